Context: an optimization exercise on an open-source flow, tuned for small area, a short achievable clock period and few clock cycles. The choices shown serve that exercise and are no tape-out recipe.
At most, simulation tests tie the RTL to the original design; equivalence was not proved.
Runs are listed by start time; runs that overlapped did not see each other's results, and the first one shown may already differ from the original design.
The series may have gaps, and a smaller design here may also do less where the tests do not look.
For runs 2 to 4, only the layout was checked, not whether the RTL still works.

==> flow/design.v <==
module setun_tadd #(
    parameter N = 18
) (
    input  [2*N-1:0] a,
    input  [2*N-1:0] b,
    input  [1:0]     ci,
    output [2*N-1:0] s,
    output [1:0]     co
);
    wire [1:0] c [0:N];
    assign c[0] = ci;
    genvar k;
    generate
        for (k = 0; k < N; k = k + 1) begin : g_fa
            wire [2:0] t = {a[2*k+1], a[2*k+1:2*k]} + {b[2*k+1], b[2*k+1:2*k]} + {c[k][1], c[k]};
            reg  [1:0] sum, car;
            always @(*) begin
                case (t)
                    3'b010:  begin sum = 2'b11; car = 2'b01; end   
                    3'b011:  begin sum = 2'b00; car = 2'b01; end   
                    3'b110:  begin sum = 2'b01; car = 2'b11; end   
                    3'b101:  begin sum = 2'b00; car = 2'b11; end   
                    default: begin sum = t[1:0]; car = 2'b00; end  
                endcase
            end
            assign s[2*k+1:2*k] = sum;
            assign c[k+1] = car;
        end
    endgenerate
    assign co = c[N];
endmodule
module setun_core (
    input             clk,
    input             rst,
    input             start,
    input      [15:0] fuel,
    output reg        done,
    output reg [2:0]  status,
    output     [9:0]  reg_c,
    output     [9:0]  reg_f,
    output     [1:0]  reg_w,
    output     [35:0] reg_s,
    output     [35:0] reg_r,
    output reg        fram_en,
    output reg        fram_we,
    output reg        fram_page,
    output reg [6:0]  fram_row,
    output reg [17:0] fram_wdata,
    input      [17:0] fram_rdata,
    output reg        drum_en,
    output reg        drum_we,
    output reg [5:0]  drum_zone,
    output reg [5:0]  drum_row,
    output reg [17:0] drum_wdata,
    input      [17:0] drum_rdata
);
    localparam [1:0] TZ = 2'b00, TP = 2'b01, TN = 2'b11;
    localparam [2:0] ST_NONE = 3'd0, ST_DONE = 3'd1, ST_OVER = 3'd2, ST_ERROR = 3'd3,
                     ST_REFUSED = 3'd4, ST_FUEL = 3'd5;
    localparam [4:0] OP_LDS = 5'd22, OP_ADD = 5'd23, OP_SUB = 5'd21, OP_XOR = 5'd19,
                     OP_LDR = 5'd20, OP_HLT = 5'd18, OP_MUL = 5'd25, OP_MULA = 5'd26,
                     OP_MULB = 5'd24, OP_BZ = 5'd16, OP_BP = 5'd17, OP_BN = 5'd15,
                     OP_JMP = 5'd13, OP_STC = 5'd14, OP_STF = 5'd12, OP_LDF = 5'd10,
                     OP_LFC = 5'd11, OP_ADF = 5'd9, OP_SHF = 5'd7, OP_STS = 5'd8,
                     OP_NRM = 5'd6, OP_F2D = 5'd5, OP_D2F = 5'd3, OP_IO = 5'd4;
    localparam [3:0] S_IDLE = 4'd0, S_FETCH = 4'd1, S_KWAIT = 4'd2, S_ADDR = 4'd3,
                     S_RD1 = 4'd4, S_RD2 = 4'd5, S_EXEC = 4'd6, S_MULW = 4'd7,
                     S_MULF = 4'd8, S_STORE2 = 4'd9, S_XRD = 4'd10, S_XWR = 4'd11,
                     S_DONE = 4'd12;
    function [1:0] tneg(input [1:0] t);
        tneg = {t[0] & ~t[1], t[0]};
    endfunction
    function [35:0] wneg18(input [35:0] w);
        integer k;
        begin
            for (k = 0; k < 18; k = k + 1)
                wneg18[2*k+1 -: 2] = tneg(w[2*k+1 -: 2]);
        end
    endfunction
    function [1:0] wsgn18(input [35:0] w);
        integer k;
        begin
            wsgn18 = TZ;
            for (k = 0; k < 18; k = k + 1)
                if (w[2*k]) wsgn18 = w[2*k+1 -: 2];
        end
    endfunction
    function [1:0] wsgn5(input [9:0] w);
        integer k;
        begin
            wsgn5 = TZ;
            for (k = 0; k < 5; k = k + 1)
                if (w[2*k]) wsgn5 = w[2*k+1 -: 2];
        end
    endfunction
    function [1:0] txor(input [1:0] a, input [1:0] b);
        reg [2:0] t;
        begin
            t = {a[1], a} + {b[1], b};
            if (t == 3'b000) txor = TZ;
            else if (t[2]) txor = TP;
            else txor = TN;
        end
    endfunction
    function signed [7:0] tval(input [1:0] t);
        tval = {{6{t[1]}}, t};
    endfunction
    function [6:0] frow(input [9:0] a);
        reg signed [7:0] v;
        begin
            v = 8'sd40 + 8'sd27 * tval(a[9:8]) + 8'sd9 * tval(a[7:6])
                + 8'sd3 * tval(a[5:4]) + tval(a[3:2]);
            frow = v[6:0];
        end
    endfunction
    function [7:0] negsmall(input [4:0] m);
        case (m)
            5'd1:    negsmall = {TZ, TZ, TZ, TN};
            5'd2:    negsmall = {TZ, TZ, TN, TP};
            5'd3:    negsmall = {TZ, TZ, TN, TZ};
            5'd4:    negsmall = {TZ, TZ, TN, TN};
            5'd5:    negsmall = {TZ, TN, TP, TP};
            5'd6:    negsmall = {TZ, TN, TP, TZ};
            5'd7:    negsmall = {TZ, TN, TP, TN};
            5'd8:    negsmall = {TZ, TN, TZ, TP};
            5'd9:    negsmall = {TZ, TN, TZ, TZ};
            5'd10:   negsmall = {TZ, TN, TZ, TN};
            5'd11:   negsmall = {TZ, TN, TN, TP};
            5'd12:   negsmall = {TZ, TN, TN, TZ};
            5'd13:   negsmall = {TZ, TN, TN, TN};
            5'd14:   negsmall = {TN, TP, TP, TP};
            5'd15:   negsmall = {TN, TP, TP, TZ};
            5'd16:   negsmall = {TN, TP, TP, TN};
            default: negsmall = {TZ, TZ, TZ, TZ};
        endcase
    endfunction
    reg [3:0]  state;
    reg [17:0] k_reg;         
    reg [9:0]  f_reg;         
    reg [9:0]  c_reg;         
    reg [1:0]  w_reg;         
    reg [35:0] s_reg;         
    reg [35:0] r_reg;         
    reg [15:0] fuel_left;
    reg [17:0] m_hi, m_lo;    
    reg [17:0] wbuf;          
    reg [71:0] mul_mc;        
    reg [35:0] mul_mp;        
    reg [71:0] mul_acc;       
    reg [4:0]  mul_cnt;
    reg [5:0]  x_idx;         
    assign reg_c = c_reg;
    assign reg_f = f_reg;
    assign reg_w = w_reg;
    assign reg_s = s_reg;
    assign reg_r = r_reg;
    wire [1:0] k_mod = k_reg[1:0];
    wire signed [7:0] op_val = 8'sd9 * tval(k_reg[7:6]) + 8'sd3 * tval(k_reg[5:4]) + tval(k_reg[3:2]);
    wire [7:0] op_idx8 = op_val + 8'sd13;
    wire [4:0] op = op_idx8[4:0];
    wire [9:0] ct_sum;
    wire [1:0] ct_co;
    setun_tadd #(.N(5)) u_ct (
        .a(k_reg[17:8]),
        .b(k_mod == TN ? {tneg(f_reg[9:8]), tneg(f_reg[7:6]), tneg(f_reg[5:4]), tneg(f_reg[3:2]), tneg(f_reg[1:0])} : f_reg),
        .ci(TZ), .s(ct_sum), .co(ct_co)
    );
    wire [9:0] ea = (k_mod == TZ) ? k_reg[17:8] : ct_sum;
    wire [6:0] ea_row  = frow(ea);
    wire       ea_page = (ea[1:0] == TP);
    wire       ea_long = (ea[1:0] == TN);
    wire       ea_refuse_long = ea_long && (ea_row == 7'd80);
    wire signed [7:0] zone_v = 8'sd27 * tval(ea[7:6]) + 8'sd9 * tval(ea[5:4])
                             + 8'sd3 * tval(ea[3:2]) + tval(ea[1:0]) - 8'sd1;
    wire [5:0] ea_zone = zone_v < 0 ? 6'd0 : (zone_v > 35 ? 6'd35 : zone_v[5:0]);
    wire [6:0] x_base = (ea[9:8] == TN) ? 7'd0 : (ea[9:8] == TZ) ? 7'd27 : 7'd54;
    wire [6:0] x_row  = x_base + {2'b00, x_idx[5:1]};
    wire       x_page = x_idx[0];
    wire [9:0] na1, na2;
    wire [1:0] na1_co, na2_co;
    setun_tadd #(.N(5)) u_na1 (.a(c_reg), .b(10'd0), .ci(TP), .s(na1), .co(na1_co));
    setun_tadd #(.N(5)) u_na2 (.a(na1),   .b(10'd0), .ci(TP), .s(na2), .co(na2_co));
    wire [9:0] c_next = (na1[1:0] == TN) ? na2 : na1;
    wire [6:0] c_row  = frow(c_reg);
    wire       c_page = (c_reg[1:0] == TP);
    reg        m_long;
    wire [35:0] m18  = m_long ? {m_hi, m_lo} : {m_hi, 18'd0};      
    wire [35:0] mraw = m_long ? {m_hi, m_lo} : {18'd0, m_hi};      
    wire [9:0]  m5   = m_long ? m_lo[9:0] : m_hi[9:0];             
    reg signed [31:0] shf_d;
    integer i, j, n;
    always @(*) begin
        shf_d = 32'sd0;
        for (i = 17; i >= 0; i = i - 1)
            shf_d = shf_d * 3 + {{30{mraw[2*i+1]}}, mraw[2*i+1 -: 2]};
    end
    reg [35:0] shf_res;
    always @(*) begin
        if (shf_d >= 18 || shf_d <= -18)
            shf_res = 36'd0;
        else if (shf_d >= 0)
            shf_res = s_reg >> (2 * shf_d);
        else
            shf_res = s_reg << (2 * (-shf_d));
    end
    reg [35:0] xor_res;
    always @(*) begin
        for (j = 0; j < 18; j = j + 1)
            xor_res[2*j+1 -: 2] = txor(m18[2*j+1 -: 2], s_reg[2*j+1 -: 2]);
    end
    wire [9:0] fa_sum;
    wire [1:0] fa_co;
    setun_tadd #(.N(5)) u_fa (
        .a(op == OP_LFC ? c_reg : f_reg), .b(m5), .ci(TZ), .s(fa_sum), .co(fa_co)
    );
    reg [4:0] s_lz;    
    always @(*) begin
        s_lz = 5'd18;
        for (n = 0; n < 18; n = n + 1)
            if (s_reg[2*n]) s_lz = 17 - n;
    end
    reg [35:0] nrm_store;
    reg [35:0] nrm_n;
    always @(*) begin
        if (s_lz == 5'd18 || s_lz == 5'd1) begin
            nrm_store = s_reg;
            nrm_n     = 36'd0;
        end else if (s_lz == 5'd0) begin
            nrm_store = s_reg >> 2;
            nrm_n     = {34'd0, TP};
        end else begin
            nrm_store = s_reg << (2 * (s_lz - 5'd1));
            nrm_n     = {28'd0, negsmall(s_lz - 5'd1)};
        end
    end
    wire [1:0]  mul_t = mul_mp[1:0];
    wire [71:0] mul_addend = (mul_t == TP) ? mul_mc :
                             (mul_t == TN) ? {wneg18(mul_mc[71:36]), wneg18(mul_mc[35:0])} : 72'd0;
    wire [71:0] mul_sum;
    wire [1:0]  mul_co;
    setun_tadd #(.N(36)) u_mul (.a(mul_acc), .b(mul_addend), .ci(TZ), .s(mul_sum), .co(mul_co));
    wire [35:0] mulsel = {mul_acc[71:54], 18'd0};    
    reg [35:0] add_a, add_b;
    always @(*) begin
        case (op)
            OP_ADD:  begin add_a = s_reg; add_b = m18;         end
            OP_SUB:  begin add_a = s_reg; add_b = wneg18(m18); end
            OP_MUL:  begin add_a = 36'd0; add_b = mulsel;      end
            OP_MULA: begin add_a = s_reg; add_b = mulsel;      end
            default: begin add_a = m18;   add_b = mulsel;      end   
        endcase
    end
    wire [35:0] add_sum;
    wire [1:0]  add_co;
    setun_tadd #(.N(18)) u_add (.a(add_a), .b(add_b), .ci(TZ), .s(add_sum), .co(add_co));
    wire add_ovf = (add_co != TZ);
    reg [35:0] st_val;    
    always @(*) begin
        case (op)
            OP_STC:  st_val = {26'd0, c_reg};
            OP_STF:  st_val = {26'd0, f_reg};
            OP_STS:  st_val = s_reg;
            default: st_val = nrm_store;    
        endcase
    end
    wire st_op = (op == OP_STC) || (op == OP_STF) || (op == OP_STS) || (op == OP_NRM);
    wire ld_op = (op == OP_LDS) || (op == OP_ADD) || (op == OP_SUB) || (op == OP_XOR) ||
                 (op == OP_LDR) || (op == OP_HLT) || (op == OP_MUL) || (op == OP_MULA) ||
                 (op == OP_MULB) || (op == OP_LDF) || (op == OP_LFC) || (op == OP_ADF) ||
                 (op == OP_SHF);
    always @(*) begin
        fram_en    = 1'b0;
        fram_we    = 1'b0;
        fram_page  = 1'b0;
        fram_row   = 7'd0;
        fram_wdata = 18'd0;
        drum_en    = 1'b0;
        drum_we    = 1'b0;
        drum_zone  = ea_zone;
        drum_row   = x_idx;
        drum_wdata = fram_rdata;
        case (state)
            S_FETCH: begin
                if (fuel_left != 16'd0 && c_reg[1:0] != TN) begin
                    fram_en   = 1'b1;
                    fram_page = c_page;
                    fram_row  = c_row;
                end
            end
            S_ADDR: begin
                if ((st_op || ld_op) && !ea_refuse_long) begin
                    fram_en    = 1'b1;
                    fram_we    = st_op;
                    fram_page  = ea_page;
                    fram_row   = ea_row;
                    fram_wdata = ea_long ? st_val[35:18] : st_val[17:0];
                end
            end
            S_RD1: begin
                if (m_long) begin
                    fram_en  = 1'b1;
                    fram_row = ea_row + 7'd1;
                end
            end
            S_STORE2: begin
                fram_en    = 1'b1;
                fram_we    = 1'b1;
                fram_row   = ea_row + 7'd1;
                fram_wdata = wbuf;
            end
            S_XRD: begin
                if (op == OP_F2D) begin
                    fram_en   = 1'b1;
                    fram_page = x_page;
                    fram_row  = x_row;
                end else begin
                    drum_en = 1'b1;
                end
            end
            S_XWR: begin
                if (op == OP_F2D) begin
                    drum_en = 1'b1;
                    drum_we = 1'b1;
                end else begin
                    fram_en    = 1'b1;
                    fram_we    = 1'b1;
                    fram_page  = x_page;
                    fram_row   = x_row;
                    fram_wdata = drum_rdata;
                end
            end
            default: begin
            end
        endcase
    end
    always @(posedge clk) begin
        if (rst) begin
            state     <= S_IDLE;
            done      <= 1'b0;
            status    <= ST_NONE;
            k_reg     <= 18'd0;
            f_reg     <= 10'd0;
            c_reg     <= 10'd0;
            w_reg     <= TZ;
            s_reg     <= 36'd0;
            r_reg     <= 36'd0;
            fuel_left <= 16'd0;
        end else begin
            case (state)
                S_IDLE: begin
                    if (start) begin
                        fuel_left <= fuel;
                        state     <= S_FETCH;
                    end
                end
                S_FETCH: begin
                    if (fuel_left == 16'd0) begin
                        status <= ST_FUEL;
                        done   <= 1'b1;
                        state  <= S_DONE;
                    end else if (c_reg[1:0] == TN) begin
                        status <= ST_REFUSED;
                        done   <= 1'b1;
                        state  <= S_DONE;
                    end else begin
                        state     <= S_KWAIT;
                    end
                end
                S_KWAIT: begin
                    k_reg <= fram_rdata;
                    state <= S_ADDR;
                end
                S_ADDR: begin
                    m_long <= ea_long;
                    case (op)
                        OP_JMP: begin
                            c_reg     <= ea;
                            fuel_left <= fuel_left - 16'd1;
                            state     <= S_FETCH;
                        end
                        OP_BZ, OP_BP, OP_BN: begin
                            if ((op == OP_BZ && w_reg == TZ) || (op == OP_BP && w_reg == TP) ||
                                (op == OP_BN && w_reg == TN))
                                c_reg <= ea;
                            else
                                c_reg <= c_next;
                            fuel_left <= fuel_left - 16'd1;
                            state     <= S_FETCH;
                        end
                        OP_IO: begin
                            c_reg     <= c_next;
                            fuel_left <= fuel_left - 16'd1;
                            state     <= S_FETCH;
                        end
                        OP_STC, OP_STF, OP_STS, OP_NRM: begin
                            if (ea_refuse_long) begin
                                status <= ST_REFUSED;
                                done   <= 1'b1;
                                state  <= S_DONE;
                            end else begin
                                case (op)
                                    OP_STC: begin
                                        wbuf       <= {8'd0, c_reg};
                                    end
                                    OP_STF: begin
                                        wbuf       <= {8'd0, f_reg};
                                        w_reg      <= wsgn5(f_reg);
                                    end
                                    OP_STS: begin
                                        wbuf       <= s_reg[17:0];
                                        w_reg      <= wsgn18(s_reg);
                                    end
                                    default: begin   
                                        wbuf       <= nrm_store[17:0];
                                        s_reg      <= nrm_n;
                                        w_reg      <= wsgn18(nrm_n);
                                    end
                                endcase
                                if (ea_long) begin
                                    state <= S_STORE2;
                                end else begin
                                    c_reg     <= c_next;
                                    fuel_left <= fuel_left - 16'd1;
                                    state     <= S_FETCH;
                                end
                            end
                        end
                        OP_F2D, OP_D2F: begin
                            x_idx <= 6'd0;
                            state <= S_XRD;
                        end
                        OP_LDS, OP_ADD, OP_SUB, OP_XOR, OP_LDR, OP_HLT, OP_MUL, OP_MULA,
                        OP_MULB, OP_LDF, OP_LFC, OP_ADF, OP_SHF: begin
                            if (ea_refuse_long) begin
                                status <= ST_REFUSED;
                                done   <= 1'b1;
                                state  <= S_DONE;
                            end else begin
                                state     <= S_RD1;
                            end
                        end
                        default: begin   
                            status <= ST_ERROR;
                            done   <= 1'b1;
                            state  <= S_DONE;
                        end
                    endcase
                end
                S_RD1: begin
                    m_hi <= fram_rdata;
                    if (m_long) begin
                        state     <= S_RD2;
                    end else begin
                        state <= S_EXEC;
                    end
                end
                S_RD2: begin
                    m_lo  <= fram_rdata;
                    state <= S_EXEC;
                end
                S_EXEC: begin
                    case (op)
                        OP_LDS: begin
                            s_reg     <= m18;
                            w_reg     <= wsgn18(m18);
                            c_reg     <= c_next;
                            fuel_left <= fuel_left - 16'd1;
                            state     <= S_FETCH;
                        end
                        OP_ADD, OP_SUB: begin
                            s_reg <= add_sum;
                            if (add_ovf) begin
                                status <= ST_OVER;
                                done   <= 1'b1;
                                state  <= S_DONE;
                            end else begin
                                w_reg     <= wsgn18(add_sum);
                                c_reg     <= c_next;
                                fuel_left <= fuel_left - 16'd1;
                                state     <= S_FETCH;
                            end
                        end
                        OP_XOR: begin
                            s_reg     <= xor_res;
                            w_reg     <= wsgn18(xor_res);
                            c_reg     <= c_next;
                            fuel_left <= fuel_left - 16'd1;
                            state     <= S_FETCH;
                        end
                        OP_LDR: begin
                            r_reg     <= m18;
                            c_reg     <= c_next;
                            fuel_left <= fuel_left - 16'd1;
                            state     <= S_FETCH;
                        end
                        OP_HLT: begin
                            r_reg  <= m18;
                            status <= ST_DONE;
                            done   <= 1'b1;
                            state  <= S_DONE;
                        end
                        OP_MUL: begin
                            r_reg   <= {s_reg[35:18], 18'd0};
                            mul_mc  <= {36'd0, m18};
                            mul_mp  <= {s_reg[35:18], 18'd0};
                            mul_acc <= 72'd0;
                            mul_cnt <= 5'd0;
                            state   <= S_MULW;
                        end
                        OP_MULA: begin
                            mul_mc  <= {36'd0, m18};
                            mul_mp  <= r_reg;
                            mul_acc <= 72'd0;
                            mul_cnt <= 5'd0;
                            state   <= S_MULW;
                        end
                        OP_MULB: begin
                            mul_mc  <= {36'd0, s_reg};
                            mul_mp  <= r_reg;
                            mul_acc <= 72'd0;
                            mul_cnt <= 5'd0;
                            state   <= S_MULW;
                        end
                        OP_LDF: begin
                            f_reg     <= m5;
                            w_reg     <= wsgn5(m5);
                            c_reg     <= c_next;
                            fuel_left <= fuel_left - 16'd1;
                            state     <= S_FETCH;
                        end
                        OP_LFC, OP_ADF: begin
                            f_reg     <= fa_sum;
                            w_reg     <= wsgn5(fa_sum);
                            c_reg     <= c_next;
                            fuel_left <= fuel_left - 16'd1;
                            state     <= S_FETCH;
                        end
                        default: begin   
                            s_reg     <= shf_res;
                            w_reg     <= wsgn18(shf_res);
                            c_reg     <= c_next;
                            fuel_left <= fuel_left - 16'd1;
                            state     <= S_FETCH;
                        end
                    endcase
                end
                S_MULW: begin
                    mul_acc <= mul_sum;
                    mul_mc  <= {mul_mc[69:0], 2'b00};
                    mul_mp  <= {2'b00, mul_mp[35:2]};
                    mul_cnt <= mul_cnt + 5'd1;
                    if (mul_cnt == 5'd17)
                        state <= S_MULF;
                end
                S_MULF: begin
                    s_reg <= add_sum;
                    if (add_ovf) begin
                        status <= ST_OVER;
                        done   <= 1'b1;
                        state  <= S_DONE;
                    end else begin
                        w_reg     <= wsgn18(add_sum);
                        c_reg     <= c_next;
                        fuel_left <= fuel_left - 16'd1;
                        state     <= S_FETCH;
                    end
                end
                S_STORE2: begin
                    c_reg      <= c_next;
                    fuel_left  <= fuel_left - 16'd1;
                    state      <= S_FETCH;
                end
                S_XRD: begin
                    if (op == OP_F2D) begin
                    end else begin
                    end
                    state <= S_XWR;
                end
                S_XWR: begin
                    if (op == OP_F2D) begin
                    end else begin
                    end
                    if (x_idx == 6'd53) begin
                        c_reg     <= c_next;
                        fuel_left <= fuel_left - 16'd1;
                        state     <= S_FETCH;
                    end else begin
                        x_idx <= x_idx + 6'd1;
                        state <= S_XRD;
                    end
                end
                default: begin   
                end
            endcase
        end
    end
endmodule
==> flow/run.sh <==
#!/bin/bash
# synth_recipe.tcl (not shown) runs the flow's synth.tcl, then flattens the netlist and writes it again
# the make line also repeats each setting of config.mk as NAME=value (left out here)
make -C /OpenROAD-flow-scripts/flow DESIGN_CONFIG=/design/flow/config.mk WORK_HOME=/design/flow/orfs CLKGATE_MAP_FILE= SYNTH_SCRIPT=/design/flow/synth_recipe.tcl finish
==> flow/config.mk <==
export PLATFORM = sky130hd
export DESIGN_NAME = setun_core
export DESIGN_NICKNAME = setun_core
export VERILOG_FILES = /design/flow/design.v
export SDC_FILE = /design/flow/constraint.sdc
export NUM_CORES = 4
export LEC_CHECK = 0
export CAP_MARGIN = 20
export CORE_MARGIN = 2
export CORE_UTILIZATION = 40
export PLACE_DENSITY = 0.6
export SLEW_MARGIN = 20
==> flow/constraint.sdc <==
create_clock -name core_clock -period 55.0 [get_ports {clk}]
set_input_delay 11.0000 -clock core_clock [delete_from_list [all_inputs] [get_ports {clk}]]
set_output_delay 11.0000 -clock core_clock [all_outputs]
set_load 0.01 [all_outputs]
==> results of run 1 <==
==> logic make-up after synthesis <==
logic type / share of synthesized area [%]
compound gates: 20.8
buf+inv: 5.70
flops: 14.3
fa+ha+maj: 29.5
xor+xnor: 9.70
simple gates: 16.6
mux: 3.41
==> final cells by class <==
class,count,area (um^2)
clock inverter,22,245
sequential,382,10100
multi-input combinational,7099,56700
inverter,661,2480
clock buffer,61,1210
fill,17600,98600
tap,2340,2930
antenna,2,5.00
timing repair buffer,394,3480
==> critical path, delay by kind of cell, from the launching register on <==
family                   cells  cell delay, ns
adder cells (fa/ha/maj)     71           23.64
XOR/XNOR                    92           18.69
AND/OR/NAND/NOR             38            5.11
buffers and inverters       16            1.23
flip-flops                   1            0.32
AO/OA/AOI/OAI                1            0.27
==> Yosys cell counts (17+ instances only) <==
master	n	area, um^2
nand2b_1	139	870
and2_1	128	801
or3_1	75	469
o31ai_1	42	315
o21a_1	65	488
a211oi_1	115	863
a222oi_1	17	170
nor4_1	54	338
fa_1	624	12500
dfxtp_1	136	2720
buf_4	22	165
inv_1	658	2470
a21oi_1	746	3730
o211a_1	17	170
o21bai_1	84	631
nand3_1	138	691
clkbuf_1	314	1180
a22oi_1	38	285
a211o_1	20	175
xnor2_1	528	4620
mux2i_1	165	1650
a21o_1	173	1300
a221o_1	17	170
and3_1	38	238
ha_1	663	8300
o22ai_1	23	144
mux4_2	23	518
a311oi_1	44	385
nor3_1	129	646
nor2_1	590	2210
mux2_2	17	191
nor2b_1	115	719
xor2_1	227	1990
o21ai_0	545	2730
a31oi_1	82	513
o221ai_1	42	368
buf_1	33	124
a221oi_1	32	280
o211ai_1	51	383
edfxtp_1	246	7390
nand4_1	56	350
nand2_1	949	3560
==> per-layer routing <==
layer  share of wire (%)  vias to the layer above  track usage, %
met2                  44                     2353            43.1
met3                 7.7                      636            4.78
met5               0.043                        -               0
met4                 5.4                       14            12.1
li1                    -                    30100               -
met1                  42                    31400            36.6
==> placed cells by master, fill, tap and decap left out, drive strengths merged, types with 65 or more instances in the layout <==
cell type        n
nor2b          115
fa             624
o21ai          558
dfxtp          136
o21bai          84
inv            660
clkdlybuf4s50  211
nand3          138
nand2          950
a21o           173
a21oi          747
and2           129
a211oi         116
ha             663
nand2b         139
nor2           592
buf            183
a31oi           83
nor3           131
edfxtp         246
or3             76
mux2i          168
xor2           228
o21a            65
xnor2          529
==> through the flow <==
stage          instances  hold WS, ns  worst slack (ns)  instance area (um^2)
2_1_floorplan       8524        0.436             10.61                 70500
3_3_place_gp       10900        0.445              8.04                 75700
3_5_place_dp       10900        0.452              5.76                 75700
4_1_cts            11000        0.460              5.55                 77100
5_1_grt            11000        0.479              1.63                 77100
6_report           11000        0.456              5.44                 77200
==> worst paths after layout <==
| check | start | end | slack (ns) | depth (start not counted) |
|---|---|---|---|---|
| setup / recovery | mul_mp[1]$_DFFE_PP_ | mul_acc[70]$_SDFFCE_PN0P_ | 5.44 | 218 |
| hold / removal | done$_SDFFE_PP0P_ | done$_SDFFE_PP0P_ | 0.46 | 2 |
| setup reg to reg | mul_mp[1]$_DFFE_PP_ | mul_acc[70]$_SDFFCE_PN0P_ | 5.44 | 218 |
| hold reg to reg | done$_SDFFE_PP0P_ | done$_SDFFE_PP0P_ | 0.46 | 2 |
==> impl_metrics.ini, run 1 <==
[run_status]
status = complete, no violations

[clocking]
cts_hold_buf = 0
cts_made_buffers = 45
post_cts_buffers = 0
cts_tree = done
ctsResizeCount = 0
root_buffer = clkbuf_16
htreeDepth = 2
clk_latency_ns = 0.64
cts.sinks = 382
clk_pin_slew_ns = 0.06
clockBufferDepth = 3

[floorplanning]
die_w_um = 424
core-area_um2 = 176000
rows = 154
ios = 213
fp.dieArea_um2 = 180000
initial_utilization_pct = 40.1
die_y_um = 424

[placement]
portBuffers = 212
place_hpwl_um = 197000
place_congestion = 1.02

[detailed_routing]
post_drt_wl_per_cell_um = 23.0
ant_nets = 0
vias_per_cell = 5.89
drtPass1Iterations = 7
wl_um = 252000
dr_total_vias = 64500
drc = 0
dr.first_iter.drc_count = 6170

[setup_path]
worstSetupPathType = reg2reg
critPathMaxFanout = 32
start_kind = flop
required_ns = 55.36
worstSetupEndpointType = flop
cp.arrival_ns = 49.92
path_common_cell = xnor2_1
critPathMaxStageDelay_ns = 0.61
cp_slowest_cell = fa_1

[layout]
nets = 9925
top_regs = mul_acc x72, mul_mc x72
utilization_pct = 43.9
drive_gt1_share_pct = 4.49
area_delta_synth_final_pct = 9.39

[logic_synthesis]
ys_ff_latch = 382
synthArstFlopShare_pct = 0
synth_edf_count = 246
syn_avg_cell_area_um2 = 8.27
synth_cells = 8524
seq_area_frac_synth_pct = 14.3
postSynthNetCount = 9866
yosysWarnings = 4
synth_area_um2 = 70500
synth_ff_type = edfxtp_1
synthDistinctLibCells = 108

[timing]
relSlewSlack_pct = 15.8
fin_skew_ns = 0.0551
drv_slew = 0
finalSetupTns_ns = 0
hold_viol_final = 0
maxClockFrequency_mhz = 20.2
fin_crit_ns = 49.56
rsz0062_at_grt = no
worst_pin_slew_ns = 1.25
setup_viol = 0
fin_crit_sh_pct = 90.1

[global_route]
antenna_found_initial = 13
grt_pass1_wl_um = 384000
track_usage_pct = 27.3
grt_pass1_vias = 62700
grt_max_degree = 88
grt.overflow.total = 0

[flow_run]
maxCapViolCount = 0

[worst_hold_path]
min_path_type = reg2reg
Testbench counts, summed over its fixed seeds: cycles 450,141.
Power of run 1 is left out: the tool's default activity adds up to more than one toggle a clock period on the data nets, which glitch-free logic cannot reach.
==> run 2, diff against run 1 <==
==> flow/design.v (replaced) <==
module sc_tadd #(
    parameter N = 18
) (
    input  [2*N-1:0] a,
    input  [2*N-1:0] b,
    input  [1:0]     ci,
    output [2*N-1:0] s,
    output [1:0]     co
);
    wire [1:0] c [0:N];
    assign c[0] = ci;
    genvar k;
    generate
        for (k = 0; k < N; k = k + 1) begin : g_fa
            wire [2:0] t = {a[2*k+1], a[2*k+1:2*k]} + {b[2*k+1], b[2*k+1:2*k]} + {c[k][1], c[k]};
            reg  [1:0] sum, car;
            always @(*) begin
                case (t)
                    3'b010:  begin sum = 2'b11; car = 2'b01; end   
                    3'b011:  begin sum = 2'b00; car = 2'b01; end   
                    3'b110:  begin sum = 2'b01; car = 2'b11; end   
                    3'b101:  begin sum = 2'b00; car = 2'b11; end   
                    default: begin sum = t[1:0]; car = 2'b00; end  
                endcase
            end
            assign s[2*k+1:2*k] = sum;
            assign c[k+1] = car;
        end
    endgenerate
    assign co = c[N];
endmodule
module setun_core (
    input             clk,
    input             rst,
    input             start,
    input      [15:0] fuel,
    output reg        done,
    output reg [2:0]  status,
    output     [9:0]  reg_c,
    output     [9:0]  reg_f,
    output     [1:0]  reg_w,
    output     [35:0] reg_s,
    output     [35:0] reg_r,
    output reg        fram_en,
    output reg        fram_we,
    output reg        fram_page,
    output reg [6:0]  fram_row,
    output reg [17:0] fram_wdata,
    input      [17:0] fram_rdata,
    output reg        drum_en,
    output reg        drum_we,
    output reg [5:0]  drum_zone,
    output reg [5:0]  drum_row,
    output reg [17:0] drum_wdata,
    input      [17:0] drum_rdata
);
    localparam [1:0] TZ = 2'b00, TP = 2'b01, TN = 2'b11;
    localparam [2:0] ST_NONE = 3'd0, ST_DONE = 3'd1, ST_OVER = 3'd2, ST_ERROR = 3'd3,
                     ST_REFUSED = 3'd4, ST_FUEL = 3'd5;
    localparam [5:0] OP_LDS = {TP, TZ, TZ}, OP_ADD = {TP, TZ, TP}, OP_SUB = {TP, TZ, TN},
                     OP_XOR = {TP, TN, TZ}, OP_LDR = {TP, TN, TP}, OP_HLT = {TP, TN, TN},
                     OP_MUL = {TP, TP, TZ}, OP_MULA = {TP, TP, TP}, OP_MULB = {TP, TP, TN},
                     OP_BZ  = {TZ, TP, TZ}, OP_BP = {TZ, TP, TP}, OP_BN = {TZ, TP, TN},
                     OP_JMP = {TZ, TZ, TZ}, OP_STC = {TZ, TZ, TP}, OP_STF = {TZ, TZ, TN},
                     OP_LDF = {TZ, TN, TZ}, OP_LFC = {TZ, TN, TP}, OP_ADF = {TZ, TN, TN},
                     OP_SHF = {TN, TP, TZ}, OP_STS = {TN, TP, TP}, OP_NRM = {TN, TP, TN},
                     OP_F2D = {TN, TZ, TP}, OP_D2F = {TN, TZ, TN}, OP_IO = {TN, TZ, TZ};
    localparam [3:0] S_IDLE = 4'd0, S_FETCH = 4'd1, S_DEC = 4'd2, S_OP1 = 4'd3,
                     S_OP2 = 4'd4, S_RECV = 4'd5, S_EXEC = 4'd6, S_MUL = 4'd7,
                     S_SHF0 = 4'd8, S_SHF = 4'd9, S_NRM = 4'd10, S_XFER = 4'd11,
                     S_DONE = 4'd12;
    function [1:0] tneg(input [1:0] t);
        tneg = {t[0] & ~t[1], t[0]};
    endfunction
    function [35:0] wneg18(input [35:0] w);
        integer k;
        begin
            for (k = 0; k < 18; k = k + 1)
                wneg18[2*k+1 -: 2] = tneg(w[2*k+1 -: 2]);
        end
    endfunction
    function [9:0] wneg5(input [9:0] w);
        integer k;
        begin
            for (k = 0; k < 5; k = k + 1)
                wneg5[2*k+1 -: 2] = tneg(w[2*k+1 -: 2]);
        end
    endfunction
    function [1:0] wsgn18(input [35:0] w);
        integer k;
        begin
            wsgn18 = TZ;
            for (k = 0; k < 18; k = k + 1)
                if (w[2*k]) wsgn18 = w[2*k+1 -: 2];
        end
    endfunction
    function [1:0] wsgn5(input [9:0] w);
        integer k;
        begin
            wsgn5 = TZ;
            for (k = 0; k < 5; k = k + 1)
                if (w[2*k]) wsgn5 = w[2*k+1 -: 2];
        end
    endfunction
    function [1:0] txor(input [1:0] a, input [1:0] b);
        reg [2:0] t;
        begin
            t = {a[1], a} + {b[1], b};
            if (t == 3'b000) txor = TZ;
            else if (t[2]) txor = TP;
            else txor = TN;
        end
    endfunction
    function signed [7:0] tval(input [1:0] t);
        tval = {{6{t[1]}}, t};
    endfunction
    function [6:0] frow(input [9:0] a);
        reg signed [7:0] v;
        begin
            v = 8'sd40 + 8'sd27 * tval(a[9:8]) + 8'sd9 * tval(a[7:6])
                + 8'sd3 * tval(a[5:4]) + tval(a[3:2]);
            frow = v[6:0];
        end
    endfunction
    function [7:0] negsmall(input [4:0] m);
        case (m)
            5'd1:    negsmall = {TZ, TZ, TZ, TN};
            5'd2:    negsmall = {TZ, TZ, TN, TP};
            5'd3:    negsmall = {TZ, TZ, TN, TZ};
            5'd4:    negsmall = {TZ, TZ, TN, TN};
            5'd5:    negsmall = {TZ, TN, TP, TP};
            5'd6:    negsmall = {TZ, TN, TP, TZ};
            5'd7:    negsmall = {TZ, TN, TP, TN};
            5'd8:    negsmall = {TZ, TN, TZ, TP};
            5'd9:    negsmall = {TZ, TN, TZ, TZ};
            5'd10:   negsmall = {TZ, TN, TZ, TN};
            5'd11:   negsmall = {TZ, TN, TN, TP};
            5'd12:   negsmall = {TZ, TN, TN, TZ};
            5'd13:   negsmall = {TZ, TN, TN, TN};
            5'd14:   negsmall = {TN, TP, TP, TP};
            5'd15:   negsmall = {TN, TP, TP, TZ};
            5'd16:   negsmall = {TN, TP, TP, TN};
            default: negsmall = {TZ, TZ, TZ, TZ};
        endcase
    endfunction
    reg [3:0]  state;
    reg [9:0]  pc;            
    reg [9:0]  cex;           
    reg [9:0]  f_reg;         
    reg [1:0]  w_reg;         
    reg [35:0] s_reg;         
    reg [35:0] r_reg;         
    reg [15:0] fuel_left;
    reg [5:0]  op;            
    reg [9:0]  ea;            
    reg        m_long;        
    reg        ex;            
    reg [35:0] m_reg;         
    reg [35:0] acc;           
    reg [4:0]  cnt;           
    reg        dir;           
    reg        npos;          
    reg [5:0]  xi;            
    reg [17:0] xd;            
    assign reg_c = pc;
    assign reg_f = f_reg;
    assign reg_w = w_reg;
    assign reg_s = s_reg;
    assign reg_r = r_reg;
    wire [9:0] na1, na2;
    wire [1:0] na1_co, na2_co;
    sc_tadd #(.N(5)) u_na1 (.a(pc),  .b(10'd0), .ci(TP), .s(na1), .co(na1_co));
    sc_tadd #(.N(5)) u_na2 (.a(na1), .b(10'd0), .ci(TP), .s(na2), .co(na2_co));
    wire [9:0] pc_next = (na1[1:0] == TN) ? na2 : na1;
    wire [35:0] mraw = m_long ? m_reg : {18'd0, m_reg[35:18]};
    wire [9:0]  m5   = mraw[9:0];
    wire is_mul  = (op == OP_MUL);
    wire is_mula = (op == OP_MULA);
    wire is_mulb = (op == OP_MULB);
    wire is_mulx = is_mul | is_mula | is_mulb;
    wire [35:0] add_a = is_mulb ? m_reg : is_mul ? 36'd0 : s_reg;
    wire [35:0] add_b = (op == OP_ADD) ? m_reg : (op == OP_SUB) ? wneg18(m_reg) : {acc[35:18], 18'd0};
    wire [35:0] add_sum;
    wire [1:0]  add_co;
    sc_tadd #(.N(18)) u_add (.a(add_a), .b(add_b), .ci(TZ), .s(add_sum), .co(add_co));
    wire add_ovf = (add_co != TZ);
    reg [35:0] xor_res;
    integer j;
    always @(*) begin
        for (j = 0; j < 18; j = j + 1)
            xor_res[2*j+1 -: 2] = txor(m_reg[2*j+1 -: 2], s_reg[2*j+1 -: 2]);
    end
    wire [9:0] fa_sum;
    wire [1:0] fa_co;
    sc_tadd #(.N(5)) u_fa (.a(op == OP_LFC ? cex : f_reg), .b(m5), .ci(TZ), .s(fa_sum), .co(fa_co));
    reg        e_sw, e_rw, e_fw, e_ww;    
    reg [35:0] e_s, e_r;
    reg [9:0]  e_f;
    reg [1:0]  e_w;
    reg        e_stop;
    reg [2:0]  e_status;
    always @(*) begin
        e_sw = 1'b0; e_rw = 1'b0; e_fw = 1'b0; e_ww = 1'b0;
        e_s = add_sum; e_r = m_reg; e_f = fa_sum; e_w = wsgn18(add_sum);
        e_stop = 1'b0; e_status = ST_OVER;
        case (op)
            OP_LDS: begin e_sw = 1'b1; e_s = m_reg; e_ww = 1'b1; e_w = wsgn18(m_reg); end
            OP_ADD, OP_SUB, OP_MULA, OP_MULB: begin
                e_sw = 1'b1;
                if (add_ovf) e_stop = 1'b1;
                else e_ww = 1'b1;
            end
            OP_MUL: begin e_sw = 1'b1; e_ww = 1'b1; end
            OP_XOR: begin e_sw = 1'b1; e_s = xor_res; e_ww = 1'b1; e_w = wsgn18(xor_res); end
            OP_LDR: begin e_rw = 1'b1; end
            OP_HLT: begin e_rw = 1'b1; e_stop = 1'b1; e_status = ST_DONE; end
            OP_LDF: begin e_fw = 1'b1; e_f = m5; e_ww = 1'b1; e_w = wsgn5(m5); end
            OP_LFC, OP_ADF: begin e_fw = 1'b1; e_ww = 1'b1; e_w = wsgn5(fa_sum); end
            OP_SHF: begin e_ww = 1'b1; e_w = wsgn18(s_reg); end
            default: begin end
        endcase
    end
    wire [9:0] f_fwd = (ex && e_fw) ? e_f : f_reg;
    wire [1:0] w_fwd = (ex && e_ww) ? e_w : w_reg;
    wire [17:0] kw   = fram_rdata;
    wire [5:0]  kop  = kw[7:2];
    wire [1:0]  kmod = kw[1:0];
    wire [9:0]  ct_sum;
    wire [1:0]  ct_co;
    sc_tadd #(.N(5)) u_ct (.a(kw[17:8]), .b(kmod == TN ? wneg5(f_fwd) : f_fwd), .ci(TZ),
                           .s(ct_sum), .co(ct_co));
    wire [9:0] k_ea = (kmod == TZ) ? kw[17:8] : ct_sum;
    wire       k_refuse = (k_ea == {TP, TP, TP, TP, TN});    
    wire k_ld = (kop == OP_LDS) || (kop == OP_ADD) || (kop == OP_SUB) || (kop == OP_XOR) ||
                (kop == OP_LDR) || (kop == OP_HLT) || (kop == OP_MUL) || (kop == OP_MULA) ||
                (kop == OP_MULB) || (kop == OP_LDF) || (kop == OP_LFC) || (kop == OP_ADF) ||
                (kop == OP_SHF);
    wire k_st = (kop == OP_STC) || (kop == OP_STF) || (kop == OP_STS) || (kop == OP_NRM);
    wire k_br = (kop == OP_JMP) || (kop == OP_BZ) || (kop == OP_BP) || (kop == OP_BN) ||
                (kop == OP_IO);
    wire k_taken = (kop == OP_JMP) || (kop == OP_BZ && w_fwd == TZ) ||
                   (kop == OP_BP && w_fwd == TP) || (kop == OP_BN && w_fwd == TN);
    wire k_xf = (kop == OP_F2D) || (kop == OP_D2F);
    wire [6:0] ea_row  = frow(ea);
    wire       ea_page = (ea[1:0] == TP);
    wire       st_nrm  = (op == OP_NRM);
    reg [35:0] st_val;
    always @(*) begin
        case (op)
            OP_STC:  st_val = {26'd0, cex};
            OP_STF:  st_val = {26'd0, f_reg};
            default: st_val = s_reg;             
        endcase
    end
    wire [35:0] nrm_n = npos ? {34'd0, TP} : {28'd0, negsmall(cnt)};
    wire [35:0] mc = is_mulb ? s_reg : m_reg;
    wire [1:0]  mt = r_reg[1:0];
    wire [35:0] mul_addend = (mt == TP) ? mc : (mt == TN) ? wneg18(mc) : 36'd0;
    wire [35:0] mul_sum;
    wire [1:0]  mul_co;
    sc_tadd #(.N(18)) u_mul (.a(acc), .b(mul_addend), .ci(TZ), .s(mul_sum), .co(mul_co));
    wire        shf_hi0 = (mraw[35:8] == 28'd0);
    wire signed [7:0] shf_lo = 8'sd27 * tval(mraw[7:6]) + 8'sd9 * tval(mraw[5:4])
                             + 8'sd3 * tval(mraw[3:2]) + tval(mraw[1:0]);
    wire        shf_big = !shf_hi0 || shf_lo >= 8'sd18 || shf_lo <= -8'sd18;
    wire [7:0]  shf_abs = shf_lo[7] ? -shf_lo : shf_lo;
    wire       x_f2d  = (op == OP_F2D);
    wire [5:0] x_fidx = x_f2d ? xi : xi - 6'd2;       
    wire [5:0] x_didx = x_f2d ? xi - 6'd2 : xi;       
    wire [6:0] x_base = (ea[9:8] == TN) ? 7'd0 : (ea[9:8] == TZ) ? 7'd27 : 7'd54;
    wire [6:0] x_row  = x_base + {2'b00, x_fidx[5:1]};
    wire signed [7:0] zone_v = 8'sd27 * tval(ea[7:6]) + 8'sd9 * tval(ea[5:4])
                             + 8'sd3 * tval(ea[3:2]) + tval(ea[1:0]) - 8'sd1;
    wire [5:0] ea_zone = zone_v < 0 ? 6'd0 : (zone_v > 35 ? 6'd35 : zone_v[5:0]);
    wire       x_rd = (xi <= 6'd53);
    wire       x_wr = (xi >= 6'd2);
    reg fetch_req;      
    always @(*) begin
        case (state)
            S_FETCH: fetch_req = 1'b1;
            S_RECV:  fetch_req = !is_mulx && (op != OP_SHF);
            S_MUL:   fetch_req = (cnt == 5'd1);
            S_SHF0:  fetch_req = shf_big || shf_abs == 8'd0;
            S_SHF:   fetch_req = (cnt == 5'd1);
            S_XFER:  fetch_req = x_f2d && xi == 6'd55;
            default: fetch_req = 1'b0;
        endcase
    end
    wire fetch_ok = (fuel_left != 16'd0) && (pc[1:0] != TN);
    wire fetch_go = fetch_req && fetch_ok;
    always @(*) begin
        fram_en    = 1'b0;
        fram_we    = 1'b0;
        fram_page  = ea_page;
        fram_row   = ea_row;
        fram_wdata = m_long ? st_val[35:18] : st_val[17:0];
        drum_en    = 1'b0;
        drum_we    = 1'b0;
        drum_zone  = ea_zone;
        drum_row   = x_didx;
        drum_wdata = xd;
        if (fetch_go) begin
            fram_en   = 1'b1;
            fram_page = (pc[1:0] == TP);
            fram_row  = frow(pc);
        end
        case (state)
            S_OP1: begin
                fram_en = 1'b1;
                fram_we = !(k_ldop(op));
            end
            S_OP2: begin
                fram_en    = 1'b1;
                fram_we    = !(k_ldop(op));
                fram_page  = 1'b0;
                fram_row   = ea_row + 7'd1;
                fram_wdata = st_val[17:0];
            end
            S_XFER: begin
                if (x_f2d) begin
                    if (x_rd) begin
                        fram_en   = 1'b1;
                        fram_page = x_fidx[0];
                        fram_row  = x_row;
                    end
                    drum_en = x_wr;
                    drum_we = 1'b1;
                end else begin
                    drum_en = x_rd;
                    if (x_wr) begin
                        fram_en    = 1'b1;
                        fram_we    = 1'b1;
                        fram_page  = x_fidx[0];
                        fram_row   = x_row;
                        fram_wdata = xd;
                    end
                end
            end
            default: begin end
        endcase
    end
    function k_ldop(input [5:0] o);
        k_ldop = (o == OP_LDS) || (o == OP_ADD) || (o == OP_SUB) || (o == OP_XOR) ||
                 (o == OP_LDR) || (o == OP_HLT) || (o == OP_MUL) || (o == OP_MULA) ||
                 (o == OP_MULB) || (o == OP_LDF) || (o == OP_LFC) || (o == OP_ADF) ||
                 (o == OP_SHF);
    endfunction
    task stop(input [2:0] st);
        begin
            status <= st;
            done   <= 1'b1;
            state  <= S_DONE;
        end
    endtask
    task after_fetch;
        begin
            ex <= 1'b1;
            if (fetch_ok) state <= S_DEC;
            else state <= S_EXEC;
        end
    endtask
    always @(posedge clk) begin
        if (rst) begin
            state     <= S_IDLE;
            done      <= 1'b0;
            status    <= ST_NONE;
            pc        <= 10'd0;
            f_reg     <= 10'd0;
            w_reg     <= TZ;
            s_reg     <= 36'd0;
            r_reg     <= 36'd0;
            fuel_left <= 16'd0;
            ex        <= 1'b0;
        end else begin
            case (state)
                S_IDLE: begin
                    if (start) begin
                        fuel_left <= fuel;
                        state     <= S_FETCH;
                    end
                end
                S_FETCH: begin
                    ex <= 1'b0;
                    if (fuel_left == 16'd0) stop(ST_FUEL);
                    else if (pc[1:0] == TN) stop(ST_REFUSED);
                    else state <= S_DEC;
                end
                S_EXEC, S_DEC: begin
                    if (ex) begin
                        if (e_sw) s_reg <= e_s;
                        if (e_rw) r_reg <= e_r;
                        if (e_fw) f_reg <= e_f;
                        if (e_ww) w_reg <= e_w;
                    end
                    ex <= 1'b0;
                    if (ex && e_stop) begin
                        pc <= cex;
                        stop(e_status);
                    end else if (state == S_EXEC) begin
                        state <= S_FETCH;
                    end else begin
                        op     <= kop;
                        ea     <= k_ea;
                        m_long <= (k_ea[1:0] == TN);
                        cex    <= pc;
                        if (k_br) begin
                            pc        <= k_taken ? k_ea : pc_next;
                            fuel_left <= fuel_left - 16'd1;
                            state     <= S_FETCH;
                        end else if (k_xf) begin
                            pc        <= pc_next;
                            fuel_left <= fuel_left - 16'd1;
                            xi        <= 6'd0;
                            state     <= S_XFER;
                        end else if (k_ld || k_st) begin
                            if (k_refuse) begin
                                stop(ST_REFUSED);
                            end else begin
                                pc        <= pc_next;
                                fuel_left <= fuel_left - 16'd1;
                                cnt       <= 5'd0;
                                npos      <= 1'b0;
                                state     <= (kop == OP_NRM) ? S_NRM : S_OP1;
                            end
                        end else begin
                            stop(ST_ERROR);
                        end
                    end
                end
                S_NRM: begin
                    if (cnt == 5'd0 && s_reg[35:34] != TZ) begin
                        s_reg <= {2'b00, s_reg[35:2]};
                        npos  <= 1'b1;
                        state <= S_OP1;
                    end else if (s_reg[33:32] != TZ || s_reg == 36'd0) begin
                        state <= S_OP1;
                    end else begin
                        s_reg <= {s_reg[33:0], 2'b00};
                        cnt   <= cnt + 5'd1;
                    end
                end
                S_OP1: begin
                    if (k_ldop(op)) begin
                        state <= m_long ? S_OP2 : S_RECV;
                    end else begin
                        if (!m_long) store_done();
                        else state <= S_OP2;
                    end
                end
                S_OP2: begin
                    if (k_ldop(op)) begin
                        m_reg[35:18] <= fram_rdata;
                        state <= S_RECV;
                    end else begin
                        store_done();
                    end
                end
                S_RECV: begin
                    if (m_long) m_reg[17:0] <= fram_rdata;
                    else m_reg <= {fram_rdata, 18'd0};
                    if (is_mulx) begin
                        acc <= 36'd0;
                        if (is_mul) begin
                            r_reg <= {18'd0, s_reg[35:18]};
                            cnt   <= 5'd9;
                        end else if (r_reg[17:0] == 18'd0) begin
                            r_reg <= {r_reg[17:0], r_reg[35:18]};
                            cnt   <= 5'd9;
                        end else begin
                            cnt   <= 5'd18;
                        end
                        state <= S_MUL;
                    end else if (op == OP_SHF) begin
                        state <= S_SHF0;
                    end else begin
                        after_fetch();
                    end
                end
                S_MUL: begin
                    acc   <= {mul_co, mul_sum[35:2]};
                    r_reg <= {r_reg[1:0], r_reg[35:2]};
                    cnt   <= cnt - 5'd1;
                    if (cnt == 5'd1) after_fetch();
                end
                S_SHF0: begin
                    cnt <= shf_abs[4:0];
                    dir <= shf_lo[7];
                    if (shf_big) begin
                        s_reg <= 36'd0;
                        after_fetch();
                    end else if (shf_abs == 8'd0) begin
                        after_fetch();
                    end else begin
                        state <= S_SHF;
                    end
                end
                S_SHF: begin
                    s_reg <= dir ? {s_reg[33:0], 2'b00} : {2'b00, s_reg[35:2]};
                    cnt   <= cnt - 5'd1;
                    if (cnt == 5'd1) after_fetch();
                end
                S_XFER: begin
                    xd <= x_f2d ? fram_rdata : drum_rdata;
                    xi <= xi + 6'd1;
                    if (xi == 6'd55) begin
                        if (x_f2d) begin
                            ex <= 1'b0;
                            state <= fetch_ok ? S_DEC : S_FETCH;
                        end else begin
                            state <= S_FETCH;
                        end
                    end
                end
                default: begin   
                end
            endcase
        end
    end
    task store_done;
        begin
            case (op)
                OP_STF: w_reg <= wsgn5(f_reg);
                OP_STS: w_reg <= wsgn18(s_reg);
                OP_NRM: begin
                    s_reg <= nrm_n;
                    w_reg <= npos ? TP : (cnt == 5'd0 ? TZ : TN);
                end
                default: begin end
            endcase
            state <= S_FETCH;
        end
    endtask
endmodule
==> impl_metrics.ini, run 2 <==
[run_status]
status = complete, no violations

[clocking]
cts_tree = done
cts_hold_buf = 0
htreeDepth = 2
cts.sinks = 256
ctsResizeCount = 0
clk_latency_ns = 0.59
clk_pin_slew_ns = 0.06
post_cts_buffers = 0
clockBufferDepth = 3
cts_made_buffers = 34
root_buffer = clkbuf_16

[timing]
maxClockFrequency_mhz = 33.1
worst_pin_slew_ns = 1.16
fin_skew_ns = 0.0373
finalSetupTns_ns = 0
fin_crit_sh_pct = 55.0
rsz0062_at_grt = no
hold_viol_final = 0
relSlewSlack_pct = 22.7
setup_viol = 0
drv_slew = 0
hold-worst-slack_ns = 0.478
fin_crit_ns = 30.25

[floorplanning]
rows = 100
die_y_um = 278
core-area_um2 = 74400
die_w_um = 278
initial_utilization_pct = 40.4
fp.dieArea_um2 = 77500
ios = 213

[global_route]
track_usage_pct = 29.0
grt_pass1_wl_um = 171000
met2_usage_pct = 44.2
grt.overflow.total = 0
busiest_layer = met2
grt_max_degree = 78
grt_use_met3_pct = 6.68
met1_usage_pct = 39.8
grt_pass1_vias = 27000
antenna_found_initial = 4

[layout]
num-fill-cells = 7327
layout_commonest_cell = nand2_1
drive_gt1_share_pct = 6.88
final_cell_mix = 461 x nand2_1, 293 x inv_1, 271 x nor2_1
utilization_pct = 46.5
nets = 4174
area_delta_synth_final_pct = 15.0

[setup_path]
cp_slowest_cell = edfxtp_1
required_ns = 55.51
rr_startpoint = op[1]$_DFFE_PP_
critPathMaxFanout = 39
reg2reg_depth = 115
start_kind = flop
regToRegSetupSlack_ns = 24.75
cp.arrival_ns = 30.76
worstSetupEndpointType = flop
path_common_cell = ha_1
critPathMaxStageDelay_ns = 0.84
worstSetupPathType = reg2reg

[worst_hold_path]
min_path_type = reg2reg
worstHoldStart = done$_SDFFE_PP0P_
min_path_cells = 2
holdPathEnd = done$_SDFFE_PP0P_

[flow_run]
maxCapViolCount = 0

[logic_synthesis]
synthArstFlopShare_pct = 0
synth_ff_type = edfxtp_1
synthTopCellsByArea = edfxtp_1 13%, fa_1 13%, dfxtp_1 8.4%
yosysTopAreaCell = edfxtp_1
synth_edf_count = 130
syn_avg_cell_area_um2 = 8.28
postSynthNetCount = 4057
synthDistinctLibCells = 108
yosysMostFrequentCell = nand2_1
yosysWarnings = 3
synth_area_um2 = 30100
yosys.area.top_type_share_pct = 13.0
yosys-top-cells-count = 461 x nand2_1, 293 x inv_1, 277 x nor2_1
synth_cells = 3636
ys_ff_latch = 256
seq_area_frac_synth_pct = 21.3

[detailed_routing]
dr_total_vias = 28300
post_drt_wl_per_cell_um = 24.1
vias_per_cell = 5.96
dr.first_iter.drc_count = 3046
ant_nets = 0
drc = 0
wl_um = 114000
drtPass1Iterations = 5

[placement]
portBuffers = 212
place_congestion = 1.01
place_hpwl_um = 86400
==> run 2: cell count changes after synthesis, moves of 116 or more <==
cell | previous run | this run
a21o_1 | 173 | 12
ha_1 | 663 | 175
a21oi_1 | 746 | 241
edfxtp_1 | 246 | 130
o21ai_0 | 545 | 176
nand2_1 | 949 | 461
xnor2_1 | 528 | 163
nor2_1 | 590 | 277
inv_1 | 658 | 293
fa_1 | 624 | 191
xor2_1 | 227 | 71
==> run 2: layout make-up <==
cell class	count	area, um^2	area share (%)
diodes	4	10.0	0.0289
clock buffers	41	927	2.68
clock inverters	21	285	0.824
inverters	296	1110	3.21
multi-input cells	2850	21700	62.8
flip-flops and latches	256	6430	18.6
well taps	969	1210	3.50
repair buffers	315	2900	8.37
==> run 2: layer usage <==
layer / vias up / routed length [um]
met5: - / 74
met2: 1416 / 49900
li1: 13000 / -
met4: 4 / 4490
met3: 254 / 12000
met1: 13700 / 47900
==> run 2: kinds of logic (layout without fill, tap and decap cells) <==
group	after synthesis	in the layout	share of synthesized area, %
fa+ha+maj	366	366	20.0
compound gates	890	890	19.5
buf+inv	530	673	6.76
xor+xnor	263	263	9.05
flops	256	256	21.3
mux	118	118	4.37
other cells	0	4	0
simple gates	1213	1213	19.0
==> run 2: worst max-delay path by stage <==
stage	from	end	slack (ns)	cells after the start
6_report	op[1]$_DFFE_PP_	flop	24.75	115
5_1_grt	op[1]$_DFFE_PP_	flop	23.17	115
4_1_cts	op[3]$_DFFE_PP_	flop	24.51	115
3_5_place_dp	op[3]$_DFFE_PP_	flop	24.61	116
3_3_place_gp	op[3]$_DFFE_PP_	flop	25.14	115
2_1_floorplan	op[5]$_DFFE_PP_	cex[0]$_DFFE_PP_	26.28	116
==> run 2: critical path: cells and delay by family (launching register included) <==
family | cells | cell delay, ns
flip-flops | 1 | 0.84
AO/OA/AOI/OAI | 10 | 2.69
adder cells (fa/ha/maj) | 37 | 12.71
XOR/XNOR | 28 | 7.65
AND/OR/NAND/NOR | 21 | 4.17
multiplexers | 1 | 0.54
buffers and inverters | 18 | 1.48
==> run 2: per-stage QoR <==
| step | cell area (um^2) | cells | setup slack (ns) |
|---|---|---|---|
| final | 34600 | 4752 | 24.75 |
| after global routing | 34600 | 4748 | 23.17 |
| after CTS | 34600 | 4747 | 24.51 |
| after detailed placement | 33400 | 4685 | 24.61 |
| after global placement | 33400 | 4685 | 25.14 |
| after floorplan | 30100 | 3636 | 26.28 |
Power of run 2 is left out for the same reason.
==> run 3, diff against run 2 <==
==> flow/design.v (replaced) <==
module sc_tadd #(
    parameter N = 18
) (
    input  [2*N-1:0] a,
    input  [2*N-1:0] b,
    input  [1:0]     ci,
    output [2*N-1:0] s,
    output [1:0]     co
);
    wire [N:0] x1, x2;
    assign x1[0] = ~ci[1];
    assign x2[0] = ci[0] & ~ci[1];
    genvar k;
    generate
        for (k = 0; k < N; k = k + 1) begin : g_fa
            wire pa = a[2*k] & ~a[2*k+1], na = a[2*k+1], za = ~a[2*k];
            wire pb = b[2*k] & ~b[2*k+1], nb = b[2*k+1], zb = ~b[2*k];
            wire p2 = pa & pb, n2 = na & nb;                                
            wire p1 = (pa & zb) | (za & pb), n1 = (na & zb) | (za & nb);   
            assign x1[k+1] = ~((n1 & ~x1[k]) | (n2 & ~x2[k]));
            assign x2[k+1] = (p2 & x1[k]) | (p1 & x2[k]);
            wire s1p = p1 | n2, s1n = n1 | p2, s1z = ~(s1p | s1n);         
            wire cp = x2[k], cn = ~x1[k], cz = x1[k] & ~x2[k];
            wire sp = (s1p & cz) | (s1z & cp) | (s1n & cn);
            wire sn = (s1n & cz) | (s1z & cn) | (s1p & cp);
            assign s[2*k+1:2*k] = {sn, sp | sn};
        end
    endgenerate
    assign co = {~x1[N], x2[N] | ~x1[N]};
endmodule
module setun_core (
    input             clk,
    input             rst,
    input             start,
    input      [15:0] fuel,
    output reg        done,
    output reg [2:0]  status,
    output     [9:0]  reg_c,
    output     [9:0]  reg_f,
    output     [1:0]  reg_w,
    output     [35:0] reg_s,
    output     [35:0] reg_r,
    output reg        fram_en,
    output reg        fram_we,
    output reg        fram_page,
    output reg [6:0]  fram_row,
    output reg [17:0] fram_wdata,
    input      [17:0] fram_rdata,
    output reg        drum_en,
    output reg        drum_we,
    output reg [5:0]  drum_zone,
    output reg [5:0]  drum_row,
    output reg [17:0] drum_wdata,
    input      [17:0] drum_rdata
);
    localparam [1:0] TZ = 2'b00, TP = 2'b01, TN = 2'b11;
    localparam [2:0] ST_NONE = 3'd0, ST_DONE = 3'd1, ST_OVER = 3'd2, ST_ERROR = 3'd3,
                     ST_REFUSED = 3'd4, ST_FUEL = 3'd5;
    localparam [5:0] OP_LDS = {TP, TZ, TZ}, OP_ADD = {TP, TZ, TP}, OP_SUB = {TP, TZ, TN},
                     OP_XOR = {TP, TN, TZ}, OP_LDR = {TP, TN, TP}, OP_HLT = {TP, TN, TN},
                     OP_MUL = {TP, TP, TZ}, OP_MULA = {TP, TP, TP}, OP_MULB = {TP, TP, TN},
                     OP_BZ  = {TZ, TP, TZ}, OP_BP = {TZ, TP, TP}, OP_BN = {TZ, TP, TN},
                     OP_JMP = {TZ, TZ, TZ}, OP_STC = {TZ, TZ, TP}, OP_STF = {TZ, TZ, TN},
                     OP_LDF = {TZ, TN, TZ}, OP_LFC = {TZ, TN, TP}, OP_ADF = {TZ, TN, TN},
                     OP_SHF = {TN, TP, TZ}, OP_STS = {TN, TP, TP}, OP_NRM = {TN, TP, TN},
                     OP_F2D = {TN, TZ, TP}, OP_D2F = {TN, TZ, TN}, OP_IO = {TN, TZ, TZ};
    localparam [3:0] S_IDLE = 4'd0, S_FETCH = 4'd1, S_DEC = 4'd2, S_OP1 = 4'd3,
                     S_OP2 = 4'd4, S_RECV = 4'd5, S_EXEC = 4'd6, S_MUL = 4'd7,
                     S_SHF0 = 4'd8, S_SHF = 4'd9, S_NRM = 4'd10, S_XF0 = 4'd11,
                     S_XFER = 4'd12, S_DONE = 4'd13;
    function [1:0] tneg(input [1:0] t);
        tneg = {t[0] & ~t[1], t[0]};
    endfunction
    function [35:0] wneg18(input [35:0] w);
        integer k;
        begin
            for (k = 0; k < 18; k = k + 1)
                wneg18[2*k+1 -: 2] = tneg(w[2*k+1 -: 2]);
        end
    endfunction
    function [9:0] wneg5(input [9:0] w);
        integer k;
        begin
            for (k = 0; k < 5; k = k + 1)
                wneg5[2*k+1 -: 2] = tneg(w[2*k+1 -: 2]);
        end
    endfunction
    function [1:0] wsgn18(input [35:0] w);
        integer k;
        begin
            wsgn18 = TZ;
            for (k = 0; k < 18; k = k + 1)
                if (w[2*k]) wsgn18 = w[2*k+1 -: 2];
        end
    endfunction
    function [1:0] wsgn5(input [9:0] w);
        integer k;
        begin
            wsgn5 = TZ;
            for (k = 0; k < 5; k = k + 1)
                if (w[2*k]) wsgn5 = w[2*k+1 -: 2];
        end
    endfunction
    function [1:0] txor(input [1:0] a, input [1:0] b);
        reg [2:0] t;
        begin
            t = {a[1], a} + {b[1], b};
            if (t == 3'b000) txor = TZ;
            else if (t[2]) txor = TP;
            else txor = TN;
        end
    endfunction
    function signed [7:0] tval(input [1:0] t);
        tval = {{6{t[1]}}, t};
    endfunction
    function [6:0] frow(input [9:0] a);
        case (a[9:2])
            {TN, TN, TN, TN}: frow = 7'd0;
            {TN, TN, TN, TZ}: frow = 7'd1;
            {TN, TN, TN, TP}: frow = 7'd2;
            {TN, TN, TZ, TN}: frow = 7'd3;
            {TN, TN, TZ, TZ}: frow = 7'd4;
            {TN, TN, TZ, TP}: frow = 7'd5;
            {TN, TN, TP, TN}: frow = 7'd6;
            {TN, TN, TP, TZ}: frow = 7'd7;
            {TN, TN, TP, TP}: frow = 7'd8;
            {TN, TZ, TN, TN}: frow = 7'd9;
            {TN, TZ, TN, TZ}: frow = 7'd10;
            {TN, TZ, TN, TP}: frow = 7'd11;
            {TN, TZ, TZ, TN}: frow = 7'd12;
            {TN, TZ, TZ, TZ}: frow = 7'd13;
            {TN, TZ, TZ, TP}: frow = 7'd14;
            {TN, TZ, TP, TN}: frow = 7'd15;
            {TN, TZ, TP, TZ}: frow = 7'd16;
            {TN, TZ, TP, TP}: frow = 7'd17;
            {TN, TP, TN, TN}: frow = 7'd18;
            {TN, TP, TN, TZ}: frow = 7'd19;
            {TN, TP, TN, TP}: frow = 7'd20;
            {TN, TP, TZ, TN}: frow = 7'd21;
            {TN, TP, TZ, TZ}: frow = 7'd22;
            {TN, TP, TZ, TP}: frow = 7'd23;
            {TN, TP, TP, TN}: frow = 7'd24;
            {TN, TP, TP, TZ}: frow = 7'd25;
            {TN, TP, TP, TP}: frow = 7'd26;
            {TZ, TN, TN, TN}: frow = 7'd27;
            {TZ, TN, TN, TZ}: frow = 7'd28;
            {TZ, TN, TN, TP}: frow = 7'd29;
            {TZ, TN, TZ, TN}: frow = 7'd30;
            {TZ, TN, TZ, TZ}: frow = 7'd31;
            {TZ, TN, TZ, TP}: frow = 7'd32;
            {TZ, TN, TP, TN}: frow = 7'd33;
            {TZ, TN, TP, TZ}: frow = 7'd34;
            {TZ, TN, TP, TP}: frow = 7'd35;
            {TZ, TZ, TN, TN}: frow = 7'd36;
            {TZ, TZ, TN, TZ}: frow = 7'd37;
            {TZ, TZ, TN, TP}: frow = 7'd38;
            {TZ, TZ, TZ, TN}: frow = 7'd39;
            {TZ, TZ, TZ, TZ}: frow = 7'd40;
            {TZ, TZ, TZ, TP}: frow = 7'd41;
            {TZ, TZ, TP, TN}: frow = 7'd42;
            {TZ, TZ, TP, TZ}: frow = 7'd43;
            {TZ, TZ, TP, TP}: frow = 7'd44;
            {TZ, TP, TN, TN}: frow = 7'd45;
            {TZ, TP, TN, TZ}: frow = 7'd46;
            {TZ, TP, TN, TP}: frow = 7'd47;
            {TZ, TP, TZ, TN}: frow = 7'd48;
            {TZ, TP, TZ, TZ}: frow = 7'd49;
            {TZ, TP, TZ, TP}: frow = 7'd50;
            {TZ, TP, TP, TN}: frow = 7'd51;
            {TZ, TP, TP, TZ}: frow = 7'd52;
            {TZ, TP, TP, TP}: frow = 7'd53;
            {TP, TN, TN, TN}: frow = 7'd54;
            {TP, TN, TN, TZ}: frow = 7'd55;
            {TP, TN, TN, TP}: frow = 7'd56;
            {TP, TN, TZ, TN}: frow = 7'd57;
            {TP, TN, TZ, TZ}: frow = 7'd58;
            {TP, TN, TZ, TP}: frow = 7'd59;
            {TP, TN, TP, TN}: frow = 7'd60;
            {TP, TN, TP, TZ}: frow = 7'd61;
            {TP, TN, TP, TP}: frow = 7'd62;
            {TP, TZ, TN, TN}: frow = 7'd63;
            {TP, TZ, TN, TZ}: frow = 7'd64;
            {TP, TZ, TN, TP}: frow = 7'd65;
            {TP, TZ, TZ, TN}: frow = 7'd66;
            {TP, TZ, TZ, TZ}: frow = 7'd67;
            {TP, TZ, TZ, TP}: frow = 7'd68;
            {TP, TZ, TP, TN}: frow = 7'd69;
            {TP, TZ, TP, TZ}: frow = 7'd70;
            {TP, TZ, TP, TP}: frow = 7'd71;
            {TP, TP, TN, TN}: frow = 7'd72;
            {TP, TP, TN, TZ}: frow = 7'd73;
            {TP, TP, TN, TP}: frow = 7'd74;
            {TP, TP, TZ, TN}: frow = 7'd75;
            {TP, TP, TZ, TZ}: frow = 7'd76;
            {TP, TP, TZ, TP}: frow = 7'd77;
            {TP, TP, TP, TN}: frow = 7'd78;
            {TP, TP, TP, TZ}: frow = 7'd79;
            {TP, TP, TP, TP}: frow = 7'd80;
            default: frow = 7'd0;
        endcase
    endfunction
    function [7:0] negsmall(input [4:0] m);
        case (m)
            5'd1:    negsmall = {TZ, TZ, TZ, TN};
            5'd2:    negsmall = {TZ, TZ, TN, TP};
            5'd3:    negsmall = {TZ, TZ, TN, TZ};
            5'd4:    negsmall = {TZ, TZ, TN, TN};
            5'd5:    negsmall = {TZ, TN, TP, TP};
            5'd6:    negsmall = {TZ, TN, TP, TZ};
            5'd7:    negsmall = {TZ, TN, TP, TN};
            5'd8:    negsmall = {TZ, TN, TZ, TP};
            5'd9:    negsmall = {TZ, TN, TZ, TZ};
            5'd10:   negsmall = {TZ, TN, TZ, TN};
            5'd11:   negsmall = {TZ, TN, TN, TP};
            5'd12:   negsmall = {TZ, TN, TN, TZ};
            5'd13:   negsmall = {TZ, TN, TN, TN};
            5'd14:   negsmall = {TN, TP, TP, TP};
            5'd15:   negsmall = {TN, TP, TP, TZ};
            5'd16:   negsmall = {TN, TP, TP, TN};
            default: negsmall = {TZ, TZ, TZ, TZ};
        endcase
    endfunction
    function is_ldop(input [5:0] o);
        is_ldop = (o == OP_LDS) || (o == OP_ADD) || (o == OP_SUB) || (o == OP_XOR) ||
                  (o == OP_LDR) || (o == OP_HLT) || (o == OP_MUL) || (o == OP_MULA) ||
                  (o == OP_MULB) || (o == OP_LDF) || (o == OP_LFC) || (o == OP_ADF) ||
                  (o == OP_SHF);
    endfunction
    reg [3:0]  state;
    reg [9:0]  pc;            
    reg [9:0]  cex;           
    reg [9:0]  f_reg;         
    reg [1:0]  w_reg;         
    reg [35:0] s_reg;         
    reg [35:0] r_reg;         
    reg [15:0] fuel_left;
    reg        fuel_zero;     
    reg [5:0]  op;            
    reg [9:0]  ea;            
    reg        m_long;        
    reg        refuse;        
    reg        ex;            
    reg [35:0] m_reg;         
    reg [35:0] acc;           
    reg [5:0]  cnt;           
    reg        last;          
    reg        dir;           
    reg        npos;          
    reg [6:0]  row1;          
    assign reg_c = pc;
    assign reg_f = f_reg;
    assign reg_w = w_reg;
    assign reg_s = s_reg;
    assign reg_r = r_reg;
    wire [9:0] na1, na2;
    wire [1:0] na1_co, na2_co;
    sc_tadd #(.N(5)) u_na1 (.a(pc),  .b(10'd0), .ci(TP), .s(na1), .co(na1_co));
    sc_tadd #(.N(5)) u_na2 (.a(na1), .b(10'd0), .ci(TP), .s(na2), .co(na2_co));
    wire [9:0] pc_next = (na1[1:0] == TN) ? na2 : na1;
    wire [35:0] mraw = m_long ? m_reg : {18'd0, m_reg[35:18]};
    wire [9:0]  m5   = mraw[9:0];
    wire is_mul  = (op == OP_MUL);
    wire is_mula = (op == OP_MULA);
    wire is_mulb = (op == OP_MULB);
    wire is_mulx = is_mul | is_mula | is_mulb;
    wire is_shf  = (op == OP_SHF);
    wire is_f2d  = (op == OP_F2D);
    wire is_st   = (op == OP_STC) || (op == OP_STF) || (op == OP_STS) || (op == OP_NRM);
    wire is_err  = (op[5:2] == {TN, TN});      
    wire        in_mul = (state == S_MUL);
    wire [1:0]  mt     = r_reg[1:0];
    wire [35:0] mc     = is_mulb ? s_reg : m_reg;
    wire [35:0] add_a  = in_mul ? acc : is_mulb ? m_reg : is_mul ? 36'd0 : s_reg;
    wire [35:0] add_y  = in_mul ? mc : (op == OP_ADD || op == OP_SUB) ? m_reg : {acc[35:18], 18'd0};
    wire [1:0]  add_t  = in_mul ? mt : (op == OP_SUB) ? TN : TP;
    wire [35:0] add_b  = (add_t == TP) ? add_y : (add_t == TN) ? wneg18(add_y) : 36'd0;
    wire [35:0] add_sum;
    wire [1:0]  add_co;
    sc_tadd #(.N(18)) u_add (.a(add_a), .b(add_b), .ci(TZ), .s(add_sum), .co(add_co));
    wire add_ovf = (add_co != TZ);
    reg [35:0] xor_res;
    integer j;
    always @(*) begin
        for (j = 0; j < 18; j = j + 1)
            xor_res[2*j+1 -: 2] = txor(m_reg[2*j+1 -: 2], s_reg[2*j+1 -: 2]);
    end
    wire [9:0] fa_sum;
    wire [1:0] fa_co;
    sc_tadd #(.N(5)) u_fa (.a(op == OP_LFC ? cex : f_reg), .b(m5), .ci(TZ), .s(fa_sum), .co(fa_co));
    reg        e_sw, e_rw, e_fw, e_ww;    
    reg [35:0] e_s;
    reg [9:0]  e_f;
    reg [1:0]  e_w;
    reg        e_stop;
    reg [2:0]  e_status;
    always @(*) begin
        e_sw = 1'b0; e_rw = 1'b0; e_fw = 1'b0; e_ww = 1'b0;
        e_s = add_sum; e_f = fa_sum; e_w = wsgn18(add_sum);
        e_stop = 1'b0; e_status = ST_OVER;
        case (op)
            OP_LDS: begin e_sw = 1'b1; e_s = m_reg; e_ww = 1'b1; e_w = wsgn18(m_reg); end
            OP_ADD, OP_SUB, OP_MULA, OP_MULB: begin
                e_sw = 1'b1;
                if (add_ovf) e_stop = 1'b1;
                else e_ww = 1'b1;
            end
            OP_MUL: begin e_sw = 1'b1; e_ww = 1'b1; end
            OP_XOR: begin e_sw = 1'b1; e_s = xor_res; e_ww = 1'b1; e_w = wsgn18(xor_res); end
            OP_LDR: begin e_rw = 1'b1; end
            OP_HLT: begin e_rw = 1'b1; e_stop = 1'b1; e_status = ST_DONE; end
            OP_LDF: begin e_fw = 1'b1; e_f = m5; e_ww = 1'b1; e_w = wsgn5(m5); end
            OP_LFC, OP_ADF: begin e_fw = 1'b1; e_ww = 1'b1; e_w = wsgn5(fa_sum); end
            OP_SHF: begin e_ww = 1'b1; e_w = wsgn18(s_reg); end
            default: begin end
        endcase
    end
    wire [9:0] f_fwd = (ex && e_fw) ? e_f : f_reg;
    wire [1:0] w_fwd = (ex && e_ww) ? e_w : w_reg;
    wire [17:0] kw   = fram_rdata;
    wire [5:0]  kop  = kw[7:2];
    wire [1:0]  kmod = kw[1:0];
    wire [9:0]  ct_sum;
    wire [1:0]  ct_co;
    sc_tadd #(.N(5)) u_ct (.a(kw[17:8]), .b(kmod == TN ? wneg5(f_fwd) : f_fwd), .ci(TZ),
                           .s(ct_sum), .co(ct_co));
    wire [9:0] k_ea = (kmod == TZ) ? kw[17:8] : ct_sum;
    wire k_br = (kop == OP_JMP) || (kop == OP_BZ) || (kop == OP_BP) || (kop == OP_BN) ||
                (kop == OP_IO);
    wire k_taken = (kop == OP_JMP) || (kop == OP_BZ && w_fwd == TZ) ||
                   (kop == OP_BP && w_fwd == TP) || (kop == OP_BN && w_fwd == TN);
    wire k_xf  = (kop == OP_F2D) || (kop == OP_D2F);
    wire k_nrm = (kop == OP_NRM);
    reg [35:0] st_val;
    always @(*) begin
        case (op)
            OP_STC:  st_val = {26'd0, cex};
            OP_STF:  st_val = {26'd0, f_reg};
            default: st_val = s_reg;             
        endcase
    end
    wire [35:0] nrm_n = npos ? {34'd0, TP} : {28'd0, negsmall(cnt[4:0])};
    wire        shf_hi0 = (mraw[35:8] == 28'd0);
    wire signed [7:0] shf_lo = 8'sd27 * tval(mraw[7:6]) + 8'sd9 * tval(mraw[5:4])
                             + 8'sd3 * tval(mraw[3:2]) + tval(mraw[1:0]);
    wire        shf_big = !shf_hi0 || shf_lo >= 8'sd18 || shf_lo <= -8'sd18;
    wire [7:0]  shf_abs = shf_lo[7] ? -shf_lo : shf_lo;
    wire signed [7:0] zone_v = 8'sd27 * tval(ea[7:6]) + 8'sd9 * tval(ea[5:4])
                             + 8'sd3 * tval(ea[3:2]) + tval(ea[1:0]) - 8'sd1;
    wire [5:0] ea_zone = zone_v < 0 ? 6'd0 : (zone_v > 35 ? 6'd35 : zone_v[5:0]);
    wire [6:0] x_base  = (ea[9:8] == TN) ? 7'd0 : (ea[9:8] == TZ) ? 7'd27 : 7'd54;
    wire       x_rd = (cnt <= 6'd53);      
    wire       x_wr = (cnt >= 6'd2);       
    wire       x_fstep = is_f2d ? x_rd : x_wr;
    wire       x_dstep = is_f2d ? x_wr : x_rd;
    reg fetch_req;
    always @(*) begin
        case (state)
            S_FETCH: fetch_req = 1'b1;
            S_RECV:  fetch_req = !is_mulx && !is_shf;
            S_MUL:   fetch_req = last;
            S_SHF:   fetch_req = last;
            S_XFER:  fetch_req = last && is_f2d;
            default: fetch_req = 1'b0;
        endcase
    end
    wire fetch_ok = !fuel_zero && (pc[1:0] != TN);
    wire fetch_go = fetch_req && fetch_ok;
    wire [9:0] row_addr = (state == S_OP1) ? ea : pc;
    wire [6:0] row_tab  = frow(row_addr);
    always @(*) begin
        fram_en    = 1'b0;
        fram_we    = 1'b0;
        fram_page  = (row_addr[1:0] == TP);
        fram_row   = row_tab;
        fram_wdata = m_long ? st_val[35:18] : st_val[17:0];
        drum_en    = 1'b0;
        drum_we    = 1'b0;
        drum_zone  = acc[5:0];
        drum_row   = acc[11:6];
        drum_wdata = m_reg[17:0];
        if (fetch_go) fram_en = 1'b1;
        case (state)
            S_OP1: begin
                fram_en = !refuse && !is_err;
                fram_we = is_st;
            end
            S_OP2: begin
                fram_en    = 1'b1;
                fram_we    = is_st;
                fram_page  = 1'b0;
                fram_row   = row1;
                fram_wdata = st_val[17:0];
            end
            S_XFER: begin
                if (!fetch_req) begin
                    fram_page  = acc[19];
                    fram_row   = acc[18:12];
                end
                fram_wdata = m_reg[17:0];
                if (is_f2d) begin
                    if (x_rd) fram_en = 1'b1;
                    drum_en = x_wr;
                    drum_we = 1'b1;
                end else begin
                    drum_en = x_rd;
                    fram_en = x_wr;
                    fram_we = 1'b1;
                end
            end
            default: begin end
        endcase
    end
    task stop(input [2:0] st);
        begin
            status <= st;
            done   <= 1'b1;
            state  <= S_DONE;
        end
    endtask
    task after_fetch;
        begin
            ex <= 1'b1;
            if (fetch_ok) state <= S_DEC;
            else state <= S_EXEC;
        end
    endtask
    task use_fuel;
        begin
            fuel_left <= fuel_left - 16'd1;
            fuel_zero <= (fuel_left == 16'd1);
        end
    endtask
    task store_done;
        begin
            case (op)
                OP_STF: w_reg <= wsgn5(f_reg);
                OP_STS: w_reg <= wsgn18(s_reg);
                OP_NRM: begin
                    s_reg <= nrm_n;
                    w_reg <= npos ? TP : (cnt == 6'd0 ? TZ : TN);
                end
                default: begin end
            endcase
            state <= S_FETCH;
        end
    endtask
    always @(posedge clk) begin
        if (rst) begin
            state     <= S_IDLE;
            done      <= 1'b0;
            status    <= ST_NONE;
            pc        <= 10'd0;
            f_reg     <= 10'd0;
            w_reg     <= TZ;
            s_reg     <= 36'd0;
            r_reg     <= 36'd0;
            fuel_left <= 16'd0;
            fuel_zero <= 1'b1;
            ex        <= 1'b0;
        end else begin
            case (state)
                S_IDLE: begin
                    if (start) begin
                        fuel_left <= fuel;
                        fuel_zero <= (fuel == 16'd0);
                        state     <= S_FETCH;
                    end
                end
                S_FETCH: begin
                    if (fetch_ok) state <= S_DEC;
                    else if (ex) state <= S_EXEC;
                    else if (fuel_zero) stop(ST_FUEL);
                    else stop(ST_REFUSED);
                end
                S_EXEC, S_DEC: begin
                    if (ex) begin
                        if (e_sw) s_reg <= e_s;
                        if (e_rw) r_reg <= m_reg;
                        if (e_fw) f_reg <= e_f;
                        if (e_ww) w_reg <= e_w;
                    end
                    ex <= 1'b0;
                    if (ex && e_stop) begin
                        pc <= cex;
                        stop(e_status);
                    end else if (state == S_EXEC) begin
                        state <= S_FETCH;
                    end else begin
                        op     <= kop;
                        ea     <= k_ea;
                        m_long <= (k_ea[1:0] == TN);
                        refuse <= (k_ea == {TP, TP, TP, TP, TN});    
                        cex    <= pc;
                        pc     <= k_taken ? k_ea : pc_next;
                        cnt    <= 6'd0;
                        npos   <= 1'b0;
                        use_fuel();
                        if (k_br) state <= S_FETCH;
                        else if (k_xf) state <= S_XF0;
                        else if (k_nrm) state <= S_NRM;
                        else state <= S_OP1;
                    end
                end
                S_NRM: begin
                    if (refuse) begin
                        pc <= cex;
                        stop(ST_REFUSED);
                    end else if (cnt == 6'd0 && s_reg[35:34] != TZ) begin
                        s_reg <= {2'b00, s_reg[35:2]};
                        npos  <= 1'b1;
                        state <= S_OP1;
                    end else if (s_reg[33:32] != TZ || s_reg == 36'd0) begin
                        state <= S_OP1;
                    end else begin
                        s_reg <= {s_reg[33:0], 2'b00};
                        cnt   <= cnt + 6'd1;
                    end
                end
                S_OP1: begin
                    row1 <= row_tab + 7'd1;
                    if (is_err) begin
                        pc <= cex;
                        stop(ST_ERROR);
                    end else if (refuse) begin
                        pc <= cex;
                        stop(ST_REFUSED);
                    end else if (m_long) begin
                        state <= S_OP2;
                    end else if (is_st) begin
                        store_done();
                    end else begin
                        state <= S_RECV;
                    end
                end
                S_OP2: begin
                    if (is_st) begin
                        store_done();
                    end else begin
                        m_reg[35:18] <= fram_rdata;
                        state <= S_RECV;
                    end
                end
                S_RECV: begin
                    if (m_long) m_reg[17:0] <= fram_rdata;
                    else m_reg <= {fram_rdata, 18'd0};
                    if (is_mulx) begin
                        acc  <= 36'd0;
                        last <= 1'b0;
                        if (is_mul) begin
                            r_reg <= {18'd0, s_reg[35:18]};
                            cnt   <= 6'd9;
                        end else if (r_reg[17:0] == 18'd0) begin
                            r_reg <= {r_reg[17:0], r_reg[35:18]};
                            cnt   <= 6'd9;
                        end else begin
                            cnt   <= 6'd18;
                        end
                        state <= S_MUL;
                    end else if (is_shf) begin
                        state <= S_SHF0;
                    end else begin
                        after_fetch();
                    end
                end
                S_MUL: begin
                    acc   <= {add_co, add_sum[35:2]};    
                    r_reg <= {r_reg[1:0], r_reg[35:2]};
                    cnt   <= cnt - 6'd1;
                    last  <= (cnt == 6'd2);
                    if (last) after_fetch();
                end
                S_SHF0: begin
                    cnt  <= {1'b0, shf_abs[4:0]};
                    last <= (shf_abs == 8'd1);
                    dir  <= shf_lo[7];
                    if (shf_big || shf_abs == 8'd0) begin
                        if (shf_big) s_reg <= 36'd0;
                        ex    <= 1'b1;
                        state <= S_FETCH;
                    end else begin
                        state <= S_SHF;
                    end
                end
                S_SHF: begin
                    s_reg <= dir ? {s_reg[33:0], 2'b00} : {2'b00, s_reg[35:2]};
                    cnt   <= cnt - 6'd1;
                    last  <= (cnt == 6'd2);
                    if (last) after_fetch();
                end
                S_XF0: begin
                    acc[5:0]   <= ea_zone;
                    acc[11:6]  <= 6'd0;
                    acc[18:12] <= x_base;
                    acc[19]    <= 1'b0;
                    last       <= 1'b0;
                    state      <= S_XFER;
                end
                S_XFER: begin
                    m_reg[17:0] <= is_f2d ? fram_rdata : drum_rdata;    
                    cnt  <= cnt + 6'd1;
                    last <= (cnt == 6'd54);
                    if (x_fstep) begin
                        acc[19] <= ~acc[19];
                        if (acc[19]) acc[18:12] <= acc[18:12] + 7'd1;
                    end
                    if (x_dstep) acc[11:6] <= acc[11:6] + 6'd1;
                    if (last) begin
                        ex <= 1'b0;
                        if (is_f2d && fetch_ok) state <= S_DEC;
                        else state <= S_FETCH;
                    end
                end
                default: begin   
                end
            endcase
        end
    end
endmodule
--- a/flow/config.mk
+++ b/flow/config.mk
@@ -6,4 +6,5 @@
 export NUM_CORES = 4
 export LEC_CHECK = 0
+export ABC_AREA = 1
 export CAP_MARGIN = 20
 export CORE_MARGIN = 2
==> impl_metrics.ini, run 3 <==
[run_status]
status = complete, no violations

[logic_synthesis]
synthTopCellsByArea = edfxtp_1 14%, nand2_1 11%, dfxtp_1 9.9%
yosysTopAreaCell = edfxtp_1
synth_cells = 3957
synthDistinctLibCells = 74
yosysWarnings = 1
yosys-top-cells-count = 742 x nand2_1, 540 x inv_1, 428 x nor2_1
synth_area_um2 = 25700
seq_area_frac_synth_pct = 23.5
synth_edf_count = 116
yosysMostFrequentCell = nand2_1
ys_ff_latch = 243
synthArstFlopShare_pct = 0
syn_avg_cell_area_um2 = 6.49
synth_ff_type = dfxtp_1
postSynthNetCount = 4154
yosys.area.top_type_share_pct = 13.6

[timing]
fin_skew_ns = 0.0232
finalSetupTns_ns = 0
maxClockFrequency_mhz = 61.8
setup_viol = 0
worst_pin_slew_ns = 1.09
rsz0062_at_grt = no
fin_crit_sh_pct = 29.4
hold_viol_final = 0
drv_slew = 0
fin_crit_ns = 16.19
relSlewSlack_pct = 26.6

[placement]
portBuffers = 212
place_hpwl_um = 92300
place_congestion = 1.03

[setup_path]
reg2reg_depth = 55
required_ns = 44.00
worstSetupEndpointType = output port
worstSetupPathType = reg2out
cp.arrival_ns = 5.19
critPathMaxFanout = 22
rr_startpoint = state[2]$_SDFFE_PP0P_
start_kind = flop
regToRegSetupSlack_ns = 45.61

[detailed_routing]
vias_per_cell = 5.98
drc = 0
dr.first_iter.drc_count = 3965
post_drt_wl_per_cell_um = 24.4
drtPass1Iterations = 7
wl_um = 120000
ant_nets = 0
dr_total_vias = 29500

[global_route]
track_usage_pct = 35.4
antenna_found_initial = 3
grt_max_degree = 77
grt_pass1_vias = 27500
grt.overflow.total = 0
grt_pass1_wl_um = 178000

[clocking]
htreeDepth = 2
ctsResizeCount = 0
clk_latency_ns = 0.57
clk_pin_slew_ns = 0.07
cts_tree = done
cts_hold_buf = 0
cts_made_buffers = 35
post_cts_buffers = 0
root_buffer = clkbuf_16
clockBufferDepth = 3
cts.sinks = 243

[layout]
drive_gt1_share_pct = 6.67
area_delta_synth_final_pct = 15.0
register_area_um2 = 6030
nets = 4268
multi_input_area_um2 = 16600
final_cell_mix = 742 x nand2_1, 539 x inv_1, 419 x nor2_1
num-fill-cells = 6577
layout_commonest_cell = nand2_1

[floorplanning]
ios = 213
rows = 92
initial_utilization_pct = 40.6
fp.dieArea_um2 = 66200
die_y_um = 257
die_w_um = 257
core-area_um2 = 63200

[worst_hold_path]
min_path_cells = 0
min_path_type = reg2reg
holdPathEnd = cex[7]$_DFFE_PP_
worstHoldStart = pc[7]$_SDFFE_PP0P_

[flow_run]
maxCapViolCount = 0
run 3: cell count changes after synthesis, sizes merged, moves of 154 or more:
cell,delta
inv,+268
nand2,+354
nand3,+191
nor2,+162
o21ai,+170
xnor2,-154
run 3: kinds of logic (layout without fill, tap and decap cells):
logic type | after synthesis | after routing | synth area share (%)
AND/OR/NAND/NOR | 1715 | 1715 | 29.6
AO/OA/AOI/OAI | 1050 | 1050 | 24.8
buffers and inverters | 768 | 907 | 11.9
flip-flops | 243 | 243 | 23.5
adder cells (fa/ha/maj) | 142 | 142 | 8.82
XOR/XNOR | 38 | 38 | 1.30
multiplexers | 1 | 1 | 0.0439
other | 0 | 1 | 0
run 3: stage by stage:
step	utilization [%]	instances	hold WS [ns]	instance area (um^2)	setup slack [ns]
4_1_cts	46.7	4942	0.495	29500	38.75
2_1_floorplan	-	3957	0.448	25700	40.39
5_1_grt	46.7	4942	0.515	29500	38.25
6_report	46.7	4943	0.490	29500	38.81
3_5_place_dp	44.9	4880	0.477	28400	39.36
3_3_place_gp	44.9	4880	0.465	28400	39.33
run 3: per-layer routing:
| metal | track usage [%] | up-vias | wire length, um |
|---|---|---|---|
| met5 | 0 | - | 13 |
| met4 | 20.2 | 2 | 8150 |
| met3 | 8.67 | 358 | 13800 |
| met2 | 54.2 | 1772 | 51200 |
| met1 | 45.4 | 13700 | 47300 |
| li1 | - | 13700 | - |
run 3: area by class of cell:
cell class                      instances  share of cell area [%]
Inverter                              584                    7.44
Tap cell                              846                    3.59
Clock buffer                           57                    3.66
Timing Repair Buffer                  261                    8.42
Antenna cell                            1                 0.00848
Multi-Input combinational cell       2946                    56.4
Sequential cell                       243                    20.4
Clock inverter                          5                   0.102
run 3: worst max-delay path, stage by stage, from the launching register on:
cell and delay [ns]:
dfxtp_1 0.40, nor2_1 0.17, inv_1 0.08, nor2_1 0.36, inv_1 0.40, o21ai_1 0.67
clkinv_1 0.45, nor2_1 0.32, nand3_1 0.12, nand2_1 0.11, a221oi_1 0.06, o31ai_1 0.62
o211ai_1 0.16, nand3_1 0.14, clkdlybuf4s50_1 0.55
run 3: worst max-delay path by stage:
stage                          startpoint               end  slack, ns  cells after the start
finish              state[2]$_SDFFE_PP0P_       fram_row[3]      38.81                     14
global route        state[2]$_SDFFE_PP0P_       fram_row[4]      38.25                     17
CTS                 state[2]$_SDFFE_PP0P_       fram_row[2]      38.75                     14
detailed placement  state[2]$_SDFFE_PP0P_       fram_row[2]      39.36                     14
global placement    state[2]$_SDFFE_PP0P_       fram_row[2]      39.33                     14
floorplan                             rst  cex[0]$_DFFE_PP_      40.39                      3
Power of run 3 is not shown: the default activity estimate is doubtful for this run.
==> run 4, diff against run 3 <==
--- a/flow/config.mk
+++ b/flow/config.mk
@@ -6,5 +6,4 @@
 export NUM_CORES = 4
 export LEC_CHECK = 0
-export ABC_AREA = 1
 export CAP_MARGIN = 20
 export CORE_MARGIN = 2
==> impl_metrics.ini, run 4 <==
[timing]
fin_skew_ns = 0.0173
rsz0062_at_grt = no
hold_viol_final = 0
fin_crit_sh_pct = 30.6
maxClockFrequency_mhz = 59.4
fin_crit_ns = 16.85
relSlewSlack_pct = 25.4
drv_slew = 0
finalSetupTns_ns = 0
worst_pin_slew_ns = 1.11
setup_viol = 0

[floorplanning]
die_w_um = 266
initial_utilization_pct = 40.6
ios = 213
die_y_um = 266
fp.dieArea_um2 = 70500
core-area_um2 = 67400
rows = 95

[worst_hold_path]
min_path_cells = 2
holdPathEnd = done$_SDFFE_PP0P_
worstHoldStart = done$_SDFFE_PP0P_
min_path_type = reg2reg

[setup_path]
critPathBufInv = 3
regToRegSetupSlack_ns = 42.85
critPathMaxFanout = 22
critPathMaxStageDelay_ns = 0.91
worstSetupPathType = reg2out
reg2reg_depth = 33
cp.arrival_ns = 5.85
start_kind = flop
path_common_cell = a21oi_1
required_ns = 44.00
worstSetupEndpointType = output port
rr_startpoint = state[2]$_SDFFE_PP0P_
crit_family = compound AO/OA/AOI/OAI gates
crit_chain = nor2_1 -> nand3_1 -> nor2_1 -> a21oi_1 -> inv_1 -> ha_1 -> o21ai_0 -> a21boi_0 -> a21boi_0 -> a22oi_1 -> a21oi_1 -> a21oi_1 -> o22ai_1 -> a22o_1 -> a222oi_1 -> inv_1 -> clkdlybuf4s50_1
cp_slowest_cell = dfxtp_1

[logic_synthesis]
yosys-top-cells-count = 482 x nor2_1, 346 x nand2_1, 249 x a21oi_1
synth_edf_count = 116
yosysWarnings = 1
synthDistinctLibCells = 137
synth_ff_type = dfxtp_1
seq_area_frac_synth_pct = 22.0
yosysMostFrequentCell = nor2_1
ys_ff_latch = 243
yosys.area.top_type_share_pct = 12.7
synthTopCellsByArea = edfxtp_1 13%, dfxtp_1 9.3%, nor2_1 6.6%
yosysTopAreaCell = edfxtp_1
postSynthNetCount = 3841
syn_avg_cell_area_um2 = 7.51
synthArstFlopShare_pct = 0
synth_cells = 3644
synth_area_um2 = 27400

[layout]
register_area_um2 = 6030
layout_commonest_cell = nor2_1
num-fill-cells = 6703
nets = 3904
final_cell_mix = 477 x nor2_1, 346 x nand2_1, 248 x a21oi_1
area_delta_synth_final_pct = 14.3
multi_input_area_um2 = 19400
drive_gt1_share_pct = 7.80

[detailed_routing]
drtPass1Iterations = 8
vias_per_cell = 6.68
wl_um = 127000
drc = 0
dr.first_iter.drc_count = 4763
ant_nets = 0
post_drt_wl_per_cell_um = 27.5
dr_total_vias = 30700

[placement]
portBuffers = 212
place_congestion = 1.06
place_hpwl_um = 94400

[global_route]
grt.overflow.total = 0
antenna_found_initial = 7
grt_max_degree = 73
track_usage_pct = 34.5
grt_pass1_wl_um = 185000
grt_pass1_vias = 27700

[clocking]
root_buffer = clkbuf_16
post_cts_buffers = 0
clockBufferDepth = 3
cts_hold_buf = 0
ctsResizeCount = 0
cts_tree = done
cts_made_buffers = 31
cts.sinks = 243
clk_latency_ns = 0.62
htreeDepth = 1
clk_pin_slew_ns = 0.06

[flow_run]
maxCapViolCount = 0

[run_status]
status = complete, no violations
-- run 4: changes by cell type after synthesis, moves of 58 or more --
cell	before	now
mux2i_1	0	58
o21ai_0	331	207
clkbuf_1	119	198
nand3_1	248	78
a211oi_1	16	78
inv_1	540	173
nand2_1	742	346
nand2_2	61	1
-- run 4: stage by stage --
stage	utilization, %	instances	setup WS [ns]	hold WS (ns)	instance area, um^2
detailed placement	44.7	4545	38.51	0.466	30100
global route	46.4	4605	37.59	0.517	31300
finish	46.4	4606	38.15	0.477	31300
CTS	46.4	4603	38.28	0.480	31200
global placement	44.7	4545	38.65	0.452	30100
floorplan	-	3644	40.26	0.449	27400
-- run 4: layout make-up --
cell class              count  area share (%)
clock buffers              45            3.01
well taps                 873            3.49
inverters                 173            2.08
multi-input cells        2940            62.2
repair buffers            318            9.34
clock inverters            13           0.652
flip-flops and latches    243            19.3
diodes                      1         0.00800
-- run 4: cells by family after synthesis --
logic type	count (synthesis)	share of synthesized area (%)
mux	91	3.53
simple gates	1388	24.3
buf+inv	461	7.27
fa+ha+maj	142	8.28
compound gates	1258	32.7
xor+xnor	61	1.95
flops	243	22.0
-- run 4: worst max path at each step --
stage	start	to	slack [ns]	cells past startpoint
final	state[2]$_SDFFE_PP0P_	fram_row[1]	38.15	17
after global routing	state[2]$_SDFFE_PP0P_	fram_row[1]	37.59	17
after CTS	state[2]$_SDFFE_PP0P_	fram_row[1]	38.28	17
after detailed placement	fram_rdata[1]	pc[9]$_SDFFE_PP0P_	38.51	22
after global placement	fram_rdata[1]	pc[9]$_SDFFE_PP0P_	38.65	22
after floorplan	fram_rdata[1]	refuse$_DFFE_PP_	40.26	20
-- run 4: worst reg2reg max path, delay by kind of cell (launching register included) --
kind,cells,cell delay (ns)
and+or+nand+nor,15,5.08
AOI/OAI and AO/OA,14,4.30
DFF,1,0.91
buffers and inverters,2,0.87
muxes,1,0.59
adders and majority gates,1,0.26
-- run 4: layer usage --
metal / track usage [%] / part of all wire, % / vias up
met5: 0 / 0.014 / -
met4: 20.1 / 6.8 / 2
met3: 7.39 / 11 / 433
met2: 52.4 / 43 / 1844
met1: 45.1 / 39 / 14700
li1: - / - / 13800
Power of run 4 is not shown: the default activity estimate is doubtful for this run.
==> run 5, diff against run 4 <==
==> flow/design.v (replaced) <==
module sc_tadd #(
    parameter N = 18
) (
    input  [2*N-1:0] a,
    input  [2*N-1:0] b,
    input  [1:0]     ci,
    output [2*N-1:0] s,
    output [1:0]     co,
    output [2*N-1:0] xr       
);
    wire [N:0] x1, x2;
    assign x1[0] = ~ci[1];
    assign x2[0] = ci[0] & ~ci[1];
    genvar k;
    generate
        for (k = 0; k < N; k = k + 1) begin : g_fa
            wire pa = a[2*k] & ~a[2*k+1], na = a[2*k+1], za = ~a[2*k];
            wire pb = b[2*k] & ~b[2*k+1], nb = b[2*k+1], zb = ~b[2*k];
            wire p2 = pa & pb, n2 = na & nb;                                
            wire p1 = (pa & zb) | (za & pb), n1 = (na & zb) | (za & nb);   
            assign x1[k+1] = ~((n1 & ~x1[k]) | (n2 & ~x2[k]));
            assign x2[k+1] = (p2 & x1[k]) | (p1 & x2[k]);
            wire s1p = p1 | n2, s1n = n1 | p2, s1z = ~(s1p | s1n);         
            wire cp = x2[k], cn = ~x1[k], cz = x1[k] & ~x2[k];
            wire sp = (s1p & cz) | (s1z & cp) | (s1n & cn);
            wire sn = (s1n & cz) | (s1z & cn) | (s1p & cp);
            assign s[2*k+1:2*k] = {sn, sp | sn};
            assign xr[2*k+1:2*k] = {p1 | p2, p1 | p2 | n1 | n2};
        end
    endgenerate
    assign co = {~x1[N], x2[N] | ~x1[N]};
endmodule
module setun_core (
    input             clk,
    input             rst,
    input             start,
    input      [15:0] fuel,
    output reg        done,
    output reg [2:0]  status,
    output     [9:0]  reg_c,
    output     [9:0]  reg_f,
    output     [1:0]  reg_w,
    output     [35:0] reg_s,
    output     [35:0] reg_r,
    output reg        fram_en,
    output reg        fram_we,
    output reg        fram_page,
    output reg [6:0]  fram_row,
    output reg [17:0] fram_wdata,
    input      [17:0] fram_rdata,
    output reg        drum_en,
    output reg        drum_we,
    output reg [5:0]  drum_zone,
    output reg [5:0]  drum_row,
    output reg [17:0] drum_wdata,
    input      [17:0] drum_rdata
);
    localparam [1:0] TZ = 2'b00, TP = 2'b01, TN = 2'b11;
    localparam [2:0] ST_NONE = 3'd0, ST_DONE = 3'd1, ST_OVER = 3'd2, ST_ERROR = 3'd3,
                     ST_REFUSED = 3'd4, ST_FUEL = 3'd5;
    localparam [5:0] OP_LDS = {TP, TZ, TZ}, OP_ADD = {TP, TZ, TP}, OP_SUB = {TP, TZ, TN},
                     OP_XOR = {TP, TN, TZ}, OP_LDR = {TP, TN, TP}, OP_HLT = {TP, TN, TN},
                     OP_MUL = {TP, TP, TZ}, OP_MULA = {TP, TP, TP}, OP_MULB = {TP, TP, TN},
                     OP_BZ  = {TZ, TP, TZ}, OP_BP = {TZ, TP, TP}, OP_BN = {TZ, TP, TN},
                     OP_JMP = {TZ, TZ, TZ}, OP_STC = {TZ, TZ, TP}, OP_STF = {TZ, TZ, TN},
                     OP_LDF = {TZ, TN, TZ}, OP_LFC = {TZ, TN, TP}, OP_ADF = {TZ, TN, TN},
                     OP_SHF = {TN, TP, TZ}, OP_STS = {TN, TP, TP}, OP_NRM = {TN, TP, TN},
                     OP_F2D = {TN, TZ, TP}, OP_D2F = {TN, TZ, TN}, OP_IO = {TN, TZ, TZ};
    localparam S_IDLE = 0, S_FETCH = 1, S_DEC = 2, S_OP1 = 3, S_OP2 = 4, S_RECV = 5,
               S_EXEC = 6, S_MUL = 7, S_SHF0 = 8, S_SHF = 9, S_NRM = 10, S_XF0 = 11,
               S_XFER = 12, S_DONE = 13, S_XF1 = 14;
    localparam NS = 15;
    function [1:0] tneg(input [1:0] t);
        tneg = {t[0] & ~t[1], t[0]};
    endfunction
    function [35:0] wneg18(input [35:0] w);
        integer k;
        begin
            for (k = 0; k < 18; k = k + 1)
                wneg18[2*k+1 -: 2] = tneg(w[2*k+1 -: 2]);
        end
    endfunction
    function [9:0] wneg5(input [9:0] w);
        integer k;
        begin
            for (k = 0; k < 5; k = k + 1)
                wneg5[2*k+1 -: 2] = tneg(w[2*k+1 -: 2]);
        end
    endfunction
    function [1:0] wsgn18(input [35:0] w);
        integer k;
        begin
            wsgn18 = TZ;
            for (k = 0; k < 18; k = k + 1)
                if (w[2*k]) wsgn18 = w[2*k+1 -: 2];
        end
    endfunction
    function [1:0] wsgn5(input [9:0] w);
        integer k;
        begin
            wsgn5 = TZ;
            for (k = 0; k < 5; k = k + 1)
                if (w[2*k]) wsgn5 = w[2*k+1 -: 2];
        end
    endfunction
    function signed [7:0] tval(input [1:0] t);
        tval = {{6{t[1]}}, t};
    endfunction
    function [6:0] frow(input [9:0] a);
        case (a[9:2])
            {TN, TN, TN, TN}: frow = 7'd0;
            {TN, TN, TN, TZ}: frow = 7'd1;
            {TN, TN, TN, TP}: frow = 7'd2;
            {TN, TN, TZ, TN}: frow = 7'd3;
            {TN, TN, TZ, TZ}: frow = 7'd4;
            {TN, TN, TZ, TP}: frow = 7'd5;
            {TN, TN, TP, TN}: frow = 7'd6;
            {TN, TN, TP, TZ}: frow = 7'd7;
            {TN, TN, TP, TP}: frow = 7'd8;
            {TN, TZ, TN, TN}: frow = 7'd9;
            {TN, TZ, TN, TZ}: frow = 7'd10;
            {TN, TZ, TN, TP}: frow = 7'd11;
            {TN, TZ, TZ, TN}: frow = 7'd12;
            {TN, TZ, TZ, TZ}: frow = 7'd13;
            {TN, TZ, TZ, TP}: frow = 7'd14;
            {TN, TZ, TP, TN}: frow = 7'd15;
            {TN, TZ, TP, TZ}: frow = 7'd16;
            {TN, TZ, TP, TP}: frow = 7'd17;
            {TN, TP, TN, TN}: frow = 7'd18;
            {TN, TP, TN, TZ}: frow = 7'd19;
            {TN, TP, TN, TP}: frow = 7'd20;
            {TN, TP, TZ, TN}: frow = 7'd21;
            {TN, TP, TZ, TZ}: frow = 7'd22;
            {TN, TP, TZ, TP}: frow = 7'd23;
            {TN, TP, TP, TN}: frow = 7'd24;
            {TN, TP, TP, TZ}: frow = 7'd25;
            {TN, TP, TP, TP}: frow = 7'd26;
            {TZ, TN, TN, TN}: frow = 7'd27;
            {TZ, TN, TN, TZ}: frow = 7'd28;
            {TZ, TN, TN, TP}: frow = 7'd29;
            {TZ, TN, TZ, TN}: frow = 7'd30;
            {TZ, TN, TZ, TZ}: frow = 7'd31;
            {TZ, TN, TZ, TP}: frow = 7'd32;
            {TZ, TN, TP, TN}: frow = 7'd33;
            {TZ, TN, TP, TZ}: frow = 7'd34;
            {TZ, TN, TP, TP}: frow = 7'd35;
            {TZ, TZ, TN, TN}: frow = 7'd36;
            {TZ, TZ, TN, TZ}: frow = 7'd37;
            {TZ, TZ, TN, TP}: frow = 7'd38;
            {TZ, TZ, TZ, TN}: frow = 7'd39;
            {TZ, TZ, TZ, TZ}: frow = 7'd40;
            {TZ, TZ, TZ, TP}: frow = 7'd41;
            {TZ, TZ, TP, TN}: frow = 7'd42;
            {TZ, TZ, TP, TZ}: frow = 7'd43;
            {TZ, TZ, TP, TP}: frow = 7'd44;
            {TZ, TP, TN, TN}: frow = 7'd45;
            {TZ, TP, TN, TZ}: frow = 7'd46;
            {TZ, TP, TN, TP}: frow = 7'd47;
            {TZ, TP, TZ, TN}: frow = 7'd48;
            {TZ, TP, TZ, TZ}: frow = 7'd49;
            {TZ, TP, TZ, TP}: frow = 7'd50;
            {TZ, TP, TP, TN}: frow = 7'd51;
            {TZ, TP, TP, TZ}: frow = 7'd52;
            {TZ, TP, TP, TP}: frow = 7'd53;
            {TP, TN, TN, TN}: frow = 7'd54;
            {TP, TN, TN, TZ}: frow = 7'd55;
            {TP, TN, TN, TP}: frow = 7'd56;
            {TP, TN, TZ, TN}: frow = 7'd57;
            {TP, TN, TZ, TZ}: frow = 7'd58;
            {TP, TN, TZ, TP}: frow = 7'd59;
            {TP, TN, TP, TN}: frow = 7'd60;
            {TP, TN, TP, TZ}: frow = 7'd61;
            {TP, TN, TP, TP}: frow = 7'd62;
            {TP, TZ, TN, TN}: frow = 7'd63;
            {TP, TZ, TN, TZ}: frow = 7'd64;
            {TP, TZ, TN, TP}: frow = 7'd65;
            {TP, TZ, TZ, TN}: frow = 7'd66;
            {TP, TZ, TZ, TZ}: frow = 7'd67;
            {TP, TZ, TZ, TP}: frow = 7'd68;
            {TP, TZ, TP, TN}: frow = 7'd69;
            {TP, TZ, TP, TZ}: frow = 7'd70;
            {TP, TZ, TP, TP}: frow = 7'd71;
            {TP, TP, TN, TN}: frow = 7'd72;
            {TP, TP, TN, TZ}: frow = 7'd73;
            {TP, TP, TN, TP}: frow = 7'd74;
            {TP, TP, TZ, TN}: frow = 7'd75;
            {TP, TP, TZ, TZ}: frow = 7'd76;
            {TP, TP, TZ, TP}: frow = 7'd77;
            {TP, TP, TP, TN}: frow = 7'd78;
            {TP, TP, TP, TZ}: frow = 7'd79;
            {TP, TP, TP, TP}: frow = 7'd80;
            default: frow = 7'd0;
        endcase
    endfunction
    function is_ldop(input [5:0] o);
        is_ldop = (o == OP_LDS) || (o == OP_ADD) || (o == OP_SUB) || (o == OP_XOR) ||
                  (o == OP_LDR) || (o == OP_HLT) || (o == OP_MUL) || (o == OP_MULA) ||
                  (o == OP_MULB) || (o == OP_LDF) || (o == OP_LFC) || (o == OP_ADF) ||
                  (o == OP_SHF);
    endfunction
    reg [NS-1:0] state;
    reg [9:0]  pc;            
    reg [9:0]  cex;           
    reg [9:0]  f_reg;         
    reg [1:0]  w_reg;         
    reg [35:0] s_reg;         
    reg [35:0] r_reg;         
    reg [15:0] fuel_left;
    reg        fuel_zero;     
    reg [5:0]  op;            
    reg [9:0]  ea;            
    reg        m_long;        
    reg        taken;         
    reg        use_ea;        
    reg        fa_neg;        
    reg        ex;            
    reg [35:0] m_reg;         
    reg [35:0] acc;           
    reg [5:0]  cnt;           
    reg        last;          
    reg        npos;          
    reg [6:0]  row1;          
    assign reg_c = pc;
    assign reg_f = f_reg;
    assign reg_w = w_reg;
    assign reg_s = s_reg;
    assign reg_r = r_reg;
    wire [7:0] nah;
    wire [1:0] nah_co;
    sc_tadd #(.N(4)) u_na (.a(pc[9:2]), .b(8'd0), .ci(TP), .s(nah), .co(nah_co), .xr());
    wire [9:0] pc_next = (pc[1:0] == TP) ? {nah, TZ} : {pc[9:2], TP};
    wire [35:0] mraw = m_long ? m_reg : {18'd0, m_reg[35:18]};
    wire [9:0]  m5   = mraw[9:0];
    wire is_mul  = (op == OP_MUL);
    wire is_mula = (op == OP_MULA);
    wire is_mulb = (op == OP_MULB);
    wire is_mulx = (op[5:4] == TP) && (op[3:2] == TP);    
    wire is_shf  = (op == OP_SHF);
    wire is_f2d  = (op == OP_F2D);
    wire is_st   = (op == OP_STC) || (op == OP_STF) || (op == OP_STS) || (op == OP_NRM);
    wire is_err  = (op[5:2] == {TN, TN});      
    wire        in_mul = state[S_MUL];
    wire        a_s    = (op == OP_ADD) || (op == OP_SUB) || (op == OP_XOR);
    wire [35:0] add_a  = a_s ? s_reg : {acc[35:18], in_mul ? acc[17:0] : 18'd0};
    wire        y_s    = in_mul ? is_mulb : is_mula;
    wire [35:0] add_y  = y_s ? s_reg : m_reg;
    wire [1:0]  add_t  = in_mul ? r_reg[1:0] : (op == OP_SUB) ? TN : is_mul ? TZ : TP;
    wire [35:0] add_b  = (add_t == TP) ? add_y : (add_t == TN) ? wneg18(add_y) : 36'd0;
    wire [35:0] add_sum, xor_res;
    wire [1:0]  add_co;
    sc_tadd #(.N(18)) u_add (.a(add_a), .b(add_b), .ci(TZ), .s(add_sum), .co(add_co), .xr(xor_res));
    wire add_ovf = (add_co != TZ);
    wire [9:0] fa_sum;
    wire [1:0] fa_co;
    sc_tadd #(.N(5)) u_fa (.a(op == OP_LFC ? cex : f_reg), .b(m5), .ci(TZ), .s(fa_sum), .co(fa_co), .xr());
    reg        e_sw, e_rw, e_fw, e_ww;    
    reg [35:0] e_s;
    reg [9:0]  e_f;
    reg [1:0]  e_w;
    reg        e_stop;
    reg [2:0]  e_status;
    wire [35:0] sg_src = (op == OP_LDS) ? m_reg : (op == OP_XOR) ? xor_res :
                         (op == OP_SHF || op == OP_STS) ? s_reg : add_sum;
    wire [1:0]  sg18   = wsgn18(sg_src);
    wire [9:0]  e_fv   = (op == OP_LDF) ? m5 : fa_sum;
    wire [1:0]  sg5    = wsgn5(op == OP_STF ? f_reg : e_fv);
    always @(*) begin
        e_sw = 1'b0; e_rw = 1'b0; e_fw = 1'b0; e_ww = 1'b0;
        e_s = add_sum; e_f = e_fv; e_w = sg18;
        e_stop = 1'b0; e_status = ST_OVER;
        case (op)
            OP_LDS: begin e_sw = 1'b1; e_s = m_reg; e_ww = 1'b1; end
            OP_ADD, OP_SUB, OP_MULA, OP_MULB: begin
                e_sw = 1'b1;
                if (add_ovf) e_stop = 1'b1;
                else e_ww = 1'b1;
            end
            OP_MUL: begin e_sw = 1'b1; e_ww = 1'b1; end
            OP_XOR: begin e_sw = 1'b1; e_s = xor_res; e_ww = 1'b1; end
            OP_LDR: begin e_rw = 1'b1; end
            OP_HLT: begin e_rw = 1'b1; e_stop = 1'b1; e_status = ST_DONE; end
            OP_LDF, OP_LFC, OP_ADF: begin e_fw = 1'b1; e_ww = 1'b1; e_w = sg5; end
            OP_SHF: begin e_ww = 1'b1; end
            default: begin end
        endcase
    end
    wire [9:0] f_fwd = (ex && e_fw) ? e_f : f_reg;
    wire [1:0] w_fwd = (ex && e_ww) ? e_w : w_reg;
    wire [17:0] kw   = fram_rdata;
    wire [5:0]  kop  = kw[7:2];
    wire [1:0]  kmod = kw[1:0];
    wire [9:0]  ct_sum;
    wire [1:0]  ct_co;
    sc_tadd #(.N(5)) u_ct (.a(kw[17:8]), .b(kmod == TN ? wneg5(f_fwd) : f_fwd), .ci(TZ),
                           .s(ct_sum), .co(ct_co), .xr());
    wire [9:0] k_ea = (kmod == TZ) ? kw[17:8] : ct_sum;
    wire k_br = (kop == OP_JMP) || (kop == OP_BZ) || (kop == OP_BP) || (kop == OP_BN) ||
                (kop == OP_IO);
    wire k_taken = (kop == OP_JMP) || (kop == OP_BZ && w_fwd == TZ) ||
                   (kop == OP_BP && w_fwd == TP) || (kop == OP_BN && w_fwd == TN);
    wire k_xf  = (kop == OP_F2D) || (kop == OP_D2F);
    wire k_nrm = (kop == OP_NRM);
    wire [9:0] row_addr = use_ea ? ea : pc;
    wire [6:0] row_tab  = frow(row_addr);
    reg [35:0] st_val;
    always @(*) begin
        case (op)
            OP_STC:  st_val = {26'd0, cex};
            OP_STF:  st_val = {26'd0, f_reg};
            default: st_val = s_reg;             
        endcase
    end
    wire [7:0]  sc     = acc[7:0];
    wire [1:0]  sc_sgn = wsgn5({2'b00, sc});
    wire [7:0]  sc_step;
    wire [1:0]  sc_co;
    sc_tadd #(.N(4)) u_sc (.a(sc), .b(8'd0), .ci(state[S_NRM] ? TN : tneg(sc_sgn)),
                           .s(sc_step), .co(sc_co), .xr());
    wire        sc_one = (sc[7:2] == 6'd0);      
    wire [35:0] nrm_n  = npos ? {34'd0, TP} : {28'd0, sc};
    wire [1:0]  d1 = mraw[7:6], d2 = mraw[5:4], d3 = mraw[3:2], d4 = mraw[1:0];
    wire        shf_big = (mraw[35:8] != 28'd0) ||
                          (d1 == TP && !(d2 == TN && (d3 == TN || (d3 == TZ && d4 == TN)))) ||
                          (d1 == TN && !(d2 == TP && (d3 == TP || (d3 == TZ && d4 == TP))));
    wire [6:0] zrow    = row_tab - 7'd41;
    wire [5:0] ea_zone = (row_tab < 7'd41) ? 6'd0 : (row_tab > 7'd76 ? 6'd35 : zrow[5:0]);
    wire [6:0] x_base  = (ea[9:8] == TN) ? 7'd0 : (ea[9:8] == TZ) ? 7'd27 : 7'd54;
    wire refuse = (ea == {TP, TP, TP, TP, TN});    
    wire       x_rd = (cnt <= 6'd53);      
    wire       x_wr = (cnt >= 6'd2);       
    wire       x_fstep = is_f2d ? x_rd : x_wr;
    wire       x_dstep = is_f2d ? x_wr : x_rd;
    wire fetch_req = state[S_FETCH] || (state[S_RECV] && !is_mulx && !is_shf) ||
                     ((state[S_MUL] || state[S_SHF]) && last) ||
                     (state[S_XFER] && last && is_f2d);
    wire fetch_ok  = !fuel_zero && !fa_neg;
    wire fetch_go  = fetch_req && fetch_ok;
    always @(*) begin
        fram_en    = fetch_go;
        fram_we    = 1'b0;
        fram_page  = (row_addr[1:0] == TP);
        fram_row   = row_tab;
        fram_wdata = m_long ? st_val[35:18] : st_val[17:0];
        drum_en    = 1'b0;
        drum_we    = 1'b0;
        drum_zone  = acc[5:0];
        drum_row   = acc[11:6];
        drum_wdata = m_reg[17:0];
        if (state[S_OP1]) begin
            fram_en = !refuse && !is_err;
            fram_we = is_st;
        end
        if (state[S_OP2]) begin
            fram_en    = 1'b1;
            fram_we    = is_st;
            fram_page  = 1'b0;
            fram_row   = row1;
            fram_wdata = st_val[17:0];
        end
        if (state[S_XFER]) begin
            if (!(last && is_f2d)) begin
                fram_page  = acc[19];
                fram_row   = acc[18:12];
            end
            fram_wdata = m_reg[17:0];
            if (is_f2d) begin
                if (x_rd) fram_en = 1'b1;
                drum_en = x_wr;
                drum_we = 1'b1;
            end else begin
                drum_en = x_rd;
                fram_en = x_wr;
                fram_we = 1'b1;
            end
        end
    end
    task go(input integer s);
        begin
            state    <= {NS{1'b0}};
            state[s] <= 1'b1;
        end
    endtask
    task stop(input [2:0] st);
        begin
            status <= st;
            done   <= 1'b1;
            go(S_DONE);
        end
    endtask
    task after_fetch;
        begin
            ex <= 1'b1;
            if (fetch_ok) go(S_DEC);
            else go(S_EXEC);
        end
    endtask
    task store_done;
        begin
            case (op)
                OP_STF: w_reg <= wsgn5(f_reg);
                OP_STS: w_reg <= wsgn18(s_reg);
                OP_NRM: begin
                    s_reg <= nrm_n;
                    w_reg <= npos ? TP : (sc == 8'd0 ? TZ : TN);
                end
                default: begin end
            endcase
            use_ea <= 1'b0;
            go(S_FETCH);
        end
    endtask
    always @(posedge clk) begin
        if (rst) begin
            state     <= {{(NS-1){1'b0}}, 1'b1};    
            done      <= 1'b0;
            status    <= ST_NONE;
            pc        <= 10'd0;
            f_reg     <= 10'd0;
            w_reg     <= TZ;
            s_reg     <= 36'd0;
            r_reg     <= 36'd0;
            fuel_left <= 16'd0;
            fuel_zero <= 1'b1;
            ex        <= 1'b0;
            taken     <= 1'b0;
            use_ea    <= 1'b0;
            fa_neg    <= 1'b0;
        end else begin
            if (state[S_IDLE]) begin
                if (start) begin
                    fuel_left <= fuel;
                    fuel_zero <= (fuel == 16'd0);
                    go(S_FETCH);
                end
            end
            if (state[S_FETCH]) begin
                if (taken) pc <= ea;
                taken  <= 1'b0;
                use_ea <= 1'b0;
                if (fetch_ok) go(S_DEC);
                else if (ex) go(S_EXEC);
                else if (fuel_zero) stop(ST_FUEL);
                else stop(ST_REFUSED);
            end
            if (state[S_EXEC] || state[S_DEC]) begin
                if (ex) begin
                    if (e_sw) s_reg <= e_s;
                    if (e_rw) r_reg <= m_reg;
                    if (e_fw) f_reg <= e_f;
                    if (e_ww) w_reg <= e_w;
                end
                ex <= 1'b0;
                if (ex && e_stop) begin
                    pc <= cex;
                    stop(e_status);
                end else if (state[S_EXEC]) begin
                    go(S_FETCH);
                end else begin
                    op     <= kop;
                    ea     <= k_ea;
                    m_long <= (k_ea[1:0] == TN);
                    taken  <= k_taken;
                    fa_neg <= k_taken && (k_ea[1:0] == TN);
                    cex    <= pc;
                    pc     <= pc_next;
                    cnt    <= 6'd0;
                    acc[7:0] <= 8'd0;
                    npos   <= 1'b0;
                    fuel_left <= fuel_left - 16'd1;
                    fuel_zero <= (fuel_left == 16'd1);
                    use_ea <= k_taken || !(k_br || k_xf || k_nrm);
                    if (k_br) go(S_FETCH);
                    else if (k_xf) go(S_XF0);
                    else if (k_nrm) go(S_NRM);
                    else go(S_OP1);
                end
            end
            if (state[S_NRM]) begin
                if (refuse) begin
                    pc <= cex;
                    stop(ST_REFUSED);
                end else if (sc == 8'd0 && s_reg[35:34] != TZ) begin
                    s_reg  <= {2'b00, s_reg[35:2]};
                    npos   <= 1'b1;
                    use_ea <= 1'b1;
                    go(S_OP1);
                end else if (s_reg[33:32] != TZ || s_reg == 36'd0) begin
                    use_ea <= 1'b1;
                    go(S_OP1);
                end else begin
                    s_reg    <= {s_reg[33:0], 2'b00};
                    acc[7:0] <= sc_step;     
                end
            end
            if (state[S_OP1]) begin
                row1   <= row_tab + 7'd1;
                use_ea <= 1'b0;
                if (is_err) begin
                    pc <= cex;
                    stop(ST_ERROR);
                end else if (refuse) begin
                    pc <= cex;
                    stop(ST_REFUSED);
                end else if (m_long) begin
                    go(S_OP2);
                end else if (is_st) begin
                    store_done();
                end else begin
                    go(S_RECV);
                end
            end
            if (state[S_OP2]) begin
                if (is_st) begin
                    store_done();
                end else begin
                    m_reg[35:18] <= fram_rdata;
                    go(S_RECV);
                end
            end
            if (state[S_RECV]) begin
                if (m_long) m_reg[17:0] <= fram_rdata;
                else m_reg <= {fram_rdata, 18'd0};
                if (is_mulx) begin
                    acc  <= 36'd0;
                    last <= 1'b0;
                    if (is_mul) begin
                        r_reg <= {18'd0, s_reg[35:18]};
                        cnt   <= 6'd9;
                    end else if (r_reg[17:0] == 18'd0) begin
                        r_reg <= {r_reg[17:0], r_reg[35:18]};
                        cnt   <= 6'd9;
                    end else begin
                        cnt   <= 6'd18;
                    end
                    go(S_MUL);
                end else if (is_shf) begin
                    go(S_SHF0);
                end else begin
                    after_fetch();
                end
            end
            if (state[S_MUL]) begin
                acc   <= {add_co, add_sum[35:2]};    
                r_reg <= {r_reg[1:0], r_reg[35:2]};
                cnt   <= cnt - 6'd1;
                last  <= (cnt == 6'd2);
                if (last) after_fetch();
            end
            if (state[S_SHF0]) begin
                acc[7:0] <= mraw[7:0];
                last     <= (mraw[7:2] == 6'd0);
                if (shf_big || mraw[7:0] == 8'd0) begin
                    if (shf_big) s_reg <= 36'd0;
                    ex <= 1'b1;
                    go(S_FETCH);
                end else begin
                    go(S_SHF);
                end
            end
            if (state[S_SHF]) begin
                s_reg    <= sc_sgn[1] ? {s_reg[33:0], 2'b00} : {2'b00, s_reg[35:2]};
                acc[7:0] <= sc_step;
                last     <= (sc_step[7:2] == 6'd0);
                if (last) after_fetch();
            end
            if (state[S_XF0]) begin
                acc[11:6]  <= 6'd0;
                acc[18:12] <= x_base;
                acc[19]    <= 1'b0;
                last       <= 1'b0;
                ea         <= {ea[7:0], TZ};     
                use_ea     <= 1'b1;
                go(S_XF1);
            end
            if (state[S_XF1]) begin
                acc[5:0]   <= ea_zone;
                use_ea     <= 1'b0;
                go(S_XFER);
            end
            if (state[S_XFER]) begin
                m_reg[17:0] <= is_f2d ? fram_rdata : drum_rdata;    
                cnt  <= cnt + 6'd1;
                last <= (cnt == 6'd54);
                if (x_fstep) begin
                    acc[19] <= ~acc[19];
                    if (acc[19]) acc[18:12] <= acc[18:12] + 7'd1;
                end
                if (x_dstep) acc[11:6] <= acc[11:6] + 6'd1;
                if (last) begin
                    ex <= 1'b0;
                    if (is_f2d && fetch_ok) go(S_DEC);
                    else go(S_FETCH);
                end
            end
        end
    end
endmodule
--- a/flow/config.mk
+++ b/flow/config.mk
@@ -6,4 +6,5 @@
 export NUM_CORES = 4
 export LEC_CHECK = 0
+export ABC_AREA = 1
 export CAP_MARGIN = 20
 export CORE_MARGIN = 2
==> impl_metrics.ini, run 5 <==
[logic_synthesis]
yosysTopAreaCell = edfxtp_1
yosysWarnings = 1
synth_area_um2 = 24200
synth_ff_type = dfxtp_1
synthArstFlopShare_pct = 0
yosys-top-cells-count = 878 x nand2_1, 489 x inv_1, 439 x o21ai_0
seq_area_frac_synth_pct = 25.1
synthTopCellsByArea = edfxtp_1 14%, nand2_1 14%, dfxtp_1 11%
yosysMostFrequentCell = nand2_1
synth_cells = 3913
postSynthNetCount = 3988
syn_avg_cell_area_um2 = 6.19
yosys.area.top_type_share_pct = 14.1
synth_edf_count = 114
synthDistinctLibCells = 69
ys_ff_latch = 247

[clocking]
clockBufferDepth = 3
cts_hold_buf = 0
root_buffer = clkbuf_16
ctsResizeCount = 0
clk_pin_slew_ns = 0.06
clk_latency_ns = 0.58
cts_tree = done
htreeDepth = 2
cts.sinks = 247
cts_made_buffers = 35
post_cts_buffers = 0

[floorplanning]
ios = 213
initial_utilization_pct = 40.2
core-area_um2 = 60100
rows = 90
die_w_um = 250
fp.dieArea_um2 = 62500
die_y_um = 250

[timing]
fin_crit_ns = 15.24
maxClockFrequency_mhz = 65.6
worst_slack_ns = 39.76
hold_viol_final = 0
finalSetupTns_ns = 0
fin_crit_sh_pct = 27.7
rsz0062_at_grt = no
fin_skew_ns = 0.0257
drv_slew = 0
setup_viol = 0
relSlewSlack_pct = 17.2
worst_pin_slew_ns = 1.23

[setup_path]
reg2reg_depth = 43
timing.rr.end = ea[6]$_DFFE_PP_
regToRegSetupSlack_ns = 46.47
start_kind = flop
worstSetupEndpointType = output port
worstSetupPathType = reg2out
cp.arrival_ns = 4.24
cp_slowest_cell = clkdlybuf4s50_1
crit_chain = nor2_1 -> inv_1 -> nor3_1 -> buf_4 -> inv_1 -> nand2_1 -> clkinv_1 -> o21ai_0 -> o211ai_1 -> nand3_1 -> o21ai_0 -> clkdlybuf4s50_1
required_ns = 44.00
rr_startpoint = op[5]$_DFFE_PP_
critPathMaxFanout = 20
cp-endpoint = fram_wdata[1]
critPathMaxStageDelay_ns = 0.55
critical_path.startpoint = op[3]$_DFFE_PP_

[worst_hold_path]
min_path_type = reg2reg
min_path_cells = 0

[detailed_routing]
drc = 0
dr_total_vias = 29200
post_drt_wl_per_cell_um = 24.3
vias_per_cell = 6.05
wl_um = 118000
drtPass1Iterations = 6
ant_nets = 0
dr.first_iter.drc_count = 3604

[flow_run]
maxCapViolCount = 0

[global_route]
track_usage_pct = 36.4
antenna_found_initial = 3
grt_pass1_wl_um = 174000
grt_max_degree = 73
grt.overflow.total = 0
grt_pass1_vias = 27000

[placement]
pre_cts_slack_ns = 40.41
place_congestion = 1.02
place_hpwl_um = 88600
portBuffers = 212

[run_status]
status = complete, no violations

[layout]
num-fill-cells = 6537
drive_gt1_share_pct = 7.52
layout_commonest_cell = nand2_1
final_cell_mix = 876 x nand2_1, 489 x inv_1, 439 x o21ai_0
area_delta_synth_final_pct = 15.6
nets = 4093
run 5: cell types whose count changed in the layout (fill, tap and decap cells not counted), sizes merged, moves of 57 or more:
cell	change
ha	-57
a221oi	-57
fa	-65
nand3	+156
nor2	-82
mux2i	-58
inv	+336
nand2	+614
o21ai	+254
a211oi	-60
nor3	-89
run 5: stage by stage:
step	hold slack (ns)	instances	area [um^2]	util, %
2_1_floorplan	0.431	3913	24200	-
3_3_place_gp	0.450	4762	26800	44.5
6_report	0.476	4828	28000	46.5
5_1_grt	0.502	4827	28000	46.5
4_1_cts	0.477	4827	28000	46.5
3_5_place_dp	0.469	4763	26800	44.5
run 5: metal layers:
layer  wire [um]  GRT usage (%)  up-vias
met3       12300           6.84      385
li1            -              -    13600
met4        8140           21.6        4
met5          33              0        -
met1       46800           47.7    13500
met2       50300           55.8     1752
run 5: worst min-delay path by stage:
stage / startpoint / end / slack [ns]
final: pc[9]$_SDFF_PP0_ / cex[9]$_DFFE_PP_ / 0.48
after global routing: pc[8]$_SDFF_PP0_ / cex[8]$_DFFE_PP_ / 0.50
after CTS: pc[9]$_SDFF_PP0_ / cex[9]$_DFFE_PP_ / 0.48
after detailed placement: pc[9]$_SDFF_PP0_ / cex[9]$_DFFE_PP_ / 0.47
after global placement: pc[9]$_SDFF_PP0_ / cex[9]$_DFFE_PP_ / 0.45
after floorplan: pc[9]$_SDFF_PP0_ / cex[9]$_DFFE_PP_ / 0.43
run 5: cells by family after synthesis:
logic type | synth area share (%)
simple gates | 32.0
compound gates | 28.4
buf+inv | 12.4
flops | 25.1
xor+xnor | 0.977
fa+ha+maj | 1.03
mux | 0.0414
run 5: cell type report:
type,instances,area (um^2),share of cell area (%)
clock inverters,14,165,0.590
multi-input cells,2934,15200,54.2
diodes,1,2.50,0.00894
repair buffers,271,2570,9.17
clock buffers,50,1030,3.67
well taps,782,978,3.50
flip-flops and latches,247,6090,21.8
inverters,529,1990,7.13
run 5: critical path, delay by kind of cell, from the launching register on:
family	cells	cell delay, ns
compound gates	3	0.52
buf+inv	5	1.53
flops	1	0.50
simple gates	4	1.11
Testbench counts for the RTL of run 5, summed over its fixed seeds: cycles 281,867.
Power of run 5 is not shown: the default activity estimate is doubtful for this run.
==> run 6, diff against run 5 <==
==> flow/flow/run.sh (new file) <==
#!/bin/bash
# The standard layout, with plain buffers (buf_2) on the ports instead of the
# default delay-cell port buffers.
set -euo pipefail
bash standard.sh "BUFFER_PORTS_ARGS=-buffer_cell sky130_fd_sc_hd__buf_2" finish > standard.log 2>&1
==> flow/standard.sh (new file) <==
#!/bin/bash
# synth_recipe.tcl (not shown) runs the flow's synth.tcl, then flattens the netlist and writes it again
# the make line also repeats each setting of config.mk as NAME=value (left out here)
make -C /OpenROAD-flow-scripts/flow DESIGN_CONFIG=/design/flow/config.mk WORK_HOME=/design/flow/orfs CLKGATE_MAP_FILE= SYNTH_SCRIPT=/design/flow/synth_recipe.tcl "${@:-finish}"
removed: flow/run.sh
==> impl_metrics.ini, run 6 <==
[run_status]
status = complete, no violations

[clocking]
cts_hold_buf = 0
clk_latency_ns = 0.56
clk_pin_slew_ns = 0.05
root_buffer = clkbuf_16
ctsResizeCount = 0
clockBufferDepth = 3
cts_made_buffers = 34
cts.sinks = 247
cts_tree = done
post_cts_buffers = 0
htreeDepth = 2

[logic_synthesis]
synthArstFlopShare_pct = 0
synthTopCellsByArea = edfxtp_1 14%, nand2_1 14%, dfxtp_1 11%
synth_edf_count = 114
yosys.area.top_type_share_pct = 14.1
synthDistinctLibCells = 69
postSynthNetCount = 3988
synth_area_um2 = 24200
ys_ff_latch = 247
yosysWarnings = 1
synth_ff_type = dfxtp_1
yosys-top-cells-count = 878 x nand2_1, 489 x inv_1, 439 x o21ai_0
yosysMostFrequentCell = nand2_1
synth_cells = 3913
seq_area_frac_synth_pct = 25.1
yosysTopAreaCell = edfxtp_1
syn_avg_cell_area_um2 = 6.19

[detailed_routing]
drtPass1Iterations = 6
dr.first_iter.drc_count = 3582
vias_per_cell = 6.06
dr_total_vias = 29300
wl_um = 118000
ant_nets = 0
post_drt_wl_per_cell_um = 24.3
drc = 0

[placement]
portBuffers = 212
pre_cts_slack_ns = 40.88
place_hpwl_um = 88900
place_congestion = 1.03

[layout]
layout_commonest_cell = nand2_1
num-fill-cells = 6535
final_cell_mix = 876 x nand2_1, 489 x inv_1, 439 x o21ai_0
area_delta_synth_final_pct = 11.1
nets = 4100
drive_gt1_share_pct = 12.9

[timing]
rsz0062_at_grt = no
maxClockFrequency_mhz = 67.1
fin_skew_ns = 0.0230
setup_viol = 0
hold_viol_final = 0
fin_crit_sh_pct = 27.1
hold-worst-slack_ns = 0.459
worst_pin_slew_ns = 1.14
finalSetupTns_ns = 0
drv_slew = 0
fin_crit_ns = 14.90
worst_slack_ns = 40.10
relSlewSlack_pct = 23.0

[worst_hold_path]
worstHoldStart = pc[8]$_SDFF_PP0_
min_path_type = reg2reg

[global_route]
grt_use_met3_pct = 9.24
met1_usage_pct = 45.2
grt.overflow.total = 0
grt_pass1_vias = 26600
met2_usage_pct = 55.1
grt_max_degree = 73
antenna_found_initial = 8
track_usage_pct = 35.9
grt_pass1_wl_um = 170000
busiest_layer = met2

[setup_path]
worstSetupEndpointType = output port
regToRegSetupSlack_ns = 47.11
start_kind = flop
crit_chain = nor2_1 -> nand2_1 -> nor2_1 -> clkinv_1 -> nand2_1 -> clkinv_1 -> o21ai_0 -> o211ai_1 -> nand3_1 -> o21ai_0 -> buf_2
rr_startpoint = state[7]$_SDFF_PP0_
critPathMaxFanout = 20
cp_slowest_cell = nand2_1
critical_path.startpoint = op[3]$_DFFE_PP_
cp.arrival_ns = 3.90
required_ns = 44.00
worstSetupPathType = reg2out
critPathMaxStageDelay_ns = 0.56

[floorplanning]
ios = 213
initial_utilization_pct = 40.2
die_w_um = 250
die_y_um = 250
rows = 90
fp.dieArea_um2 = 62500
core-area_um2 = 60100

[flow_run]
maxCapViolCount = 0
## run 6: cell counts after synthesis
Identical to the previous run, type by type.
## run 6: cell type report
cell class / instances / area (um^2) / share of cell area (%)
Antenna cell: 2 / 5.00 / 0.0186
Clock buffer: 48 / 996 / 3.70
Clock inverter: 14 / 116 / 0.433
Inverter: 529 / 1990 / 7.41
Multi-Input combinational cell: 2934 / 15200 / 56.3
Sequential cell: 247 / 6090 / 22.6
Tap cell: 782 / 978 / 3.64
Timing Repair Buffer: 279 / 1570 / 5.82
## run 6: per-stage QoR
stage	area [um^2]	utilization, %	instances
final	26900	44.7	4835
after global routing	26900	44.7	4833
after CTS	26900	44.7	4832
after detailed placement	25800	42.9	4770
after global placement	25800	42.9	4770
after floorplan	24200	-	3913
## run 6: cells by family after synthesis
logic type / share of synthesized area (%)
AND/OR/NAND/NOR: 32.0
AO/OA/AOI/OAI: 28.4
buffers and inverters: 12.4
flip-flops: 25.1
XOR/XNOR: 0.977
adder cells (fa/ha/maj): 1.03
multiplexers: 0.0414
## run 6: final timing paths
check             cells after the start               end
setup reg to reg                     49  cnt[3]$_DFFE_PN_
hold / removal                        0  cex[8]$_DFFE_PP_
setup / recovery                     11     fram_wdata[1]
hold reg to reg                       0  cex[8]$_DFFE_PP_
## run 6: critical path, delay by kind of cell, from the launching register on
| family | cells | cell delay [ns] |
|---|---|---|
| buffers and inverters | 3 | 1.01 |
| and+or+nand+nor | 5 | 1.32 |
| AOI/OAI and AO/OA | 3 | 0.53 |
| DFF | 1 | 0.50 |
## run 6: metal layers
metal | wire length (um) | vias to the layer above
met5 | 60 | -
met4 | 8310 | 10
met3 | 13700 | 428
met2 | 49900 | 1750
met1 | 45700 | 13500
li1 | - | 13500
Power of run 6 is not shown: the default activity estimate is doubtful for this run.
==> run 7, diff against run 6 <==
--- a/flow/design.v
+++ b/flow/design.v
@@ -241,9 +241,12 @@
     wire is_err  = (op[5:2] == {TN, TN});      
     wire        in_mul = state[S_MUL];
+    wire        m_skip = (r_reg[1:0] == TZ) && (cnt != 6'd1);
+    wire [1:0]  mt     = m_skip ? r_reg[3:2] : r_reg[1:0];
+    wire [35:0] acc_in = m_skip ? {2'b00, acc[35:2]} : acc;
     wire        a_s    = (op == OP_ADD) || (op == OP_SUB) || (op == OP_XOR);
-    wire [35:0] add_a  = a_s ? s_reg : {acc[35:18], in_mul ? acc[17:0] : 18'd0};
+    wire [35:0] add_a  = a_s ? s_reg : in_mul ? acc_in : {acc[35:18], 18'd0};
     wire        y_s    = in_mul ? is_mulb : is_mula;
     wire [35:0] add_y  = y_s ? s_reg : m_reg;
-    wire [1:0]  add_t  = in_mul ? r_reg[1:0] : (op == OP_SUB) ? TN : is_mul ? TZ : TP;
+    wire [1:0]  add_t  = in_mul ? mt : (op == OP_SUB) ? TN : is_mul ? TZ : TP;
     wire [35:0] add_b  = (add_t == TP) ? add_y : (add_t == TN) ? wneg18(add_y) : 36'd0;
     wire [35:0] add_sum, xor_res;
@@ -332,5 +335,6 @@
     wire       x_dstep = is_f2d ? x_wr : x_rd;
     wire fetch_req = state[S_FETCH] || (state[S_RECV] && !is_mulx && !is_shf) ||
-                     ((state[S_MUL] || state[S_SHF]) && last) ||
+                     (state[S_MUL] && (cnt == 6'd1 || (cnt == 6'd2 && r_reg[1:0] == TZ))) ||
+                     (state[S_SHF] && last) ||
                      (state[S_XFER] && last && is_f2d);
     wire fetch_ok  = !fuel_zero && !fa_neg;
@@ -541,9 +545,13 @@
             end
             if (state[S_MUL]) begin
-                acc   <= {add_co, add_sum[35:2]};    
-                r_reg <= {r_reg[1:0], r_reg[35:2]};
-                cnt   <= cnt - 6'd1;
-                last  <= (cnt == 6'd2);
-                if (last) after_fetch();
+                acc <= {add_co, add_sum[35:2]};    
+                if (m_skip) begin
+                    r_reg <= {r_reg[3:0], r_reg[35:4]};
+                    cnt   <= cnt - 6'd2;
+                end else begin
+                    r_reg <= {r_reg[1:0], r_reg[35:2]};
+                    cnt   <= cnt - 6'd1;
+                end
+                if (cnt == 6'd1 || (cnt == 6'd2 && m_skip)) after_fetch();
             end
             if (state[S_SHF0]) begin
--- a/flow/config.mk
+++ b/flow/config.mk
@@ -10,4 +10,7 @@
 export CORE_MARGIN = 2
 export CORE_UTILIZATION = 40
+export CTS_BUF_LIST = sky130_fd_sc_hd__clkbuf_16
+export CTS_CLUSTER_DIAMETER = 100
+export CTS_CLUSTER_SIZE = 25
 export PLACE_DENSITY = 0.6
 export SLEW_MARGIN = 20
==> impl_metrics.ini, run 7 <==
[global_route]
grt.overflow.total = 0
antenna_found_initial = 8
met2_usage_pct = 55.0
grt_pass1_wl_um = 175000
busiest_layer = met2
grt_max_degree = 73
grt_use_met3_pct = 6.85
grt_pass1_vias = 26900
met1_usage_pct = 48.3
track_usage_pct = 36.0

[detailed_routing]
wl_um = 120000
ant_nets = 0
dr_total_vias = 30400
post_drt_wl_per_cell_um = 24.2
drc = 0
dr.first_iter.drc_count = 4125
vias_per_cell = 6.13
drtPass1Iterations = 6

[worst_hold_path]
worstHoldStart = pc[8]$_SDFF_PP0_
min_path_type = reg2reg

[logic_synthesis]
synth_ff_type = dfxtp_1
seq_area_frac_synth_pct = 24.6
yosysMostFrequentCell = nand2_1
synth_edf_count = 114
synthTopCellsByArea = nand2_1 15%, edfxtp_1 14%, dfxtp_1 11%
synth_area_um2 = 24700
ys_ff_latch = 247
synthDistinctLibCells = 66
yosys-top-cells-count = 1011 x nand2_1, 528 x inv_1, 393 x nor2_1
postSynthNetCount = 4172
yosys.area.top_type_share_pct = 15.3
synth_cells = 4094
syn_avg_cell_area_um2 = 6.04
yosysTopAreaCell = nand2_1
yosysWarnings = 1
synthArstFlopShare_pct = 0

[clocking]
cts_tree = done
clk_pin_slew_ns = 0.11
ctsResizeCount = 0
root_buffer = clkbuf_16
htreeDepth = 1
cts.sinks = 247
cts_hold_buf = 0
post_cts_buffers = 0
clockBufferDepth = 3
cts_made_buffers = 19
clk_latency_ns = 0.59

[placement]
place_hpwl_um = 91300
place_congestion = 1.02
portBuffers = 212

[timing]
fin_crit_sh_pct = 26.9
drv_slew = 0
fin_skew_ns = 0.0601
hold-worst-slack_ns = 0.480
setup_viol = 0
relSlewSlack_pct = 15.5
finalSetupTns_ns = 0
hold_viol_final = 0
worst_pin_slew_ns = 1.25
rsz0062_at_grt = no
maxClockFrequency_mhz = 67.6
fin_crit_ns = 14.78

[floorplanning]
fp.dieArea_um2 = 63800
initial_utilization_pct = 40.3
die_y_um = 253
rows = 91
die_w_um = 253
ios = 213
core-area_um2 = 61400

[setup_path]
rr_startpoint = cnt[1]$_DFFE_PN_
cp.arrival_ns = 3.78
worstSetupEndpointType = output port
critical_path.startpoint = use_ea$_SDFF_PP0_
critPathMaxFanout = 19
regToRegSetupSlack_ns = 45.42
required_ns = 44.00
worstSetupPathType = reg2out
start_kind = flop

[layout]
final_cell_mix = 1009 x nand2_1, 529 x inv_1, 385 x nor2_1
num-fill-cells = 6787
nets = 4239
drive_gt1_share_pct = 11.1
utilization_pct = 43.9
layout_commonest_cell = nand2_1
area_delta_synth_final_pct = 8.96

[flow_run]
maxCapViolCount = 0

[run_status]
status = complete, no violations
[run 7: cell types whose count changed in the layout (fill, tap and decap cells not counted), sizes merged, moves of 26 or more]
cell	change
nand3	-26
inv	+44
nand2	+125
o21ai	-79
clkbuf	-30
a21oi	+39
[run 7: layout make-up]
| class | count | area, um^2 | share of cell area (%) |
|---|---|---|---|
| Clock inverter | 15 | 204 | 0.757 |
| Inverter | 554 | 2080 | 7.73 |
| Antenna cell | 2 | 5.00 | 0.0186 |
| Clock buffer | 19 | 475 | 1.76 |
| Tap cell | 790 | 988 | 3.67 |
| Sequential cell | 247 | 6090 | 22.6 |
| Multi-Input combinational cell | 3073 | 15600 | 58.0 |
| Timing Repair Buffer | 266 | 1470 | 5.45 |
[run 7: worst paths after layout]
check                          end  cells after the start
hold reg to reg   cex[8]$_DFFE_PP_                      0
setup reg to reg   ea[2]$_DFFE_PP_                     35
setup / recovery       fram_row[0]                     13
hold / removal    cex[8]$_DFFE_PP_                      0
[run 7: layer usage]
layer	up-vias	wire, um
li1	14000	-
met1	14000	47600
met2	1997	51000
met3	382	13900
met4	10	7460
met5	-	64
[run 7: cell families after synthesis]
group | count (synthesis) | synth area share (%)
AO/OA/AOI/OAI | 1165 | 28.5
XOR/XNOR | 27 | 0.956
adder cells (fa/ha/maj) | 23 | 1.16
buffers and inverters | 774 | 12.4
flip-flops | 247 | 24.6
multiplexers | 6 | 0.243
AND/OR/NAND/NOR | 1852 | 32.1
[run 7: per-stage QoR]
| step | worst slack [ns] | instances | cell area [um^2] |
|---|---|---|---|
| floorplan | 41.33 | 4094 | 24700 |
| global placement | 40.88 | 4930 | 26300 |
| detailed placement | 40.80 | 4930 | 26300 |
| CTS | 40.18 | 4964 | 26900 |
| global route | 39.81 | 4964 | 26900 |
| finish | 40.22 | 4966 | 26900 |
[run 7: worst max-delay path, cell delays in order (launching register included)]
cell and delay (ns):
dfxtp_1 0.70, nand2_1 0.11, o21ai_1 0.34, inv_1 0.34, nor2_1 0.29, inv_1 0.11, o22ai_1 0.14, inv_1 0.05
o21ai_0 0.42, inv_1 0.21, o21ai_0 0.19, a21oi_1 0.06, a21oi_1 0.11, buf_2 0.14
Testbench counts for the RTL of run 7, summed over its fixed seeds: cycles 270,808.
Power of run 7 is not shown: the default activity estimate is doubtful for this run.
==> run 8, diff against run 7 <==
--- a/flow/design.v
+++ b/flow/design.v
@@ -214,4 +214,9 @@
     reg        use_ea;        
     reg        fa_neg;        
+    reg        bt_v;
+    reg [9:0]  bt_tag;
+    reg [17:0] bt_word;
+    reg        bhit;          
+    reg        bfill;         
     reg        ex;            
     reg [35:0] m_reg;         
@@ -226,8 +231,9 @@
     assign reg_s = s_reg;
     assign reg_r = r_reg;
+    wire [9:0] ia = bhit ? ea : pc;
     wire [7:0] nah;
     wire [1:0] nah_co;
-    sc_tadd #(.N(4)) u_na (.a(pc[9:2]), .b(8'd0), .ci(TP), .s(nah), .co(nah_co), .xr());
-    wire [9:0] pc_next = (pc[1:0] == TP) ? {nah, TZ} : {pc[9:2], TP};
+    sc_tadd #(.N(4)) u_na (.a(ia[9:2]), .b(8'd0), .ci(TP), .s(nah), .co(nah_co), .xr());
+    wire [9:0] pc_next = (ia[1:0] == TP) ? {nah, TZ} : {ia[9:2], TP};
     wire [35:0] mraw = m_long ? m_reg : {18'd0, m_reg[35:18]};
     wire [9:0]  m5   = mraw[9:0];
@@ -244,9 +250,12 @@
     wire [1:0]  mt     = m_skip ? r_reg[3:2] : r_reg[1:0];
     wire [35:0] acc_in = m_skip ? {2'b00, acc[35:2]} : acc;
-    wire        a_s    = (op == OP_ADD) || (op == OP_SUB) || (op == OP_XOR);
-    wire [35:0] add_a  = a_s ? s_reg : in_mul ? acc_in : {acc[35:18], 18'd0};
+    wire        a_s    = (op == OP_ADD) || (op == OP_SUB) || (op == OP_XOR) ||
+                         (op == OP_SHF) || (op == OP_STS);
+    wire [35:0] add_a  = a_s ? s_reg : in_mul ? acc_in :
+                         {(op == OP_LDS) ? 18'd0 : acc[35:18], 18'd0};
     wire        y_s    = in_mul ? is_mulb : is_mula;
     wire [35:0] add_y  = y_s ? s_reg : m_reg;
-    wire [1:0]  add_t  = in_mul ? mt : (op == OP_SUB) ? TN : is_mul ? TZ : TP;
+    wire [1:0]  add_t  = in_mul ? mt : (op == OP_SUB) ? TN :
+                         (is_mul || op == OP_SHF || op == OP_STS) ? TZ : TP;
     wire [35:0] add_b  = (add_t == TP) ? add_y : (add_t == TN) ? wneg18(add_y) : 36'd0;
     wire [35:0] add_sum, xor_res;
@@ -263,6 +272,5 @@
     reg        e_stop;
     reg [2:0]  e_status;
-    wire [35:0] sg_src = (op == OP_LDS) ? m_reg : (op == OP_XOR) ? xor_res :
-                         (op == OP_SHF || op == OP_STS) ? s_reg : add_sum;
+    wire [35:0] sg_src = (op == OP_XOR) ? xor_res : add_sum;
     wire [1:0]  sg18   = wsgn18(sg_src);
     wire [9:0]  e_fv   = (op == OP_LDF) ? m5 : fa_sum;
@@ -273,5 +281,5 @@
         e_stop = 1'b0; e_status = ST_OVER;
         case (op)
-            OP_LDS: begin e_sw = 1'b1; e_s = m_reg; e_ww = 1'b1; end
+            OP_LDS: begin e_sw = 1'b1; e_ww = 1'b1; end
             OP_ADD, OP_SUB, OP_MULA, OP_MULB: begin
                 e_sw = 1'b1;
@@ -290,5 +298,5 @@
     wire [9:0] f_fwd = (ex && e_fw) ? e_f : f_reg;
     wire [1:0] w_fwd = (ex && e_ww) ? e_w : w_reg;
-    wire [17:0] kw   = fram_rdata;
+    wire [17:0] kw   = bhit ? bt_word : fram_rdata;
     wire [5:0]  kop  = kw[7:2];
     wire [1:0]  kmod = kw[1:0];
@@ -339,5 +347,5 @@
                      (state[S_XFER] && last && is_f2d);
     wire fetch_ok  = !fuel_zero && !fa_neg;
-    wire fetch_go  = fetch_req && fetch_ok;
+    wire fetch_go  = fetch_req && fetch_ok && !bhit;
     always @(*) begin
         fram_en    = fetch_go;
@@ -403,5 +411,5 @@
             case (op)
                 OP_STF: w_reg <= wsgn5(f_reg);
-                OP_STS: w_reg <= wsgn18(s_reg);
+                OP_STS: w_reg <= sg18;
                 OP_NRM: begin
                     s_reg <= nrm_n;
@@ -430,4 +438,7 @@
             use_ea    <= 1'b0;
             fa_neg    <= 1'b0;
+            bt_v      <= 1'b0;
+            bhit      <= 1'b0;
+            bfill     <= 1'b0;
         end else begin
             if (state[S_IDLE]) begin
@@ -438,5 +449,7 @@
                 end
             end
-            if (state[S_FETCH]) begin
+            if (fram_en && fram_we) bt_v <= 1'b0;
+            if (state[S_FETCH] && !bhit) begin
+                bfill <= taken;
                 if (taken) pc <= ea;
                 taken  <= 1'b0;
@@ -447,5 +460,5 @@
                 else stop(ST_REFUSED);
             end
-            if (state[S_EXEC] || state[S_DEC]) begin
+            if (state[S_EXEC] || state[S_DEC] || (state[S_FETCH] && bhit)) begin
                 if (ex) begin
                     if (e_sw) s_reg <= e_s;
@@ -454,11 +467,13 @@
                     if (e_ww) w_reg <= e_w;
                 end
-                ex <= 1'b0;
-                if (ex && e_stop) begin
-                    pc <= cex;
-                    stop(e_status);
-                end else if (state[S_EXEC]) begin
-                    go(S_FETCH);
-                end else begin
+                ex    <= 1'b0;
+                bhit  <= 1'b0;
+                bfill <= 1'b0;
+                if (bfill) begin
+                    bt_v    <= 1'b1;
+                    bt_tag  <= pc;
+                    bt_word <= fram_rdata;
+                end
+                if (state[S_DEC] || state[S_FETCH]) begin
                     op     <= kop;
                     ea     <= k_ea;
@@ -466,5 +481,6 @@
                     taken  <= k_taken;
                     fa_neg <= k_taken && (k_ea[1:0] == TN);
-                    cex    <= pc;
+                    cex    <= ia;
+                    bhit   <= k_taken && (bfill ? (k_ea == pc) : (bt_v && (k_ea == bt_tag)));
                     pc     <= pc_next;
                     cnt    <= 6'd0;
@@ -474,9 +490,17 @@
                     fuel_zero <= (fuel_left == 16'd1);
                     use_ea <= k_taken || !(k_br || k_xf || k_nrm);
-                    if (k_br) go(S_FETCH);
-                    else if (k_xf) go(S_XF0);
-                    else if (k_nrm) go(S_NRM);
-                    else go(S_OP1);
                 end
+                if (ex && e_stop) begin
+                    pc <= cex;
+                    stop(e_status);
+                end else if (bhit && fuel_zero) begin
+                    pc <= ea;
+                    stop(ST_FUEL);
+                end else if (state[S_EXEC]) begin
+                    go(S_FETCH);
+                end else if (k_br) go(S_FETCH);
+                else if (k_xf) go(S_XF0);
+                else if (k_nrm) go(S_NRM);
+                else go(S_OP1);
             end
             if (state[S_NRM]) begin
--- a/flow/config.mk
+++ b/flow/config.mk
@@ -9,8 +9,8 @@
 export CAP_MARGIN = 20
 export CORE_MARGIN = 2
-export CORE_UTILIZATION = 40
+export CORE_UTILIZATION = 50
 export CTS_BUF_LIST = sky130_fd_sc_hd__clkbuf_16
-export CTS_CLUSTER_DIAMETER = 100
-export CTS_CLUSTER_SIZE = 25
-export PLACE_DENSITY = 0.6
+export CTS_CLUSTER_DIAMETER = 90
+export CTS_CLUSTER_SIZE = 20
+export PLACE_DENSITY = 0.7
 export SLEW_MARGIN = 20
==> impl_metrics.ini, run 8 <==
[clocking]
post_cts_buffers = 0
clockBufferDepth = 3
cts.sinks = 278
cts_tree = done
cts_hold_buf = 0
ctsResizeCount = 0
clk_latency_ns = 0.59
htreeDepth = 1
clk_pin_slew_ns = 0.09
cts_made_buffers = 21
root_buffer = clkbuf_16

[logic_synthesis]
synth_compound_gate_area_share_pct = 27.3
synth_mux_area_share_pct = 0.0403
yosysMostFrequentCell = nand2_1
synthArstFlopShare_pct = 0
synthDistinctLibCells = 69
seq_area_frac_synth_pct = 28.2
syn_avg_cell_area_um2 = 6.26
ys_ff_latch = 278
synth_area_um2 = 24800
synth_cells = 3963
synthTopCellsByArea = edfxtp_1 17%, nand2_1 13%, dfxtp_1 11%
postSynthNetCount = 4041
yosys.area_share.simple_pct = 30.1
yosysWarnings = 1
yosysTopAreaCell = edfxtp_1
synth_edf_count = 142
yosys.area_share.adder_pct = 1.16
synth_ff_type = edfxtp_1
synth_xor_area_share_pct = 1.13
synth_comb_area_leader = simple AND/OR/NAND/NOR gates
yosys.area.top_type_share_pct = 17.2
yosys-top-cells-count = 847 x nand2_1, 540 x inv_1, 460 x o21ai_0

[placement]
portBuffers = 212
place_congestion = 1.03
place_hpwl_um = 79600
dp.cells = 4684

[global_route]
grt_max_degree = 75
grt_pass1_vias = 25700
antenna_found_initial = 4
grt_pass1_wl_um = 156000
track_usage_pct = 39.4
grt.overflow.total = 0

[timing]
maxClockFrequency_mhz = 66.3
relSlewSlack_pct = 25.7
fin_crit_sh_pct = 27.4
hold-worst-slack_ns = 0.485
fin_crit_ns = 15.08
worst_pin_slew_ns = 1.10
fin_skew_ns = 0.0261
drv_slew = 0
hold_viol_final = 0
finalSetupTns_ns = 0
rsz0062_at_grt = no
setup_viol = 0

[run_status]
status = complete, no violations

[setup_path]
start_kind = flop
cp_slowest_cell = nor2_1
cp.arrival_ns = 4.08
crit_chain = nor2_1 -> nand2_1 -> nor2_1 -> inv_1 -> nand2_1 -> inv_1 -> o2111ai_1 -> o21ai_0 -> buf_2
required_ns = 44.00
worstSetupEndpointType = output port
critPathMaxFanout = 21
critPathMaxStageDelay_ns = 0.69
worstSetupPathType = reg2out

[floorplanning]
initial_utilization_pct = 50.7
ios = 213
fp.dieArea_um2 = 51400
core-area_um2 = 49000
die_y_um = 227
die_w_um = 227
rows = 81

[detailed_routing]
dr_total_vias = 29100
ant_nets = 0
wl_um = 104000
drc = 0
dr.first_iter.drc_count = 3962
post_drt_wl_per_cell_um = 22.1
drtPass1Iterations = 6
vias_per_cell = 6.16

[worst_hold_path]
min_path_type = reg2reg

[layout]
stdcell_count = 4724
final_cell_mix = 847 x nand2_1, 545 x inv_1, 460 x o21ai_0
utilization_pct = 54.8
drive_gt1_share_pct = 11.1
layout_commonest_cell = nand2_1
area_delta_synth_final_pct = 8.21
nets = 4121

[flow_run]
maxCapViolCount = 0
## run 8: worst max-delay path, delay by kind of cell, from the launching register on
kind / cells / cell delay, ns
buf+inv: 3 / 1.00
compound gates: 2 / 0.41
flops: 1 / 0.45
simple gates: 4 / 1.65
## run 8: layout make-up
class / instances / area, um^2
Inverter: 560 / 2110
Clock inverter: 17 / 150
Antenna cell: 2 / 5.00
Timing Repair Buffer: 251 / 1360
Fill cell: 5165 / 22100
Sequential cell: 278 / 6990
Clock buffer: 21 / 526
Tap cell: 664 / 831
Multi-Input combinational cell: 2931 / 14900
## run 8: kinds of logic (layout without fill, tap and decap cells)
group                    count (synthesis)  in the layout
XOR/XNOR                                32             32
adder cells (fa/ha/maj)                 23             23
multiplexers                             1              1
flip-flops                             278            278
AO/OA/AOI/OAI                         1149           1149
buffers and inverters                  754            849
other                                    0              2
AND/OR/NAND/NOR                       1726           1726
## run 8: final timing paths
| check | from | end | slack (ns) | depth (start not counted) |
|---|---|---|---|---|
| worst max-delay path | op[3]$_DFFE_PP_ | fram_wdata[11] | 39.92 | 9 |
| worst min-delay path | fa_neg$_SDFFE_PP0P_ | fa_neg$_SDFFE_PP0P_ | 0.49 | 2 |
| worst max register to register | op[3]$_DFFE_PP_ | state[1]$_SDFF_PP0_ | 46.99 | 55 |
| worst min register to register | fa_neg$_SDFFE_PP0P_ | fa_neg$_SDFFE_PP0P_ | 0.49 | 2 |
## run 8: layer usage
layer | vias up | routed length (um) | GRT usage [%]
met1 | 13400 | 42100 | 54.3
met5 | - | 11 | 0
met3 | 278 | 11800 | 6.82
li1 | 13700 | - | -
met4 | 2 | 4570 | 15.4
met2 | 1761 | 45900 | 61.2
## run 8: stage by stage
stage / worst slack [ns] / cell area, um^2
3_5_place_dp: 40.16 / 26200
3_3_place_gp: 40.21 / 26200
4_1_cts: 40.16 / 26800
2_1_floorplan: 40.97 / 24800
6_report: 39.92 / 26800
5_1_grt: 39.75 / 26800
Testbench counts for the RTL of run 8, summed over its fixed seeds: cycles 249,007.
Power of run 8 is not shown: the default activity estimate is doubtful for this run.
==> run 9, diff against run 8 <==
--- a/flow/design.v
+++ b/flow/design.v
@@ -214,9 +214,4 @@
     reg        use_ea;        
     reg        fa_neg;        
-    reg        bt_v;
-    reg [9:0]  bt_tag;
-    reg [17:0] bt_word;
-    reg        bhit;          
-    reg        bfill;         
     reg        ex;            
     reg [35:0] m_reg;         
@@ -231,9 +226,8 @@
     assign reg_s = s_reg;
     assign reg_r = r_reg;
-    wire [9:0] ia = bhit ? ea : pc;
     wire [7:0] nah;
     wire [1:0] nah_co;
-    sc_tadd #(.N(4)) u_na (.a(ia[9:2]), .b(8'd0), .ci(TP), .s(nah), .co(nah_co), .xr());
-    wire [9:0] pc_next = (ia[1:0] == TP) ? {nah, TZ} : {ia[9:2], TP};
+    sc_tadd #(.N(4)) u_na (.a(pc[9:2]), .b(8'd0), .ci(TP), .s(nah), .co(nah_co), .xr());
+    wire [9:0] pc_next = (pc[1:0] == TP) ? {nah, TZ} : {pc[9:2], TP};
     wire [35:0] mraw = m_long ? m_reg : {18'd0, m_reg[35:18]};
     wire [9:0]  m5   = mraw[9:0];
@@ -298,5 +292,5 @@
     wire [9:0] f_fwd = (ex && e_fw) ? e_f : f_reg;
     wire [1:0] w_fwd = (ex && e_ww) ? e_w : w_reg;
-    wire [17:0] kw   = bhit ? bt_word : fram_rdata;
+    wire [17:0] kw   = fram_rdata;
     wire [5:0]  kop  = kw[7:2];
     wire [1:0]  kmod = kw[1:0];
@@ -347,5 +341,5 @@
                      (state[S_XFER] && last && is_f2d);
     wire fetch_ok  = !fuel_zero && !fa_neg;
-    wire fetch_go  = fetch_req && fetch_ok && !bhit;
+    wire fetch_go  = fetch_req && fetch_ok;
     always @(*) begin
         fram_en    = fetch_go;
@@ -438,7 +432,4 @@
             use_ea    <= 1'b0;
             fa_neg    <= 1'b0;
-            bt_v      <= 1'b0;
-            bhit      <= 1'b0;
-            bfill     <= 1'b0;
         end else begin
             if (state[S_IDLE]) begin
@@ -449,7 +440,5 @@
                 end
             end
-            if (fram_en && fram_we) bt_v <= 1'b0;
-            if (state[S_FETCH] && !bhit) begin
-                bfill <= taken;
+            if (state[S_FETCH]) begin
                 if (taken) pc <= ea;
                 taken  <= 1'b0;
@@ -460,5 +449,5 @@
                 else stop(ST_REFUSED);
             end
-            if (state[S_EXEC] || state[S_DEC] || (state[S_FETCH] && bhit)) begin
+            if (state[S_EXEC] || state[S_DEC]) begin
                 if (ex) begin
                     if (e_sw) s_reg <= e_s;
@@ -467,13 +456,6 @@
                     if (e_ww) w_reg <= e_w;
                 end
-                ex    <= 1'b0;
-                bhit  <= 1'b0;
-                bfill <= 1'b0;
-                if (bfill) begin
-                    bt_v    <= 1'b1;
-                    bt_tag  <= pc;
-                    bt_word <= fram_rdata;
-                end
-                if (state[S_DEC] || state[S_FETCH]) begin
+                ex <= 1'b0;
+                if (state[S_DEC]) begin
                     op     <= kop;
                     ea     <= k_ea;
@@ -481,6 +463,5 @@
                     taken  <= k_taken;
                     fa_neg <= k_taken && (k_ea[1:0] == TN);
-                    cex    <= ia;
-                    bhit   <= k_taken && (bfill ? (k_ea == pc) : (bt_v && (k_ea == bt_tag)));
+                    cex    <= pc;
                     pc     <= pc_next;
                     cnt    <= 6'd0;
@@ -494,7 +475,4 @@
                     pc <= cex;
                     stop(e_status);
-                end else if (bhit && fuel_zero) begin
-                    pc <= ea;
-                    stop(ST_FUEL);
                 end else if (state[S_EXEC]) begin
                     go(S_FETCH);
==> impl_metrics.ini, run 9 <==
[clocking]
clk_latency_ns = 0.57
cts_made_buffers = 20
htreeDepth = 1
cts.sinks = 247
clk_pin_slew_ns = 0.09
cts_hold_buf = 0
root_buffer = clkbuf_16
ctsResizeCount = 0
cts_tree = done
post_cts_buffers = 0
clockBufferDepth = 3

[worst_hold_path]
min_path_type = reg2reg
worstHoldStart = pc[0]$_SDFF_PP0_

[timing]
finalSetupTns_ns = 0
fin_crit_sh_pct = 27.2
relSlewSlack_pct = 17.6
fin_skew_ns = 0.0242
hold_viol_final = 0
maxClockFrequency_mhz = 66.9
fin_crit_ns = 14.95
setup_viol = 0
rsz0062_at_grt = no
worst_pin_slew_ns = 1.22
drv_slew = 0

[setup_path]
cp_slowest_cell = nand2_1
rr_startpoint = cnt[1]$_DFFE_PN_
cp.arrival_ns = 3.95
critPathMaxStageDelay_ns = 0.66
critical_path.startpoint = op[2]$_DFFE_PP_
required_ns = 44.00
start_kind = flop
critPathMaxFanout = 21
worstSetupPathType = reg2out
crit_chain = nor2_1 -> nand2_1 -> nor2_1 -> inv_1 -> nand2_1 -> o221ai_1 -> o211ai_1 -> o21ai_0 -> buf_2
worstSetupEndpointType = output port

[detailed_routing]
wl_um = 101000
ant_nets = 0
drc = 0
post_drt_wl_per_cell_um = 22.6
vias_per_cell = 6.29
dr_total_vias = 28200
dr.first_iter.drc_count = 3802
drtPass1Iterations = 7

[layout]
final_cell_mix = 821 x nand2_1, 523 x inv_1, 413 x o21ai_0
utilization_pct = 55.3
design_area_um2 = 25200
layout_commonest_cell = nand2_1
stdcell_count = 4484
area_delta_synth_final_pct = 8.69
nets = 3947
drive_gt1_share_pct = 11.6

[logic_synthesis]
synthTopCellsByArea = edfxtp_1 15%, nand2_1 13%, dfxtp_1 11%
yosys-top-cells-count = 821 x nand2_1, 520 x inv_1, 413 x o21ai_0
synth_edf_count = 114
synth_area_um2 = 23200
yosysTopAreaCell = edfxtp_1
postSynthNetCount = 3862
yosys.area.top_type_share_pct = 14.8
synthArstFlopShare_pct = 0
ys_ff_latch = 247
yosysMostFrequentCell = nand2_1
synthDistinctLibCells = 68
yosysWarnings = 1
synth_cells = 3784
syn_avg_cell_area_um2 = 6.12
synth_ff_type = dfxtp_1
seq_area_frac_synth_pct = 26.3

[floorplanning]
ios = 213
fp.dieArea_um2 = 48100
core-area_um2 = 45600
die_w_um = 219
initial_utilization_pct = 50.9
die_y_um = 219
rows = 78

[placement]
place_congestion = 1.05
placed_area_um2 = 24500
dp.cells = 4447
portBuffers = 212
place_hpwl_um = 76600

[run_status]
status = complete, no violations

[flow_run]
maxCapViolCount = 0

[global_route]
antenna_found_initial = 2
grt_pass1_vias = 25300
grt_pass1_wl_um = 151000
track_usage_pct = 41.0
grt_max_degree = 75
grt.overflow.total = 0
run 9: worst paths after layout:
path,depth (start not counted),slack (ns),end
setup / recovery,9,40.05,fram_wdata[0]
hold / removal,0,0.47,cex[0]$_DFFE_PP_
setup reg to reg,49,47.06,state[1]$_SDFF_PP0_
hold reg to reg,0,0.47,cex[0]$_DFFE_PP_
run 9: worst max-delay path, delay by kind of cell (launching register included):
| family | cells | cell delay, ns |
|---|---|---|
| simple gates | 4 | 1.61 |
| compound gates | 3 | 0.69 |
| buf+inv | 2 | 0.65 |
| flops | 1 | 0.43 |
run 9: layout make-up:
cell class,instances,area [um^2]
clock buffer,23,576
multi-input combinational,2793,14200
tap,600,751
fill,4760,20400
clock inverter,13,123
inverter,555,2080
antenna,1,2.50
timing repair buffer,252,1360
sequential,247,6090
run 9: metrics by stage:
| stage | worst slack [ns] | hold WS (ns) |
|---|---|---|
| 2_1_floorplan | 41.39 | 0.454 |
| 3_3_place_gp | 40.86 | 0.445 |
| 3_5_place_dp | 40.90 | 0.445 |
| 4_1_cts | 40.29 | 0.477 |
| 5_1_grt | 39.74 | 0.500 |
| 6_report | 40.05 | 0.469 |
run 9: kinds of logic after synthesis:
family,synth area share [%]
compound gates,27.9
xor+xnor,0.718
fa+ha+maj,1.24
buf+inv,12.8
flops,26.3
simple gates,31.1
run 9: per-layer routing:
metal	up-vias	GRT usage, %	routed length [um]
li1	13000	-	-
met1	12800	53.3	38200
met2	1954	61.6	42000
met3	449	8.83	12900
met4	4	26.3	8120
met5	-	0	30
Testbench counts for the RTL of run 9, summed over its fixed seeds: cycles 270,808.
Power of run 9 is not shown: the default activity estimate is doubtful for this run.
==> run 10, diff against run 9 <==
--- a/flow/design.v
+++ b/flow/design.v
@@ -214,4 +214,11 @@
     reg        use_ea;        
     reg        fa_neg;        
+    reg        bt_v;
+    reg [9:0]  bt_tag;
+    reg [6:0]  bt_row;
+    reg        bt_pg;
+    reg [17:0] bt_word;
+    reg        bhit;          
+    reg        bfill;         
     reg        ex;            
     reg [35:0] m_reg;         
@@ -226,8 +233,9 @@
     assign reg_s = s_reg;
     assign reg_r = r_reg;
+    wire [9:0] ia = bhit ? ea : pc;
     wire [7:0] nah;
     wire [1:0] nah_co;
-    sc_tadd #(.N(4)) u_na (.a(pc[9:2]), .b(8'd0), .ci(TP), .s(nah), .co(nah_co), .xr());
-    wire [9:0] pc_next = (pc[1:0] == TP) ? {nah, TZ} : {pc[9:2], TP};
+    sc_tadd #(.N(4)) u_na (.a(ia[9:2]), .b(8'd0), .ci(TP), .s(nah), .co(nah_co), .xr());
+    wire [9:0] pc_next = (ia[1:0] == TP) ? {nah, TZ} : {ia[9:2], TP};
     wire [35:0] mraw = m_long ? m_reg : {18'd0, m_reg[35:18]};
     wire [9:0]  m5   = mraw[9:0];
@@ -292,5 +300,5 @@
     wire [9:0] f_fwd = (ex && e_fw) ? e_f : f_reg;
     wire [1:0] w_fwd = (ex && e_ww) ? e_w : w_reg;
-    wire [17:0] kw   = fram_rdata;
+    wire [17:0] kw   = bhit ? bt_word : fram_rdata;
     wire [5:0]  kop  = kw[7:2];
     wire [1:0]  kmod = kw[1:0];
@@ -341,5 +349,5 @@
                      (state[S_XFER] && last && is_f2d);
     wire fetch_ok  = !fuel_zero && !fa_neg;
-    wire fetch_go  = fetch_req && fetch_ok;
+    wire fetch_go  = fetch_req && fetch_ok && !bhit;
     always @(*) begin
         fram_en    = fetch_go;
@@ -432,4 +440,7 @@
             use_ea    <= 1'b0;
             fa_neg    <= 1'b0;
+            bt_v      <= 1'b0;
+            bhit      <= 1'b0;
+            bfill     <= 1'b0;
         end else begin
             if (state[S_IDLE]) begin
@@ -440,6 +451,12 @@
                 end
             end
-            if (state[S_FETCH]) begin
-                if (taken) pc <= ea;
+            if (fram_en && fram_we && fram_row == bt_row && fram_page == bt_pg) bt_v <= 1'b0;
+            if (state[S_FETCH] && !bhit) begin
+                bfill <= taken;
+                if (taken) begin
+                    pc     <= ea;
+                    bt_row <= fram_row;
+                    bt_pg  <= fram_page;
+                end
                 taken  <= 1'b0;
                 use_ea <= 1'b0;
@@ -449,5 +466,5 @@
                 else stop(ST_REFUSED);
             end
-            if (state[S_EXEC] || state[S_DEC]) begin
+            if (state[S_EXEC] || state[S_DEC] || (state[S_FETCH] && bhit)) begin
                 if (ex) begin
                     if (e_sw) s_reg <= e_s;
@@ -456,6 +473,13 @@
                     if (e_ww) w_reg <= e_w;
                 end
-                ex <= 1'b0;
-                if (state[S_DEC]) begin
+                ex    <= 1'b0;
+                bhit  <= 1'b0;
+                bfill <= 1'b0;
+                if (bfill) begin
+                    bt_v    <= 1'b1;
+                    bt_tag  <= pc;
+                    bt_word <= fram_rdata;
+                end
+                if (state[S_DEC] || state[S_FETCH]) begin
                     op     <= kop;
                     ea     <= k_ea;
@@ -463,5 +487,6 @@
                     taken  <= k_taken;
                     fa_neg <= k_taken && (k_ea[1:0] == TN);
-                    cex    <= pc;
+                    cex    <= ia;
+                    bhit   <= k_taken && (bfill ? (k_ea == pc) : (bt_v && (k_ea == bt_tag)));
                     pc     <= pc_next;
                     cnt    <= 6'd0;
@@ -475,4 +500,7 @@
                     pc <= cex;
                     stop(e_status);
+                end else if (bhit && fuel_zero) begin
+                    pc <= ea;
+                    stop(ST_FUEL);
                 end else if (state[S_EXEC]) begin
                     go(S_FETCH);
==> impl_metrics.ini, run 10 <==
[run_status]
status = complete, no violations

[floorplanning]
initial_utilization_pct = 50.6
ios = 213
die_w_um = 229
fp.dieArea_um2 = 52600
die_y_um = 229
rows = 82
core-area_um2 = 50200

[placement]
portBuffers = 212
place_hpwl_um = 82000
place_congestion = 1.03

[timing]
fin_crit_sh_pct = 27.4
finalSetupTns_ns = 0
relSlewSlack_pct = 25.7
fin_skew_ns = 0.0356
rsz0062_at_grt = no
maxClockFrequency_mhz = 66.4
hold_viol_final = 0
setup_viol = 0
fin_crit_ns = 15.05
drv_slew = 0
worst_pin_slew_ns = 1.11
hold-worst-slack_ns = 0.491

[clocking]
htreeDepth = 1
cts_made_buffers = 22
root_buffer = clkbuf_16
post_cts_buffers = 0
cts_hold_buf = 0
cts.sinks = 286
ctsResizeCount = 0
clk_pin_slew_ns = 0.10
clockBufferDepth = 3
clk_latency_ns = 0.60
cts_tree = done

[layout]
area_delta_synth_final_pct = 8.16
nets = 4187
layout_commonest_cell = nand2_1
final_cell_mix = 882 x nand2_1, 555 x inv_1, 456 x o21ai_0
drive_gt1_share_pct = 11.2

[setup_path]
critPathBufInv = 2
path_depth = 9
cp_slowest_cell = nand2_1
cp.arrival_ns = 4.05
crit_chain = nor2_1 -> nand2_1 -> nor2_1 -> inv_1 -> nand2_1 -> o221ai_1 -> o211ai_1 -> o21ai_0 -> buf_2
required_ns = 44.00
critPathMaxFanout = 21
worstSetupPathType = reg2out
critical_path.startpoint = op[3]$_DFFE_PP_
reg2reg_depth = 48
rr_startpoint = cnt[1]$_DFFE_PN_
worstSetupEndpointType = output port
critPathMaxStageDelay_ns = 0.69
start_kind = flop
crit_family = simple AND/OR/NAND/NOR gates

[logic_synthesis]
synth_cells = 4026
synth_area_um2 = 25400
synthDistinctLibCells = 70
yosysMostFrequentCell = nand2_1
synth_edf_count = 150
yosys.area.top_type_share_pct = 17.8
postSynthNetCount = 4104
synth_ff_type = edfxtp_1
yosysTopAreaCell = edfxtp_1
yosys-top-cells-count = 882 x nand2_1, 549 x inv_1, 458 x o21ai_0
syn_avg_cell_area_um2 = 6.30
synthTopCellsByArea = edfxtp_1 18%, nand2_1 13%, dfxtp_1 11%
yosysWarnings = 1
synthArstFlopShare_pct = 0
ys_ff_latch = 286
seq_area_frac_synth_pct = 28.5

[detailed_routing]
dr.first_iter.drc_count = 4406
drc = 0
dr_total_vias = 29800
ant_nets = 0
wl_um = 108000
drtPass1Iterations = 9
post_drt_wl_per_cell_um = 22.5
vias_per_cell = 6.20

[worst_hold_path]
min_path_type = reg2reg
worstHoldStart = taken$_SDFF_PP0_
min_path_cells = 2

[global_route]
grt_pass1_wl_um = 160000
track_usage_pct = 39.3
antenna_found_initial = 3
grt_max_degree = 73
grt_pass1_vias = 26500
grt.overflow.total = 0

[flow_run]
maxCapViolCount = 0
[run 10: metal layers]
layer  part of all wire, %  routed length [um]  vias to the layer above  GRT usage, %
met1                    40               42800                    13700          53.2
li1                      -                   -                    13800             -
met2                    43               45900                     1934          59.9
met5                     0                   0                        -             0
met4                   6.0                6440                        0          19.1
met3                    12               12800                      342          7.57
[run 10: final timing paths]
check	to	slack, ns
max	fram_wdata[6]	39.95
min reg2reg	taken$_SDFF_PP0_	0.49
min	taken$_SDFF_PP0_	0.49
max reg2reg	use_ea$_SDFF_PP0_	46.99
[run 10: tightest hold or removal path: stages (launching register included)]
cell,delay (ns)
dfxtp_1,0.32
nand3_1,0.07
a21oi_1,0.06
[run 10: stage by stage]
stage / instances / setup slack, ns / util (%) / instance area, um^2
floorplan: 4026 / 41.15 / - / 25400
global placement: 4757 / 40.33 / 53.3 / 26700
detailed placement: 4757 / 40.13 / 53.3 / 26700
CTS: 4797 / 40.15 / 54.7 / 27400
global route: 4797 / 39.77 / 54.7 / 27400
finish: 4798 / 39.95 / 54.7 / 27400
[run 10: cells by family after synthesis]
logic type      Yosys count  share of synthesized area, %
simple gates           1787                          30.9
compound gates         1130                          26.3
buf+inv                 767                          12.1
flops                   286                          28.5
xor+xnor                 33                          1.14
fa+ha+maj                23                          1.13
[run 10: area by class of cell]
class | instances | area, um^2
flip-flops and latches | 286 | 7230
repair buffers | 253 | 1370
fillers | 5149 | 22700
clock inverters | 18 | 164
inverters | 573 | 2160
multi-input cells | 2973 | 15100
well taps | 672 | 841
diodes | 1 | 2.50
clock buffers | 22 | 551
Testbench counts for the RTL of run 10, summed over its fixed seeds: cycles 245,500.
Power of run 10 is not shown: the default activity estimate is doubtful for this run.

[static timing again, ports no longer ideal]
How much do the figures lean on ideal ports? The routed layouts below were timed once more, with nothing changed but the port constraints.
Step 1, drivers: a clkbuf_16 drives clk and a buf_2 each remaining input, both assumed.
Step 2 adds t to the input delays and takes it off the output delays; t is the mean of the earliest and latest rising clock arrival at the registers after step 1. Input paths then give back, and output paths get back, about the clock's delay inside the block.
a / b / c = ideal ports / drivers / drivers and shift; a / b = the first two.
run	shift t [ns]	slack for setup (ns)	clock arrival spread, ns
run 1	0.673	5.440 / 5.440 / 5.440	0.057 / 0.056
run 2	0.641	24.750 / 24.750 / 24.750	0.038 / 0.037
run 3	0.621	38.806 / 38.744 / 39.365	0.023 / 0.023
run 4	0.669	38.154 / 38.093 / 38.364	0.017 / 0.018
run 5	0.629	39.765 / 39.703 / 40.332	0.027 / 0.026
run 6	0.615	40.101 / 40.038 / 40.653	0.023 / 0.023
run 7	0.621	40.216 / 40.157 / 40.778	0.064 / 0.064
run 8	0.635	39.922 / 39.862 / 40.037	0.026 / 0.027
run 9	0.616	40.055 / 39.996 / 40.612	0.024 / 0.024
run 10	0.639	39.946 / 39.886 / 39.998	0.036 / 0.036
After both steps setup and hold are still met in every run listed.
